This design comes from an exercise in tuning for small area on the open sky130 flow, not from production work.
Where RTL was checked, it was by simulation tests only, not by an equivalence proof against the original.
The runs stand in the order in which they began. Some may have run side by side, so a run need not build on the results above it, and the first need not be the original design.
Some runs may be left out. An edit can pass the tests and still lose a function that they never use.
Only the layout flow was run in runs 9 to 12; the RTL was not checked for function there.
The clock cells of runs 11 to 21 come from the design's own scripts or RTL, not from TritonCTS.
The clock port is modelled as an ideal driver, which makes a skipped or thinned clock tree look cheaper than it is; a real chip needs a root buffer or a tree.
No activity file was given, so power comes from the tool's default toggle rates.

`flow/run.sh`:
```
#!/bin/bash
# synth_recipe.tcl (not shown) runs the flow's synth.tcl, then flattens the netlist and writes it again
# the make line also repeats each setting of config.mk as NAME=value (left out here)
make -C /OpenROAD-flow-scripts/flow DESIGN_CONFIG=/design/flow/config.mk WORK_HOME=/design/flow/orfs CLKGATE_MAP_FILE= SYNTH_SCRIPT=/design/flow/synth_recipe.tcl finish
```
`flow/config.mk`:
```
export PLATFORM = sky130hd
export DESIGN_NAME = bitpack_codec
export DESIGN_NICKNAME = bitpack_codec
export VERILOG_FILES = /design/flow/design.v
export SDC_FILE = /design/flow/constraint.sdc
export NUM_CORES = 4
export LEC_CHECK = 0
export CAP_MARGIN = 20
export CORE_MARGIN = 2
export CORE_UTILIZATION = 40
export SLEW_MARGIN = 20
```
`flow/constraint.sdc`:
```
create_clock -name core_clock -period 6.0 [get_ports {clk}]
set_input_delay 1.2000 -clock core_clock [delete_from_list [all_inputs] [get_ports {clk}]]
set_output_delay 1.2000 -clock core_clock [all_outputs]
set_load 0.01 [all_outputs]
```
`flow/design.v`:
```
module bitshift_option_deriver (
    input  wire [7:0] od_in,
    output wire [7:0] opt0,
    output wire [7:0] opt1,
    output wire [7:0] opt2,
    output wire [7:0] opt3
);
    assign opt0 = od_in | {od_in[6:0], 1'b0};
    assign opt1 = od_in & {od_in[6:0], 1'b0};
    assign opt2 = od_in | {1'b0, od_in[7:1]};
    assign opt3 = od_in & {1'b0, od_in[7:1]};
endmodule
module compression_encoder_fsm (
    input  wire       clk,
    input  wire       rst,
    input  wire       in_valid,
    output wire       in_ready,
    input  wire       in_end,
    input  wire [7:0] in_data,
    output wire       out_valid,
    input  wire       out_ready,
    output wire [7:0] out_data,
    output wire       enc_done,
    output wire       enc_collision
);
    localparam S_RUN  = 2'd0;   
    localparam S_LITS = 2'd1;   
    localparam S_SENT = 2'd2;   
    localparam S_DONE = 2'd3;
    reg  [1:0] state;
    reg        d1, d2;          
    reg  [7:0] h0, h1, h2;
    reg  [6:0] acc;             
    reg  [2:0] lm;              
    reg        coll;
    wire [7:0] opt0, opt1, opt2, opt3;
    bitshift_option_deriver u_odr (
        .od_in(h2), .opt0(opt0), .opt1(opt1), .opt2(opt2), .opt3(opt3)
    );
    wire [7:0] b = in_end ? 8'h00 : in_data;
    reg  [1:0] op, sel;
    reg        modp;
    always @(*) begin
        sel  = 2'd0;
        modp = 1'b0;
        if (d2 && h2 == b)        op = 2'b11;                                   
        else if (d1 && h1 == b)   op = 2'b10;                                   
        else if (d2 && opt0 == b) begin op = 2'b01; modp = 1'b1; sel = 2'd0; end
        else if (d2 && opt1 == b) begin op = 2'b01; modp = 1'b1; sel = 2'd1; end
        else if (d2 && opt2 == b) begin op = 2'b01; modp = 1'b1; sel = 2'd2; end
        else if (d2 && opt3 == b) begin op = 2'b01; modp = 1'b1; sel = 2'd3; end
        else                      op = 2'b00;                                   
    end
    wire is_lit = (op == 2'b00);
    wire n3        = acc[6];                    
    wire n2        = acc[4] && !acc[6];         
    wire acc_empty = (acc == 7'd1);
    wire flush     = n3 || (n2 && modp);
    wire leftover  = n3 && modp;
    wire [7:0] ctrl     = n3 ? {acc[5:0], op} : {acc[3:0], op, sel};
    wire [6:0] acc_app  = modp ? {acc[2:0], op, sel} : {acc[4:0], op};
    wire [6:0] acc_rest = leftover ? {4'b0001, sel} : 7'd1;
    wire in_run   = (state == S_RUN);
    wire in_lits  = (state == S_LITS);
    wire fin_end  = in_end && acc_empty;        
    wire lit_hist = |lm;
    wire [7:0] lbyte = lm[0] ? h0 : lm[1] ? h1 : lm[2] ? h2 : b;
    wire run_ctrl = in_run && in_valid && !fin_end && flush;
    wire lits_out = in_lits && (lit_hist || is_lit);
    assign out_valid = !rst && (run_ctrl || lits_out || state == S_SENT);
    assign out_data  = in_run ? ctrl : in_lits ? lbyte : 8'h01;
    assign enc_done  = (state == S_DONE);
    assign enc_collision = coll;
    wire lits_fin  = in_lits && !lit_hist && (!is_lit || out_ready);
    wire pass_done = in_valid && ((in_run && !fin_end && !flush) || lits_fin);
    assign in_ready = !rst && ((in_run && (in_end ? acc_empty : !flush)) ||
                               (lits_fin && !in_end));
    wire put = out_valid && out_ready;
    always @(posedge clk) begin
        if (pass_done) begin
            h0 <= h1;
            h1 <= h2;
            h2 <= b;
        end
    end
    always @(posedge clk) begin
        if (rst) begin
            state <= S_RUN;
            d1    <= 1'b0;
            d2    <= 1'b0;
            acc   <= 7'd1;
            lm    <= 3'd0;
            coll  <= 1'b0;
        end else begin
            if (pass_done) begin
                d1  <= d2;
                d2  <= 1'b1;
                lm  <= {is_lit && in_run, lm[2:1]};
                acc <= in_run ? acc_app : acc_rest;
            end
            case (state)
                S_RUN: begin
                    if (in_valid && fin_end)
                        state <= S_SENT;
                    else if (run_ctrl && out_ready) begin
                        state <= S_LITS;
                        if (ctrl == 8'h01) coll <= 1'b1;
                    end
                end
                S_LITS: begin
                    if (lm[0])      begin if (out_ready) lm[0] <= 1'b0; end
                    else if (lm[1]) begin if (out_ready) lm[1] <= 1'b0; end
                    else if (lm[2]) begin if (out_ready) lm[2] <= 1'b0; end
                    else if (in_valid && lits_fin) state <= S_RUN;
                end
                S_SENT: begin
                    if (out_ready) state <= S_DONE;
                end
                default: ;
            endcase
        end
    end
endmodule
module compression_decoder_fsm (
    input  wire       clk,
    input  wire       rst,
    input  wire       in_valid,
    output wire       in_ready,
    input  wire       in_eof,
    input  wire [7:0] in_data,
    output wire       out_valid,
    input  wire       out_ready,
    output wire [7:0] out_data,
    output wire       dec_done,
    output wire [2:0] dec_status
);
    localparam ST_NONE      = 3'd0;
    localparam ST_SENTINEL  = 3'd1;
    localparam ST_EOF_CTRL  = 3'd2;
    localparam ST_EOF_LIT   = 3'd3;
    localparam ST_EOF_SEL   = 3'd4;
    localparam ST_UNDEF_REF = 3'd5;
    localparam OP_LIT  = 2'b00;
    localparam OP_MODP = 2'b01;
    localparam OP_REP2 = 2'b10;
    localparam OP_REP1 = 2'b11;
    reg  [2:0] status;
    reg        d0, d1;          
    reg  [7:0] p0, p1;
    reg  [8:0] slots;           
    wire [7:0] opt0, opt1, opt2, opt3;
    bitshift_option_deriver u_odr (
        .od_in(p1), .opt0(opt0), .opt1(opt1), .opt2(opt2), .opt3(opt3)
    );
    wire       run   = (status == ST_NONE);
    wire       empty = (slots[7:0] == 8'd0);
    wire       last  = (slots[6:0] == 7'b1000000);
    wire [1:0] op    = slots[8:7];
    wire       sent  = (in_data == 8'h01);
    wire       ctrl_tok = empty || (op == OP_MODP && last);    
    reg [1:0] sel;
    reg [7:0] modp_val;
    always @(*) begin
        sel = last ? in_data[7:6] : slots[6:5];
        case (sel)
            2'd0:    modp_val = opt0;
            2'd1:    modp_val = opt1;
            2'd2:    modp_val = opt2;
            default: modp_val = opt3;
        endcase
    end
    reg       prod;
    reg [7:0] v;
    always @(*) begin
        case (op)
            OP_REP1: begin prod = d1; v = p1; end
            OP_REP2: begin prod = d0; v = p0; end
            OP_LIT:  begin prod = in_valid && !in_eof; v = in_data; end
            default: begin prod = d1 && (!last || (in_valid && !in_eof && !sent)); v = modp_val; end
        endcase
        if (empty) prod = 1'b0;
    end
    wire tok_now = in_eof || (ctrl_tok && (sent || !d1 || empty));
    wire need_tok = empty || op == OP_LIT || (op == OP_MODP && last);
    assign out_valid  = !rst && run && prod;
    assign out_data   = v;
    assign in_ready   = !rst && run && need_tok && (tok_now || out_ready);
    assign dec_done   = !run;
    assign dec_status = status;
    wire take = in_valid && in_ready;
    wire put  = out_valid && out_ready;
    always @(posedge clk) begin
        if (put) begin
            p0 <= p1;
            p1 <= v;
        end
    end
    always @(posedge clk) begin
        if (rst) begin
            status <= ST_NONE;
            d0     <= 1'b0;
            d1     <= 1'b0;
            slots  <= 9'h100;
        end else if (run) begin
            if (put) begin
                d0 <= d1;
                d1 <= 1'b1;
            end
            if (empty) begin
                if (take) begin
                    if (in_eof)    status <= ST_EOF_CTRL;
                    else if (sent) status <= ST_SENTINEL;
                    else           slots  <= {in_data, 1'b1};
                end
            end else begin
                case (op)
                    OP_LIT: begin
                        if (take && in_eof) status <= ST_EOF_LIT;
                        else if (put)       slots  <= {slots[6:0], 2'b00};
                    end
                    OP_MODP: begin
                        if (last) begin
                            if (take) begin
                                if (in_eof)    status <= ST_EOF_SEL;
                                else if (sent) status <= ST_SENTINEL;
                                else if (!d1)  status <= ST_UNDEF_REF;
                                else           slots  <= {in_data[5:0], 3'b100};
                            end
                        end else if (!d1) status <= ST_UNDEF_REF;
                        else if (put)     slots  <= {slots[4:0], 4'b0000};
                    end
                    OP_REP2: begin
                        if (!d0)      status <= ST_UNDEF_REF;
                        else if (put) slots  <= {slots[6:0], 2'b00};
                    end
                    default: begin
                        if (!d1)      status <= ST_UNDEF_REF;
                        else if (put) slots  <= {slots[6:0], 2'b00};
                    end
                endcase
            end
        end
    end
endmodule
module bitpack_codec (
    input  wire       clk,
    input  wire       rst,
    input  wire       enc_in_valid,
    output wire       enc_in_ready,
    input  wire       enc_in_end,
    input  wire [7:0] enc_in_data,
    output wire       enc_out_valid,
    input  wire       enc_out_ready,
    output wire [7:0] enc_out_data,
    output wire       enc_done,
    output wire       enc_collision,
    input  wire       dec_in_valid,
    output wire       dec_in_ready,
    input  wire       dec_in_eof,
    input  wire [7:0] dec_in_data,
    output wire       dec_out_valid,
    input  wire       dec_out_ready,
    output wire [7:0] dec_out_data,
    output wire       dec_done,
    output wire [2:0] dec_status
);
    compression_encoder_fsm u_enc (
        .clk(clk), .rst(rst),
        .in_valid(enc_in_valid), .in_ready(enc_in_ready),
        .in_end(enc_in_end), .in_data(enc_in_data),
        .out_valid(enc_out_valid), .out_ready(enc_out_ready),
        .out_data(enc_out_data),
        .enc_done(enc_done), .enc_collision(enc_collision)
    );
    compression_decoder_fsm u_dec (
        .clk(clk), .rst(rst),
        .in_valid(dec_in_valid), .in_ready(dec_in_ready),
        .in_eof(dec_in_eof), .in_data(dec_in_data),
        .out_valid(dec_out_valid), .out_ready(dec_out_ready),
        .out_data(dec_out_data),
        .dec_done(dec_done), .dec_status(dec_status)
    );
endmodule
```
==> impl_results.md, run 1 <==
- Final HPWL DP: 9920 um
- Unique masters post-synth: 84
- Peak VDD IR: 194 uV
- CTS hold repair buffers: 0
- Global route total overflow: 0
- Flop pwr share: 31.8%
- Worst-Margin Slew: 923 ps
- Register Area: 1780 sq um
- DR pass1 iterations: 5
- RSZ-0062 raised after global routing: false
- Crit path capture type: output port
- Die Wd: 116 um
- DR vias: 4,672
- Worst Setup SP: enc_in_end
- I/O Buffers: 49
- Syn Nets: 606
- CTS Sinks: 69
- Worst Reg-to-Reg Cells: 9
- Die Height: 116 um
- Initial antenna violation count: 0
- Crit path DAT: 4680 ps
- Critical Path RT: 4800 ps
- Routed wire length: 13,900 um
- DRT iter0 DRCs: 409
- Crit-path max cell delay: 640 ps
- Cts repair resizes: 0
- Pins Over Slew Limit: 0
- Tmin final: 5880 ps
- Clock network fraction of design power: 21.5%
- Root Buffer Master: clkbuf_16
- MaxCap Viol Count: 0
- Htree depth: 3
- Post-synthesis register bit count: 69
- Num ports: 50
- Starting Density: 40.5%
- Worst-path clk slew: 60 ps
- Routability cong.: 0.924
- Power Dens Cells: 451 nW/um^2
- Area added between synthesis and finish: 17.6%
- Slowest CP cell: clkdlybuf4s50_1
- All-layer global routing usage: 21.3%
- CTS buffer count: 9
- Most frequent cells in the layout: 51 x nor2_1, 49 x clkdlybuf4s50_1, 46 x nand2_1
- Switching part of the total: 42.0%
- Total core area: 12,500 sq um
- Largest net degree at the start of global routing: 39
- Comb power frac: 46.7%
- TritonCTS clock tree: done
- EDFF count, synth: 40
- Post-route ant nets: 0
- Syn_area_per_cell: 8.73 sq um
- FF-to-FF setup slack: 2260 ps
- CP Class: input pin to output port
- Share of cells above drive strength 1: 9.74%
- Area of the multi-input gates: 2950 sq um
- Pleak: 2.09 nW
- Status: no timing/DRC/antenna violations
- Final Power: 2.68 mW
- Reg2reg start: u_enc.h2[3]
- Nets: 629
- Die Footprint: 13,500 sq um
- Switching power: 1.12 mW
- Fmax: 170 MHz
- Fill cells: 1,187
- Final period utilization: 97.9%
- Worst Clk Skew: 14.2 ps
- Final setup vio count: 0
- Seq/Total Area, Yosys: 35.3%
- Global-route wire length before repair: 22,700 um
- Commonest non-fill, non-tap cell in the layout: nor2_1
- CP Max Fanout: 14
- Worst-skew pair later-pin latency: 340 ps
- Post-CTS Setup Inserts: 0
- WL/cell: 17.8 um
- Setup TNS: 0 ps
- CP Capture Point: enc_out_data[2]
- Antenna cells: 0
- Startpoint Class: input pin
- CP Cell Sequence: clkdlybuf4s50_1 -> nor2b_1 -> buf_4 -> o21ai_0 -> a2111oi_0 -> nand4_1 -> nand4_4 -> a21oi_1 -> mux2_2 -> o22ai_1 -> clkdlybuf4s50_1
- DRC: 0
- Finished Layout Cells: 778
- Vias in the first global route: 4,335
- Core Util, Final: 47.6%
- Core Rows: 41
- Yosys warns: 2
- Via/cell ratio: 6.01
- Final number of hold-violating endpoints: 0
- RR Endpoint: u_enc.h0[2]
- CP most frequent cell: clkdlybuf4s50_1
- Rel. slew slack: 38.0%
- Synth Instances: 578
- Placed Instances: 762
- Async S/R FF share, synth: 0%
- Mapped cell area: 5050 sq um
- Class of the worst hold path: flip-flop to flip-flop
- Max Buffers Root-to-Sink: 2
- Primary FF master, synth: edfxtp_1
- Int Power: 1.55 mW
==> cells by family (layout without fill, tap and decap cells) <==
group | Yosys count | count (layout) | synth area share [%]
xor+xnor | 21 | 21 | 3.64
buf+inv | 71 | 99 | 6.69
flops | 69 | 69 | 35.3
fa+ha+maj | 4 | 4 | 0.992
mux | 21 | 21 | 4.31
compound gates | 183 | 183 | 26.8
simple gates | 209 | 209 | 22.2
==> synthesized netlist by cell type, types with 7 or more instances <==
cell | number | area share, %
dfxtp_1 | 29 | 12
a21oi_1 | 31 | 3.1
a31oi_1 | 10 | 1.2
xnor2_1 | 8 | 1.4
nand3_1 | 21 | 2.1
nor3_1 | 15 | 1.5
o22ai_1 | 13 | 1.6
a211oi_1 | 9 | 1.3
buf_2 | 18 | 1.8
edfxtp_1 | 40 | 24
nor2_1 | 51 | 3.8
nand2_1 | 46 | 3.4
clkbuf_1 | 24 | 1.8
o211ai_1 | 8 | 1.2
a221oi_1 | 14 | 2.4
nor2b_1 | 12 | 1.5
mux2i_1 | 18 | 3.6
o21ai_0 | 34 | 3.4
nor4_1 | 7 | 0.87
xor2_1 | 13 | 2.3
inv_1 | 19 | 1.4
==> worst min path at each step <==
stage | startpoint | cells after the start | to
after floorplan | u_enc.h2[0] | 0 | u_enc.h1[0]
after detailed placement | u_dec.p1[7] | 0 | u_dec.p0[7]
after CTS | u_dec.p1[7] | 0 | u_dec.p0[7]
after global routing | u_enc.coll | 2 | u_enc.coll
final | u_enc.coll | 2 | u_enc.coll
after global placement | u_dec.p1[7] | 0 | u_dec.p0[7]
==> power groups by stage <==
stage | registers, mW | logic [mW] | clock network (mW)
2_1_floorplan | 0.731 | 0.981 | 0
3_3_place_gp | 0.851 | 1.24 | 0
3_5_place_dp | 0.855 | 1.25 | 0
4_1_cts | 0.846 | 1.25 | 0.588
5_1_grt | 0.875 | 1.39 | 0.612
6_report | 0.850 | 1.25 | 0.575
==> critical path, delay by kind of cell <==
family | cells | cell delay [ps]
and+or+nand+nor | 3 | 870
muxes | 1 | 290
buffers and inverters | 3 | 1410
AOI/OAI and AO/OA | 4 | 890
==> sequential cells by signal (all words and copies together), names as in the netlist <==
| name | count |
|---|---|
| u_enc.state | 2 |
| u_enc.d1 | 1 |
| u_dec.d1 | 1 |
| u_enc.h2 | 8 |
| u_enc.acc | 7 |
| u_dec.d0 | 1 |
| u_enc.h1 | 8 |
| u_dec.p0 | 8 |
| u_dec.status | 3 |
| u_enc.coll | 1 |
| u_enc.lm | 3 |
| u_dec.slots | 9 |
| u_enc.d2 | 1 |
| u_dec.p1 | 8 |
| u_enc.h0 | 8 |
==> per-layer routing <==
layer	vias up	global-route usage, %	routed length, um
met2	191	34.0	6460
li1	2247	-	-
met4	0	5.00	173
met5	-	0	0
met1	2215	29.5	6320
met3	19	4.93	922
==> area by class of cell <==
type,count,share of cell area [%]
inverters,21,1.33
clock buffers,10,3.86
multi-input cells,438,49.6
repair buffers,62,9.91
clock inverters,6,1.60
well taps,172,3.63
flip-flops and latches,69,30.0
==> stage by stage <==
step	cell area, sq um	hold slack, ps	worst slack [ps]
after global routing	5930	511	7.48
final	5930	488	124
after global placement	5600	470	370
after floorplan	5050	421	1620
after CTS	5930	486	220
after detailed placement	5600	469	237
==> run 2: changes to the inputs <==
==> flow/design.v (replaced) <==
module bitshift_option_deriver (
    input  wire [7:0] od_in,
    output wire [7:0] opt0,
    output wire [7:0] opt1,
    output wire [7:0] opt2,
    output wire [7:0] opt3
);
    assign opt0 = od_in | {od_in[6:0], 1'b0};
    assign opt1 = od_in & {od_in[6:0], 1'b0};
    assign opt2 = od_in | {1'b0, od_in[7:1]};
    assign opt3 = od_in & {1'b0, od_in[7:1]};
endmodule
module compression_encoder_fsm (
    input  wire       clk,
    input  wire       rst,
    input  wire       in_valid,
    output wire       in_ready,
    input  wire       in_end,
    input  wire [7:0] in_data,
    output wire       out_valid,
    input  wire       out_ready,
    output wire [7:0] out_data,
    output wire       enc_done,
    output wire       enc_collision
);
    localparam S_RUN  = 2'd0;   
    localparam S_LITS = 2'd1;   
    localparam S_SENT = 2'd2;   
    localparam S_DONE = 2'd3;
    reg  [1:0] state;
    reg        mp;              
    reg        bl;              
    reg        d1, d2;          
    reg  [7:0] h0, h1, h2;
    reg  [6:0] acc;             
    reg  [2:0] lm;              
    reg        coll;
    wire [7:0] opt0, opt1, opt2, opt3;
    bitshift_option_deriver u_odr (
        .od_in(h2), .opt0(opt0), .opt1(opt1), .opt2(opt2), .opt3(opt3)
    );
    wire [7:0] b = in_end ? 8'h00 : in_data;
    reg  [1:0] op, sel;
    always @(*) begin
        sel = 2'd0;
        if (d2 && h2 == b)        op = 2'b11;                      
        else if (d1 && h1 == b)   op = 2'b10;                      
        else if (d2 && opt0 == b) begin op = 2'b01; sel = 2'd0; end
        else if (d2 && opt1 == b) begin op = 2'b01; sel = 2'd1; end
        else if (d2 && opt2 == b) begin op = 2'b01; sel = 2'd2; end
        else if (d2 && opt3 == b) begin op = 2'b01; sel = 2'd3; end
        else                      op = 2'b00;                      
    end
    wire is_lit   = (op == 2'b00);
    wire fin_slot = mp || (op != 2'b01);    
    wire [1:0] s  = mp ? sel : op;
    wire n3        = acc[6];                
    wire acc_empty = (acc == 7'd1) && !mp;
    wire [7:0] ctrl = {acc[5:0], s};
    wire in_run  = (state == S_RUN);
    wire in_lits = (state == S_LITS);
    wire fin_end = in_end && acc_empty;     
    wire step    = in_run && in_valid && !fin_end;
    wire lm_any     = |lm;
    wire lits_shift = in_lits && lm_any && (!lm[0] || out_ready);
    wire lits_fin   = in_lits && !lm_any && (!bl || out_ready);
    assign out_valid = !rst && ((step && n3) || (in_lits && (lm[0] || (!lm_any && bl))) ||
                                state == S_SENT);
    assign out_data  = in_run ? ctrl : in_lits ? (lm[0] ? h0 : b) : 8'h01;
    assign enc_done  = (state == S_DONE);
    assign enc_collision = coll;
    wire pass_done = (step && !n3 && fin_slot) || (lits_fin && !mp);
    assign in_ready = !rst && ((in_run && (in_end ? acc_empty : (!n3 && fin_slot))) ||
                               (lits_fin && !mp && !in_end));
    always @(posedge clk) begin
        if (pass_done || lits_shift) begin
            h0 <= h1;
            h1 <= h2;
        end
        if (pass_done)
            h2 <= b;
    end
    always @(posedge clk) begin
        if (rst) begin
            state <= S_RUN;
            mp    <= 1'b0;
            bl    <= 1'b0;
            d1    <= 1'b0;
            d2    <= 1'b0;
            acc   <= 7'd1;
            lm    <= 3'd0;
            coll  <= 1'b0;
        end else begin
            if (pass_done) begin
                d1 <= d2;
                d2 <= 1'b1;
            end
            if (pass_done || lits_shift)
                lm <= {is_lit && in_run, lm[2:1]};
            if (step && (!n3 || out_ready)) begin
                acc <= n3 ? 7'd1 : {acc[4:0], s};
                mp  <= !fin_slot;
            end
            case (state)
                S_RUN: begin
                    if (in_valid && fin_end)
                        state <= S_SENT;
                    else if (step && n3 && out_ready) begin
                        state <= S_LITS;
                        bl    <= is_lit;
                        if (ctrl == 8'h01) coll <= 1'b1;
                    end
                end
                S_LITS: begin
                    if (lits_fin) state <= S_RUN;
                end
                S_SENT: begin
                    if (out_ready) state <= S_DONE;
                end
                default: ;
            endcase
        end
    end
endmodule
module compression_decoder_fsm (
    input  wire       clk,
    input  wire       rst,
    input  wire       in_valid,
    output wire       in_ready,
    input  wire       in_eof,
    input  wire [7:0] in_data,
    output wire       out_valid,
    input  wire       out_ready,
    output wire [7:0] out_data,
    output wire       dec_done,
    output wire [2:0] dec_status
);
    localparam ST_NONE      = 3'd0;
    localparam ST_SENTINEL  = 3'd1;
    localparam ST_EOF_CTRL  = 3'd2;
    localparam ST_EOF_LIT   = 3'd3;
    localparam ST_EOF_SEL   = 3'd4;
    localparam ST_UNDEF_REF = 3'd5;
    localparam OP_LIT  = 2'b00;
    localparam OP_MODP = 2'b01;
    localparam OP_REP2 = 2'b10;
    localparam OP_REP1 = 2'b11;
    reg  [2:0] status;
    reg        mp;              
    reg        d0, d1;          
    reg  [7:0] p0, p1;
    reg  [8:0] slots;           
    wire [7:0] opt0, opt1, opt2, opt3;
    bitshift_option_deriver u_odr (
        .od_in(p1), .opt0(opt0), .opt1(opt1), .opt2(opt2), .opt3(opt3)
    );
    wire       run   = (status == ST_NONE);
    wire       empty = (slots[7:0] == 8'd0);
    wire [1:0] cur   = slots[8:7];
    reg [7:0] modp_val;
    always @(*) begin
        case (cur)
            2'd0:    modp_val = opt0;
            2'd1:    modp_val = opt1;
            2'd2:    modp_val = opt2;
            default: modp_val = opt3;
        endcase
    end
    reg       prod;
    reg [7:0] v;
    always @(*) begin
        if (mp) begin
            prod = d1; v = modp_val;
        end else begin
            case (cur)
                OP_REP1: begin prod = d1; v = p1; end
                OP_REP2: begin prod = d0; v = p0; end
                OP_LIT:  begin prod = in_valid && !in_eof; v = in_data; end
                default: begin prod = 1'b0; v = in_data; end
            endcase
        end
        if (empty) prod = 1'b0;
    end
    wire lit = !empty && !mp && cur == OP_LIT;
    assign out_valid  = !rst && run && prod;
    assign out_data   = v;
    assign in_ready   = !rst && run && (empty || (lit && (in_eof || out_ready)));
    assign dec_done   = !run;
    assign dec_status = status;
    wire take = in_valid && in_ready;
    wire put  = out_valid && out_ready;
    always @(posedge clk) begin
        if (put) begin
            p0 <= p1;
            p1 <= v;
        end
    end
    always @(posedge clk) begin
        if (rst) begin
            status <= ST_NONE;
            mp     <= 1'b0;
            d0     <= 1'b0;
            d1     <= 1'b0;
            slots  <= 9'h100;
        end else if (run) begin
            if (put) begin
                d0 <= d1;
                d1 <= 1'b1;
            end
            if (empty) begin
                if (take) begin
                    if (in_eof)                   status <= mp ? ST_EOF_SEL : ST_EOF_CTRL;
                    else if (in_data == 8'h01)    status <= ST_SENTINEL;
                    else                          slots  <= {in_data, 1'b1};
                end
            end else if (mp) begin
                if (!d1)      status <= ST_UNDEF_REF;
                else if (put) begin
                    slots <= {slots[6:0], 2'b00};
                    mp    <= 1'b0;
                end
            end else begin
                case (cur)
                    OP_LIT: begin
                        if (take && in_eof) status <= ST_EOF_LIT;
                        else if (put)       slots  <= {slots[6:0], 2'b00};
                    end
                    OP_MODP: begin
                        slots <= {slots[6:0], 2'b00};
                        mp    <= 1'b1;
                    end
                    OP_REP2: begin
                        if (!d0)      status <= ST_UNDEF_REF;
                        else if (put) slots  <= {slots[6:0], 2'b00};
                    end
                    default: begin
                        if (!d1)      status <= ST_UNDEF_REF;
                        else if (put) slots  <= {slots[6:0], 2'b00};
                    end
                endcase
            end
        end
    end
endmodule
module bitpack_codec (
    input  wire       clk,
    input  wire       rst,
    input  wire       enc_in_valid,
    output wire       enc_in_ready,
    input  wire       enc_in_end,
    input  wire [7:0] enc_in_data,
    output wire       enc_out_valid,
    input  wire       enc_out_ready,
    output wire [7:0] enc_out_data,
    output wire       enc_done,
    output wire       enc_collision,
    input  wire       dec_in_valid,
    output wire       dec_in_ready,
    input  wire       dec_in_eof,
    input  wire [7:0] dec_in_data,
    output wire       dec_out_valid,
    input  wire       dec_out_ready,
    output wire [7:0] dec_out_data,
    output wire       dec_done,
    output wire [2:0] dec_status
);
    compression_encoder_fsm u_enc (
        .clk(clk), .rst(rst),
        .in_valid(enc_in_valid), .in_ready(enc_in_ready),
        .in_end(enc_in_end), .in_data(enc_in_data),
        .out_valid(enc_out_valid), .out_ready(enc_out_ready),
        .out_data(enc_out_data),
        .enc_done(enc_done), .enc_collision(enc_collision)
    );
    compression_decoder_fsm u_dec (
        .clk(clk), .rst(rst),
        .in_valid(dec_in_valid), .in_ready(dec_in_ready),
        .in_eof(dec_in_eof), .in_data(dec_in_data),
        .out_valid(dec_out_valid), .out_ready(dec_out_ready),
        .out_data(dec_out_data),
        .dec_done(dec_done), .dec_status(dec_status)
    );
endmodule
==> run 2 against run 1 <==
Effect of this change:
- hold slack worse by 9.8 ps
- cell count fell by 6.9%
- highest routed layer unchanged
- clock skew is 11 ps lower
- via count down 9.7%
- cell area down 6.1%
- critical path depth shrank 1
- fmax rose by 3.2%
- sequential share of layout area rose by 3.0 points
- power is 7.6% lower
- global-route usage is 1.8 points lower
- register-to-register slack better by 700 ps
==> impl_results.md, run 2 <==
- Routability cong.: 0.887
- Crit path DAT: 4500 ps
- Area contributors post-synth: edfxtp_1 26%, dfxtp_1 14%, nor2_1 4.7%
- Final setup vio count: 0
- Die Wd: 112 um
- CTS Sinks: 72
- Synth Instances: 546
- Fmax: 176 MHz
- DR vias: 4,221
- Mapped cell area: 4700 sq um
- Worst-path clk slew: 60 ps
- DR pass1 iterations: 5
- Class of the worst hold path: flip-flop to flip-flop
- EDFF count, synth: 40
- Max Buffers Root-to-Sink: 2
- Num ports: 50
- Worst-Margin Slew: 953 ps
- Final number of hold-violating endpoints: 0
- Unique masters post-synth: 77
- Setup TNS: 0 ps
- All-layer global routing usage: 19.5%
- Post-route ant nets: 0
- Reg2reg start: u_enc.h2[5]
- TritonCTS clock tree: done
- Final Instance Area: 5570 sq um
- CTS buffer count: 9
- Tmin final: 5700 ps
- Primary FF master, synth: edfxtp_1
- Async S/R FF share, synth: 0%
- Syn Nets: 574
- Peak VDD IR: 209 uV
- Hold path depth: 0
- Die Height: 112 um
- Yosys warns: 2
- Share of cells above drive strength 1: 5.85%
- Final HPWL DP: 8690 um
- RSZ-0062 raised after global routing: false
- I/O Buffers: 49
- Top reg by flops: u_dec.slots
- Top-count cell post-synth: nor2_1
- WL/cell: 17.1 um
- Die Footprint: 12,600 sq um
- MaxCap Viol Count: 0
- Synth top area share: 25.6%
- CP Max Fanout: 12
- Total core area: 11,400 sq um
- Global route total overflow: 0
- Top post-synthesis cells by count: 59 x nor2_1, 52 x nand2_1, 40 x edfxtp_1
- Starting Density: 41.2%
- Core Rows: 39
- Htree depth: 3
- Largest area contributor in the netlist: edfxtp_1
- Status: no timing/DRC/antenna violations
- Final period utilization: 94.9%
- CTS hold repair buffers: 0
- Via/cell ratio: 5.83
- Hold Startpoint: u_dec.p1[5]
- Worst-skew pair later-pin latency: 340 ps
- Syn_area_per_cell: 8.61 sq um
- Crit path capture type: output port
- Fin Hold WS: 478 ps
- RR Endpoint: u_enc.h1[4]
- Area added between synthesis and finish: 18.5%
- Largest register FFs: 9
- Commonest non-fill, non-tap cell in the layout: nor2_1
- Initial antenna violation count: 0
- Pins Over Slew Limit: 0
- DRT iter0 DRCs: 391
- Fill cells: 1,093
- Routed wire length: 12,400 um
- Power Dens Cells: 444 nW/um^2
- DRC: 0
- Post-CTS Setup Inserts: 0
- Antenna cells: 0
- Worst Reg-to-Reg Cells: 8
- Largest net degree at the start of global routing: 32
- Worst Setup SP: enc_in_data[5]
- Vias in the first global route: 3,900
- Startpoint Class: input pin
- WHS Endpoint: u_dec.p0[5]
- Rel. slew slack: 36.4%
- Seq/Total Area, Yosys: 39.2%
- Root Buffer Master: clkbuf_16
- Worst Clk Skew: 3.13 ps
- Cts repair resizes: 0
- Critical Path RT: 4800 ps
- Nets: 604
- Core Util, Final: 48.8%
- Global-route wire length before repair: 20,000 um
- Pleak: 2.04 nW
- FF-to-FF setup slack: 2960 ps
- Post-synthesis register bit count: 72
- Placed Instance Area: 5250 sq um
- Most frequent cells in the layout: 59 x nor2_1, 52 x nand2_1, 49 x clkdlybuf4s50_1
- Final Power: 2.47 mW
- CP Class: input pin to output port
run 2: layout make-up:
cell class | count | area, sq um | area share [%]
Multi-Input combinational cell | 406 | 2570 | 46.2
Sequential cell | 72 | 1840 | 33.1
Timing Repair Buffer | 56 | 543 | 9.75
Clock buffer | 9 | 225 | 4.04
Tap cell | 143 | 179 | 3.21
Inverter | 31 | 116 | 2.09
Clock inverter | 7 | 93.8 | 1.68
run 2: how the worst max path moves through the flow:
stage / cells past startpoint / end / slack (ps)
after floorplan: 8 / enc_in_ready / 1780
after global placement: 10 / enc_out_data[0] / 390
after detailed placement: 10 / enc_out_data[0] / 390
after CTS: 10 / enc_out_data[0] / 370
after global routing: 10 / enc_out_data[0] / 150
final: 10 / enc_out_data[0] / 300
run 2: through the flow:
stage	setup WS, ps	cells
after detailed placement	387	708
after floorplan	1780	546
final	304	724
after global placement	387	708
after global routing	154	724
after CTS	367	724
run 2: cells by family after synthesis:
logic type / after synthesis / share of synthesized area (%)
and+or+nand+nor: 205 / 22.6
AOI/OAI and AO/OA: 156 / 22.7
DFF: 72 / 39.2
buffers and inverters: 68 / 6.10
xor gates and xnor gates: 17 / 3.17
muxes: 17 / 3.67
adders and majority gates: 11 / 2.56
run 2: routing by layer:
layer	GRT usage, %	up-vias	part of all wire [%]
li1	-	2071	-
met1	28.3	1990	48
met2	28.6	143	44
met3	4.27	17	6.4
met4	6.67	0	1.7
met5	0	-	0
run 2: worst max-delay path, stage by stage:
cell	delay (ps)
clkdlybuf4s50_1	770
nor2b_1	480
xor2_1	200
o2111ai_1	180
or3_1	440
nand4_1	170
a21oi_1	90
o22ai_1	250
o22a_1	190
clkdlybuf4s50_1	530
run 2: where the power goes:
part	switching (mW)	leakage, nW	internal [mW]
sequential	0.179	0.635	0.687
clock	0.221	0.153	0.364
combinational	0.572	1.25	0.450
total	0.971	2.04	1.50
==> run 3: changes to the inputs <==
--- a/flow/config.mk
+++ b/flow/config.mk
@@ -8,4 +8,5 @@
 export CAP_MARGIN = 20
 export CORE_MARGIN = 2
 export CORE_UTILIZATION = 40
+export CTS_BUF_LIST = sky130_fd_sc_hd__clkbuf_8
 export SLEW_MARGIN = 20
==> run 3 against run 2 <==
Effect of this change:
- via count rose by 0.24%
- setup slack got worse by 12 ps
- clock-buffer cell count did not move
- cell count did not move
- cell area fell by 1.8%
- routed wire length rose by 0.57%
- highest routed layer unchanged
- area after synthesis did not move
- still clean
- clock skew rose by 3.3 ps
- combinational power barely moved
- critical path depth did not move
==> impl_results.md, run 3 <==
- Yosys warns: 2
- WL/cell: 17.2 um
- Most frequent cells in the layout: 59 x nor2_1, 52 x nand2_1, 49 x clkdlybuf4s50_1
- Primary FF master, synth: edfxtp_1
- Worst-skew pair later-pin latency: 380 ps
- CP most frequent cell: clkdlybuf4s50_1
- Worst-Margin Slew: 1010 ps
- Post-CTS Setup Inserts: 0
- Final number of hold-violating endpoints: 0
- Antenna cells: 0
- Unique masters post-synth: 77
- CP Class: input pin to output port
- Top post-synthesis cells by count: 59 x nor2_1, 52 x nand2_1, 40 x edfxtp_1
- Synth top area share: 25.6%
- Crit path capture type: output port
- TritonCTS clock tree: done
- Max Buffers Root-to-Sink: 2
- Tmin final: 5710 ps
- CP Cell Sequence: clkdlybuf4s50_1 -> nor2b_1 -> xor2_1 -> o2111ai_1 -> or3_1 -> nand4_1 -> a21oi_1 -> o22ai_1 -> o22a_1 -> clkdlybuf4s50_1
- Met1 usage: 28.4%
- Worst setup margin: 293 ps
- MaxCap Viol Count: 0
- EDFF count, synth: 40
- Final HPWL DP: 8690 um
- Starting Density: 41.2%
- Pleak: 1.99 nW
- Startpoint Class: input pin
- DR pass1 iterations: 5
- I/O Buffers: 49
- Core Rows: 39
- FF-to-FF setup slack: 2960 ps
- Top-count cell post-synth: nor2_1
- Htree depth: 3
- CP Max Fanout: 12
- DRC: 0
- CTS Sinks: 72
- Total core area: 11,400 sq um
- Global route total overflow: 0
- Commonest non-fill, non-tap cell in the layout: nor2_1
- CP Capture Point: enc_out_data[0]
- Die Height: 112 um
- Worst Reg-to-Reg Cells: 8
- Worst-path clk slew: 80 ps
- Seq/Total Area, Yosys: 39.2%
- Fin Hold WS: 487 ps
- Syn Nets: 574
- All-layer global routing usage: 19.6%
- Largest area contributor in the netlist: edfxtp_1
- Syn_area_per_cell: 8.61 sq um
- Async S/R FF share, synth: 0%
- Slowest CP cell: clkdlybuf4s50_1
- CTS buffer count: 9
- Vias in the first global route: 3,901
- Status: no timing/DRC/antenna violations
- Worst Setup SP: enc_in_data[5]
- Die Footprint: 12,600 sq um
- Nets: 604
- Busiest layer in global routing: met2
- Met3 Usage GRT: 3.62%
- Area contributors post-synth: edfxtp_1 26%, dfxtp_1 14%, nor2_1 4.7%
- Area added between synthesis and finish: 16.4%
- Share of cells above drive strength 1: 5.85%
- RR Endpoint: u_enc.h1[3]
- Routed wire length: 12,400 um
- Fmax: 175 MHz
- Num ports: 50
- Place WS: 387 ps
- Global-route wire length before repair: 20,100 um
- Power Dens Cells: 426 nW/um^2
- Worst Clk Skew: 6.48 ps
- Mapped cell area: 4700 sq um
- Via/cell ratio: 5.84
- Pins Over Slew Limit: 0
- Final period utilization: 95.1%
- Reg2reg start: u_enc.h2[5]
- Root Buffer Master: clkbuf_8
- Routability cong.: 0.887
- Largest net degree at the start of global routing: 32
- Core Util, Final: 47.9%
- Class of the worst hold path: flip-flop to flip-flop
- Final Instance Area: 5470 sq um
- Cts repair resizes: 0
- CTS hold repair buffers: 0
- Peak VDD IR: 180 uV
- Setup TNS: 0 ps
- DR vias: 4,231
- Top reg by flops: u_dec.slots
- Crit-path max cell delay: 760 ps
- Critical Path RT: 4800 ps
- Crit path DAT: 4510 ps
- Post-route ant nets: 0
- Synth Instances: 546
- Die Wd: 112 um
- Post-synthesis register bit count: 72
- RSZ-0062 raised after global routing: false
- Final setup vio count: 0
- Placed Instance Area: 5250 sq um
- Initial antenna violation count: 0
- Met2 Usage GRT: 28.6%
- Rel. slew slack: 32.5%
- Largest register FFs: 9
- DRT iter0 DRCs: 393
## run 3: cell count changes in the layout (fill, tap and decap cells not counted)
cell / change
clkbuf_16: -9
clkbuf_8: +9
## run 3: worst min-delay path by stage
stage	start	end	slack [ps]	cells past startpoint
2_1_floorplan	u_enc.h2[0]	u_enc.h1[0]	420	0
6_report	u_enc.coll	u_enc.coll	490	1
3_5_place_dp	u_enc.coll	u_enc.coll	470	1
4_1_cts	u_enc.coll	u_enc.coll	490	1
3_3_place_gp	u_enc.coll	u_enc.coll	450	1
5_1_grt	u_enc.coll	u_enc.coll	500	1
## run 3: layout make-up
cell class | instances | area, sq um
Clock buffer | 9 | 124
Clock inverter | 7 | 93.8
Fill cell | 1106 | 5950
Inverter | 31 | 116
Multi-Input combinational cell | 406 | 2570
Sequential cell | 72 | 1840
Tap cell | 143 | 179
Timing Repair Buffer | 56 | 543
## run 3: per-stage QoR
step,power (mW),std cells
after global routing,2.49,724
final,2.33,724
after detailed placement,1.88,708
after floorplan,1.55,546
after CTS,2.33,724
after global placement,1.87,708
## run 3: worst max-delay path: cells and delay by family
family | cells | cell delay (ps)
AO/OA/AOI/OAI | 4 | 710
XOR/XNOR | 1 | 200
buffers and inverters | 2 | 1290
AND/OR/NAND/NOR | 3 | 1100
## run 3: cell families (layout without fill, tap and decap cells)
group	after synthesis	in the layout	share of synthesized area, %
AND/OR/NAND/NOR	205	205	22.6
AO/OA/AOI/OAI	156	156	22.7
flip-flops	72	72	39.2
buffers and inverters	68	103	6.10
XOR/XNOR	17	17	3.17
multiplexers	17	17	3.67
adder cells (fa/ha/maj)	11	11	2.56
## run 3: layer usage
metal / wire (um) / share of wire (%)
met1: 5990 / 48
met2: 5400 / 43
met3: 774 / 6.2
met4: 270 / 2.2
met5: 0 / 0
## run 3: where the power goes
part	leakage [nW]	internal (mW)	total [mW]	switching, mW
Sequential	0.635	0.686	0.866	0.180
Clock	0.107	0.234	0.441	0.207
Combinational	1.25	0.450	1.02	0.570
Total	1.99	1.37	2.33	0.957
==> run 4: changes to the inputs <==
==> flow/flow/run.sh (new file) <==
#!/bin/bash
# Standard layout, with smaller port buffers and a clock tree without dummy loads.
export BUFFER_PORTS_ARGS="-buffer_cell sky130_fd_sc_hd__buf_1"
export CTS_ARGS="-sink_clustering_enable -repair_clock_nets -dont_use_dummy_load -buf_list {sky130_fd_sc_hd__clkbuf_8 sky130_fd_sc_hd__clkbuf_4}"
bash standard.sh finish > standard.log 2>&1
==> flow/standard.sh (new file) <==
#!/bin/bash
# synth_recipe.tcl (not shown) runs the flow's synth.tcl, then flattens the netlist and writes it again
# the make line also repeats each setting of config.mk as NAME=value (left out here)
make -C /OpenROAD-flow-scripts/flow DESIGN_CONFIG=/design/flow/config.mk WORK_HOME=/design/flow/orfs CLKGATE_MAP_FILE= SYNTH_SCRIPT=/design/flow/synth_recipe.tcl "${@:-finish}"
--- a/flow/config.mk
+++ b/flow/config.mk
@@ -8,5 +8,4 @@
 export CAP_MARGIN = 20
 export CORE_MARGIN = 2
 export CORE_UTILIZATION = 40
-export CTS_BUF_LIST = sky130_fd_sc_hd__clkbuf_8
 export SLEW_MARGIN = 20
removed: flow/run.sh
==> run 4 against run 3 <==
Effect of this change:
- area after synthesis is the same
- combinational power shrank 8%
- clock skew is 19 ps higher
- core utilization is 3.6 points lower
- non-clock buffer count fell by 2
- global-route usage rose by 0.22 points
- clock power decreased by 31%
- sequential share of layout area up 2.8 points
- clock-buffer cell count stayed put
==> impl_results.md, run 4 <==
- CP most frequent cell: nand3_1
- EDFF count, synth: 40
- Die Footprint: 12,600 sq um
- Worst Clk Skew: 25.7 ps
- Top reg by flops: u_dec.slots
- Worst-skew pair later-pin latency: 360 ps
- Starting Density: 41.2%
- CP Class: input pin to output port
- FF-to-FF setup slack: 2890 ps
- Reg2reg start: u_enc.h2[2]
- Global-route wire length before repair: 20,200 um
- Unique masters post-synth: 77
- Via/cell ratio: 5.88
- Area contributors post-synth: edfxtp_1 26%, dfxtp_1 14%, nor2_1 4.7%
- Startpoint Class: input pin
- Status: no timing/DRC/antenna violations
- Antenna cells: 0
- Nets: 602
- Final HPWL DP: 8580 um
- Slowest CP cell: buf_1
- Die Height: 112 um
- Final Instance Area: 5050 sq um
- Placed Instance Area: 4930 sq um
- Routability cong.: 0.924
- Final Power: 2.10 mW
- DRT iter0 DRCs: 377
- Crit path DAT: 4140 ps
- CP Max Fanout: 24
- RR Endpoint: u_enc.h0[6]
- CTS hold repair buffers: 0
- Crit-path max cell delay: 750 ps
- Worst Reg-to-Reg Cells: 8
- Synth top area share: 25.6%
- Largest area contributor in the netlist: edfxtp_1
- Class of the worst hold path: flip-flop to flip-flop
- I/O Buffers: 49
- Die Wd: 112 um
- Syn_area_per_cell: 8.61 sq um
- Area added between synthesis and finish: 7.53%
- CTS buffer count: 9
- Worst-Margin Slew: 1040 ps
- Initial antenna violation count: 0
- Rel. slew slack: 30.4%
- Mapped cell area: 4700 sq um
- Async S/R FF share, synth: 0%
- Yosys warns: 2
- CTS Sinks: 72
- Synth Instances: 546
- All-layer global routing usage: 19.9%
- Commonest non-fill, non-tap cell in the layout: nor2_1
- Area of the multi-input gates: 2570 sq um
- Fin Hold WS: 486 ps
- WL/cell: 17.2 um
- CP Depth: 10
- Post-CTS Setup Inserts: 0
- Top-count cell post-synth: nor2_1
- Htree depth: 3
- Core Rows: 39
- Final number of hold-violating endpoints: 0
- RSZ-0062 raised after global routing: false
- Final setup vio count: 0
- CP Capture Point: enc_in_ready
- Worst-path clk slew: 80 ps
- TritonCTS clock tree: done
- Fmax: 187 MHz
- Tmin final: 5340 ps
- Final period utilization: 89.0%
- Syn Nets: 574
- Worst Setup SP: enc_in_end
- Pins Over Slew Limit: 0
- Buf/Inv on CP: 2
- Post-route ant nets: 0
- Hold path depth: 0
- DR vias: 4,201
- Largest net degree at the start of global routing: 30
- Peak VDD IR: 169 uV
- Most frequent cells in the layout: 59 x nor2_1, 52 x nand2_1, 49 x buf_1
- Primary FF master, synth: edfxtp_1
- Num ports: 50
- CP Cell Sequence: buf_1 -> nand2b_1 -> xor2_1 -> nand3_1 -> nor3_1 -> nor2_1 -> nand3_1 -> nand3_1 -> a221oi_1 -> buf_1
- Pleak: 1.81 nW
- Max Buffers Root-to-Sink: 2
- Crit path capture type: output port
- Seq/Total Area, Yosys: 39.2%
- Cts repair resizes: 0
- Crit-path leading delay family: simple AND/OR/NAND/NOR gates
- Critical Path RT: 4800 ps
- Power Dens Cells: 416 nW/um^2
- Share of cells above drive strength 1: 4.55%
- Root Buffer Master: clkbuf_8
- Largest register FFs: 9
- Routed wire length: 12,300 um
- Post-synthesis register bit count: 72
- DR pass1 iterations: 5
- Fill cells: 1,176
- Total core area: 11,400 sq um
- Vias in the first global route: 3,861
- MaxCap Viol Count: 0
- Top post-synthesis cells by count: 59 x nor2_1, 52 x nand2_1, 40 x edfxtp_1
- Register Area: 1840 sq um
- Setup TNS: 0 ps
- Global route total overflow: 0
- DRC: 0
[run 4: cell counts after synthesis]
No cell type changed its count.
[run 4: worst min-delay path by stage]
stage                start           to  slack [ps]
2_1_floorplan  u_enc.h2[0]  u_enc.h1[0]         420
3_3_place_gp    u_enc.coll   u_enc.coll         460
3_5_place_dp   u_dec.p1[5]  u_dec.p0[5]         470
4_1_cts         u_enc.coll   u_enc.coll         480
5_1_grt        u_dec.p1[5]  u_dec.p0[5]         500
6_report       u_dec.p1[5]  u_dec.p0[5]         490
[run 4: power by group]
group / leakage (nW) / total (mW) / switching [mW] / internal [mW]
clock network: 0.0647 / 0.304 / 0.170 / 0.134
registers: 0.635 / 0.867 / 0.180 / 0.687
logic: 1.11 / 0.934 / 0.568 / 0.366
[run 4: through the flow]
step | instances | util (%) | setup slack [ps]
after global placement | 706 | 43.2 | 906
after CTS | 715 | 44.3 | 731
after floorplan | 546 | - | 1780
after global routing | 715 | 44.3 | 397
final | 715 | 44.3 | 661
after detailed placement | 706 | 43.2 | 741
[run 4: layout make-up]
| type | instances | share of cell area (%) |
|---|---|---|
| multi-input combinational | 406 | 50.9 |
| sequential | 72 | 36.4 |
| inverter | 31 | 2.30 |
| tap | 143 | 3.54 |
| clock buffer | 9 | 2.45 |
| timing repair buffer | 54 | 4.38 |
[run 4: per-layer routing]
metal,vias up,track usage (%),routed length [um]
li1,2052,-,-
met1,2018,29.3,6050
met2,110,29.7,5390
met3,21,2.59,591
met4,0,7.48,233
met5,-,0,0
[run 4: cell families after synthesis]
family,count (synthesis),share of synthesized area (%)
buffers and inverters,68,6.10
and+or+nand+nor,205,22.6
AOI/OAI and AO/OA,156,22.7
xor gates and xnor gates,17,3.17
muxes,17,3.67
DFF,72,39.2
adders and majority gates,11,2.56
==> run 5: changes to the inputs <==
==> flow/flow/run.sh (replaced) <==
#!/bin/bash
# Own layout flow: the standard synthesis, then the combinational logic
# between the (unchanged) registers is re-mapped by ABC for area; the rest is
# the standard ORFS flow with buf_1 port buffers and a clock tree built
# without dummy loads. Each tool's output goes to a log in this folder.
set -euo pipefail
HERE=$(pwd)
LIB=$FLOW_HOME/platforms/sky130hd/lib/sky130_fd_sc_hd__tt_025C_1v80.lib
YOSYS=$FLOW_HOME/../tools/install/yosys/bin/yosys
R=$HERE/orfs/results/sky130hd/bitpack_codec/base

export BUFFER_PORTS_ARGS="-buffer_cell sky130_fd_sc_hd__buf_1"
export CTS_ARGS="-sink_clustering_enable -repair_clock_nets -dont_use_dummy_load -buf_list {sky130_fd_sc_hd__clkbuf_8 sky130_fd_sc_hd__clkbuf_4}"

bash standard.sh synth > synth.log 2>&1

cp $R/1_2_yosys.v $HERE/std_synth.v
DU=""
for c in $(grep -o 'sky130_fd_sc_hd__\(lpflow\|probe\)[a-z0-9_]*' $FLOW_HOME/platforms/sky130hd/config.mk | sort -u); do
  DU="$DU -dont_use $c"
done
SEQ=$(grep -o '^ *sky130_fd_sc_hd__[a-z0-9_]*' std_synth.v | sort -u | grep -E '__(dfxtp|edfxtp|dfrtp|dfstp|dfbbp|dfxbp|dfrbp|dfsbp|sdf|sedf|dlx|dlr)' | tr '\n' ' ')
cat > remap.ys <<EOS
read_liberty -ignore_miss_func $LIB
read_verilog $HERE/std_synth.v
hierarchy -top $FLOW_TOP
setattr -mod -set keep_hierarchy 1 $SEQ
flatten
opt_clean -purge
abc -liberty $LIB $DU -script $HERE/flow/area.abc
opt_clean -purge
hierarchy -top $FLOW_TOP
blackbox $SEQ
rename -hide w:_*_.*
opt_clean -purge
rename -enumerate
stat -liberty $LIB
write_verilog -noattr -nohex -nodec $HERE/remap_synth.v
EOS
$YOSYS -s remap.ys > remap.log 2>&1
cp $HERE/remap_synth.v $R/1_2_yosys.v

bash standard.sh finish > finish.log 2>&1
==> flow/flow/area.abc (new file) <==
strash
dch -f
map -a
mfs2
strash
dch -f
map -a
topo
==> run 5 against run 4 <==
Effect of this change:
- fmax is 2.9% lower
- largest power group is now sequential cells
- core utilization is 1.6 points higher
- cell count is 4.1% lower
- setup slack worse by 160 ps
- synthesized cell count is 9.9% lower
- still clean on timing, DRC and antenna
==> impl_results.md, run 5 <==
- Status: no timing/DRC/antenna violations
- Initial antenna violation count: 0
- Synth Instances: 492
- Place WS: 602 ps
- WL/cell: 16.6 um
- Worst-Margin Slew: 830 ps
- Core Rows: 36
- Mapped cell area: 3940 sq um
- Final number of hold-violating endpoints: 0
- Worst-path clk slew: 60 ps
- Top reg by flops: u_dec.slots
- CP Class: input pin to output port
- Post-route ant nets: 0
- Final period utilization: 91.7%
- Critical Path RT: 4800 ps
- Tmin final: 5500 ps
- Setup TNS: 0 ps
- Finished Layout Cells: 686
- Starting Density: 40.7%
- RSZ-0062 raised after global routing: false
- DR pass1 iterations: 5
- Core Util, Final: 45.8%
- Share of cells above drive strength 1: 2.35%
- Die Wd: 103 um
- Crit-path max cell delay: 460 ps
- Peak VDD IR: 114 uV
- Crit path DAT: 4300 ps
- Syn_area_per_cell: 8.01 sq um
- Die Footprint: 10,700 sq um
- Routed wire length: 11,400 um
- Power Dens Cells: 351 nW/um^2
- DRC: 0
- Area added between synthesis and finish: 12.6%
- Placed Instance Area: 4310 sq um
- Metal-1 WL: 5740 um
- Pins Over Slew Limit: 0
- Htree depth: 3
- CTS buffer count: 9
- Global route total overflow: 0
- DRT iter0 DRCs: 252
- I/O Buffers: 49
- Nets: 579
- Largest register FFs: 9
- DR vias: 3,979
- Post-CTS Setup Inserts: 0
- Class of the worst hold path: flip-flop to flip-flop
- Largest net degree at the start of global routing: 21
- Cts repair resizes: 0
- Root Buffer Master: clkbuf_8
- Final Instance Area: 4440 sq um
- Commonest non-fill, non-tap cell in the layout: nor2_1
- Final setup vio count: 0
- CP Max Fanout: 15
- Uppermost layer routed: met4
- Final Power: 1.56 mW
- Via/cell ratio: 5.80
- Placed Instances: 677
- CTS Sinks: 72
- MaxCap Viol Count: 0
- Fmax: 182 MHz
- CTS hold repair buffers: 0
- Vias in the first global route: 3,575
- Max Buffers Root-to-Sink: 2
- Slowest CP cell: nor2_1
- Rel. slew slack: 44.7%
- Met2 WL: 4800 um
- Crit-path leading delay family: simple AND/OR/NAND/NOR gates
- Buf/Inv on CP: 5
- Startpoint Class: input pin
- Pleak: 1.42 nW
- Die Height: 103 um
- Num ports: 50
- Antenna cells: 0
- Worst-skew pair later-pin latency: 360 ps
- Fin Hold WS: 462 ps
- Worst Clk Skew: 22.1 ps
- Final HPWL DP: 8570 um
- Crit path capture type: output port
- Total core area: 9680 sq um
- Most frequent cells in the layout: 85 x nor2_1, 75 x clkinv_1, 49 x buf_1
- Routability cong.: 0.983
- CP Cell Sequence: buf_1 -> nor2_1 -> clkinv_1 -> nor2_1 -> clkinv_1 -> o311ai_0 -> nand3_1 -> o31ai_1 -> nor2_1 -> nor3_1 -> clkinv_1 -> a21oi_1 -> nor2_1 -> a21oi_1 -> nor2_1 -> buf_1
- CP most frequent cell: nor2_1
- Global-route wire length before repair: 18,300 um
- Yosys warns: 2
- TritonCTS clock tree: done
- Worst setup margin: 501 ps
- DR WL met3: 599 um
- All-layer global routing usage: 22.6%
- Syn Nets: 516
[run 5: path summary, 6_finish.rpt]
check | startpoint | depth (start not counted) | endpoint | slack (ps)
max reg2reg | u_enc.h2[1] | 15 | u_enc.h1[4] | 1970
min | u_enc.h1[7] | 0 | u_enc.h0[7] | 460
max | enc_in_end | 16 | enc_in_ready | 500
min reg2reg | u_enc.h1[7] | 0 | u_enc.h0[7] | 460
[run 5: where the power goes]
part           switching, mW  leakage (nW)  total, mW  internal, mW
Sequential            0.0712         0.634      0.673         0.602
Clock                  0.161        0.0647      0.295         0.134
Combinational          0.407         0.724      0.590         0.182
Total                  0.639          1.42       1.56         0.918
[run 5: worst register-to-register path: stages (launching register included)]
cell	delay, ps
edfxtp_1	550
clkinv_1	130
nand2_1	60
a211oi_1	210
a31oi_1	90
a2111oi_0	410
nand3_1	200
o31ai_1	150
nor2_1	110
nor3_1	240
clkinv_1	130
a21oi_1	180
clkinv_1	370
a31oi_1	560
clkinv_1	130
buf_4	230
[run 5: routing by layer]
metal  track usage (%)  vias up
li1                  -     1936
met1              34.5     1878
met2              31.8      138
met3              3.83       27
met4              8.60        0
met5                 0        -
[run 5: cell type report]
type                            count  area, sq um
Multi-Input combinational cell    345         1820
Sequential cell                    72         1840
Timing Repair Buffer               52          206
Clock buffer                        9          124
Fill cell                         999         5250
Tap cell                          133          166
Inverter                           75          282
==> run 6: changes to the inputs <==
==> flow/flow/run.sh (replaced) <==
#!/bin/bash
# Own layout flow: the standard synthesis, then the combinational logic
# between the (unchanged) registers is re-synthesised by ABC for area
# (&deepsyn with several seeds, the smallest mapped netlist kept); the rest
# is the standard ORFS flow with buf_1 port buffers and a clock tree built
# without dummy loads. Each tool's output goes to a log in this folder.
set -euo pipefail
HERE=$(pwd)
LIB=$FLOW_HOME/platforms/sky130hd/lib/sky130_fd_sc_hd__tt_025C_1v80.lib
YOSYS=$FLOW_HOME/../tools/install/yosys/bin/yosys
R=$HERE/orfs/results/sky130hd/bitpack_codec/base
CTS_SIZE=${CTS_SIZE:-80}
CTS_DIAM=${CTS_DIAM:-500}

export BUFFER_PORTS_ARGS="-buffer_cell sky130_fd_sc_hd__buf_1"
export CTS_ARGS="-sink_clustering_enable -repair_clock_nets -dont_use_dummy_load -sink_clustering_size $CTS_SIZE -sink_clustering_max_diameter $CTS_DIAM -buf_list {sky130_fd_sc_hd__clkbuf_8 sky130_fd_sc_hd__clkbuf_16}"

bash standard.sh synth > synth.log 2>&1

cp $R/1_2_yosys.v $HERE/std_synth.v
DU=""
for c in $(grep -o 'sky130_fd_sc_hd__\(lpflow\|probe\)[a-z0-9_]*' $FLOW_HOME/platforms/sky130hd/config.mk | sort -u); do
  DU="$DU -dont_use $c"
done
SEQ=$(grep -o '^ *sky130_fd_sc_hd__[a-z0-9_]*' std_synth.v | sort -u | grep -E '__(dfxtp|edfxtp|dfrtp|dfstp|dfbbp|dfxbp|dfrbp|dfsbp|sdf|sedf|dlx|dlr)' | tr '\n' ' ')
NSEQ=$(grep -cE '^ *sky130_fd_sc_hd__(dfxtp|edfxtp|dfrtp|dfstp|dfbbp|dfxbp|dfrbp|dfsbp|sdf|sedf|dlx|dlr)' std_synth.v)

remap() {  # remap TAG ABC_SCRIPT_LINES
  local t=$1; shift
  printf '%s\n' "$@" > abc_$t.script
  cat > remap_$t.ys <<EOS
read_liberty -ignore_miss_func $LIB
read_verilog $HERE/std_synth.v
hierarchy -top $FLOW_TOP
setattr -mod -set keep_hierarchy 1 $SEQ
flatten
opt_clean -purge
abc -liberty $LIB $DU -script $HERE/abc_$t.script
opt_clean -purge
hierarchy -top $FLOW_TOP
blackbox $SEQ
rename -hide w:_*_.*
opt_clean -purge
rename -enumerate
tee -o $HERE/area_$t.txt stat -liberty $LIB
write_verilog -noattr -nohex -nodec $HERE/remap_$t.v
EOS
  timeout 900 $YOSYS -s remap_$t.ys > remap_$t.log 2>&1 || true
}

remap base strash 'dch -f' 'map -a' mfs2 strash 'dch -f' 'map -a' topo &
for s in 0 1 2; do
  remap s$s strash '&get -n' "&deepsyn -J 50 -T 400 -S $s" '&put' 'dch -f' 'map -a' topo &
done
wait
for s in 3 4 5 6; do
  remap s$s strash '&get -n' "&deepsyn -J 50 -T 400 -S $s" '&put' 'dch -f' 'map -a' topo &
done
wait

# Keep the smallest netlist that has every register and some logic.
best=""; besta=""
for t in base s0 s1 s2 s3 s4 s5 s6; do
  [[ -f remap_$t.v && -f area_$t.txt ]] || continue
  a=$(grep -E 'Chip area for (top )?module' area_$t.txt | tail -1 | awk '{print $NF}')
  s=$(grep -E 'of which used for sequential' area_$t.txt | tail -1 | awk '{print $(NF-1)}')
  n=$(grep -cE '^ *sky130_fd_sc_hd__(dfxtp|edfxtp|dfrtp|dfstp|dfbbp|dfxbp|dfrbp|dfsbp|sdf|sedf|dlx|dlr)' remap_$t.v || true)
  echo "$t area=$a seq=$s flops=$n" >> choice.log
  [[ "$n" == "$NSEQ" ]] || continue
  awk -v a="$a" -v s="$s" 'BEGIN{exit !(a - s > 0.25 * s)}' || continue
  if [[ -z "$best" ]] || awk -v a="$a" -v b="$besta" 'BEGIN{exit !(a < b)}'; then best=$t; besta=$a; fi
done
echo "chosen: ${best:-standard}" >> choice.log
if [[ -n "$best" ]]; then cp remap_$best.v $R/1_2_yosys.v; fi

bash standard.sh finish > finish.log 2>&1
removed: flow/flow/area.abc
==> run 6 against run 5 <==
Effect of this change:
- synthesized cell count shrank 11%
- area after synthesis is 7.3% lower
- largest cell class unchanged
- setup slack better by 240 ps
- core utilization is 1.1 points higher
- sequential share of layout area is 3.1 points higher
- still clean on timing, DRC and antenna
- via count fell by 9.5%
- non-clock buffer count rose by 2
==> impl_results.md, run 6 <==
- Status: no timing/DRC/antenna violations
- Placed Instances: 601
- Final Instance Area: 4130 sq um
- CTS hold repair buffers: 0
- DRC: 0
- Die Height: 99.5 um
- Tmin final: 5260 ps
- CP Cell Sequence: buf_1 -> clkinv_1 -> nand2_1 -> xor2_1 -> a211oi_1 -> o2111ai_1 -> nand4_1 -> nand2_1 -> nor2_1 -> nor2_1 -> a21oi_1 -> nor2_1 -> nor2_1 -> nor2_1 -> buf_1
- Global route total overflow: 0
- Max Buffers Root-to-Sink: 2
- Top reg by flops: u_dec.slots
- Nets: 528
- Peak VDD IR: 140 uV
- DR pass1 iterations: 5
- Metal-1 WL: 5030 um
- Initial antenna violation count: 0
- Global-route wire length before repair: 17,400 um
- Starting Density: 41.5%
- Setup TNS: 0 ps
- CTS buffer count: 9
- Commonest non-fill, non-tap cell in the layout: clkinv_1
- Area added between synthesis and finish: 13.2%
- RSZ-0062 raised after global routing: false
- I/O Buffers: 49
- Antenna cells: 0
- Most frequent cells in the layout: 69 x clkinv_1, 61 x nor2_1, 56 x nand2_1
- Met2 WL: 4780 um
- Worst setup margin: 741 ps
- Crit-path leading delay family: simple AND/OR/NAND/NOR gates
- CP Class: input pin to output port
- Final Power: 1.37 mW
- Rel. slew slack: 44.8%
- Crit path capture type: output port
- Cts repair resizes: 0
- TritonCTS clock tree: done
- Fill cells: 905
- Placed Instance Area: 4010 sq um
- Core Util, Final: 46.9%
- Routed wire length: 10,800 um
- MaxCap Viol Count: 0
- Finished Layout Cells: 610
- Buf/Inv on CP: 3
- Mapped cell area: 3650 sq um
- Num ports: 50
- Htree depth: 3
- DRT iter0 DRCs: 295
- Crit-path max cell delay: 530 ps
- Critical Path RT: 4800 ps
- Vias in the first global route: 3,346
- Via/cell ratio: 5.90
- Final period utilization: 87.7%
- Final setup vio count: 0
- Worst Clk Skew: 18.2 ps
- Power Dens Cells: 332 nW/um^2
- WL/cell: 17.6 um
- Routability cong.: 0.952
- Syn_area_per_cell: 8.32 sq um
- Final HPWL DP: 8270 um
- Crit path DAT: 4060 ps
- Total core area: 8810 sq um
- Post-route ant nets: 0
- Fin Hold WS: 465 ps
- Die Footprint: 9910 sq um
- Place WS: 818 ps
- Fmax: 190 MHz
- Class of the worst hold path: flip-flop to flip-flop
- CP Max Fanout: 15
- DR WL met3: 802 um
- Worst-path clk slew: 60 ps
- Post-CTS Setup Inserts: 0
- Pins Over Slew Limit: 0
- Worst-Margin Slew: 822 ps
- Largest register FFs: 9
- Final number of hold-violating endpoints: 0
- Startpoint Class: input pin
- Largest net degree at the start of global routing: 18
- DR vias: 3,601
- Core Rows: 34
- CP most frequent cell: nor2_1
- CTS Sinks: 72
- Uppermost layer routed: met4
- Pleak: 1.36 nW
- Yosys warns: 2
- Share of cells above drive strength 1: 3.19%
- All-layer global routing usage: 22.3%
- Die Wd: 99.5 um
- Slowest CP cell: buf_1
- Syn Nets: 463
- Synth Instances: 439
- Worst-skew pair later-pin latency: 340 ps
- Root Buffer Master: clkbuf_8
==> run 6: cell types whose count changed in the layout (fill, tap and decap cells not counted), sizes merged, moves of 6 or more <==
cell / change
a22oi: +8
a221oi: -8
a21oi: -8
clkinv: -6
nand2: +13
o21ai: -7
nor2: -24
nand3: -7
a31oi: -10
==> run 6: power breakdown <==
group,internal (mW),switching [mW]
clock network,0.134,0.157
registers,0.606,0.0572
logic,0.125,0.290
==> run 6: worst paths after layout <==
kind	start	end	slack, ps	depth (start not counted)
max	enc_in_end	enc_in_ready	740	15
min	u_enc.h1[0]	u_enc.h0[0]	460	0
max reg2reg	u_enc.h2[2]	u_enc.lm[1]	2210	17
min reg2reg	u_enc.h1[0]	u_enc.h0[0]	460	0
==> run 6: metal layers <==
| metal | vias to the layer above | GRT usage [%] |
|---|---|---|
| met5 | - | 0 |
| met1 | 1698 | 32.7 |
| met3 | 21 | 5.13 |
| met2 | 162 | 32.4 |
| met4 | 0 | 7.38 |
| li1 | 1720 | - |
==> run 6: layout make-up <==
cell class | count | area, sq um | share of cell area, %
Timing Repair Buffer | 54 | 221 | 5.36
Multi-Input combinational cell | 298 | 1550 | 37.5
Inverter | 69 | 259 | 6.27
Clock buffer | 9 | 124 | 3.00
Tap cell | 108 | 135 | 3.27
Sequential cell | 72 | 1840 | 44.6
==> run 7: changes to the inputs <==
--- a/flow/flow/run.sh
+++ b/flow/flow/run.sh
@@ -9,8 +9,8 @@
 LIB=$FLOW_HOME/platforms/sky130hd/lib/sky130_fd_sc_hd__tt_025C_1v80.lib
 YOSYS=$FLOW_HOME/../tools/install/yosys/bin/yosys
 R=$HERE/orfs/results/sky130hd/bitpack_codec/base
-CTS_SIZE=${CTS_SIZE:-80}
-CTS_DIAM=${CTS_DIAM:-500}
+CTS_SIZE=${CTS_SIZE:-36}
+CTS_DIAM=${CTS_DIAM:-100}
 
 export BUFFER_PORTS_ARGS="-buffer_cell sky130_fd_sc_hd__buf_1"
 export CTS_ARGS="-sink_clustering_enable -repair_clock_nets -dont_use_dummy_load -sink_clustering_size $CTS_SIZE -sink_clustering_max_diameter $CTS_DIAM -buf_list {sky130_fd_sc_hd__clkbuf_8 sky130_fd_sc_hd__clkbuf_16}"
==> run 7 against run 6 <==
Effect of this change:
- still clean on timing, DRC and antenna
- die area unchanged
- setup slack unchanged
- cell area unchanged
- core utilization unchanged
- global-route usage unchanged
- largest power group unchanged
- highest routed layer unchanged
==> impl_results.md, run 7 <==
- Status: no timing/DRC/antenna violations
- Peak VDD IR: 140 uV
- Routability cong.: 0.952
- Final setup vio count: 0
- FF-to-FF setup slack: 2210 ps
- Area added between synthesis and finish: 13.2%
- Clock network fraction of design power: 21.2%
- All-layer global routing usage: 22.3%
- Die Wd: 99.5 um
- Htree depth: 3
- Int Power: 0.866 mW
- Largest net degree at the start of global routing: 18
- Synth Instances: 439
- Pleak: 1.36 nW
- WL/cell: 17.6 um
- DRC: 0
- Cts repair resizes: 0
- RR Endpoint: u_enc.lm[1]
- Max Buffers Root-to-Sink: 2
- DR pass1 iterations: 5
- CP Max Fanout: 15
- CTS Sinks: 72
- I/O Buffers: 49
- Flop pwr share: 48.4%
- Power Dens Cells: 332 nW/um^2
- Switching part of the total: 36.8%
- Worst-skew pair later-pin latency: 340 ps
- Comb power frac: 30.4%
- Commonest non-fill, non-tap cell in the layout: clkinv_1
- Starting Density: 41.5%
- Antenna cells: 0
- WHS Endpoint: u_enc.h0[0]
- Tmin final: 5260 ps
- Setup TNS: 0 ps
- DR vias: 3,601
- Post-CTS Setup Inserts: 0
- CTS buffer count: 9
- Yosys warns: 2
- MaxCap Viol Count: 0
- Pins Over Slew Limit: 0
- Final number of hold-violating endpoints: 0
- Worst Reg-to-Reg Cells: 17
- TritonCTS clock tree: done
- Routed wire length: 10,800 um
- Via/cell ratio: 5.90
- Reg2reg start: u_enc.h2[2]
- Startpoint Class: input pin
- Root Buffer Master: clkbuf_8
- Fmax: 190 MHz
- RSZ-0062 raised after global routing: false
- Worst Clk Skew: 18.2 ps
- Global route total overflow: 0
- Class of the worst hold path: flip-flop to flip-flop
- Vias in the first global route: 3,346
- Die Height: 99.5 um
- Switching power: 0.504 mW
- CTS hold repair buffers: 0
- Post-route ant nets: 0
- Rel. slew slack: 44.8%
- Final HPWL DP: 8270 um
- Hold Startpoint: u_enc.h1[0]
- Core Rows: 34
- Final period utilization: 87.7%
- Hold path depth: 0
- Total core area: 8810 sq um
- Mapped cell area: 3650 sq um
- Crit path DAT: 4060 ps
- CP Class: input pin to output port
- Most frequent cells in the layout: 69 x clkinv_1, 61 x nor2_1, 56 x nand2_1
- Crit path capture type: output port
- Num ports: 50
- Worst-path clk slew: 60 ps
- Share of cells above drive strength 1: 3.19%
- Die Footprint: 9910 sq um
- Top reg by flops: u_dec.slots
- Worst-Margin Slew: 822 ps
- DRT iter0 DRCs: 295
- Syn_area_per_cell: 8.32 sq um
- Largest register FFs: 9
- Global-route wire length before repair: 17,400 um
- Nets: 528
- Initial antenna violation count: 0
- Critical Path RT: 4800 ps
- Syn Nets: 463
- Fin Hold WS: 465 ps
## run 7: layer usage
metal	vias up	track usage, %	wire, um
met5	-	0	0
met3	21	5.13	802
met2	162	32.4	4780
met4	0	7.38	160
met1	1698	32.7	5030
li1	1720	-	-
## run 7: worst max-delay path, cell delays in order
cell       delay [ps]
buf_1             530
clkinv_1          370
nand2_1           340
xor2_1            140
a211oi_1          310
o2111ai_1         180
nand4_1           180
nand2_1           100
nor2_1            140
nor2_1             60
a21oi_1           160
nor2_1             70
nor2_1            110
nor2_1             40
buf_1             130
## run 7: worst max-delay path by stage
| stage | startpoint | to |
|---|---|---|
| final | enc_in_end | enc_in_ready |
| after detailed placement | enc_in_end | enc_in_ready |
| after global placement | enc_in_end | enc_in_ready |
| after floorplan | enc_in_data[1] | u_enc.h0[0] |
| after CTS | enc_in_end | enc_in_ready |
| after global routing | enc_in_end | enc_in_ready |
## run 7: power groups by stage
stage / Combinational, mW / Sequential [mW] / Clock [mW]
after global placement: 0.418 / 0.675 / 0
after floorplan: 0.277 / 0.655 / 0
after global routing: 0.470 / 0.672 / 0.316
after detailed placement: 0.411 / 0.672 / 0
final: 0.416 / 0.663 / 0.291
after CTS: 0.411 / 0.662 / 0.302
## run 7: layout make-up
cell class	count	area [sq um]
well taps	108	135
clock buffers	9	124
inverters	69	259
multi-input cells	298	1550
flip-flops and latches	72	1840
repair buffers	54	221
fillers	905	4670
## run 7: metrics by stage
step	worst slack (ps)	instance area, sq um	power, mW	std cells	util, %
2_1_floorplan	2030	3650	0.933	439	-
3_3_place_gp	849	4010	1.09	601	45.5
3_5_place_dp	818	4010	1.08	601	45.5
4_1_cts	802	4130	1.38	610	46.9
5_1_grt	447	4130	1.46	610	46.9
6_report	741	4130	1.37	610	46.9
==> run 8: changes to the inputs <==
--- a/flow/design.v
+++ b/flow/design.v
@@ -27,9 +27,13 @@
     localparam S_LITS = 2'd1;   
     localparam S_SENT = 2'd2;   
     localparam S_DONE = 2'd3;
+    localparam K_REP1 = 3'b000;
+    localparam K_REP2 = 3'b001;
+    localparam K_MODP = 3'b100;   
+    localparam K_LIT  = 3'b010;
     reg  [1:0] state;
+    reg  [2:0] k;               
     reg        mp;              
-    reg        bl;              
     reg        d1, d2;          
     reg  [7:0] h0, h1, h2;
     reg  [6:0] acc;             
@@ -40,37 +44,42 @@
         .od_in(h2), .opt0(opt0), .opt1(opt1), .opt2(opt2), .opt3(opt3)
     );
     wire [7:0] b = in_end ? 8'h00 : in_data;
-    reg  [1:0] op, sel;
+    wire [7:0] nb_lo = {h2[6:0], 1'b0};
+    wire [7:0] nb_hi = {1'b0, h2[7:1]};
+    wire [7:0] nb    = k[2] ? (k[1] ? nb_hi : nb_lo) : h2;
+    wire [7:0] cx    = k[0] ? (h2 & nb) : (h2 | nb);
+    wire [7:0] cand  = (k == K_REP2) ? h1 : cx;
+    wire found = (k == K_LIT) || ((b == cand) && ((k == K_REP2) ? d1 : d2));
+    reg [2:0] k_next;
     always @(*) begin
-        sel = 2'd0;
-        if (d2 && h2 == b)        op = 2'b11;                      
-        else if (d1 && h1 == b)   op = 2'b10;                      
-        else if (d2 && opt0 == b) begin op = 2'b01; sel = 2'd0; end
-        else if (d2 && opt1 == b) begin op = 2'b01; sel = 2'd1; end
-        else if (d2 && opt2 == b) begin op = 2'b01; sel = 2'd2; end
-        else if (d2 && opt3 == b) begin op = 2'b01; sel = 2'd3; end
-        else                      op = 2'b00;                      
-    end
-    wire is_lit   = (op == 2'b00);
-    wire fin_slot = mp || (op != 2'b01);    
-    wire [1:0] s  = mp ? sel : op;
+        case (k)
+            K_REP1:  k_next = K_REP2;
+            K_REP2:  k_next = K_MODP;
+            3'b111:  k_next = K_LIT;
+            default: k_next = {k[2], k[1:0] + 2'd1};
+        endcase
+    end
+    wire [1:0] op       = k[2] ? 2'b01 : {~k[1], ~k[1] & ~k[0]};
+    wire       is_lit   = (k == K_LIT);
+    wire       fin_slot = mp || !k[2];          
+    wire [1:0] s        = mp ? k[1:0] : op;
     wire n3        = acc[6];                
     wire acc_empty = (acc == 7'd1) && !mp;
     wire [7:0] ctrl = {acc[5:0], s};
     wire in_run  = (state == S_RUN);
     wire in_lits = (state == S_LITS);
     wire fin_end = in_end && acc_empty;     
-    wire step    = in_run && in_valid && !fin_end;
+    wire step    = in_run && in_valid && !fin_end && found;
     wire lm_any     = |lm;
     wire lits_shift = in_lits && lm_any && (!lm[0] || out_ready);
-    wire lits_fin   = in_lits && !lm_any && (!bl || out_ready);
-    assign out_valid = !rst && ((step && n3) || (in_lits && (lm[0] || (!lm_any && bl))) ||
+    wire lits_fin   = in_lits && !lm_any && (!is_lit || out_ready);
+    assign out_valid = !rst && ((step && n3) || (in_lits && (lm[0] || (!lm_any && is_lit))) ||
                                 state == S_SENT);
     assign out_data  = in_run ? ctrl : in_lits ? (lm[0] ? h0 : b) : 8'h01;
     assign enc_done  = (state == S_DONE);
     assign enc_collision = coll;
     wire pass_done = (step && !n3 && fin_slot) || (lits_fin && !mp);
-    assign in_ready = !rst && ((in_run && (in_end ? acc_empty : (!n3 && fin_slot))) ||
+    assign in_ready = !rst && ((in_run && (in_end ? acc_empty : (found && !n3 && fin_slot))) ||
                                (lits_fin && !mp && !in_end));
     always @(posedge clk) begin
         if (pass_done || lits_shift) begin
@@ -83,8 +92,8 @@
     always @(posedge clk) begin
         if (rst) begin
             state <= S_RUN;
+            k     <= K_REP1;
             mp    <= 1'b0;
-            bl    <= 1'b0;
             d1    <= 1'b0;
             d2    <= 1'b0;
             acc   <= 7'd1;
@@ -94,7 +103,9 @@
             if (pass_done) begin
                 d1 <= d2;
                 d2 <= 1'b1;
-            end
+                k  <= K_REP1;
+            end else if (in_run && in_valid && !fin_end && !found)
+                k  <= k_next;
             if (pass_done || lits_shift)
                 lm <= {is_lit && in_run, lm[2:1]};
             if (step && (!n3 || out_ready)) begin
@@ -107,7 +118,6 @@
                         state <= S_SENT;
                     else if (step && n3 && out_ready) begin
                         state <= S_LITS;
-                        bl    <= is_lit;
                         if (ctrl == 8'h01) coll <= 1'b1;
                     end
                 end
--- a/flow/flow/run.sh
+++ b/flow/flow/run.sh
@@ -9,11 +9,9 @@
 LIB=$FLOW_HOME/platforms/sky130hd/lib/sky130_fd_sc_hd__tt_025C_1v80.lib
 YOSYS=$FLOW_HOME/../tools/install/yosys/bin/yosys
 R=$HERE/orfs/results/sky130hd/bitpack_codec/base
-CTS_SIZE=${CTS_SIZE:-36}
-CTS_DIAM=${CTS_DIAM:-100}
 
 export BUFFER_PORTS_ARGS="-buffer_cell sky130_fd_sc_hd__buf_1"
-export CTS_ARGS="-sink_clustering_enable -repair_clock_nets -dont_use_dummy_load -sink_clustering_size $CTS_SIZE -sink_clustering_max_diameter $CTS_DIAM -buf_list {sky130_fd_sc_hd__clkbuf_8 sky130_fd_sc_hd__clkbuf_16}"
+export CTS_ARGS="-sink_clustering_enable -repair_clock_nets -dont_use_dummy_load -buf_list {sky130_fd_sc_hd__clkbuf_8}"
 
 bash standard.sh synth > synth.log 2>&1
 
==> run 8 against run 7 <==
Effect of this change:
- still clean
- clock power up 2%
- area after synthesis down 4.5%
- power down 12%
- cell area down 4.7%
- hold slack worse by 17 ps
- clock skew up 6.8 ps
- clock-buffer cell count unchanged
- sequential share of layout area up 3.2 points
- fmax up 13%
==> impl_results.md, run 8 <==
- Placed Instances: 554
- CTS buffer count: 9
- Switching power: 0.399 mW
- Placed Instance Area: 3810 sq um
- Flop pwr share: 50.3%
- Starting Density: 40.6%
- Synth Instances: 396
- Status: no timing/DRC/antenna violations
- Worst Clk Skew: 25.0 ps
- Max Buffers Root-to-Sink: 2
- Die Height: 97.4 um
- CP Max Fanout: 10
- Pleak: 1.32 nW
- Crit-path max cell delay: 420 ps
- RSZ-0062 raised after global routing: false
- Rel. slew slack: 57.9%
- Worst setup margin: 1360 ps
- Final Power: 1.21 mW
- MaxCap Viol Count: 0
- Clock network fraction of design power: 24.7%
- Root Buffer Master: clkbuf_8
- DR vias: 3,139
- Commonest non-fill, non-tap cell in the layout: clkinv_1
- All-layer global routing usage: 19.3%
- Comb power frac: 25.0%
- Syn_area_per_cell: 8.80 sq um
- Final setup vio count: 0
- Worst-path clk slew: 90 ps
- Power Dens Cells: 306 nW/um^2
- Crit path DAT: 3440 ps
- Setup TNS: 0 ps
- CTS hold repair buffers: 0
- Hold Startpoint: u_enc.h1[3]
- Worst Setup SP: u_enc.k[0]
- Mapped cell area: 3490 sq um
- CP Class: flip-flop to output port
- Slowest CP cell: dfxtp_1
- Antenna cells: 0
- Routed wire length: 8890 um
- Global-route wire length before repair: 14,700 um
- CP Cell Sequence: clkinv_1 -> nor2_1 -> clkinv_1 -> a22oi_1 -> a21oi_1 -> a211o_2 -> nor4_1 -> nand4_1 -> a21boi_0 -> nand3_1 -> o21ai_0 -> buf_1
- Cts repair resizes: 0
- Critical Path RT: 4800 ps
- Num ports: 50
- Largest net degree at the start of global routing: 18
- Most frequent cells in the layout: 65 x clkinv_1, 53 x nor2_1, 49 x buf_1
- Die Footprint: 9480 sq um
- Int Power: 0.807 mW
- Final period utilization: 77.3%
- CTS Sinks: 74
- Area added between synthesis and finish: 12.9%
- Class of the worst hold path: flip-flop to flip-flop
- Final HPWL DP: 6640 um
- Startpoint Class: flip-flop
- Place WS: 1410 ps
- Total core area: 8590 sq um
- Peak VDD IR: 130 uV
- Tmin final: 4640 ps
- Fin Hold WS: 448 ps
- Post-CTS Setup Inserts: 0
- Register Area: 1880 sq um
- Area of the multi-input gates: 1360 sq um
- Core Util, Final: 45.8%
- Routability cong.: 0.962
- Worst-skew pair later-pin latency: 350 ps
- Largest register FFs: 9
- I/O Buffers: 49
- DRC: 0
- Yosys warns: 2
- Crit path capture type: output port
- Top reg by flops: u_dec.slots
- TritonCTS clock tree: done
- Core Rows: 34
- Initial antenna violation count: 0
- Final Instance Area: 3940 sq um
- DR pass1 iterations: 4
- Final number of hold-violating endpoints: 0
- CP most frequent cell: clkinv_1
- Pins Over Slew Limit: 0
- Via/cell ratio: 5.58
- DRT iter0 DRCs: 140
- Fmax: 216 MHz
- Reg2reg start: u_enc.k[0]
- Nets: 481
- Fill cells: 848
- Vias in the first global route: 3,037
- WL/cell: 15.8 um
- Share of cells above drive strength 1: 2.42%
- Switching part of the total: 33.1%
- Post-route ant nets: 0
- Global route total overflow: 0
- Worst-Margin Slew: 627 ps
- Htree depth: 3
- Die Wd: 97.4 um
- Finished Layout Cells: 563
- Syn Nets: 420
run 8: layout make-up:
| class | count | area share (%) |
|---|---|---|
| Tap cell | 108 | 3.43 |
| Inverter | 65 | 6.20 |
| Sequential cell | 74 | 47.8 |
| Clock buffer | 9 | 3.15 |
| Multi-Input combinational cell | 257 | 34.6 |
| Timing Repair Buffer | 50 | 4.86 |
run 8: power by group through the flow:
stage / clock network [mW] / logic, mW / registers [mW]
final: 0.297 / 0.302 / 0.607
after global routing: 0.326 / 0.343 / 0.611
after floorplan: 0 / 0.209 / 0.612
after global placement: 0 / 0.299 / 0.618
after detailed placement: 0 / 0.299 / 0.617
after CTS: 0.306 / 0.301 / 0.606
run 8: per-layer routing:
| layer | wire length [um] | share of wire (%) | track usage [%] |
|---|---|---|---|
| met1 | 3990 | 45 | 26.3 |
| met4 | 115 | 1.3 | 7.37 |
| met2 | 4190 | 47 | 31.1 |
| met3 | 599 | 6.7 | 3.02 |
| met5 | 0 | 0 | 0 |
run 8: path summary, 6_finish.rpt:
kind / depth (start not counted) / slack (ps) / endpoint
setup / recovery: 12 / 1360 / enc_out_valid
hold / removal: 0 / 450 / u_enc.h0[3]
setup reg to reg: 13 / 2050 / u_enc.h0[1]
hold reg to reg: 0 / 450 / u_enc.h0[3]
run 8: worst max-delay path, delay by kind of cell (launching register included):
family / cells / cell delay (ps)
AOI/OAI and AO/OA: 5 / 1140
and+or+nand+nor: 4 / 930
DFF: 1 / 420
buffers and inverters: 3 / 630
==> run 9: changes to the inputs <==
--- a/flow/design.v
+++ b/flow/design.v
@@ -39,10 +39,6 @@
     reg  [6:0] acc;             
     reg  [2:0] lm;              
     reg        coll;
-    wire [7:0] opt0, opt1, opt2, opt3;
-    bitshift_option_deriver u_odr (
-        .od_in(h2), .opt0(opt0), .opt1(opt1), .opt2(opt2), .opt3(opt3)
-    );
     wire [7:0] b = in_end ? 8'h00 : in_data;
     wire [7:0] nb_lo = {h2[6:0], 1'b0};
     wire [7:0] nb_hi = {1'b0, h2[7:1]};
@@ -160,33 +156,25 @@
     reg        d0, d1;          
     reg  [7:0] p0, p1;
     reg  [8:0] slots;           
-    wire [7:0] opt0, opt1, opt2, opt3;
-    bitshift_option_deriver u_odr (
-        .od_in(p1), .opt0(opt0), .opt1(opt1), .opt2(opt2), .opt3(opt3)
-    );
     wire       run   = (status == ST_NONE);
     wire       empty = (slots[7:0] == 8'd0);
     wire [1:0] cur   = slots[8:7];
-    reg [7:0] modp_val;
+    wire [7:0] nb_lo = {p1[6:0], 1'b0};
+    wire [7:0] nb_hi = {1'b0, p1[7:1]};
+    wire [7:0] nb    = mp ? (cur[1] ? nb_hi : nb_lo) : p1;
+    wire [7:0] px    = cur[0] ? (p1 & nb) : (p1 | nb);
+    wire       rep2  = !mp && cur == OP_REP2;
+    wire       litop = !mp && cur == OP_LIT;
+    wire [7:0] v     = rep2 ? p0 : litop ? in_data : px;
+    reg prod;
     always @(*) begin
-        case (cur)
-            2'd0:    modp_val = opt0;
-            2'd1:    modp_val = opt1;
-            2'd2:    modp_val = opt2;
-            default: modp_val = opt3;
-        endcase
-    end
-    reg       prod;
-    reg [7:0] v;
-    always @(*) begin
-        if (mp) begin
-            prod = d1; v = modp_val;
-        end else begin
+        if (mp) prod = d1;
+        else begin
             case (cur)
-                OP_REP1: begin prod = d1; v = p1; end
-                OP_REP2: begin prod = d0; v = p0; end
-                OP_LIT:  begin prod = in_valid && !in_eof; v = in_data; end
-                default: begin prod = 1'b0; v = in_data; end
+                OP_REP1: prod = d1;
+                OP_REP2: prod = d0;
+                OP_LIT:  prod = in_valid && !in_eof;
+                default: prod = 1'b0;
             endcase
         end
         if (empty) prod = 1'b0;
--- a/flow/config.mk
+++ b/flow/config.mk
@@ -7,5 +7,5 @@
 export LEC_CHECK = 0
 export CAP_MARGIN = 20
 export CORE_MARGIN = 2
-export CORE_UTILIZATION = 40
+export CORE_UTILIZATION = 65
 export SLEW_MARGIN = 20
==> run 9 against run 8 <==
Effect of this change:
- via count is 1.8% higher
- global-route usage is 11 points higher
- clock power hardly changed
- sequential share of layout area is 0.76 points higher
- clock-buffer cell count stayed put
- non-clock buffer count is 1 lower
- critical path depth is 1 lower
- area after synthesis is 0.18% lower
- sequential power is 4.8% higher
- power is 7.0% higher
- register-to-register slack worse by 70 ps
- highest routed layer unchanged
- hold slack better by 8.6 ps
==> impl_results.md, run 9 <==
- Die Height: 77.2 um
- WL/cell: 16.4 um
- Crit-path max cell delay: 490 ps
- Nets: 483
- Starting Density: 67.7%
- Crit path DAT: 3210 ps
- Busiest layer in global routing: met2
- Pins Over Slew Limit: 0
- Critical Path RT: 4800 ps
- Syn_area_per_cell: 8.72 sq um
- Worst-path clk slew: 60 ps
- CP Class: input pin to output port
- Routability cong.: 0.946
- Largest net degree at the start of global routing: 21
- Setup TNS: 0 ps
- Crit path capture type: output port
- Met3 Usage GRT: 7.41%
- Die Wd: 77.2 um
- Status: no timing/DRC/antenna violations
- Share of cells above drive strength 1: 2.63%
- Slowest CP cell: buf_1
- Core Util, Final: 75.4%
- RSZ-0062 raised after global routing: false
- Worst Reg-to-Reg Cells: 16
- Fin Hold WS: 456 ps
- Via/cell ratio: 6.07
- DR vias: 3,197
- DRT iter0 DRCs: 218
- Met1 usage: 37.1%
- Routed wire length: 8640 um
- CTS buffer count: 9
- Peak VDD IR: 211 uV
- Post-CTS Setup Inserts: 0
- Htree depth: 3
- Pleak: 1.29 nW
- Rel. slew slack: 24.9%
- Final Power: 1.29 mW
- Yosys warns: 2
- Final HPWL DP: 6290 um
- Syn Nets: 423
- Synth Instances: 399
- Die Footprint: 5950 sq um
- CP Cell Sequence: buf_1 -> nor2_1 -> xor2_1 -> a311oi_1 -> nand4_1 -> nand2_1 -> nand2_1 -> nor2_1 -> nand2_1 -> o41ai_1 -> buf_1
- Hold path depth: 2
- CP Max Fanout: 14
- All-layer global routing usage: 29.9%
- Final number of hold-violating endpoints: 0
- Mapped cell area: 3480 sq um
- Final Instance Area: 3870 sq um
- Worst Clk Skew: 17.3 ps
- Commonest non-fill, non-tap cell in the layout: clkinv_1
- Initial antenna violation count: 0
- Most frequent cells in the layout: 68 x clkinv_1, 60 x nor2_1, 49 x buf_1
- Largest register FFs: 9
- Post-route ant nets: 0
- DRC: 0
- Total core area: 5140 sq um
- Placed Instance Area: 3750 sq um
- MaxCap Viol Count: 0
- TritonCTS clock tree: done
- Tmin final: 4410 ps
- Final period utilization: 73.5%
- Vias in the first global route: 2,844
- Global route total overflow: 0
- Fill cells: 419
- Cts repair resizes: 0
- Fmax: 227 MHz
- Num ports: 50
- Max Buffers Root-to-Sink: 2
- Core Rows: 26
- CTS Sinks: 74
- Antenna cells: 0
- Top reg by flops: u_dec.slots
- Power Dens Cells: 333 nW/um^2
- Root Buffer Master: clkbuf_8
- CTS hold repair buffers: 0
- Startpoint Class: input pin
- Global-route wire length before repair: 13,700 um
- DR pass1 iterations: 6
- I/O Buffers: 49
- Class of the worst hold path: flip-flop to flip-flop
- Worst-skew pair later-pin latency: 350 ps
- Final setup vio count: 0
- Met2 Usage GRT: 50.6%
- CP most frequent cell: nand2_1
- Worst-Margin Slew: 1120 ps
- Area added between synthesis and finish: 11.4%
[run 9: per-stage QoR]
stage,setup WS (ps),std cells
2_1_floorplan,2350,399
6_report,1590,527
5_1_grt,1210,527
4_1_cts,1610,527
3_3_place_gp,1710,518
3_5_place_dp,1640,518
[run 9: worst max-delay path: cells and delay by family]
family	cells	cell delay, ps
AOI/OAI and AO/OA	2	270
xor gates and xnor gates	1	210
buffers and inverters	2	670
and+or+nand+nor	6	850
[run 9: report_power, final]
group / leakage (nW) / internal, mW / switching, mW
Combinational: 0.585 / 0.112 / 0.247
Clock: 0.0647 / 0.134 / 0.161
Sequential: 0.638 / 0.596 / 0.0392
[run 9: final timing paths]
check,slack [ps],end,startpoint
worst max register to register,1980,u_enc.lm[2],u_enc.k[0]
worst min register to register,460,u_enc.d1,u_enc.d1
worst max-delay path,1590,enc_out_valid,enc_in_end
worst min-delay path,460,u_enc.d1,u_enc.d1
[run 9: layout make-up]
cell class / count / area (sq um) / share of cell area [%]
multi-input cells: 257 / 1340 / 34.6
inverters: 68 / 255 / 6.59
repair buffers: 49 / 184 / 4.75
well taps: 70 / 87.6 / 2.26
flip-flops and latches: 74 / 1880 / 48.6
clock buffers: 9 / 124 / 3.20
[run 9: metal layers]
metal  up-vias  wire [um]  share of wire, %
li1       1553          -                 -
met1      1466       3500                41
met2       155       4270                49
met3        23        660               7.6
met4         0        202               2.3
met5         -          0                 0
==> run 10: changes to the inputs <==
--- a/flow/config.mk
+++ b/flow/config.mk
@@ -7,5 +7,5 @@
 export LEC_CHECK = 0
 export CAP_MARGIN = 20
 export CORE_MARGIN = 2
-export CORE_UTILIZATION = 65
+export CORE_UTILIZATION = 40
 export SLEW_MARGIN = 20
==> run 10 against run 9 <==
Effect of this change:
- critical path type is now flip-flop to output port
- via count down 3.2%
- still clean on timing, DRC and antenna
- core utilization down 30 points
- global-route usage down 11 points
- cell count up 7.4%
- synthesized cell count unchanged
- sequential share of layout area down 0.74 points
- largest cell class unchanged
- area after synthesis unchanged
- register-to-register slack worse by 200 ps
- sequential power about the same
- hold slack worse by 16 ps
==> impl_results.md, run 10 <==
- Int Power: 0.843 mW
- Total core area: 8590 sq um
- Largest net degree at the start of global routing: 21
- Reg2reg start: u_enc.k[0]
- Comb power frac: 27.7%
- Global route total overflow: 0
- Switching power: 0.438 mW
- Finished Layout Cells: 566
- Top reg by flops: u_dec.slots
- Starting Density: 40.5%
- Mapped cell area: 3480 sq um
- Peak VDD IR: 125 uV
- Num ports: 50
- Final Power: 1.28 mW
- Hold Startpoint: u_enc.d1
- WL/cell: 15.3 um
- Crit-path max cell delay: 470 ps
- Flop pwr share: 49.6%
- Fmax: 219 MHz
- Worst-skew pair later-pin latency: 340 ps
- Htree depth: 3
- Crit-path leading delay family: simple AND/OR/NAND/NOR gates
- Switching part of the total: 34.2%
- CP most frequent cell: nand2_1
- Post-route ant nets: 0
- Worst Clk Skew: 14.4 ps
- CP Cell Sequence: clkinv_1 -> nor2_1 -> clkinv_1 -> o21ai_0 -> nand2_1 -> o21ai_0 -> nand3_1 -> nor4_1 -> nand4_1 -> nand2_1 -> nand2_1 -> nor2_1 -> nand2_1 -> o41ai_1 -> buf_1
- Final Instance Area: 3940 sq um
- Crit path capture type: output port
- CP Class: flip-flop to output port
- All-layer global routing usage: 19.0%
- Core Rows: 34
- Routed wire length: 8660 um
- Area added between synthesis and finish: 13.1%
- Commonest non-fill, non-tap cell in the layout: clkinv_1
- Cts repair resizes: 0
- Setup TNS: 0 ps
- Antenna cells: 0
- Syn Nets: 423
- Crit path DAT: 3370 ps
- Status: no timing/DRC/antenna violations
- Final number of hold-violating endpoints: 0
- Die Wd: 97.3 um
- DRT iter0 DRCs: 141
- Yosys warns: 2
- WHS Endpoint: u_enc.d1
- FF-to-FF setup slack: 1780 ps
- Routability cong.: 0.905
- DR vias: 3,096
- Clock network fraction of design power: 22.8%
- Critical Path RT: 4800 ps
- Rel. slew slack: 46.2%
- Final HPWL DP: 6560 um
- Pins Over Slew Limit: 0
- RSZ-0062 raised after global routing: false
- Post-CTS Setup Inserts: 0
- Buf/Inv on CP: 3
- Syn_area_per_cell: 8.72 sq um
- Global-route wire length before repair: 14,500 um
- Die Footprint: 9460 sq um
- Max Buffers Root-to-Sink: 2
- Fill cells: 867
- Worst Reg-to-Reg Cells: 16
- Class of the worst hold path: flip-flop to flip-flop
- Most frequent cells in the layout: 68 x clkinv_1, 60 x nor2_1, 49 x buf_1
- CTS buffer count: 9
- Slowest CP cell: nor2_1
- Pleak: 1.29 nW
- I/O Buffers: 49
- Share of cells above drive strength 1: 3.06%
- Die Height: 97.3 um
- Synth Instances: 399
- Worst-path clk slew: 60 ps
- Root Buffer Master: clkbuf_8
- CP Max Fanout: 9
- Worst-Margin Slew: 803 ps
- Via/cell ratio: 5.47
- TritonCTS clock tree: done
- Tmin final: 4570 ps
- Vias in the first global route: 3,021
- Nets: 484
- CTS hold repair buffers: 0
- Final period utilization: 76.1%
- Final setup vio count: 0
- Placed Instances: 557
- DRC: 0
- Hold path depth: 2
- Placed Instance Area: 3810 sq um
- Largest register FFs: 9
- Power Dens Cells: 325 nW/um^2
- Startpoint Class: flip-flop
- RR Endpoint: u_enc.lm[2]
- MaxCap Viol Count: 0
- CTS Sinks: 74
- Initial antenna violation count: 0
- DR pass1 iterations: 4
run 10: metrics by stage:
stage | hold slack, ps | setup WS, ps | util (%)
2_1_floorplan | 415 | 2350 | -
3_3_place_gp | 430 | 1670 | 44.3
3_5_place_dp | 434 | 1530 | 44.3
4_1_cts | 442 | 1480 | 45.7
5_1_grt | 468 | 1050 | 45.8
6_report | 441 | 1430 | 45.8
run 10: tightest hold or removal path: cells and delay by family (launching register included):
family | cells | cell delay, ps
buffers and inverters | 1 | 50
flip-flops | 1 | 300
AO/OA/AOI/OAI | 1 | 50
run 10: layout make-up:
type | instances | area [sq um] | area share, %
Multi-Input combinational cell | 257 | 1350 | 34.2
Clock buffer | 9 | 124 | 3.15
Tap cell | 108 | 135 | 3.43
Sequential cell | 74 | 1880 | 47.8
Inverter | 68 | 255 | 6.49
Timing Repair Buffer | 50 | 191 | 4.86
run 10: worst max path at each step:
stage                        start            end  slack (ps)  depth (start not counted)
global route            u_enc.k[0]  enc_out_valid        1050                         14
detailed placement      enc_in_end    u_enc.lm[2]        1530                         13
finish                  u_enc.k[0]  enc_out_valid        1430                         15
floorplan           enc_in_data[0]   enc_in_ready        2350                         11
CTS                     u_enc.k[0]  enc_out_valid        1480                         15
global placement        enc_in_end  enc_out_valid        1670                         11
run 10: per-layer routing:
metal  global-route usage [%]  vias to the layer above  wire length (um)
met5                        0                        -                 0
met4                     5.56                        0               138
li1                         -                     1551                 -
met1                     22.9                     1452              3760
met2                     33.4                       80              4320
met3                     5.18                       13               440
run 10: power groups by stage:
stage               clock network, mW  logic (mW)  registers, mW
CTS                             0.299       0.355          0.635
floorplan                           0       0.246          0.637
finish                          0.292       0.355          0.635
global route                    0.317       0.400          0.642
detailed placement                  0       0.353          0.646
global placement                    0       0.351          0.645
==> run 11: changes to the inputs <==
--- a/flow/flow/run.sh
+++ b/flow/flow/run.sh
@@ -2,8 +2,9 @@
 # Own layout flow: the standard synthesis, then the combinational logic
 # between the (unchanged) registers is re-synthesised by ABC for area
 # (&deepsyn with several seeds, the smallest mapped netlist kept); the rest
-# is the standard ORFS flow with buf_1 port buffers and a clock tree built
-# without dummy loads. Each tool's output goes to a log in this folder.
+# is the standard ORFS flow with buf_1 port buffers, except the clock tree:
+# mcts.tcl has the clock port drive a few clock buffers, each feeding the
+# flip-flops of one region. Each tool's output goes to a log in this folder.
 set -euo pipefail
 HERE=$(pwd)
 LIB=$FLOW_HOME/platforms/sky130hd/lib/sky130_fd_sc_hd__tt_025C_1v80.lib
@@ -11,7 +12,6 @@
 R=$HERE/orfs/results/sky130hd/bitpack_codec/base
 
 export BUFFER_PORTS_ARGS="-buffer_cell sky130_fd_sc_hd__buf_1"
-export CTS_ARGS="-sink_clustering_enable -repair_clock_nets -dont_use_dummy_load -buf_list {sky130_fd_sc_hd__clkbuf_8}"
 
 bash standard.sh synth > synth.log 2>&1
 
@@ -71,4 +71,8 @@
 echo "chosen: ${best:-standard}" >> choice.log
 if [[ -n "$best" ]]; then cp remap_$best.v $R/1_2_yosys.v; fi
 
+bash standard.sh place > place.log 2>&1
+MCTS_PLATFORM_DIR=$FLOW_HOME/platforms/sky130hd MCTS_IN_ODB=$R/3_place.odb MCTS_IN_SDC=$R/3_place.sdc \
+MCTS_OUT_ODB=$R/4_1_cts.odb MCTS_OUT_SDC=$R/4_cts.sdc MCTS_NBUF=4 MCTS_NX=2 MCTS_BUF=sky130_fd_sc_hd__clkbuf_16 \
+  $FLOW_HOME/../tools/install/OpenROAD/bin/openroad -exit $HERE/flow/mcts.tcl > mcts.log 2>&1
 bash standard.sh finish > finish.log 2>&1
==> flow/flow/mcts.tcl (new file) <==
# Clock tree: the clock port drives MCTS_NBUF clock buffers, each driving
# the flip-flops of one region of the placement (MCTS_NX columns, each split
# into rows by y), the buffer placed at the centre of its flip-flops.
set P $::env(MCTS_PLATFORM_DIR)
read_liberty $P/lib/sky130_fd_sc_hd__tt_025C_1v80.lib
read_db $::env(MCTS_IN_ODB)
read_sdc $::env(MCTS_IN_SDC)
source $P/setRC.tcl
set nbuf $::env(MCTS_NBUF)
set bufm $::env(MCTS_BUF)
set block [ord::get_db_block]
set db [ord::get_db]
set clk [$block findNet clk]
set sinks {}
foreach it [$clk getITerms] {
  lappend sinks $it
}
# sort sinks by x of their instance
set keyed {}
foreach it $sinks {
  set inst [$it getInst]
  set loc [$inst getLocation]
  lappend keyed [list [lindex $loc 0] [lindex $loc 1] $it]
}
# split into nbuf groups: by x into nx columns, each column by y into ny rows
set nx $::env(MCTS_NX)
set ny [expr {$nbuf / $nx}]
set keyed [lsort -integer -index 0 $keyed]
set n [llength $keyed]
set groups {}
for {set c 0} {$c < $nx} {incr c} {
  set col [lrange $keyed [expr {$c * $n / $nx}] [expr {($c + 1) * $n / $nx - 1}]]
  set col [lsort -integer -index 1 $col]
  set m [llength $col]
  for {set r 0} {$r < $ny} {incr r} {
    lappend groups [lrange $col [expr {$r * $m / $ny}] [expr {($r + 1) * $m / $ny - 1}]]
  }
}
set master [$db findMaster $bufm]
set b 0
foreach group $groups {
  set net [odb::dbNet_create $block "clknet_$b"]
  $net setSigType CLOCK
  set inst [odb::dbInst_create $block $master "clkbuf_$b"]
  set sx 0; set sy 0
  foreach g $group {
    set it [lindex $g 2]
    $it disconnect
    $it connect $net
    set sx [expr {$sx + [lindex $g 0]}]
    set sy [expr {$sy + [lindex $g 1]}]
  }
  set cnt [llength $group]
  $inst setLocation [expr {$sx / $cnt}] [expr {$sy / $cnt}]
  $inst setPlacementStatus PLACED
  [$inst findITerm A] connect $clk
  [$inst findITerm X] connect $net
  incr b
}
$clk setSigType CLOCK
detailed_placement
check_placement -verbose
set_propagated_clock [all_clocks]
estimate_parasitics -placement
report_clock_skew
set worst 0
foreach pin [get_pins -hierarchical */CLK] { set s [get_property $pin slew_max]; if {$s > $worst} {set worst $s} }
puts "WORST_CLK_SLEW $worst"
report_worst_slack -max
report_worst_slack -min
write_db $::env(MCTS_OUT_ODB)
write_sdc -no_timestamp $::env(MCTS_OUT_SDC)
--- a/flow/config.mk
+++ b/flow/config.mk
@@ -7,5 +7,5 @@
 export LEC_CHECK = 0
 export CAP_MARGIN = 20
 export CORE_MARGIN = 2
-export CORE_UTILIZATION = 40
+export CORE_UTILIZATION = 65
 export SLEW_MARGIN = 20
==> run 11 against run 10 <==
Effect of this change:
- power fell by 4.0%
- routed wire length fell by 4.4%
- largest power group unchanged
- area after synthesis did not move
- critical path type is now input pin to output port
- cell area fell by 2.1%
- die area fell by 37%
- largest cell class unchanged
- still clean
- clock skew fell by 6.0 ps
- register-to-register slack improved by 110 ps
- hold slack improved by 20 ps
==> impl_results.md, run 11 <==
- Status: no timing/DRC/antenna violations
- Met3 Usage GRT: 1.65%
- All-layer global routing usage: 27.3%
- Synth Instances: 399
- Syn Nets: 423
- Commonest non-fill, non-tap cell in the layout: clkinv_1
- Final period utilization: 73.4%
- Final HPWL DP: 6290 um
- Vias in the first global route: 2,799
- Crit-path max cell delay: 490 ps
- CP Max Fanout: 14
- Reg2reg start: u_enc.k[0]
- Die Height: 77.2 um
- Busiest layer in global routing: met2
- Finished Layout Cells: 522
- Die Wd: 77.2 um
- Syn_area_per_cell: 8.72 sq um
- Peak VDD IR: 216 uV
- Core Rows: 26
- Largest net degree at the start of global routing: 21
- DRC: 0
- Crit path capture type: output port
- Fill cells: 415
- Initial antenna violation count: 0
- WL/cell: 15.9 um
- MaxCap Viol Count: 0
- CP Cell Sequence: buf_1 -> nor2_1 -> xor2_1 -> a311oi_1 -> nand4_1 -> nand2_1 -> nand2_1 -> nor2_1 -> nand2_1 -> o41ai_1 -> buf_1
- Top reg by flops: u_dec.slots
- Final number of hold-violating endpoints: 0
- Placed Instances: 518
- Hold path depth: 0
- Class of the worst hold path: flip-flop to flip-flop
- Core Util, Final: 74.9%
- Starting Density: 67.7%
- Area added between synthesis and finish: 10.7%
- Buf/Inv on CP: 2
- Pleak: 1.27 nW
- Met2 Usage GRT: 49.7%
- Mapped cell area: 3480 sq um
- Global-route wire length before repair: 13,300 um
- Startpoint Class: input pin
- RSZ-0062 raised after global routing: false
- Final Power: 1.23 mW
- Final setup vio count: 0
- Worst-Margin Slew: 1080 ps
- WHS Endpoint: u_enc.h0[2]
- Pins Over Slew Limit: 0
- Post-route ant nets: 0
- CP most frequent cell: nand2_1
- Share of cells above drive strength 1: 1.55%
- Rel. slew slack: 27.3%
- Worst Clk Skew: 8.39 ps
- Via/cell ratio: 6.07
- CP Class: input pin to output port
- Setup TNS: 0 ps
- I/O Buffers: 49
- Num ports: 50
- Global route total overflow: 0
- Slowest CP cell: buf_1
- Most frequent cells in the layout: 68 x clkinv_1, 60 x nor2_1, 49 x buf_1
- RR Endpoint: u_enc.lm[2]
- Antenna cells: 0
- Worst Reg-to-Reg Cells: 16
- Fmax: 227 MHz
- Crit path DAT: 3200 ps
- Worst-skew pair later-pin latency: 140 ps
- Largest register FFs: 9
- Met1 usage: 35.9%
- Tmin final: 4400 ps
- Power Dens Cells: 319 nW/um^2
- DR vias: 3,168
- Worst-path clk slew: 70 ps
- Nets: 478
- Crit-path leading delay family: simple AND/OR/NAND/NOR gates
- Die Footprint: 5950 sq um
- Routability cong.: 0.946
- Yosys warns: 2
- DRT iter0 DRCs: 167
- Hold Startpoint: u_enc.h1[2]
- DR pass1 iterations: 5
- Critical Path RT: 4800 ps
- Total core area: 5140 sq um
- FF-to-FF setup slack: 1890 ps
- Routed wire length: 8280 um
run 11: worst max-delay path by stage:
stage | slack (ps) | end | depth (start not counted) | start
floorplan | 2350 | enc_in_ready | 11 | enc_in_data[0]
global placement | 1710 | enc_out_valid | 11 | enc_in_end
detailed placement | 1640 | u_enc.lm[2] | 12 | enc_in_end
global route | 1350 | enc_out_valid | 12 | enc_in_end
finish | 1600 | enc_out_valid | 11 | enc_in_end
run 11: per-layer routing:
layer | vias to the layer above | share of wire, %
met4 | 0 | 2.4
met1 | 1452 | 40
met2 | 152 | 50
met3 | 21 | 7.2
met5 | - | 0
li1 | 1543 | -
run 11: power by group:
part | switching (mW) | internal (mW)
logic | 0.242 | 0.112
clock network | 0.120 | 0.121
registers | 0.0388 | 0.596
run 11: stage by stage:
step,hold slack [ps],setup slack [ps],instance area [sq um]
after floorplan,415,2350,3480
after global placement,431,1710,3750
after detailed placement,436,1640,3750
after global routing,475,1350,3850
final,461,1600,3850
run 11: worst register-to-register path, delay by kind of cell (launching register included):
kind | cells | cell delay, ps
and+or+nand+nor | 10 | 2440
buffers and inverters | 3 | 690
AOI/OAI and AO/OA | 3 | 470
DFF | 1 | 430
run 11: cell type report:
cell class                      count  area [sq um]  share of cell area [%]
Inverter                           68           255                    6.63
Sequential cell                    74          1880                    48.9
Tap cell                           70          87.6                    2.27
Timing Repair Buffer               49           184                    4.78
Multi-Input combinational cell    257          1340                    34.9
Buffer                              4           100                    2.60
==> run 12: changes to the inputs <==
--- a/flow/flow/run.sh
+++ b/flow/flow/run.sh
@@ -73,6 +73,6 @@
 
 bash standard.sh place > place.log 2>&1
 MCTS_PLATFORM_DIR=$FLOW_HOME/platforms/sky130hd MCTS_IN_ODB=$R/3_place.odb MCTS_IN_SDC=$R/3_place.sdc \
-MCTS_OUT_ODB=$R/4_1_cts.odb MCTS_OUT_SDC=$R/4_cts.sdc MCTS_NBUF=4 MCTS_NX=2 MCTS_BUF=sky130_fd_sc_hd__clkbuf_16 \
+MCTS_OUT_ODB=$R/4_1_cts.odb MCTS_OUT_SDC=$R/4_cts.sdc MCTS_NBUF=4 MCTS_NX=2 MCTS_BUF=sky130_fd_sc_hd__clkbuf_8 \
   $FLOW_HOME/../tools/install/OpenROAD/bin/openroad -exit $HERE/flow/mcts.tcl > mcts.log 2>&1
 bash standard.sh finish > finish.log 2>&1
==> run 12 against run 11 <==
Effect of this change:
- still clean on timing, DRC and antenna
- flip-flop and latch count did not move
- clock power is 25% lower
- sequential power about the same
- clock skew rose by 2.3 ps
- die area is the same
- critical endpoint unchanged
- largest cell class unchanged
==> impl_results.md, run 12 <==
- Status: no timing/DRC/antenna violations
- Syn Nets: 423
- Nets: 478
- Commonest non-fill, non-tap cell in the layout: clkinv_1
- Post-route ant nets: 0
- RSZ-0062 raised after global routing: false
- Routability cong.: 0.946
- Peak VDD IR: 198 uV
- CP Max Fanout: 14
- Worst Clk Skew: 10.7 ps
- Starting Density: 67.7%
- Worst-Margin Slew: 1050 ps
- Final period utilization: 73.1%
- Core Util, Final: 74.1%
- DR vias: 3,129
- All-layer global routing usage: 27.2%
- Crit path DAT: 3190 ps
- Routed wire length: 8250 um
- MaxCap Viol Count: 0
- Worst-path clk slew: 110 ps
- Final Instance Area: 3810 sq um
- WL/cell: 15.8 um
- Yosys warns: 2
- Critical Path RT: 4800 ps
- Die Footprint: 5950 sq um
- Power Dens Cells: 307 nW/um^2
- Top reg by flops: u_dec.slots
- Global route total overflow: 0
- Die Height: 77.2 um
- CP Class: input pin to output port
- Total core area: 5140 sq um
- Class of the worst hold path: flip-flop to flip-flop
- DRC: 0
- Crit-path max cell delay: 480 ps
- Share of cells above drive strength 1: 1.55%
- Final HPWL DP: 6290 um
- CP most frequent cell: nand2_1
- DRT iter0 DRCs: 152
- Worst-skew pair later-pin latency: 170 ps
- Antenna cells: 0
- Pins Over Slew Limit: 0
- Via/cell ratio: 5.99
- DR pass1 iterations: 5
- Pleak: 1.25 nW
- Final number of hold-violating endpoints: 0
- Placed Instance Area: 3750 sq um
- Crit-path leading delay family: simple AND/OR/NAND/NOR gates
- Core Rows: 26
- Largest net degree at the start of global routing: 21
- Mapped cell area: 3480 sq um
- Setup TNS: 0 ps
- I/O Buffers: 49
- FF-to-FF setup slack: 1930 ps
- Synth Instances: 399
- Crit path capture type: output port
- Vias in the first global route: 2,757
- Fin Hold WS: 467 ps
- Fmax: 228 MHz
- Global-route wire length before repair: 13,300 um
- Initial antenna violation count: 0
- Rel. slew slack: 29.2%
- Slowest CP cell: buf_1
- Die Wd: 77.2 um
- Num ports: 50
- Area added between synthesis and finish: 9.39%
- Final setup vio count: 0
- CP Cell Sequence: buf_1 -> nor2_1 -> xor2_1 -> a311oi_1 -> nand4_1 -> nand2_1 -> nand2_1 -> nor2_1 -> nand2_1 -> o41ai_1 -> buf_1
- Final Power: 1.17 mW
- Syn_area_per_cell: 8.72 sq um
- Buf/Inv on CP: 2
- Startpoint Class: input pin
- Tmin final: 4390 ps
- Most frequent cells in the layout: 68 x clkinv_1, 60 x nor2_1, 49 x buf_1
- Largest register FFs: 9
run 12: cell count changes in the layout (fill, tap and decap cells not counted):
cell and delta:
clkbuf_8 +4, clkbuf_16 -4
run 12: where the power goes:
part	leakage [nW]	switching (mW)	internal, mW
clock network	0.0288	0.118	0.0622
logic	0.585	0.242	0.112
registers	0.638	0.0384	0.596
total	1.25	0.398	0.770
run 12: cell type report:
| class | count | area, sq um |
|---|---|---|
| timing repair buffer | 49 | 184 |
| fill | 426 | 1330 |
| multi-input combinational | 257 | 1340 |
| inverter | 68 | 255 |
| buffer | 4 | 55.1 |
| sequential | 74 | 1880 |
| tap | 70 | 87.6 |
run 12: metal layers:
layer / wire length (um) / up-vias / track usage [%]
met1: 3410 / 1432 / 36.3
met3: 550 / 19 / 2.12
met4: 170 / 0 / 4.64
met5: 0 / - / 0
li1: - / 1541 / -
met2: 4130 / 137 / 49.0
run 12: final timing paths:
| kind | start | to | cells after the start |
|---|---|---|---|
| min reg2reg | u_enc.d1 | u_enc.d1 | 2 |
| max | enc_in_end | enc_out_valid | 11 |
| min | u_enc.d1 | u_enc.d1 | 2 |
| max reg2reg | u_enc.k[0] | u_enc.lm[2] | 16 |
run 12: through the flow:
stage	setup WS, ps	std cells
floorplan	2350	399
global placement	1710	518
detailed placement	1640	518
global route	1350	522
finish	1610	522
run 12: worst reg2reg max path, cell delays in order, from the launching register on:
cell and delay (ps):
dfxtp_1 430, clkinv_1 270, nor2_1 470, clkinv_1 210, o21ai_0 120, nand2_1 110
o21ai_0 100, nand3_1 90, nor4_1 220, nand4_1 190, nand2_1 150, nand3_1 70
nand2_1 390, clkinv_1 190, nand2_1 540, nand2_1 200, o32ai_1 250
==> run 13: changes to the inputs <==
--- a/flow/design.v
+++ b/flow/design.v
@@ -23,22 +23,24 @@
     output wire       enc_done,
     output wire       enc_collision
 );
-    localparam S_RUN  = 2'd0;   
-    localparam S_LITS = 2'd1;   
-    localparam S_SENT = 2'd2;   
-    localparam S_DONE = 2'd3;
+    localparam A_EMPTY = 7'b0000001;   
+    localparam A_FRESH = 7'b0100001;   
+    localparam A_LITS  = 7'b0000010;   
+    localparam A_SENT  = 7'b0000000;   
+    localparam A_DONE  = 7'b0000011;
     localparam K_REP1 = 3'b000;
     localparam K_REP2 = 3'b001;
     localparam K_MODP = 3'b100;   
     localparam K_LIT  = 3'b010;
-    reg  [1:0] state;
     reg  [2:0] k;               
     reg        mp;              
-    reg        d1, d2;          
     reg  [7:0] h0, h1, h2;
     reg  [6:0] acc;             
     reg  [2:0] lm;              
     reg        coll;
+    wire first     = !acc[6] && acc[5];     
+    wire d2        = !first || acc[2];      
+    wire d1        = !first;                
     wire [7:0] b = in_end ? 8'h00 : in_data;
     wire [7:0] nb_lo = {h2[6:0], 1'b0};
     wire [7:0] nb_hi = {1'b0, h2[7:1]};
@@ -60,19 +62,22 @@
     wire       fin_slot = mp || !k[2];          
     wire [1:0] s        = mp ? k[1:0] : op;
     wire n3        = acc[6];                
-    wire acc_empty = (acc == 7'd1) && !mp;
+    wire acc_empty = !acc[6] && (acc[4:0] == 5'b00001) && !mp;
     wire [7:0] ctrl = {acc[5:0], s};
-    wire in_run  = (state == S_RUN);
-    wire in_lits = (state == S_LITS);
+    wire phase   = (acc[6:2] == 5'd0);      
+    wire in_lits = phase && (acc[1:0] == 2'b10);
+    wire in_sent = phase && (acc[1:0] == 2'b00);
+    wire in_done = phase && (acc[1:0] == 2'b11);
+    wire in_run  = !phase || (acc[1:0] == 2'b01);
     wire fin_end = in_end && acc_empty;     
     wire step    = in_run && in_valid && !fin_end && found;
     wire lm_any     = |lm;
     wire lits_shift = in_lits && lm_any && (!lm[0] || out_ready);
     wire lits_fin   = in_lits && !lm_any && (!is_lit || out_ready);
     assign out_valid = !rst && ((step && n3) || (in_lits && (lm[0] || (!lm_any && is_lit))) ||
-                                state == S_SENT);
-    assign out_data  = in_run ? ctrl : in_lits ? (lm[0] ? h0 : b) : 8'h01;
-    assign enc_done  = (state == S_DONE);
+                                in_sent);
+    assign out_data  = in_lits ? (lm[0] ? h0 : b) : in_sent ? 8'h01 : ctrl;
+    assign enc_done  = in_done;
     assign enc_collision = coll;
     wire pass_done = (step && !n3 && fin_slot) || (lits_fin && !mp);
     assign in_ready = !rst && ((in_run && (in_end ? acc_empty : (found && !n3 && fin_slot))) ||
@@ -87,44 +92,34 @@
     end
     always @(posedge clk) begin
         if (rst) begin
-            state <= S_RUN;
             k     <= K_REP1;
             mp    <= 1'b0;
-            d1    <= 1'b0;
-            d2    <= 1'b0;
-            acc   <= 7'd1;
+            acc   <= A_FRESH;
             lm    <= 3'd0;
             coll  <= 1'b0;
         end else begin
-            if (pass_done) begin
-                d1 <= d2;
-                d2 <= 1'b1;
-                k  <= K_REP1;
-            end else if (in_run && in_valid && !fin_end && !found)
+            if (pass_done)
+                k  <= K_REP1; else if (in_run && in_valid && !fin_end && !found)
                 k  <= k_next;
             if (pass_done || lits_shift)
                 lm <= {is_lit && in_run, lm[2:1]};
-            if (step && (!n3 || out_ready)) begin
-                acc <= n3 ? 7'd1 : {acc[4:0], s};
-                mp  <= !fin_slot;
+            if (step && (!n3 || out_ready))
+                mp <= !fin_slot;
+            if (in_run) begin
+                if (in_valid && fin_end)
+                    acc <= A_SENT;
+                else if (step && n3) begin
+                    if (out_ready) begin
+                        acc <= A_LITS;
+                        if (ctrl == 8'h01) coll <= 1'b1;
+                    end
+                end else if (step)
+                    acc <= {acc[4], acc[3] || !d2, acc[2:0], s};
+            end else if (in_lits) begin
+                if (lits_fin) acc <= A_EMPTY;
+            end else if (in_sent) begin
+                if (out_ready) acc <= A_DONE;
             end
-            case (state)
-                S_RUN: begin
-                    if (in_valid && fin_end)
-                        state <= S_SENT;
-                    else if (step && n3 && out_ready) begin
-                        state <= S_LITS;
-                        if (ctrl == 8'h01) coll <= 1'b1;
-                    end
-                end
-                S_LITS: begin
-                    if (lits_fin) state <= S_RUN;
-                end
-                S_SENT: begin
-                    if (out_ready) state <= S_DONE;
-                end
-                default: ;
-            endcase
         end
     end
 endmodule
@@ -151,12 +146,11 @@
     localparam OP_MODP = 2'b01;
     localparam OP_REP2 = 2'b10;
     localparam OP_REP1 = 2'b11;
-    reg  [2:0] status;
     reg        mp;              
     reg        d0, d1;          
     reg  [7:0] p0, p1;
     reg  [8:0] slots;           
-    wire       run   = (status == ST_NONE);
+    wire       run   = !(slots[1] && !slots[0]);
     wire       empty = (slots[7:0] == 8'd0);
     wire [1:0] cur   = slots[8:7];
     wire [7:0] nb_lo = {p1[6:0], 1'b0};
@@ -184,7 +178,7 @@
     assign out_data   = v;
     assign in_ready   = !rst && run && (empty || (lit && (in_eof || out_ready)));
     assign dec_done   = !run;
-    assign dec_status = status;
+    assign dec_status = slots[4:2];
     wire take = in_valid && in_ready;
     wire put  = out_valid && out_ready;
     always @(posedge clk) begin
@@ -195,7 +189,6 @@
     end
     always @(posedge clk) begin
         if (rst) begin
-            status <= ST_NONE;
             mp     <= 1'b0;
             d0     <= 1'b0;
             d1     <= 1'b0;
@@ -207,12 +200,12 @@
             end
             if (empty) begin
                 if (take) begin
-                    if (in_eof)                   status <= mp ? ST_EOF_SEL : ST_EOF_CTRL;
-                    else if (in_data == 8'h01)    status <= ST_SENTINEL;
+                    if (in_eof)                   slots <= {4'b0000, mp ? ST_EOF_SEL : ST_EOF_CTRL, 2'b10};
+                    else if (in_data == 8'h01)    slots <= {4'b0000, ST_SENTINEL, 2'b10};
                     else                          slots  <= {in_data, 1'b1};
                 end
             end else if (mp) begin
-                if (!d1)      status <= ST_UNDEF_REF;
+                if (!d1)      slots <= {4'b0000, ST_UNDEF_REF, 2'b10};
                 else if (put) begin
                     slots <= {slots[6:0], 2'b00};
                     mp    <= 1'b0;
@@ -220,7 +213,7 @@
             end else begin
                 case (cur)
                     OP_LIT: begin
-                        if (take && in_eof) status <= ST_EOF_LIT;
+                        if (take && in_eof) slots <= {4'b0000, ST_EOF_LIT, 2'b10};
                         else if (put)       slots  <= {slots[6:0], 2'b00};
                     end
                     OP_MODP: begin
@@ -228,11 +221,11 @@
                         mp    <= 1'b1;
                     end
                     OP_REP2: begin
-                        if (!d0)      status <= ST_UNDEF_REF;
+                        if (!d0)      slots <= {4'b0000, ST_UNDEF_REF, 2'b10};
                         else if (put) slots  <= {slots[6:0], 2'b00};
                     end
                     default: begin
-                        if (!d1)      status <= ST_UNDEF_REF;
+                        if (!d1)      slots <= {4'b0000, ST_UNDEF_REF, 2'b10};
                         else if (put) slots  <= {slots[6:0], 2'b00};
                     end
                 endcase
--- a/flow/flow/run.sh
+++ b/flow/flow/run.sh
@@ -73,6 +73,6 @@
 
 bash standard.sh place > place.log 2>&1
 MCTS_PLATFORM_DIR=$FLOW_HOME/platforms/sky130hd MCTS_IN_ODB=$R/3_place.odb MCTS_IN_SDC=$R/3_place.sdc \
-MCTS_OUT_ODB=$R/4_1_cts.odb MCTS_OUT_SDC=$R/4_cts.sdc MCTS_NBUF=4 MCTS_NX=2 MCTS_BUF=sky130_fd_sc_hd__clkbuf_8 \
+MCTS_OUT_ODB=$R/4_1_cts.odb MCTS_OUT_SDC=$R/4_cts.sdc MCTS_NBUF=4 MCTS_NX=2 MCTS_BUF=sky130_fd_sc_hd__clkbuf_16 \
   $FLOW_HOME/../tools/install/OpenROAD/bin/openroad -exit $HERE/flow/mcts.tcl > mcts.log 2>&1
 bash standard.sh finish > finish.log 2>&1
==> run 13 against run 12 <==
Effect of this change:
- hold slack got worse by 9.7 ps
- clock skew fell by 0.64 ps
- core utilization increased by 2.6 points
- area after synthesis shrank 4.7%
- sequential share of layout area fell by 2.3 points
- first-iteration DRC count grew to 2.7 times the previous value
- die area is 4.4% lower
- still clean
- clock power up 31%
- global-route usage up 4.9 points
- fmax decreased by 4.8%
- register-to-register slack improved by 40 ps
- critical path depth rose by 1
==> impl_results.md, run 13 <==
- Status: no timing/DRC/antenna violations
- DRT iter0 DRCs: 415
- Worst-path clk slew: 80 ps
- Post-route ant nets: 0
- CP Cell Sequence: clkinv_1 -> nor2_1 -> nor2_1 -> a221oi_1 -> o21ai_0 -> a21oi_1 -> o2111ai_1 -> o41ai_1 -> and3_2 -> o21ai_0 -> a21oi_1 -> buf_1
- Mapped cell area: 3320 sq um
- Share of cells above drive strength 1: 2.05%
- Yosys warns: 2
- Die Footprint: 5690 sq um
- Slowest CP cell: o41ai_1
- RSZ-0062 raised after global routing: false
- Buf/Inv on CP: 2
- Placed Instance Area: 3590 sq um
- Met1 usage: 51.0%
- Vias in the first global route: 2,860
- Num ports: 50
- Syn Nets: 408
- Crit-path max cell delay: 570 ps
- Fmax: 217 MHz
- Most frequent cells in the layout: 69 x clkinv_1, 57 x nand2_1, 49 x buf_1
- Global route total overflow: 0
- Worst Clk Skew: 10.1 ps
- Crit path capture type: output port
- Top reg by flops: u_dec.slots
- Area added between synthesis and finish: 11.3%
- Final period utilization: 76.8%
- Nets: 464
- Die Height: 75.4 um
- Fill cells: 375
- Class of the worst hold path: flip-flop to flip-flop
- Global-route wire length before repair: 14,000 um
- Largest net degree at the start of global routing: 19
- I/O Buffers: 49
- Peak VDD IR: 341 uV
- DR vias: 3,191
- Rel. slew slack: 53.8%
- Final setup vio count: 0
- Total core area: 4820 sq um
- Crit-path leading delay family: compound AO/OA/AOI/OAI gates
- Routed wire length: 8860 um
- Commonest non-fill, non-tap cell in the layout: clkinv_1
- CP Class: flip-flop to output port
- DRC: 0
- Placed Instances: 501
- Power Dens Cells: 307 nW/um^2
- Pins Over Slew Limit: 0
- Crit path DAT: 3410 ps
- Die Wd: 75.4 um
- Worst-Margin Slew: 692 ps
- Routability cong.: 0.943
- Met3 Usage GRT: 2.25%
- MaxCap Viol Count: 0
- DR pass1 iterations: 5
- Via/cell ratio: 6.32
- Setup TNS: 0 ps
- Core Rows: 25
- Critical Path RT: 4800 ps
- Finished Layout Cells: 505
- Syn_area_per_cell: 8.64 sq um
- Synth Instances: 384
- Final number of hold-violating endpoints: 0
- Met2 Usage GRT: 49.8%
- Pleak: 1.22 nW
- Largest register FFs: 9
- All-layer global routing usage: 32.1%
- Initial antenna violation count: 0
- Final Power: 1.13 mW
- Final HPWL DP: 6590 um
- Busiest layer in global routing: met1
- WL/cell: 17.5 um
- Final Instance Area: 3690 sq um
- CP Max Fanout: 8
- Starting Density: 68.9%
- Antenna cells: 0
- Startpoint Class: flip-flop
- Worst-skew pair later-pin latency: 140 ps
- Tmin final: 4610 ps
[run 13: final timing paths]
| path | end | slack (ps) | startpoint | depth (start not counted) |
|---|---|---|---|---|
| worst max-delay path | enc_in_ready | 1390 | u_enc.k[0] | 12 |
| worst max register to register | u_enc.lm[2] | 1970 | u_enc.k[0] | 14 |
| worst min-delay path | u_enc.h0[3] | 460 | u_enc.h1[3] | 0 |
| worst min register to register | u_enc.h0[3] | 460 | u_enc.h1[3] | 0 |
[run 13: metal layers]
metal  up-vias  part of all wire, %
li1       1521                    -
met1      1452                   44
met2       202                   44
met3        16                   11
met4         0                  1.5
met5         -                    0
[run 13: through the flow]
step,hold slack [ps],utilization (%),worst slack (ps)
after global placement,440,74.6,1610
after global routing,469,76.6,1090
after detailed placement,443,74.6,1490
final,457,76.6,1390
after floorplan,426,-,2120
[run 13: layout make-up]
type,count,area (sq um),share of cell area [%]
plain buffers,4,100,2.71
multi-input cells,248,1320,35.6
inverters,69,259,7.01
well taps,67,83.8,2.27
flip-flops and latches,67,1740,47.2
repair buffers,50,191,5.18
[run 13: power by group]
group	switching, mW	leakage, nW	internal, mW
combinational	0.231	0.592	0.110
clock	0.115	0.0493	0.120
sequential	0.0306	0.581	0.526
==> run 14: changes to the inputs <==
--- a/flow/flow/run.sh
+++ b/flow/flow/run.sh
@@ -73,6 +73,6 @@
 
 bash standard.sh place > place.log 2>&1
 MCTS_PLATFORM_DIR=$FLOW_HOME/platforms/sky130hd MCTS_IN_ODB=$R/3_place.odb MCTS_IN_SDC=$R/3_place.sdc \
-MCTS_OUT_ODB=$R/4_1_cts.odb MCTS_OUT_SDC=$R/4_cts.sdc MCTS_NBUF=4 MCTS_NX=2 MCTS_BUF=sky130_fd_sc_hd__clkbuf_16 \
+MCTS_OUT_ODB=$R/4_1_cts.odb MCTS_OUT_SDC=$R/4_cts.sdc MCTS_NBUF=4 MCTS_NX=2 MCTS_BUF=sky130_fd_sc_hd__clkbuf_8 \
   $FLOW_HOME/../tools/install/OpenROAD/bin/openroad -exit $HERE/flow/mcts.tcl > mcts.log 2>&1
 bash standard.sh finish > finish.log 2>&1
==> run 14 against run 13 <==
Effect of this change:
- still clean
- routed wire length decreased by 1.7%
- setup slack improved by 5.1 ps
- sequential share of layout area increased by 0.58 points
- fmax increased by 0.11%
- critical path depth decreased by 1
- die area unchanged
- hold slack improved by 8.1 ps
- sequential power about the same
- cell count unchanged
- first-iteration DRC count decreased by 13%
- flip-flop and latch count unchanged
- critical path type is now input pin to output port
- critical endpoint unchanged
- largest cell class unchanged
==> impl_results.md, run 14 <==
- Yosys warns: 2
- Post-route ant nets: 0
- Die Wd: 75.4 um
- Global-route wire length before repair: 13,800 um
- Largest register FFs: 9
- Peak VDD IR: 349 uV
- Starting Density: 68.9%
- Fmax: 217 MHz
- Startpoint Class: input pin
- Top reg by flops: u_dec.slots
- Syn_area_per_cell: 8.64 sq um
- Total core area: 4820 sq um
- DR vias: 3,184
- Area added between synthesis and finish: 9.96%
- Vias in the first global route: 2,819
- Commonest non-fill, non-tap cell in the layout: clkinv_1
- Routability cong.: 0.943
- CP Max Fanout: 9
- Tmin final: 4600 ps
- Comb power frac: 31.7%
- Initial antenna violation count: 0
- Nets: 464
- CP Class: input pin to output port
- Fill cells: 391
- Power Dens Cells: 294 nW/um^2
- Pleak: 1.20 nW
- Crit path capture type: output port
- Worst Clk Skew: 20.4 ps
- Fin Hold WS: 465 ps
- Global route total overflow: 0
- MaxCap Viol Count: 0
- Die Footprint: 5690 sq um
- RSZ-0062 raised after global routing: false
- Final HPWL DP: 6590 um
- Num ports: 50
- Class of the worst hold path: flip-flop to flip-flop
- Clock network fraction of design power: 16.4%
- Routed wire length: 8710 um
- All-layer global routing usage: 31.5%
- Final setup vio count: 0
- Rel. slew slack: 54.3%
- Flop pwr share: 51.8%
- Synth Instances: 384
- Die Height: 75.4 um
- Worst-path clk slew: 110 ps
- I/O Buffers: 49
- Int Power: 0.697 mW
- Switching power: 0.376 mW
- Antenna cells: 0
- DRT iter0 DRCs: 363
- Final number of hold-violating endpoints: 0
- Setup TNS: 0 ps
- Final period utilization: 76.7%
- DRC: 0
- DR pass1 iterations: 5
- Critical Path RT: 4800 ps
- Worst-Margin Slew: 684 ps
- Status: no timing/DRC/antenna violations
- Share of cells above drive strength 1: 2.05%
- Core Rows: 25
- Crit path DAT: 3400 ps
- Mapped cell area: 3320 sq um
- WL/cell: 17.2 um
- Largest net degree at the start of global routing: 19
- Syn Nets: 408
- Via/cell ratio: 6.30
- Pins Over Slew Limit: 0
- Switching part of the total: 35.0%
- Worst-skew pair later-pin latency: 170 ps
- Most frequent cells in the layout: 69 x clkinv_1, 57 x nand2_1, 49 x buf_1
-- run 14: area by class of cell --
| type | count | area, sq um | share of cell area (%) |
|---|---|---|---|
| Sequential cell | 67 | 1740 | 47.8 |
| Multi-Input combinational cell | 248 | 1320 | 36.1 |
| Inverter | 69 | 259 | 7.10 |
| Timing Repair Buffer | 50 | 191 | 5.25 |
| Tap cell | 67 | 83.8 | 2.30 |
| Buffer | 4 | 55.1 | 1.51 |
-- run 14: critical path: stages --
cell and delay, ps:
buf_1 90, clkinv_1 210, nand2_1 150, clkinv_1 120
a21oi_1 180, nand3_1 80, o41ai_1 610, and3_2 300
o21ai_0 90, a21oi_1 200, buf_1 170
-- run 14: per-stage QoR --
| stage | instances | setup WS (ps) | util, % | cell area [sq um] | total power, mW |
|---|---|---|---|---|---|
| after global routing | 505 | 1100 | 75.7 | 3650 | 1.12 |
| final | 505 | 1400 | 75.7 | 3650 | 1.07 |
| after global placement | 501 | 1610 | 74.6 | 3590 | 0.889 |
| after detailed placement | 501 | 1490 | 74.6 | 3590 | 0.893 |
| after floorplan | 384 | 2120 | - | 3320 | 0.790 |
-- run 14: per-layer routing --
layer  part of all wire, %  track usage [%]  vias to the layer above
met4                  0.93             4.09                        0
met2                    43             47.7                      200
met5                     0                0                        -
met3                    11             3.97                       13
li1                      -                -                     1522
met1                    45             50.0                     1449
-- run 14: worst paths after layout --
check	endpoint	startpoint	slack, ps	depth (start not counted)
max	enc_in_ready	enc_in_end	1400	11
max reg2reg	u_enc.lm[2]	u_enc.k[0]	2030	14
min	u_enc.h0[3]	u_enc.h1[3]	460	0
min reg2reg	u_enc.h0[3]	u_enc.h1[3]	460	0
-- run 14: power by group through the flow --
stage / Combinational (mW) / Sequential, mW / Clock (mW)
after floorplan: 0.228 / 0.562 / 0
after global placement: 0.324 / 0.565 / 0
after detailed placement: 0.328 / 0.566 / 0
after global routing: 0.375 / 0.560 / 0.187
final: 0.341 / 0.556 / 0.176
==> run 15: changes to the inputs <==
--- a/flow/flow/run.sh
+++ b/flow/flow/run.sh
@@ -1,7 +1,8 @@
 #!/bin/bash
 # Own layout flow: the standard synthesis, then the combinational logic
 # between the (unchanged) registers is re-synthesised by ABC for area
-# (&deepsyn with several seeds, the smallest mapped netlist kept); the rest
+# (&deepsyn with several seeds, mapped by map -a and by &nf, the smallest
+# netlist that keeps every register kept); the rest
 # is the standard ORFS flow with buf_1 port buffers, except the clock tree:
 # mcts.tcl has the clock port drive a few clock buffers, each feeding the
 # flip-flops of one region. Each tool's output goes to a log in this folder.
@@ -46,19 +47,26 @@
   timeout 900 $YOSYS -s remap_$t.ys > remap_$t.log 2>&1 || true
 }
 
-remap base strash 'dch -f' 'map -a' mfs2 strash 'dch -f' 'map -a' topo &
-for s in 0 1 2; do
-  remap s$s strash '&get -n' "&deepsyn -J 50 -T 400 -S $s" '&put' 'dch -f' 'map -a' topo &
-done
-wait
-for s in 3 4 5 6; do
-  remap s$s strash '&get -n' "&deepsyn -J 50 -T 400 -S $s" '&put' 'dch -f' 'map -a' topo &
+remap base strash 'dch -f' 'map -a' topo &
+jobs=1
+TAGS="base"
+for s in 0 1 2 3 4 5 6 7; do
+  for m in m n; do
+    if [[ $m == m ]]; then
+      remap s$s$m strash '&get -n' "&deepsyn -J 50 -T 400 -S $s" '&put' 'dch -f' 'map -a' topo &
+    else
+      remap s$s$m strash '&get -n' "&deepsyn -J 50 -T 400 -S $s" '&dch -f' '&nf -R 1000 -p -F 10 -A 10 -a' '&put' topo &
+    fi
+    TAGS="$TAGS s$s$m"
+    jobs=$((jobs + 1))
+    if (( jobs % ${NUM_CORES:-4} == 0 )); then wait; fi
+  done
 done
 wait
 
 # Keep the smallest netlist that has every register and some logic.
 best=""; besta=""
-for t in base s0 s1 s2 s3 s4 s5 s6; do
+for t in $TAGS; do
   [[ -f remap_$t.v && -f area_$t.txt ]] || continue
   a=$(grep -E 'Chip area for (top )?module' area_$t.txt | tail -1 | awk '{print $NF}')
   s=$(grep -E 'of which used for sequential' area_$t.txt | tail -1 | awk '{print $(NF-1)}')
==> run 15 against run 14 <==
Effect of this change:
- hold slack better by 3.5 ps
- register-to-register slack worse by 290 ps
- core utilization down 0.11 points
- area after synthesis down 1.1%
- routed wire length down 5.3%
- critical path depth up 2
- cell area down 0.79%
- combinational power about the same
- die area down 1.0%
- clock power about the same
==> impl_results.md, run 15 <==
- Rel. slew slack: 30.7%
- Yosys warns: 2
- Fill cells: 372
- Hold Startpoint: u_dec.slots[5]
- Routability cong.: 0.950
- CP Class: flip-flop to output port
- Nets: 420
- Fmax: 204 MHz
- Final period utilization: 81.7%
- Final Instance Area: 3620 sq um
- Uppermost layer routed: met4
- Pins Over Slew Limit: 0
- Starting Density: 68.5%
- Routed wire length: 8250 um
- Final Power: 1.08 mW
- Placed Instance Area: 3560 sq um
- Setup TNS: 0 ps
- Num ports: 50
- Startpoint Class: flip-flop
- RSZ-0062 raised after global routing: false
- Metal-1 WL: 3760 um
- Core Rows: 25
- Share of cells above drive strength 1: 1.52%
- CP Max Fanout: 10
- FF-to-FF setup slack: 1740 ps
- WHS Endpoint: u_dec.slots[5]
- Critical Path RT: 4800 ps
- Status: no timing/DRC/antenna violations
- Total core area: 4790 sq um
- DR WL met3: 756 um
- Worst-Margin Slew: 1030 ps
- Class of the worst hold path: flip-flop to flip-flop
- Tmin final: 4900 ps
- All-layer global routing usage: 28.9%
- Via/cell ratio: 6.66
- DRT iter0 DRCs: 393
- Area of the multi-input gates: 1480 sq um
- Worst Reg-to-Reg Cells: 12
- Register Area: 1740 sq um
- I/O Buffers: 49
- Worst-skew pair later-pin latency: 170 ps
- RR Endpoint: u_enc.lm[2]
- Final HPWL DP: 6060 um
- Antenna cells: 0
- Commonest non-fill, non-tap cell in the layout: nor2_1
- Global route total overflow: 0
- Die Wd: 75.0 um
- Syn_area_per_cell: 9.68 sq um
- DR pass1 iterations: 5
- DR vias: 3,068
- Mapped cell area: 3280 sq um
- Reg2reg start: u_enc.k[0]
- Die Height: 75.0 um
- Crit path capture type: output port
- Vias in the first global route: 2,549
- Initial antenna violation count: 0
- Final number of hold-violating endpoints: 0
- Post-route ant nets: 0
- Placed Instances: 457
- Worst Clk Skew: 16.5 ps
- MaxCap Viol Count: 0
- Worst-path clk slew: 110 ps
- Die Footprint: 5630 sq um
- Peak VDD IR: 342 uV
- Area added between synthesis and finish: 10.3%
- Top reg by flops: u_dec.slots
- Most frequent cells in the layout: 50 x nor2_1, 49 x buf_1, 40 x edfxtp_1
- DRC: 0
- Largest net degree at the start of global routing: 21
- Power Dens Cells: 298 nW/um^2
- Synth Instances: 339
- Largest register FFs: 9
- Syn Nets: 363
- Met2 WL: 3590 um
- Finished Layout Cells: 461
- Crit path DAT: 3700 ps
- Pleak: 1.24 nW
- Hold path depth: 2
- WL/cell: 17.9 um
- Final setup vio count: 0
- Global-route wire length before repair: 12,600 um
[run 15: cell type report]
type | count | share of cell area (%)
inverters | 16 | 1.66
well taps | 67 | 2.32
plain buffers | 4 | 1.52
multi-input cells | 256 | 40.9
repair buffers | 51 | 5.50
flip-flops and latches | 67 | 48.1
[run 15: worst max path at each step]
stage | start | endpoint | slack, ps | depth (start not counted)
6_report | u_enc.k[0] | enc_in_ready | 1100 | 13
5_1_grt | u_enc.k[0] | enc_in_ready | 700 | 13
3_5_place_dp | u_enc.k[0] | enc_in_ready | 1390 | 13
3_3_place_gp | enc_in_end | enc_in_ready | 1550 | 12
2_1_floorplan | u_enc.k[0] | enc_in_ready | 2060 | 12
[run 15: power breakdown]
part / internal [mW] / switching, mW
logic: 0.116 / 0.224
registers: 0.527 / 0.0371
clock network: 0.0620 / 0.112
[run 15: metrics by stage]
stage	hold WS, ps	util (%)	setup slack [ps]
final	468	75.6	1100
after global routing	485	75.6	697
after detailed placement	454	74.5	1390
after global placement	444	74.5	1550
after floorplan	426	-	2060
[run 15: critical path: stages (launching register included)]
cell      delay [ps]
dfxtp_1          530
clkinv_1         240
nor3_1           880
a221oi_1         240
xor2_1           190
o211ai_1         130
nor4b_1          430
nor2_1           130
nor4_1           270
nor2_1            70
nor2_1            90
nor2_1            50
nor2_1           110
buf_1            160
[run 15: per-layer routing]
layer | global-route usage [%] | vias up
li1 | - | 1405
met1 | 47.2 | 1470
met2 | 42.3 | 177
met3 | 2.81 | 16
met4 | 5.36 | 0
met5 | 0 | -
==> run 16: changes to the inputs <==
--- a/flow/design.v
+++ b/flow/design.v
@@ -76,7 +76,7 @@
     wire lits_fin   = in_lits && !lm_any && (!is_lit || out_ready);
     assign out_valid = !rst && ((step && n3) || (in_lits && (lm[0] || (!lm_any && is_lit))) ||
                                 in_sent);
-    assign out_data  = in_lits ? (lm[0] ? h0 : b) : in_sent ? 8'h01 : ctrl;
+    assign out_data  = in_lits ? (lm_any ? h0 : b) : in_sent ? 8'h01 : ctrl;
     assign enc_done  = in_done;
     assign enc_collision = coll;
     wire pass_done = (step && !n3 && fin_slot) || (lits_fin && !mp);
@@ -136,7 +136,6 @@
     output wire       dec_done,
     output wire [2:0] dec_status
 );
-    localparam ST_NONE      = 3'd0;
     localparam ST_SENTINEL  = 3'd1;
     localparam ST_EOF_CTRL  = 3'd2;
     localparam ST_EOF_LIT   = 3'd3;
==> run 16 against run 15 <==
Effect of this change:
- die area grew 0.13%
- routed wire length grew 1.5%
- core utilization grew 0.26 points
- register-to-register slack lost 480 ps
- first-iteration DRC count shrank 6.4%
- combinational power grew 4%
- setup slack lost 61 ps
- critical endpoint is now enc_out_valid
==> impl_results.md, run 16 <==
- CP Max Fanout: 10
- Crit-path max cell delay: 850 ps
- Antenna cells: 0
- Pleak: 1.22 nW
- Share of cells above drive strength 1: 1.80%
- Largest net degree at the start of global routing: 21
- I/O Buffers: 49
- Die Footprint: 5640 sq um
- Final period utilization: 82.7%
- Yosys warns: 2
- Die Wd: 75.1 um
- Vias in the first global route: 2,638
- Fin Hold WS: 462 ps
- All-layer global routing usage: 30.0%
- Rel. slew slack: 34.3%
- CP Depth: 10
- Global-route wire length before repair: 13,100 um
- Tmin final: 4960 ps
- Worst-Margin Slew: 979 ps
- Final HPWL DP: 6170 um
- Fmax: 202 MHz
- Core Rows: 25
- Pins Over Slew Limit: 0
- Worst setup margin: 1040 ps
- Total core area: 4790 sq um
- Critical Path RT: 4800 ps
- Area added between synthesis and finish: 10.5%
- DR pass1 iterations: 8
- Crit-path leading delay family: simple AND/OR/NAND/NOR gates
- RSZ-0062 raised after global routing: false
- Most frequent cells in the layout: 49 x buf_1, 40 x edfxtp_1, 36 x nor2_1
- Num ports: 50
- Commonest non-fill, non-tap cell in the layout: buf_1
- Crit path capture type: output port
- Slowest CP cell: nor3_1
- Peak VDD IR: 337 uV
- Global route total overflow: 0
- Final setup vio count: 0
- Synth Instances: 332
- Via/cell ratio: 6.66
- CP Cell Sequence: clkinv_1 -> nor3_1 -> a221oi_1 -> o2bb2ai_1 -> a2111oi_0 -> a31o_1 -> nor2b_1 -> nand2_1 -> a21oi_1 -> buf_1
- Post-route ant nets: 0
- Nets: 414
- Hold path depth: 0
- Startpoint Class: flip-flop
- Worst-skew pair later-pin latency: 160 ps
- Core Util, Final: 75.9%
- CP Class: flip-flop to output port
- Worst-path clk slew: 110 ps
- Worst Clk Skew: 20.1 ps
- DRC: 0
- Placed Instances: 451
- Syn Nets: 356
- Crit path DAT: 3760 ps
- Buf/Inv on CP: 2
- Class of the worst hold path: flip-flop to flip-flop
- Setup TNS: 0 ps
- MaxCap Viol Count: 0
- Syn_area_per_cell: 9.90 sq um
- Top reg by flops: u_dec.slots
- DRT iter0 DRCs: 368
- Power Dens Cells: 304 nW/um^2
- Die Height: 75.1 um
- Routability cong.: 0.972
- Largest register FFs: 9
- Mapped cell area: 3290 sq um
- Final number of hold-violating endpoints: 0
- Place WS: 1330 ps
- Finished Layout Cells: 455
- DR vias: 3,030
- Worst Reg-to-Reg Cells: 12
- Starting Density: 68.7%
- Routed wire length: 8380 um
- Status: no timing/DRC/antenna violations
- WL/cell: 18.4 um
- Initial antenna violation count: 0
==> run 16: final timing paths <==
path | from | to | slack (ps)
worst max-delay path | u_enc.k[0] | enc_out_valid | 1040
worst min-delay path | u_enc.h1[7] | u_enc.h0[7] | 460
worst max register to register | u_enc.k[0] | u_enc.lm[1] | 1260
worst min register to register | u_enc.h1[7] | u_enc.h0[7] | 460
==> run 16: final cells by class <==
type	count	area (sq um)
Multi-Input combinational cell	244	1470
Sequential cell	67	1740
Tap cell	67	83.8
Timing Repair Buffer	52	206
Fill cell	374	1150
Inverter	21	78.8
Buffer	4	55.1
==> run 16: layer usage <==
metal	track usage [%]	wire (um)	share of wire, %
met1	48.2	3580	43
met2	45.8	3840	46
met3	1.61	828	9.9
met4	5.16	126	1.5
met5	0	0	0
==> run 16: report_power, final <==
part | leakage (nW) | internal, mW | switching (mW) | total (mW)
clock network | 0.0288 | 0.0620 | 0.112 | 0.174
registers | 0.581 | 0.530 | 0.0455 | 0.576
logic | 0.611 | 0.122 | 0.230 | 0.352
total | 1.22 | 0.715 | 0.387 | 1.10
==> run 16: metrics by stage <==
step,power (mW),instance area [sq um]
floorplan,0.815,3290
global placement,0.920,3580
detailed placement,0.929,3580
global route,1.16,3630
finish,1.10,3630
==> run 17: changes to the inputs <==
--- a/flow/config.mk
+++ b/flow/config.mk
@@ -8,4 +8,5 @@
 export CAP_MARGIN = 20
 export CORE_MARGIN = 2
 export CORE_UTILIZATION = 65
+export GPL_TIMING_DRIVEN = 0
 export SLEW_MARGIN = 20
==> run 17 against run 16 <==
Effect of this change:
- still clean
- fmax is 2.2% higher
- core utilization is 0.13 points lower
- global-route usage is 1.1 points lower
==> impl_results.md, run 17 <==
- Status: no timing/DRC/antenna violations
- Nets: 412
- Placed Instance Area: 3560 sq um
- Fin Hold WS: 473 ps
- Final number of hold-violating endpoints: 0
- Most frequent cells in the layout: 49 x buf_1, 40 x edfxtp_1, 36 x nor2_1
- Starting Density: 68.7%
- Final Instance Area: 3620 sq um
- Slowest CP cell: nor3_2
- Mapped cell area: 3290 sq um
- Yosys warns: 2
- Worst setup margin: 1150 ps
- Worst Setup SP: u_enc.k[0]
- Top reg by flops: u_dec.slots
- Antenna cells: 0
- Final Power: 1.10 mW
- Reg2reg start: u_enc.k[0]
- Worst Clk Skew: 15.5 ps
- Crit path capture type: output port
- CP Cell Sequence: clkinv_1 -> nor3_2 -> a221oi_1 -> o2bb2ai_1 -> a2111oi_0 -> a31o_1 -> nor2b_1 -> nand2_1 -> a21oi_1 -> buf_1
- Startpoint Class: flip-flop
- DR pass1 iterations: 5
- Area of the multi-input gates: 1470 sq um
- Place WS: 1170 ps
- Tmin final: 4850 ps
- Routed wire length: 8230 um
- CP Capture Point: enc_out_valid
- Num ports: 50
- Fill cells: 373
- CP Class: flip-flop to output port
- Share of cells above drive strength 1: 1.55%
- Peak VDD IR: 314 uV
- RR Endpoint: u_enc.lm[0]
- Critical Path RT: 4800 ps
- Global-route wire length before repair: 12,700 um
- Initial antenna violation count: 0
- Crit path DAT: 3650 ps
- Setup TNS: 0 ps
- Worst-Margin Slew: 863 ps
- Worst-skew pair later-pin latency: 160 ps
- Post-route ant nets: 0
- Syn Nets: 356
- Largest net degree at the start of global routing: 19
- Commonest non-fill, non-tap cell in the layout: buf_1
- MaxCap Viol Count: 0
- Register Area: 1740 sq um
- Vias in the first global route: 2,574
- Worst Reg-to-Reg Cells: 12
- Core Util, Final: 75.7%
- FF-to-FF setup slack: 1330 ps
- Finished Layout Cells: 453
- Via/cell ratio: 6.51
- Fmax: 206 MHz
- Class of the worst hold path: flip-flop to flip-flop
- WL/cell: 18.2 um
- All-layer global routing usage: 28.9%
- Die Wd: 75.1 um
- I/O Buffers: 49
- Crit-path max cell delay: 610 ps
- Synth Instances: 332
- Final HPWL DP: 6080 um
- Power Dens Cells: 304 nW/um^2
- DR vias: 2,950
- Placed Instances: 449
- Syn_area_per_cell: 9.90 sq um
- Largest register FFs: 9
- Routability cong.: 0.942
- CP Max Fanout: 10
- Rel. slew slack: 42.0%
- DRC: 0
- Global route total overflow: 0
- Worst-path clk slew: 110 ps
- Pleak: 1.21 nW
- Total core area: 4790 sq um
- Pins Over Slew Limit: 0
- Die Footprint: 5640 sq um
- Die Height: 75.1 um
- Final setup vio count: 0
- Area added between synthesis and finish: 10.3%
- RSZ-0062 raised after global routing: false
- Final period utilization: 80.9%
- DRT iter0 DRCs: 312
- Core Rows: 25
[run 17: worst max-delay path: cells and delay by family, from the launching register on]
kind	cells	cell delay (ps)
AND/OR/NAND/NOR	3	1130
flip-flops	1	570
AO/OA/AOI/OAI	5	1320
buffers and inverters	2	480
[run 17: final cells by class]
cell class	instances	share of cell area (%)
buffer	4	1.52
multi-input combinational	244	40.6
inverter	21	2.17
timing repair buffer	50	5.38
tap	67	2.31
sequential	67	48.0
[run 17: where the power goes]
group          total [mW]  internal, mW  switching [mW]
logic               0.352         0.123           0.229
clock network       0.173        0.0620           0.111
registers           0.577         0.530          0.0468
total                1.10         0.715           0.387
[run 17: worst min-delay path by stage]
stage	start	endpoint	slack (ps)	cells after the start
after floorplan	u_enc.h1[3]	u_enc.h0[3]	430	0
after global placement	u_enc.h1[3]	u_enc.h0[3]	440	0
after detailed placement	u_enc.h1[4]	u_enc.h0[4]	450	0
after global routing	u_enc.h1[1]	u_enc.h0[1]	480	0
final	u_enc.h1[3]	u_enc.h0[3]	470	0
[run 17: metal layers]
layer | vias to the layer above | wire length (um) | part of all wire, % | global-route usage [%]
met1 | 1386 | 3640 | 44 | 44.9
met4 | 0 | 84 | 1.0 | 4.76
met3 | 9 | 758 | 9.2 | 4.95
li1 | 1398 | - | - | -
met5 | - | 0 | 0 | 0
met2 | 157 | 3750 | 46 | 43.4
==> run 18: changes to the inputs <==
--- a/flow/flow/run.sh
+++ b/flow/flow/run.sh
@@ -50,7 +50,7 @@
 remap base strash 'dch -f' 'map -a' topo &
 jobs=1
 TAGS="base"
-for s in 0 1 2 3 4 5 6 7; do
+for s in 0 1 2 3 4 5 6 7 8 9 10 11 12 13 14 15; do
   for m in m n; do
     if [[ $m == m ]]; then
       remap s$s$m strash '&get -n' "&deepsyn -J 50 -T 400 -S $s" '&put' 'dch -f' 'map -a' topo &
==> run 18 against run 17 <==
Effect of this change:
- critical endpoint unchanged
- setup slack unchanged
- critical path type unchanged
- global-route usage is the same
- cell area unchanged
- largest power group unchanged
==> impl_results.md, run 18 <==
- DRC: 0
- Starting Density: 68.7%
- Placed Instances: 449
- Placed Instance Area: 3560 sq um
- Buf/Inv on CP: 2
- DR vias: 2,950
- Worst setup margin: 1150 ps
- Post-route ant nets: 0
- Hold Startpoint: u_enc.h1[3]
- Commonest non-fill, non-tap cell in the layout: buf_1
- Die Wd: 75.1 um
- DRT iter0 DRCs: 312
- Setup TNS: 0 ps
- WL/cell: 18.2 um
- Hold path depth: 0
- Core Rows: 25
- Worst-Margin Slew: 863 ps
- Share of cells above drive strength 1: 1.55%
- Core Util, Final: 75.7%
- Rel. slew slack: 42.0%
- Final HPWL DP: 6080 um
- RR Endpoint: u_enc.lm[0]
- Place WS: 1170 ps
- Syn Nets: 356
- Largest register FFs: 9
- Final period utilization: 80.9%
- Via/cell ratio: 6.51
- FF-to-FF setup slack: 1330 ps
- Mapped cell area: 3290 sq um
- Nets: 412
- Global-route wire length before repair: 12,700 um
- Power Dens Cells: 304 nW/um^2
- Crit-path leading delay family: compound AO/OA/AOI/OAI gates
- CP Cell Sequence: clkinv_1 -> nor3_2 -> a221oi_1 -> o2bb2ai_1 -> a2111oi_0 -> a31o_1 -> nor2b_1 -> nand2_1 -> a21oi_1 -> buf_1
- Fin Hold WS: 473 ps
- Synth Instances: 332
- Reg2reg start: u_enc.k[0]
- MaxCap Viol Count: 0
- Final Power: 1.10 mW
- Area added between synthesis and finish: 10.3%
- Worst Reg-to-Reg Cells: 12
- Most frequent cells in the layout: 49 x buf_1, 40 x edfxtp_1, 36 x nor2_1
- CP Max Fanout: 10
- RSZ-0062 raised after global routing: false
- Syn_area_per_cell: 9.90 sq um
- Final setup vio count: 0
- Initial antenna violation count: 0
- Slowest CP cell: nor3_2
- Final Instance Area: 3620 sq um
- Num ports: 50
- Crit path capture type: output port
- Routed wire length: 8230 um
- Total core area: 4790 sq um
- Top reg by flops: u_dec.slots
- Routability cong.: 0.942
- CP Class: flip-flop to output port
- Yosys warns: 2
- Largest net degree at the start of global routing: 19
- Peak VDD IR: 314 uV
- Class of the worst hold path: flip-flop to flip-flop
- Startpoint Class: flip-flop
- Worst Clk Skew: 15.5 ps
- Global route total overflow: 0
- Finished Layout Cells: 453
- Status: no timing/DRC/antenna violations
- Final number of hold-violating endpoints: 0
- WHS Endpoint: u_enc.h0[3]
- All-layer global routing usage: 28.9%
- Pleak: 1.21 nW
- Crit path DAT: 3650 ps
- Die Footprint: 5640 sq um
- Antenna cells: 0
- Crit-path max cell delay: 610 ps
- I/O Buffers: 49
- Die Height: 75.1 um
- Worst-skew pair later-pin latency: 160 ps
- Tmin final: 4850 ps
- Vias in the first global route: 2,574
- Fmax: 206 MHz
- Pins Over Slew Limit: 0
- Critical Path RT: 4800 ps
- Worst-path clk slew: 110 ps
- DR pass1 iterations: 5
==> run 18: worst max path at each step <==
stage	startpoint	endpoint	slack, ps	cells after the start
3_3_place_gp	u_enc.k[0]	enc_out_valid	1190	10
6_report	u_enc.k[0]	enc_out_valid	1150	10
3_5_place_dp	u_enc.k[0]	u_enc.lm[1]	1170	12
2_1_floorplan	u_enc.k[0]	enc_out_valid	2030	9
5_1_grt	u_enc.k[0]	enc_out_valid	960	10
==> run 18: where the power goes <==
group	switching (mW)	total, mW	internal [mW]	leakage [nW]
registers	0.0468	0.577	0.530	0.581
logic	0.229	0.352	0.123	0.603
clock network	0.111	0.173	0.0620	0.0288
==> run 18: area by class of cell <==
type | instances | area, sq um
inverters | 21 | 78.8
fillers | 373 | 1160
flip-flops and latches | 67 | 1740
repair buffers | 50 | 195
multi-input cells | 244 | 1470
plain buffers | 4 | 55.1
well taps | 67 | 83.8
==> run 18: layer usage <==
metal,vias to the layer above,part of all wire [%],GRT usage [%]
li1,1398,-,-
met1,1386,44,44.9
met2,157,46,43.4
met3,9,9.2,4.95
met4,0,1.0,4.76
met5,-,0,0
==> run 19: changes to the inputs <==
--- a/flow/config.mk
+++ b/flow/config.mk
@@ -7,6 +7,6 @@
 export LEC_CHECK = 0
 export CAP_MARGIN = 20
 export CORE_MARGIN = 2
-export CORE_UTILIZATION = 65
+export CORE_UTILIZATION = 80
 export GPL_TIMING_DRIVEN = 0
 export SLEW_MARGIN = 20
==> run 19 against run 18 <==
Effect of this change:
- still clean
- first-iteration DRC count is 96% higher
- global-route usage is 13 points higher
- setup slack worse by 21 ps
- critical path type unchanged
- critical endpoint unchanged
- highest routed layer unchanged
==> impl_results.md, run 19 <==
- MaxCap Viol Count: 0
- Startpoint Class: flip-flop
- Mapped cell area: 3290 sq um
- Syn Nets: 356
- Area of the multi-input gates: 1470 sq um
- Final HPWL DP: 6600 um
- Power Dens Cells: 313 nW/um^2
- Routability cong.: 0.956
- CP Max Fanout: 10
- Pleak: 1.21 nW
- Register Area: 1740 sq um
- Clock network fraction of design power: 15.5%
- Tmin final: 4880 ps
- Die Wd: 68.1 um
- Total core area: 3970 sq um
- Synth Instances: 332
- Global route total overflow: 0
- Num ports: 50
- Int Power: 0.715 mW
- Most frequent cells in the layout: 49 x buf_1, 40 x edfxtp_1, 36 x nor2_1
- Area added between synthesis and finish: 9.33%
- Critical Path RT: 4800 ps
- Core Rows: 23
- RSZ-0062 raised after global routing: false
- Final Instance Area: 3590 sq um
- Setup TNS: 0 ps
- Yosys warns: 2
- Fmax: 205 MHz
- All-layer global routing usage: 41.9%
- WL/cell: 21.7 um
- Fin Hold WS: 462 ps
- Pins Over Slew Limit: 0
- Commonest non-fill, non-tap cell in the layout: buf_1
- Die Footprint: 4640 sq um
- Largest net degree at the start of global routing: 21
- Post-route ant nets: 0
- DR vias: 3,288
- Worst Clk Skew: 16.4 ps
- Final setup vio count: 0
- Syn_area_per_cell: 9.90 sq um
- Routed wire length: 9460 um
- DR pass1 iterations: 7
- Status: no timing/DRC/antenna violations
- DRC: 0
- Share of cells above drive strength 1: 1.30%
- Via/cell ratio: 7.54
- Largest register FFs: 9
- Worst-path clk slew: 110 ps
- Peak VDD IR: 330 uV
- I/O Buffers: 49
- Top reg by flops: u_dec.slots
- Switching power: 0.410 mW
- Initial antenna violation count: 0
- Starting Density: 82.7%
- CP Class: flip-flop to output port
- Core Util, Final: 90.5%
- Comb power frac: 33.0%
- DRT iter0 DRCs: 610
- Worst-skew pair later-pin latency: 160 ps
- Global-route wire length before repair: 14,600 um
- Worst-Margin Slew: 919 ps
- Crit path DAT: 3680 ps
- Class of the worst hold path: flip-flop to flip-flop
- Rel. slew slack: 38.7%
- Placed Instance Area: 3530 sq um
- Final number of hold-violating endpoints: 0
- Fill cells: 182
- Final period utilization: 81.3%
- Vias in the first global route: 3,005
- Die Height: 68.1 um
- Switching part of the total: 36.4%
- Antenna cells: 0
- Crit path capture type: output port
- Flop pwr share: 51.5%
- Nets: 412
==> run 19: changes by cell type in the layout (fill, tap and decap cells not counted) <==
| cell | change |
|---|---|
| and2_0 | -1 |
| nor3_2 | -1 |
| buf_2 | +1 |
| and2_1 | +1 |
| buf_6 | -1 |
| nor3_1 | +1 |
==> run 19: power groups by stage <==
stage | combinational [mW] | sequential [mW] | clock (mW)
global placement | 0.331 | 0.583 | 0
detailed placement | 0.346 | 0.586 | 0
finish | 0.371 | 0.579 | 0.175
floorplan | 0.238 | 0.577 | 0
global route | 0.401 | 0.583 | 0.181
==> run 19: layout make-up <==
type                            count  share of cell area (%)
Sequential cell                    67                    48.5
Buffer                              4                    1.53
Tap cell                           50                    1.74
Multi-Input combinational cell    244                    40.8
Timing Repair Buffer               50                    5.26
Inverter                           21                    2.19
==> run 19: worst paths after layout <==
path	start	end	slack, ps	cells past startpoint
worst max-delay path	u_enc.k[0]	enc_out_valid	1120	11
worst min-delay path	u_enc.h1[3]	u_enc.h0[3]	460	0
worst max register to register	u_enc.k[0]	u_enc.lm[0]	1220	13
worst min register to register	u_enc.h1[3]	u_enc.h0[3]	460	0
==> run 19: worst max-delay path, cell delays in order, from the launching register on <==
cell       delay (ps)
dfxtp_1           590
clkinv_1          340
nor3_1            490
buf_2             290
a21oi_1           110
xnor2_1           130
a2111oi_0         400
a31o_1            290
nor2b_1           410
nand2_1           130
a21oi_1           160
buf_1             170
==> run 19: metal layers <==
| layer | share of wire, % | GRT usage [%] | up-vias |
|---|---|---|---|
| li1 | - | - | 1398 |
| met1 | 35 | 55.9 | 1461 |
| met2 | 46 | 68.8 | 343 |
| met3 | 14 | 6.58 | 86 |
| met4 | 5.3 | 16.3 | 0 |
| met5 | 0 | 0 | - |
==> run 19: per-stage QoR <==
stage	total power, mW	instances	setup slack, ps
2_1_floorplan	0.815	332	2030
3_3_place_gp	0.913	431	1310
3_5_place_dp	0.932	431	1200
5_1_grt	1.16	436	789
6_report	1.12	436	1120
==> run 20: changes to the inputs <==
--- a/flow/flow/run.sh
+++ b/flow/flow/run.sh
@@ -81,6 +81,6 @@
 
 bash standard.sh place > place.log 2>&1
 MCTS_PLATFORM_DIR=$FLOW_HOME/platforms/sky130hd MCTS_IN_ODB=$R/3_place.odb MCTS_IN_SDC=$R/3_place.sdc \
-MCTS_OUT_ODB=$R/4_1_cts.odb MCTS_OUT_SDC=$R/4_cts.sdc MCTS_NBUF=4 MCTS_NX=2 MCTS_BUF=sky130_fd_sc_hd__clkbuf_8 \
+MCTS_OUT_ODB=$R/4_1_cts.odb MCTS_OUT_SDC=$R/4_cts.sdc MCTS_NBUF=4 MCTS_NX=2 MCTS_BUF=sky130_fd_sc_hd__clkbuf_16 \
   $FLOW_HOME/../tools/install/OpenROAD/bin/openroad -exit $HERE/flow/mcts.tcl > mcts.log 2>&1
 bash standard.sh finish > finish.log 2>&1
==> run 20 against run 19 <==
Effect of this change:
- via count rose by 1.7%
- cell area rose by 1.1%
- routed wire length rose by 1.8%
- area after synthesis did not move
- sequential share of layout area fell by 0.53 points
- synthesized cell count did not move
- setup slack got worse by 420 ps
- critical path depth fell by 1
- register-to-register slack got worse by 400 ps
- clock power rose by 32%
- fmax fell by 7.9%
==> impl_results.md, run 20 <==
- Status: no timing/DRC/antenna violations
- Total core area: 3970 sq um
- All-layer global routing usage: 43.6%
- Largest register FFs: 9
- Power Dens Cells: 326 nW/um^2
- Tmin final: 5290 ps
- Largest net degree at the start of global routing: 21
- Switching power: 0.412 mW
- Crit path DAT: 4090 ps
- Slowest CP cell: nor3_1
- Global route total overflow: 0
- Num ports: 50
- Antenna cells: 0
- Starting Density: 82.7%
- Buf/Inv on CP: 2
- Top reg by flops: u_dec.slots
- Final Power: 1.18 mW
- Crit path capture type: output port
- Area added between synthesis and finish: 10.5%
- WL/cell: 22.1 um
- Crit-path max cell delay: 900 ps
- Yosys warns: 2
- Pleak: 1.23 nW
- Flop pwr share: 49.1%
- DRT iter0 DRCs: 740
- Mapped cell area: 3290 sq um
- Met2 Usage GRT: 70.4%
- Nets: 411
- Pins Over Slew Limit: 0
- Met1 usage: 55.1%
- Fmax: 189 MHz
- Busiest layer in global routing: met2
- I/O Buffers: 49
- Class of the worst hold path: flip-flop to flip-flop
- Startpoint Class: flip-flop
- Die Height: 68.1 um
- Comb power frac: 31.4%
- Final HPWL DP: 6600 um
- MaxCap Viol Count: 0
- Final number of hold-violating endpoints: 0
- Most frequent cells in the layout: 49 x buf_1, 40 x edfxtp_1, 36 x nor2_1
- Switching part of the total: 34.8%
- Global-route wire length before repair: 15,000 um
- Core Rows: 23
- Commonest non-fill, non-tap cell in the layout: buf_1
- Worst-path clk slew: 70 ps
- Syn_area_per_cell: 9.90 sq um
- CP Cell Sequence: clkinv_1 -> nor3_1 -> a221oi_1 -> o2bb2ai_1 -> a2111oi_0 -> a31o_1 -> nor2b_1 -> nand2_1 -> a21oi_1 -> buf_1
- Vias in the first global route: 3,038
- Syn Nets: 356
- Clock network fraction of design power: 19.5%
- Via/cell ratio: 7.69
- Rel. slew slack: 32.6%
- Critical Path RT: 4800 ps
- Peak VDD IR: 347 uV
- Final period utilization: 88.2%
- Routed wire length: 9630 um
- Initial antenna violation count: 0
- Final setup vio count: 0
- DR pass1 iterations: 7
- Area of the multi-input gates: 1470 sq um
- Fill cells: 164
- DR vias: 3,343
- Worst-Margin Slew: 1000 ps
- Synth Instances: 332
- DRC: 0
- Worst Clk Skew: 7.50 ps
- Setup TNS: 0 ps
- Routability cong.: 0.956
- Post-route ant nets: 0
- Met3 Usage GRT: 13.7%
- Die Wd: 68.1 um
- Register Area: 1740 sq um
- CP Max Fanout: 10
- RSZ-0062 raised after global routing: false
- Crit-path leading delay family: simple AND/OR/NAND/NOR gates
- CP Class: flip-flop to output port
- Worst-skew pair later-pin latency: 140 ps
- Share of cells above drive strength 1: 1.04%
- Int Power: 0.772 mW
- Die Footprint: 4640 sq um
run 20: routing by layer:
layer,up-vias,part of all wire [%]
li1,1406,-
met1,1487,34
met5,-,0
met3,80,15
met4,0,4.5
met2,370,47
run 20: layout make-up:
cell class,instances,area share (%)
Tap cell,50,1.72
Sequential cell,67,48.0
Timing Repair Buffer,49,5.06
Multi-Input combinational cell,244,40.3
Inverter,21,2.17
Buffer,4,2.76
run 20: power by group through the flow:
stage	registers, mW	logic, mW	clock network [mW]
after global routing	0.585	0.402	0.241
after global placement	0.583	0.331	0
final	0.582	0.372	0.231
after floorplan	0.577	0.238	0
after detailed placement	0.586	0.346	0
run 20: path summary, 6_finish.rpt:
path | startpoint | endpoint | slack (ps) | cells past startpoint
worst min-delay path | u_enc.h1[3] | u_enc.h0[3] | 460 | 0
worst min register to register | u_enc.h1[3] | u_enc.h0[3] | 460 | 0
worst max register to register | u_enc.k[0] | u_enc.lm[0] | 820 | 12
worst max-delay path | u_enc.k[0] | enc_out_valid | 710 | 10
run 20: through the flow:
stage | hold WS (ps) | instance area, sq um | util [%] | std cells | setup slack (ps)
final | 457 | 3630 | 91.5 | 435 | 708
after floorplan | 426 | 3290 | - | 332 | 2030
after global placement | 436 | 3530 | 88.9 | 431 | 1310
after detailed placement | 438 | 3530 | 88.9 | 431 | 1200
after global routing | 473 | 3630 | 91.5 | 435 | 370
==> run 21: changes to the inputs <==
--- a/flow/design.v
+++ b/flow/design.v
@@ -62,13 +62,13 @@
     wire       fin_slot = mp || !k[2];          
     wire [1:0] s        = mp ? k[1:0] : op;
     wire n3        = acc[6];                
-    wire acc_empty = !acc[6] && (acc[4:0] == 5'b00001) && !mp;
     wire [7:0] ctrl = {acc[5:0], s};
-    wire phase   = (acc[6:2] == 5'd0);      
+    wire phase   = !(acc[2] || acc[4] || acc[6]);
     wire in_lits = phase && (acc[1:0] == 2'b10);
     wire in_sent = phase && (acc[1:0] == 2'b00);
     wire in_done = phase && (acc[1:0] == 2'b11);
-    wire in_run  = !phase || (acc[1:0] == 2'b01);
+    wire in_run  = !phase || acc[0] && !acc[1];
+    wire acc_empty = phase && acc[0] && !mp;
     wire fin_end = in_end && acc_empty;     
     wire step    = in_run && in_valid && !fin_end && found;
     wire lm_any     = |lm;
@@ -150,7 +150,7 @@
     reg  [7:0] p0, p1;
     reg  [8:0] slots;           
     wire       run   = !(slots[1] && !slots[0]);
-    wire       empty = (slots[7:0] == 8'd0);
+    wire       empty = !(slots[0] || slots[2] || slots[4] || slots[6]);
     wire [1:0] cur   = slots[8:7];
     wire [7:0] nb_lo = {p1[6:0], 1'b0};
     wire [7:0] nb_hi = {1'b0, p1[7:1]};
--- a/flow/flow/run.sh
+++ b/flow/flow/run.sh
@@ -81,6 +81,6 @@
 
 bash standard.sh place > place.log 2>&1
 MCTS_PLATFORM_DIR=$FLOW_HOME/platforms/sky130hd MCTS_IN_ODB=$R/3_place.odb MCTS_IN_SDC=$R/3_place.sdc \
-MCTS_OUT_ODB=$R/4_1_cts.odb MCTS_OUT_SDC=$R/4_cts.sdc MCTS_NBUF=4 MCTS_NX=2 MCTS_BUF=sky130_fd_sc_hd__clkbuf_16 \
+MCTS_OUT_ODB=$R/4_1_cts.odb MCTS_OUT_SDC=$R/4_cts.sdc MCTS_NBUF=4 MCTS_NX=2 MCTS_BUF=sky130_fd_sc_hd__clkbuf_8 \
   $FLOW_HOME/../tools/install/OpenROAD/bin/openroad -exit $HERE/flow/mcts.tcl > mcts.log 2>&1
 bash standard.sh finish > finish.log 2>&1
==> run 21 against run 20 <==
Effect of this change:
- clock skew grew 12 ps
- via count fell by 1.5%
- largest power group unchanged
- flip-flop and latch count stayed put
- fmax is 3.0% higher
- first-iteration DRC count fell by 16%
- critical path depth up 4
- still clean on timing, DRC and antenna
- register-to-register slack improved by 40 ps
- area after synthesis shrank 0.34%
==> impl_results.md, run 21 <==
- I/O Buffers: 49
- Fin Hold WS: 464 ps
- Power Dens Cells: 304 nW/um^2
- Post-route ant nets: 0
- Top reg by flops: u_dec.slots
- Crit path DAT: 5210 ps
- Crit path capture type: flip-flop
- MaxCap Viol Count: 0
- Pins Over Slew Limit: 0
- Synth Instances: 334
- Syn_area_per_cell: 9.80 sq um
- Area added between synthesis and finish: 9.40%
- Final Instance Area: 3580 sq um
- Initial antenna violation count: 0
- Rel. slew slack: 32.5%
- Status: no timing/DRC/antenna violations
- Critical Path RT: 6070 ps
- Total core area: 3970 sq um
- Die Height: 68.0 um
- Largest net degree at the start of global routing: 21
- Fmax: 195 MHz
- Final number of hold-violating endpoints: 0
- Final setup vio count: 0
- Class of the worst hold path: flip-flop to flip-flop
- Worst-skew pair later-pin latency: 170 ps
- Peak VDD IR: 262 uV
- Antenna cells: 0
- Nets: 413
- Finished Layout Cells: 437
- Worst Clk Skew: 19.6 ps
- Worst-path clk slew: 110 ps
- Commonest non-fill, non-tap cell in the layout: buf_1
- Most frequent cells in the layout: 49 x buf_1, 43 x nor2_1, 40 x edfxtp_1
- Placed Instance Area: 3530 sq um
- Core Util, Final: 90.2%
- Core Rows: 23
- Pleak: 1.20 nW
- Global-route wire length before repair: 13,900 um
- Via/cell ratio: 7.54
- RSZ-0062 raised after global routing: false
- Die Wd: 68.0 um
- Setup TNS: 0 ps
- Die Footprint: 4620 sq um
- Tmin final: 5140 ps
- Final HPWL DP: 6440 um
- CP Class: flip-flop to flip-flop
- DR pass1 iterations: 6
- Final period utilization: 85.6%
- Share of cells above drive strength 1: 1.29%
- Starting Density: 82.5%
- Routed wire length: 9150 um
- Yosys warns: 2
- CP Max Fanout: 17
- DRT iter0 DRCs: 622
- Worst-Margin Slew: 1010 ps
- Num ports: 50
- DR vias: 3,294
- Startpoint Class: flip-flop
- Vias in the first global route: 2,869
- All-layer global routing usage: 39.3%
- Global route total overflow: 0
- Mapped cell area: 3270 sq um
- Syn Nets: 358
- Routability cong.: 0.921
- WL/cell: 20.9 um
- Largest register FFs: 9
- DRC: 0
- Placed Instances: 433
-- run 21: final cells by class --
type	count	area, sq um
buffer	4	55.1
fill	187	389
inverter	25	93.8
multi-input combinational	242	1450
sequential	67	1740
tap	50	62.6
timing repair buffer	49	184
-- run 21: where the power goes --
part | internal [mW] | switching, mW
clock network | 0.0621 | 0.114
registers | 0.535 | 0.0507
logic | 0.111 | 0.216
-- run 21: worst paths after layout --
kind                             startpoint          end  slack, ps  cells past startpoint
worst max register to register    flip-flop  u_enc.lm[0]        860                     14
worst min-delay path            u_enc.h1[2]  u_enc.h0[2]        460                      0
worst max-delay path              flip-flop  u_enc.lm[0]        860                     14
worst min register to register  u_enc.h1[2]  u_enc.h0[2]        460                      0
-- run 21: worst max-delay path, stage by stage, from the launching register on --
cell and delay (ps):
dfxtp_1 680, clkinv_1 220, o21ai_0 740, a222oi_1 140, a21oi_1 240, a21oi_1 100
a211oi_1 300, o2111ai_1 220, o21ai_0 430, nand2b_1 160, nor2_1 360, a21oi_1 280
nand2_1 680, nor2_1 190, a22o_1 300
-- run 21: metal layers --
layer	global-route usage [%]	part of all wire [%]
met1	57.7	36
met2	61.0	47
met3	4.93	14
met4	12.8	3.9
met5	0	0
-- run 21: per-stage QoR --
| step | setup WS, ps | total power [mW] |
|---|---|---|
| 2_1_floorplan | 2110 | 0.793 |
| 3_3_place_gp | 1220 | 0.884 |
| 3_5_place_dp | 978 | 0.903 |
| 5_1_grt | 390 | 1.13 |
| 6_report | 862 | 1.09 |

-- re-timing with driven ports --
No port has a modelled driver above. Below, the same layouts with a new extraction and two added sets of constraints.
Step 1 (the two cells are an assumption about what drives the block):
set clk [get_ports {clk}]
set_driving_cell -lib_cell sky130_fd_sc_hd__clkbuf_16 $clk
set_driving_cell -lib_cell sky130_fd_sc_hd__buf_2 [delete_from_list [all_inputs] $clk]
Step 2 also shifts input and output timing later by t, the mid clock arrival at the registers, as if the neighbouring blocks saw the same clock.
Three values: ideal, step 1, step 2; two values: the first two.
| run | shift t [ns] | setup slack, ns | pins driven straight from the clock port |
|---|---|---|---|
| run 1 | 0.368 | 0.124 / 0.104 / 0.104 | 1 |
| run 2 | 0.378 | 0.304 / 0.281 / 0.281 | 1 |
| run 3 | 0.411 | 0.293 / 0.270 / 0.270 | 1 |
| run 4 | 0.377 | 0.661 / 0.632 / 0.632 | 1 |
| run 5 | 0.379 | 0.501 / 0.482 / 0.472 | 1 |
| run 6 | 0.366 | 0.741 / 0.716 / 0.716 | 1 |
| run 7 | 0.366 | 0.741 / 0.716 / 0.716 | 1 |
| run 8 | 0.368 | 1.360 / 1.329 / 1.362 | 1 |
| run 9 | 0.368 | 1.589 / 1.565 / 1.565 | 1 |
| run 10 | 0.368 | 1.435 / 1.403 / 1.512 | 1 |
| run 11 | 0.215 | 1.597 / 1.573 / 1.573 | 4 |
| run 12 | 0.224 | 1.613 / 1.590 / 1.590 | 4 |
| run 13 | 0.214 | 1.392 / 1.317 / 1.376 | 4 |
| run 14 | 0.221 | 1.397 / 1.335 / 1.373 | 4 |
| run 15 | 0.214 | 1.098 / 1.041 / 1.255 | 4 |
| run 16 | 0.214 | 1.037 / 0.978 / 1.192 | 4 |
| run 17 | 0.215 | 1.146 / 1.087 / 1.211 | 4 |
| run 18 | 0.215 | 1.146 / 1.087 / 1.211 | 4 |
| run 19 | 0.216 | 1.125 / 1.064 / 1.181 | 4 |
| run 20 | 0.210 | 0.708 / 0.634 / 0.815 | 4 |
| run 21 | 0.215 | 0.862 / 0.861 / 0.861 | 4 |
After both steps setup and hold are still met in every run listed.
